This is an optimization exercise on Yosys and OpenROAD, whose aim is small area, not a production implementation.
At most, simulation tests tie the RTL to the original design; equivalence was not proved.
Runs are listed by start time; runs that overlapped did not see each other's results, and the first one shown may already differ from the original design.
Not every run is shown, and edits may drop behaviour that the tests do not exercise.
The RTL of runs 2 to 7 and 21 was laid out without a check of its function. The clock port is modelled as an ideal driver; clocking choices that lean on that would not hold on a real chip.

===== constraint.sdc =====
create_clock -name core_clock -period 20.0 [get_ports {clk}]
set_input_delay 4.0000 -clock core_clock [delete_from_list [all_inputs] [get_ports {clk}]]
set_output_delay 4.0000 -clock core_clock [all_outputs]
set_load 0.01 [all_outputs]

===== config.mk =====
export PLATFORM = sky130hd
export DESIGN_NAME = svm_core
export DESIGN_NICKNAME = svm_core
export VERILOG_FILES = /design/flow/design.v
export SDC_FILE = /design/flow/constraint.sdc
export NUM_CORES = 8
export LEC_CHECK = 0
export CAP_MARGIN = 20
export CORE_MARGIN = 2
export CORE_UTILIZATION = 30
export SLEW_MARGIN = 20

===== run.sh =====
#!/bin/bash
# synth_recipe.tcl (not shown) runs the flow's synth.tcl, then flattens the netlist and writes it again
# the make line also repeats each setting of config.mk as NAME=value (left out here)
make -C /OpenROAD-flow-scripts/flow DESIGN_CONFIG=/design/flow/config.mk WORK_HOME=/design/flow/orfs CLKGATE_MAP_FILE= SYNTH_SCRIPT=/design/flow/synth_recipe.tcl finish

===== design.v =====
module svm_decoder (
    input  wire [31:0] inst,        
    output wire        compressed,  
    output reg         illegal,     
    output reg  [3:0]  alu_op,
    output reg  [4:0]  ra_sel,      
    output reg  [4:0]  rb_sel,      
    output reg  [4:0]  rd_sel,      
    output reg  [31:0] imm,
    output reg         use_imm,     
    output reg         writes_rd,   
    output reg         is_load,
    output reg         is_store,
    output reg         is_branch,
    output reg  [2:0]  br_cond,
    output reg         is_call,
    output reg         is_break,
    output reg  [15:0] sys_num
);
    localparam ALU_ADD  = 4'd0, ALU_SUB = 4'd1, ALU_AND = 4'd2, ALU_OR  = 4'd3,
               ALU_XOR  = 4'd4, ALU_SLL = 4'd5, ALU_SRL = 4'd6, ALU_SRA = 4'd7,
               ALU_PASS = 4'd8;
    localparam BR_EZ = 3'd0, BR_NZ = 3'd1, BR_EQ = 3'd2, BR_NE = 3'd3,
               BR_LT = 3'd4, BR_GE = 3'd5, BR_LTU = 3'd6, BR_GEU = 3'd7;
    wire [5:0] opcode = inst[5:0];
    wire [4:0] pair   = opcode[5:1];    
    assign compressed = opcode[0];
    wire [31:0] imm16_s = {{16{inst[31]}}, inst[31:16]};
    wire [31:0] imm16_u = {16'b0, inst[31:16]};
    wire [31:0] imm7_s  = {{25{inst[15]}}, inst[15:9]};
    wire [31:0] imm7_u  = {25'b0, inst[15:9]};
    wire [31:0] imm4_s  = {{28{inst[15]}}, inst[15:12]};
    always @(*) begin
        illegal   = 1'b0;
        alu_op    = ALU_ADD;
        ra_sel    = 5'd0;
        rb_sel    = 5'd0;
        rd_sel    = 5'd0;
        imm       = 32'b0;
        use_imm   = 1'b0;
        writes_rd = 1'b0;
        is_load   = 1'b0;
        is_store  = 1'b0;
        is_branch = 1'b0;
        br_cond   = BR_EZ;
        is_call   = 1'b0;
        is_break  = 1'b0;
        sys_num   = 16'b0;
        case (pair)
            5'd1, 5'd9:   alu_op = ALU_ADD;
            5'd2, 5'd10:  alu_op = ALU_SUB;
            5'd3, 5'd11:  alu_op = ALU_AND;
            5'd4, 5'd12:  alu_op = ALU_OR;
            5'd5, 5'd13:  alu_op = ALU_XOR;
            5'd6, 5'd14:  alu_op = ALU_SLL;
            5'd7, 5'd15:  alu_op = ALU_SRL;
            5'd8, 5'd16:  alu_op = ALU_SRA;
            default:      alu_op = ALU_PASS;
        endcase
        if (!compressed) begin
            case (pair)
                5'd0, 5'd31: illegal = 1'b1;
                5'd1, 5'd2, 5'd3, 5'd4, 5'd5, 5'd6, 5'd7, 5'd8: begin   
                    writes_rd = 1'b1;
                    rd_sel = inst[10:6];
                    ra_sel = inst[15:11];
                    rb_sel = inst[20:16];
                end
                5'd9, 5'd10, 5'd11, 5'd12, 5'd13, 5'd14, 5'd15, 5'd16, 5'd17: begin  
                    writes_rd = 1'b1;
                    rd_sel  = inst[10:6];
                    ra_sel  = inst[15:11];
                    imm     = imm16_s;
                    use_imm = 1'b1;
                end
                5'd18: begin   
                    writes_rd = 1'b1;
                    rd_sel  = inst[10:6];
                    imm     = {inst[31:16], 16'b0};
                    use_imm = 1'b1;
                end
                5'd19: begin   
                    is_load = 1'b1;
                    rd_sel  = inst[10:6];
                    ra_sel  = inst[15:11];
                    imm     = imm16_s;
                end
                5'd20: begin   
                    is_store = 1'b1;
                    rb_sel   = inst[10:6];
                    ra_sel   = inst[15:11];
                    imm      = imm16_s;
                end
                5'd21, 5'd22, 5'd23, 5'd24, 5'd25, 5'd26, 5'd27, 5'd28: begin  
                    is_branch = 1'b1;
                    ra_sel    = inst[10:6];
                    rb_sel    = inst[15:11];
                    imm       = imm16_s;
                    case (pair)
                        5'd21: br_cond = BR_EZ;
                        5'd22: br_cond = BR_NZ;
                        5'd23: br_cond = BR_EQ;
                        5'd24: br_cond = BR_NE;
                        5'd25: br_cond = BR_LT;
                        5'd26: br_cond = BR_GE;
                        5'd27: br_cond = BR_LTU;
                        default: br_cond = BR_GEU;
                    endcase
                end
                5'd29: begin   
                    is_call = 1'b1;
                    sys_num = imm16_u[15:0];
                end
                default: begin  
                    is_break = 1'b1;
                end
            endcase
        end else begin
            case (pair)
                5'd0, 5'd1, 5'd2, 5'd3, 5'd4, 5'd5, 5'd6, 5'd7, 5'd8: begin  
                    writes_rd = 1'b1;
                    rd_sel = inst[10:6];
                    ra_sel = inst[10:6];
                    rb_sel = inst[15:11];
                end
                5'd9, 5'd10, 5'd11, 5'd12, 5'd13, 5'd14, 5'd15, 5'd16, 5'd17: begin  
                    writes_rd = 1'b1;
                    rd_sel  = {2'b0, inst[8:6]};
                    ra_sel  = {2'b0, inst[8:6]};
                    imm     = imm7_s;
                    use_imm = 1'b1;
                end
                5'd18: begin   
                    writes_rd = 1'b1;
                    rd_sel  = {2'b0, inst[8:6]};
                    imm     = {9'b0, inst[15:9], 16'b0};
                    use_imm = 1'b1;
                end
                5'd19: begin   
                    is_load = 1'b1;
                    rd_sel  = {2'b0, inst[8:6]};
                    ra_sel  = {2'b0, inst[11:9]};
                    imm     = imm4_s;
                end
                5'd20: begin   
                    is_store = 1'b1;
                    rb_sel   = {2'b0, inst[8:6]};
                    ra_sel   = {2'b0, inst[11:9]};
                    imm      = imm4_s;
                end
                5'd21, 5'd22: begin  
                    is_branch = 1'b1;
                    ra_sel    = {2'b0, inst[8:6]};
                    imm       = imm4_s;
                    br_cond   = (pair == 5'd21) ? BR_EZ : BR_NZ;
                end
                5'd29: begin   
                    is_call = 1'b1;
                    sys_num = imm7_u[15:0];
                end
                5'd30: begin   
                    is_break = 1'b1;
                end
                default: illegal = 1'b1;  
            endcase
        end
    end
endmodule
module svm_alu (
    input  wire [3:0]  op,
    input  wire [31:0] a,
    input  wire [31:0] b,
    output reg  [31:0] y
);
    wire [4:0] sh = b[4:0];
    always @(*) begin
        case (op)
            4'd0:    y = a + b;
            4'd1:    y = a - b;
            4'd2:    y = a & b;
            4'd3:    y = a | b;
            4'd4:    y = a ^ b;
            4'd5:    y = a << sh;
            4'd6:    y = a >> sh;
            4'd7:    y = $signed(a) >>> sh;
            default: y = b;
        endcase
    end
endmodule
module svm_branch_unit (
    input  wire [2:0]  cond,
    input  wire [31:0] a,
    input  wire [31:0] b,
    output reg         taken
);
    always @(*) begin
        case (cond)
            3'd0:    taken = (a == 32'b0);
            3'd1:    taken = (a != 32'b0);
            3'd2:    taken = (a == b);
            3'd3:    taken = (a != b);
            3'd4:    taken = ($signed(a) <  $signed(b));
            3'd5:    taken = ($signed(a) >= $signed(b));
            3'd6:    taken = (a <  b);
            default: taken = (a >= b);
        endcase
    end
endmodule
module svm_core (
    input  wire        clk,
    input  wire        rst,           
    input  wire [31:0] entry,         
    input  wire [1:0]  break_mode,    
    output wire        mem_req,
    output wire        mem_we,
    output wire [31:0] mem_addr,
    output wire [31:0] mem_wdata,
    input  wire        mem_ack,
    input  wire [31:0] mem_rdata,
    output wire        sys_req,
    output wire [2:0]  sys_n,
    output wire [31:0] sys_a0,
    output wire [31:0] sys_a1,
    output wire [31:0] sys_a2,
    output wire [31:0] sys_a3,
    input  wire        sys_ack,
    input  wire [31:0] sys_result,
    output wire        brk_valid,
    output wire [31:0] brk_addr,
    output wire [2:0]  status,
    output wire [31:0] trap_addr,
    output wire [31:0] trap_info,
    input  wire [4:0]  dbg_sel,
    output wire [31:0] dbg_data
);
    localparam S_FETCH0 = 3'd0, S_FETCH1 = 3'd1, S_EXEC = 3'd2,
               S_MEM    = 3'd3, S_SYS    = 3'd4, S_HALT = 3'd5;
    localparam ST_RUN = 3'd0, ST_DECODE = 3'd1, ST_MEMORY = 3'd3,
               ST_SYSCALL = 3'd4, ST_BREAK = 3'd5, ST_EXIT = 3'd6;
    localparam ACC_FETCH = 32'd0, ACC_LOAD = 32'd1, ACC_STORE = 32'd2, ACC_SYSCALL = 32'd3;
    reg  [2:0]  state;
    reg  [31:0] pc;
    reg  [31:0] sp;
    reg  [31:0] gpr [2:31];
    reg  [15:0] ir_lo, ir_hi;
    reg  [31:0] ea_r;
    reg  [2:0]  status_r;
    reg  [31:0] trap_addr_r;
    reg  [31:0] trap_info_r;
    function [31:0] read_reg(input [4:0] idx);
        begin
            if (idx == 5'd0)      read_reg = pc;
            else if (idx == 5'd1) read_reg = sp;
            else                  read_reg = gpr[idx];
        end
    endfunction
    wire [31:0] inst = {ir_hi, ir_lo};
    wire        compressed, illegal, use_imm, writes_rd;
    wire        is_load, is_store, is_branch, is_call, is_break;
    wire [3:0]  alu_op;
    wire [4:0]  ra_sel, rb_sel, rd_sel;
    wire [31:0] imm;
    wire [2:0]  br_cond;
    wire [15:0] sys_num;
    svm_decoder u_dec (
        .inst(inst), .compressed(compressed), .illegal(illegal), .alu_op(alu_op),
        .ra_sel(ra_sel), .rb_sel(rb_sel), .rd_sel(rd_sel), .imm(imm),
        .use_imm(use_imm), .writes_rd(writes_rd), .is_load(is_load),
        .is_store(is_store), .is_branch(is_branch), .br_cond(br_cond),
        .is_call(is_call), .is_break(is_break), .sys_num(sys_num)
    );
    wire [31:0] ilen     = compressed ? 32'd2 : 32'd4;
    wire [31:0] pc_seq   = pc + ilen;
    wire [31:0] inst_all = compressed ? {16'b0, ir_lo} : inst;
    wire [31:0] rs_a = read_reg(ra_sel);
    wire [31:0] rs_b = read_reg(rb_sel);
    wire [31:0] x4 = gpr[4], x5 = gpr[5], x6 = gpr[6], x7 = gpr[7];
    wire [31:0] alu_y;
    svm_alu u_alu (.op(alu_op), .a(rs_a), .b(use_imm ? imm : rs_b), .y(alu_y));
    wire taken;
    svm_branch_unit u_br (.cond(br_cond), .a(rs_a), .b(rs_b), .taken(taken));
    wire [31:0] ea        = rs_a + imm;
    wire        ea_fault  = (ea > 32'hfffffffc);
    reg  [31:0] buf_ptr, buf_len;
    always @(*) begin
        case (sys_num[2:0])
            3'd1, 3'd2: begin buf_ptr = x5; buf_len = x6; end
            3'd3, 3'd5: begin buf_ptr = x4; buf_len = x5; end
            default:    begin buf_ptr = 32'b0; buf_len = 32'b0; end
        endcase
    end
    wire [32:0] buf_end   = {1'b0, buf_ptr} + {1'b0, buf_len};
    wire        buf_fault = (buf_len != 32'b0) && (buf_end > 33'h1_0000_0000);
    reg         rf_we;
    reg  [4:0]  rf_waddr;
    reg  [31:0] rf_wdata;
    always @(*) begin
        rf_we    = 1'b0;
        rf_waddr = rd_sel;
        rf_wdata = alu_y;
        if (state == S_EXEC && !illegal && writes_rd) begin
            rf_we = (rd_sel != 5'd0);
        end else if (state == S_MEM && mem_ack && is_load) begin
            rf_we    = (rd_sel != 5'd0);
            rf_wdata = mem_rdata;
        end else if (state == S_SYS && sys_ack) begin
            rf_we    = 1'b1;
            rf_waddr = 5'd3;
            rf_wdata = sys_result;
        end
    end
    always @(posedge clk) begin
        if (rst)
            sp <= 32'hfffffffc;
        else if (rf_we && rf_waddr == 5'd1)
            sp <= rf_wdata;
    end
    always @(posedge clk) begin
        if (!rst && rf_we && rf_waddr[4:1] != 4'd0)
            gpr[rf_waddr] <= rf_wdata;
    end
    always @(posedge clk) begin
        if (rst) begin
            state       <= S_FETCH0;
            pc          <= entry;
            status_r    <= ST_RUN;
            trap_addr_r <= 32'b0;
            trap_info_r <= 32'b0;
            ir_lo       <= 16'b0;
            ir_hi       <= 16'b0;
            ea_r        <= 32'b0;
        end else begin
            case (state)
                S_FETCH0: begin
                    if (pc == 32'hffffffff) begin
                        state       <= S_HALT;
                        status_r    <= ST_MEMORY;
                        trap_addr_r <= pc;
                        trap_info_r <= ACC_FETCH;
                    end else if (mem_ack) begin
                        ir_lo <= mem_rdata[15:0];
                        ir_hi <= 16'b0;
                        if (mem_rdata[0]) begin
                            state <= S_EXEC;
                        end else if (pc > 32'hfffffffc) begin
                            state       <= S_HALT;
                            status_r    <= ST_MEMORY;
                            trap_addr_r <= pc + 32'd2;
                            trap_info_r <= ACC_FETCH;
                        end else begin
                            state <= S_FETCH1;
                        end
                    end
                end
                S_FETCH1: begin
                    if (mem_ack) begin
                        ir_hi <= mem_rdata[15:0];
                        state <= S_EXEC;
                    end
                end
                S_EXEC: begin
                    if (illegal) begin
                        state       <= S_HALT;
                        status_r    <= ST_DECODE;
                        trap_addr_r <= pc;
                        trap_info_r <= inst_all;
                    end else if (writes_rd) begin
                        pc    <= (rd_sel == 5'd0) ? alu_y : pc_seq;
                        state <= S_FETCH0;
                    end else if (is_branch) begin
                        pc    <= taken ? pc + imm : pc_seq;
                        state <= S_FETCH0;
                    end else if (is_load || is_store) begin
                        if (ea_fault) begin
                            state       <= S_HALT;
                            status_r    <= ST_MEMORY;
                            trap_addr_r <= ea;
                            trap_info_r <= is_load ? ACC_LOAD : ACC_STORE;
                        end else begin
                            ea_r  <= ea;
                            state <= S_MEM;
                        end
                    end else if (is_call) begin
                        if (sys_num > 16'd5) begin
                            state       <= S_HALT;
                            status_r    <= ST_SYSCALL;
                            trap_addr_r <= pc;
                            trap_info_r <= {16'b0, sys_num};
                        end else if (sys_num == 16'd0) begin
                            state       <= S_HALT;
                            status_r    <= ST_EXIT;
                            trap_addr_r <= pc;
                            trap_info_r <= x4;
                        end else if (buf_fault) begin
                            state       <= S_HALT;
                            status_r    <= ST_MEMORY;
                            trap_addr_r <= buf_ptr;
                            trap_info_r <= ACC_SYSCALL;
                        end else begin
                            state <= S_SYS;
                        end
                    end else begin
                        pc <= pc_seq;
                        if (break_mode[1]) begin
                            state       <= S_HALT;
                            status_r    <= ST_BREAK;
                            trap_addr_r <= pc;
                            trap_info_r <= 32'b0;
                        end else begin
                            state <= S_FETCH0;
                        end
                    end
                end
                S_MEM: begin
                    if (mem_ack) begin
                        pc    <= (is_load && rd_sel == 5'd0) ? mem_rdata : pc_seq;
                        state <= S_FETCH0;
                    end
                end
                S_SYS: begin
                    if (sys_ack) begin
                        pc    <= pc_seq;
                        state <= S_FETCH0;
                    end
                end
                default: state <= S_HALT;
            endcase
        end
    end
    assign mem_req   = (state == S_FETCH0 && pc != 32'hffffffff) ||
                       (state == S_FETCH1) || (state == S_MEM);
    assign mem_we    = (state == S_MEM) && is_store;
    assign mem_addr  = (state == S_FETCH0) ? pc :
                       (state == S_FETCH1) ? pc + 32'd2 : ea_r;
    assign mem_wdata = rs_b;
    assign sys_req = (state == S_SYS);
    assign sys_n   = sys_num[2:0];
    assign sys_a0  = x4;
    assign sys_a1  = x5;
    assign sys_a2  = x6;
    assign sys_a3  = x7;
    assign brk_valid = (state == S_EXEC) && !illegal && is_break && (break_mode != 2'd0);
    assign brk_addr  = pc;
    assign status    = status_r;
    assign trap_addr = trap_addr_r;
    assign trap_info = trap_info_r;
    assign dbg_data  = read_reg(dbg_sel);
endmodule

==> impl_metrics.tcl, run 1 <==
set metrics [dict create \
    htree_levels 4 \
    crit_end "dbg_data[12]" \
    post_cts_resized 0 \
    criticalPathCategory "primary input to primary output" \
    max_stage_delay_ns 0.84 \
    grt_overflow 0 \
    grt.total_usage_pct 39.1 \
    antenna_found_initial 91 \
    dieWidth_um 548 \
    cp.required_ns 16.00 \
    yosys_register_bits 1225 \
    ys_seq_area_share_pct 39.5 \
    regToRegEndpoint "gpr[23][31]$_DFFE_PP_" \
    grt_pass1_vias 86400 \
    drtAntennaViolNets 0 \
    hold_viol_final 0 \
    drive_above_1_share_pct 14.0 \
    drt-wirelength-per-cell_um 44.9 \
    worstPathArrival_ns 10.10 \
    core_um2 294000 \
    path_max_fanout 69 \
    worstSetupStartpoint "dbg_sel[0]" \
    fin_nets 9897 \
    maxCapViolCount 0 \
    yosysMostFrequentCell "nand2_1" \
    postCtsHoldBufs 0 \
    portBuffers 436 \
    clkTransAtPathRegs_ns 0.05 \
    drt_first_iter_violations 18200 \
    synth-edff-count 1055 \
    syn_avg_cell_area_um2 9.67 \
    cts_setup_buffers 0 \
    slew_viol_final 0 \
    drc 0 \
    start_kind "primary input" \
    synth_cell_types 113 \
    max_freq_ghz 0.0709 \
    status "finished clean" \
    dr_total_vias 95800 \
    clock_sinks 1225 \
    grt_setup_unrepaired "no" \
    drt_first_pass_iters 8 \
    synth-main-ff-cell "edfxtp_1" \
    tightest_slew_ns 1.40 \
    clockRootBuffer "clkbuf_16" \
    hold_class "flop to flop" \
    syn_inst 9186 \
    critPathMostFrequentCell "buf_4" \
    cts_max_path_buffers 3 \
    grt_pass1_wl_mm 801 \
    cp-end-kind "primary output" \
    fin_skew_ns 0.0814 \
    rr_worst_depth 33 \
    reg2reg_slack_ns 7.00 \
    synth_top_area_share_pct 35.7 \
    die_h_um 548 \
    r2r-start "ir_lo[3]$_SDFFE_PP0P_" \
    start_util_pct 30.2 \
    post-dp-hpwl_mm 424 \
    viasPerCell 7.02 \
    post-route-period-util_pct 70.5 \
    crit_slowest_cell "buf_4" \
    synthArstFlopShare_pct 0 \
    row_count 199 \
    numCtsBuffers 146 \
    dpl.cell_count 13300 \
    finalNonFillerCells 13600 \
    yosysWarnings 4 \
    totalWireLength_mm 613 \
    synth_common_cells "nand2_1 (1476), edfxtp_1 (1055), nor2_1 (546)" \
    period_needed_ns 14.10 \
    critical_path.cell_chain "buf_8, buf_4, buf_4, buf_4, mux4_2, mux4_2, a22o_1, a21oi_1, o21ai_0, buf_4, clkdlybuf4s50_1" \
    yosys-top-cells-area "edfxtp_1 (36%), mux4_2 (9.3%), nand2_1 (6.2%)" \
    ios 437 \
    relSlewSlack_pct 6.76 \
    cts_tree "built" \
    dieArea_um2 300000 \
    setup_viol 0 \
    grt_max_degree 160 \
    yosysTopAreaCell "edfxtp_1" \
    fin_tns_setup_ns 0 \
    clk_latency_ns 0.88 \
    syn-cell-area_um2 88800 \
    areaGrowthSynthToFinish_pct 18.6 \
    gp_congestion 1.06 \
]
-- sequential cells by signal (all words and copies together), names as in the netlist, 4 cells and up --
signal / cells
ea_r: 32
u_alu.op: 4
trap_addr_r: 32
ir_lo: 16
sp: 32
gpr: 1023
trap_info_r: 32
pc: 32
ir_hi: 16
-- cells by family after synthesis --
logic type / Yosys count / share of synthesized area (%)
simple gates: 3224 / 16.4
compound gates: 2528 / 19.9
flops: 1225 / 39.5
buf+inv: 953 / 4.37
mux: 838 / 14.6
fa+ha+maj: 242 / 3.45
xor+xnor: 175 / 1.73
other cells: 1 / 0.00422
-- stage by stage --
stage | worst slack (ns) | cell area [um2] | util, % | hold WS [ns]
after floorplan | 9.07 | 89000 | - | 0.460
after global placement | 6.11 | 99700 | 33.9 | 0.445
after detailed placement | 6.08 | 99800 | 33.9 | 0.450
after CTS | 6.08 | 105000 | 35.7 | 0.456
after global routing | 5.71 | 105000 | 35.8 | 0.472
final | 5.90 | 105000 | 35.8 | 0.458
-- critical path: cells and delay by family --
family          cells  cell delay (ns)
mux                 2             1.10
buf+inv             6             3.59
compound gates      3             1.12
-- area by class of cell --
class | count | area, um2
clock buffers | 173 | 3830
multi-input cells | 7070 | 51100
diodes | 59 | 148
clock inverters | 93 | 1360
fillers | 29300 | 189000
well taps | 3919 | 4900
repair buffers | 916 | 8260
flip-flops and latches | 1225 | 35100
inverters | 189 | 709
-- placed cells by master, fill, tap and decap left out, drive strengths merged, types with 170 or more instances in the layout --
| cell type | n |
|---|---|
| nand2 | 1479 |
| edfxtp | 1055 |
| nor2 | 549 |
| buf | 484 |
| nand3 | 475 |
| o21ai | 474 |
| a21oi | 432 |
| mux2i | 431 |
| clkdlybuf4s50 | 430 |
| mux4 | 365 |
| ha | 237 |
| inv | 188 |
| clkbuf | 175 |
| a31oi | 172 |
| dfxtp | 170 |
-- worst min path at each step --
stage	from	endpoint	slack, ns	cells after the start
floorplan	ea_r[0]$_SDFFE_PP0P_	ea_r[0]$_SDFFE_PP0P_	0.46	2
global placement	trap_addr_r[27]$_SDFFE_PP0P_	trap_addr_r[27]$_SDFFE_PP0P_	0.45	2
detailed placement	trap_addr_r[27]$_SDFFE_PP0P_	trap_addr_r[27]$_SDFFE_PP0P_	0.45	2
CTS	trap_addr_r[27]$_SDFFE_PP0P_	trap_addr_r[27]$_SDFFE_PP0P_	0.46	2
global route	trap_addr_r[27]$_SDFFE_PP0P_	trap_addr_r[27]$_SDFFE_PP0P_	0.47	2
finish	trap_addr_r[16]$_SDFFE_PP0P_	trap_addr_r[16]$_SDFFE_PP0P_	0.46	2
-- layer usage --
| metal | track usage (%) | part of all wire (%) | up-vias |
|---|---|---|---|
| li1 | - | - | 36400 |
| met1 | 45.5 | 34 | 47000 |
| met2 | 53.8 | 39 | 9704 |
| met3 | 17.2 | 15 | 2678 |
| met4 | 34.9 | 11 | 60 |
| met5 | 1.11 | 0.15 | - |
Power of run 1 is not shown: the default activity estimate is doubtful for this run.
==> run 2, diff against run 1 <==
==> design.v (replaced) <==
module svm_core (
    input  wire        clk,
    input  wire        rst,
    input  wire [31:0] entry,
    input  wire [1:0]  break_mode,
    output wire        mem_req,
    output wire        mem_we,
    output wire [31:0] mem_addr,
    output wire [31:0] mem_wdata,
    input  wire        mem_ack,
    input  wire [31:0] mem_rdata,
    output wire        sys_req,
    output wire [2:0]  sys_n,
    output wire [31:0] sys_a0,
    output wire [31:0] sys_a1,
    output wire [31:0] sys_a2,
    output wire [31:0] sys_a3,
    input  wire        sys_ack,
    input  wire [31:0] sys_result,
    output wire        brk_valid,
    output wire [31:0] brk_addr,
    output wire [2:0]  status,
    output wire [31:0] trap_addr,
    output wire [31:0] trap_info,
    input  wire [4:0]  dbg_sel,
    output wire [31:0] dbg_data
);
    localparam S_INIT = 4'd0, S_EXEC = 4'd1, S_SHIFT = 4'd2, S_PC = 4'd3,
               S_TRAP = 4'd4, S_HALT = 4'd5, S_FWAIT = 4'd6, S_MWAIT = 4'd7,
               S_SWAIT = 4'd8;
    localparam TK_FETCH0 = 3'd0, TK_FETCH2 = 3'd1, TK_LOAD = 3'd2, TK_STORE = 3'd3,
               TK_SYSBUF = 3'd4, TK_SYSNUM = 3'd5, TK_EXIT = 3'd6, TK_BREAK = 3'd7;
    reg  [5:0]  ph;
    reg  [3:0]  S;
    reg         W;           
    reg  [2:0]  tk;
    reg  [2:0]  status_r;
    reg         xf;          
    reg  [31:0] T;
    reg  [31:0] IR;
    reg         cb;          
    reg         c, f1, f2, pcc;
    reg  [4:0]  sreg;
    reg  [32:0] ring [0:31];
    wire        ph32 = ph[5];
    wire [4:0]  k    = ph[4:0];
    wire        act  = !W && !ph32;      
    wire        dec  = !W && ph32;       
    wire [4:0] pair = IR[5:1];
    wire std = !cb;
    wire p_alu_r  = (pair >= 5'd1 && pair <= 5'd8);
    wire p_alu_i  = (pair >= 5'd9 && pair <= 5'd16);
    wire p_li     = (pair == 5'd17);
    wire p_lui    = (pair == 5'd18);
    wire p_load   = (pair == 5'd19);
    wire p_store  = (pair == 5'd20);
    wire p_br     = std ? (pair >= 5'd21 && pair <= 5'd28) : (pair == 5'd21 || pair == 5'd22);
    wire p_call   = (pair == 5'd29);
    wire p_break  = (pair == 5'd30);
    wire p_mv     = cb && (pair == 5'd0);
    wire illegal  = std ? (pair == 5'd0 || pair == 5'd31)
                        : ((pair >= 5'd23 && pair <= 5'd28) || pair == 5'd31);
    wire [2:0] aop = pair[2:0] - 3'd1;           
    wire is_aluop = p_alu_r || p_alu_i;
    wire is_shift = is_aluop && (aop == 3'd5 || aop == 3'd6 || aop == 3'd7);
    wire is_pass  = p_mv || p_li || p_lui;
    wire is_alu   = (is_aluop && !is_shift) || is_pass;    
    wire use_imm  = p_alu_i || p_li || p_lui || p_load || p_store;
    wire [4:0] f_10_6  = IR[10:6];
    wire [4:0] f_15_11 = IR[15:11];
    wire [4:0] f_20_16 = IR[20:16];
    wire [4:0] f_8_6   = {2'b00, IR[8:6]};
    wire [4:0] f_11_9  = {2'b00, IR[11:9]};
    wire [2:0] n3     = std ? IR[18:16] : IR[11:9];
    wire       n_big  = std ? (|IR[31:19] || IR[18:16] > 3'd5) : (|IR[15:12] || IR[11:9] > 3'd5);
    wire       n_zero = (n3 == 3'd0) && !n_big;
    wire       n_x4   = (n3 == 3'd3 || n3 == 3'd5);    
    wire       n_nobuf = (n3 == 3'd4);
    wire [4:0] rd_f = (std || p_mv || (is_aluop && p_alu_r)) ? f_10_6 : f_8_6;
    wire [3:0] j4 = k[3:0];
    wire hi16 = IR[5'd16 + {1'b0, j4}];
    reg  imm_bit;
    always @(*) begin
        imm_bit = 1'b0;
        if (std) begin
            if (p_lui) imm_bit = k[4] & hi16;
            else       imm_bit = k[4] ? IR[31] : hi16;
        end else if (p_lui) begin
            imm_bit = k[4] && (j4 < 4'd7) && IR[5'd9 + {1'b0, j4}];
        end else if (p_load || p_store || p_br) begin
            imm_bit = (k < 5'd4) ? IR[5'd12 + k] : IR[15];
        end else begin
            imm_bit = (k < 5'd7) ? IR[5'd9 + k] : IR[15];
        end
    end
    reg  [4:0] a_sel, b_sel;
    always @(*) begin
        if (S == S_TRAP)              a_sel = 5'd4;
        else if (p_call)              a_sel = n_x4 ? 5'd4 : 5'd5;
        else if (std)                 a_sel = p_br ? f_10_6 : f_15_11;
        else if (p_load || p_store)   a_sel = f_11_9;
        else if (p_alu_i || p_br)     a_sel = f_8_6;
        else                          a_sel = f_10_6;
        if (p_call)                   b_sel = n_x4 ? 5'd5 : 5'd6;
        else if (std && !p_br)        b_sel = f_20_16;
        else                          b_sel = f_15_11;
    end
    wire a_tap = ring[a_sel][0];
    wire b_tap = ring[b_sel][0];
    wire p_tap = ring[0][0];
    wire [2:0] bq = pair[2:0] - 3'd5;    
    wire br_zero  = p_br && (!std || bq[2:1] == 2'b00);
    wire br_sgn   = p_br && std && bq[2:1] == 2'b10;
    wire sub      = p_br || (is_aluop && aop == 3'd1);
    wire b_raw    = use_imm ? imm_bit : (br_zero ? 1'b0 : b_tap);
    wire b_call   = n_nobuf ? 1'b0 : b_tap;
    wire b_op     = p_call ? b_call : b_raw;
    wire a_x      = a_tap ^ (br_sgn && k == 5'd31);
    wire b_x      = b_op ^ sub ^ (br_sgn && k == 5'd31);
    wire c_in     = (k == 5'd0) ? sub : c;
    wire sum      = a_x ^ b_x ^ c_in;
    wire c_out    = (a_x & b_x) | (a_x & c_in) | (b_x & c_in);
    reg  res;
    always @(*) begin
        if (is_pass)                                   res = b_op;
        else if (is_aluop && aop == 3'd2)              res = a_tap & b_op;
        else if (is_aluop && aop == 3'd3)              res = a_tap | b_op;
        else if (is_aluop && aop == 3'd4)              res = a_tap ^ b_op;
        else                                           res = sum;
    end
    wire br_val = bq[2] ? c : f1;
    wire taken  = bq[0] ? br_val : !br_val;
    wire       sll     = (aop == 3'd5);
    wire [4:0] kk      = sll ? k : ~k;
    wire       sh_ok   = (kk >= sreg);
    wire [4:0] sh_idx  = sll ? (5'd0 - sreg) : sreg;
    wire       sh_fill = (aop == 3'd7) & c;
    wire       shres   = sh_ok ? T[sh_idx] : sh_fill;
    wire ilen_bit = cb ? (k == 5'd1) : (k == 5'd2);
    reg  inc_bit;
    always @(*) begin
        if (S == S_TRAP)                   inc_bit = (k == 5'd1);
        else if (S == S_PC && p_br)        inc_bit = taken ? imm_bit : ilen_bit;
        else if (S == S_PC && is_shift && rd_f == 5'd0) inc_bit = 1'b0;
        else                               inc_bit = ilen_bit;
    end
    wire pcc_in = (k == 5'd0) ? 1'b0 : pcc;
    wire pcsum  = p_tap ^ inc_bit ^ pcc_in;
    wire pcc_out = (p_tap & inc_bit) | (p_tap & pcc_in) | (inc_bit & pcc_in);
    reg        we;           
    reg  [4:0] wsel;
    reg        wbit;
    reg        p_we;         
    reg        p_in;
    reg        t_sh;         
    reg        t_in;
    reg        ir_sh;
    reg        ir_in;
    always @(*) begin
        we = 1'b0; wsel = rd_f; wbit = res; p_we = 1'b0; p_in = pcsum;
        t_sh = 1'b0; t_in = pcsum; ir_sh = 1'b0; ir_in = 1'b0;
        if (act) begin
            case (S)
                S_INIT: begin
                    we = 1'b1; wsel = 5'd1; wbit = (k >= 5'd2);
                    p_we = 1'b1; p_in = entry[k];
                    t_sh = 1'b1; t_in = entry[k];
                end
                S_EXEC: begin
                    if (is_alu) begin
                        we = 1'b1;
                        p_we = 1'b1; p_in = (rd_f == 5'd0) ? res : pcsum;
                        t_sh = 1'b1; t_in = p_in;
                    end else if (is_shift) begin
                        t_sh = 1'b1; t_in = a_tap;
                    end else if (p_load || p_store) begin
                        t_sh = 1'b1; t_in = sum;
                    end else if (p_call) begin
                        t_sh = !n_big && !n_zero; t_in = a_tap;
                    end else if (p_break && !illegal) begin
                        p_we = 1'b1;
                        t_sh = !break_mode[1]; t_in = pcsum;
                    end
                end
                S_SHIFT: begin
                    we = 1'b1; wbit = shres;
                    p_we = (rd_f == 5'd0); p_in = shres;
                    t_sh = 1'b1; t_in = T[0];
                end
                S_PC: begin
                    if (p_load) begin
                        we = 1'b1; wbit = T[0];
                        p_in = (rd_f == 5'd0) ? T[0] : pcsum;
                        t_in = p_in;
                    end else if (p_call) begin
                        we = 1'b1; wsel = 5'd3; wbit = T[0];
                    end
                    p_we = 1'b1;
                    t_sh = 1'b1;
                end
                S_TRAP: begin
                    ir_sh = 1'b1;
                    t_sh = (tk == TK_FETCH2);
                    case (tk)
                        TK_LOAD:   ir_in = (k == 5'd0);
                        TK_STORE:  ir_in = (k == 5'd1);
                        TK_SYSBUF: ir_in = (k < 5'd2);
                        TK_SYSNUM: ir_in = cb ? ((k < 5'd7) & IR[9]) : ((k < 5'd16) & IR[16]);
                        TK_EXIT:   ir_in = a_tap;
                        default:   ir_in = 1'b0;
                    endcase
                end
                default: ;
            endcase
        end
    end
    wire t_hi  = &T[31:2];
    wire t_ff  = t_hi & T[1] & T[0];
    wire t_gt  = t_hi & (T[1] | T[0]);         
    wire end_instr = (S == S_INIT) || (S == S_PC) ||
                     (S == S_EXEC && !illegal && (is_alu || (p_break && !break_mode[1])));
    wire fetch_now = (dec && end_instr && !t_ff) || (S == S_FWAIT);
    wire ls_now    = (dec && S == S_EXEC && !illegal && (p_load || p_store) && !t_gt) || (S == S_MWAIT);
    wire buf_fault = f1 & c & f2;
    wire call_go   = dec && S == S_EXEC && !illegal && p_call && !n_big && !n_zero && !buf_fault;
    wire sys_now   = call_go || (S == S_SWAIT);
    assign mem_req  = fetch_now || ls_now;
    assign mem_we   = ls_now && p_store;
    assign mem_addr = T;
    assign sys_req  = sys_now;
    assign sys_n    = n3;
    wire freeze = !rst && (ph32 ? (sys_now && !sys_ack) : xf);
    wire [4:0]  wsel2 = (S == S_HALT) ? dbg_sel : (std ? f_10_6 : f_8_6);
    wire [32:0] M = ring[wsel2];
    wire [32:0] r1 = ph[0] ? {M[31:0],  M[32]}     : M;
    wire [32:0] r2 = ph[1] ? {r1[30:0], r1[32:31]} : r1;
    wire [32:0] r3 = ph[2] ? {r2[28:0], r2[32:29]} : r2;
    wire [32:0] r4 = ph[3] ? {r3[24:0], r3[32:25]} : r3;
    wire [32:0] r5 = ph[4] ? {r4[16:0], r4[32:17]} : r4;
    wire [32:0] r6 = ph[5] ? {r5[0],    r5[32:1]}  : r5;
    assign mem_wdata = r6[31:0];
    assign dbg_data  = r6[31:0];
    assign sys_a0 = ring[4][32:1];
    assign sys_a1 = ring[5][32:1];
    assign sys_a2 = ring[6][32:1];
    assign sys_a3 = ring[7][32:1];
    assign brk_valid = act && k == 5'd0 && S == S_EXEC && !illegal && p_break && (break_mode != 2'd0);
    assign brk_addr  = T;
    assign status    = status_r;
    assign trap_addr = T;
    assign trap_info = IR;
    integer r;
    always @(posedge clk) begin
        for (r = 0; r < 32; r = r + 1) begin
            if (!(freeze && r >= 4 && r <= 7)) begin
                if (r == 0)
                    ring[r] <= {p_we ? p_in : ring[r][0], ring[r][32:1]};
                else
                    ring[r] <= {(we && wsel == r) ? wbit : ring[r][0], ring[r][32:1]};
            end
        end
    end
    wire fetch_ack = fetch_now && mem_ack;
    wire ls_ack    = ls_now && mem_ack;
    wire sys_ack_i = sys_now && sys_ack;
    always @(posedge clk) begin
        if (fetch_ack) begin
            IR <= {mem_rdata[0] ? 16'b0 : mem_rdata[31:16], mem_rdata[15:0]};
            cb <= mem_rdata[0];
        end else if (ir_sh) begin
            IR <= {ir_in, IR[31:1]};
        end
        if (ls_ack && !p_store)
            T <= mem_rdata;
        else if (sys_ack_i)
            T <= sys_result;
        else if (t_sh)
            T <= {t_in, T[31:1]};
        if (act) begin
            pcc <= pcc_out;
            if (S == S_EXEC) begin
                if (is_shift) begin
                    c <= a_tap;
                    if (k < 5'd5) sreg <= {b_op, sreg[4:1]};
                end else begin
                    c <= c_out;
                end
                f1 <= ((k == 5'd0) ? 1'b0 : f1) | (p_call ? b_call : (a_x ^ b_x ^ sub));
                f2 <= ((k == 5'd0) ? 1'b0 : f2) | sum;
            end
        end
    end
    always @(posedge clk) begin
        if (rst) begin
            ph       <= 6'd0;
            S        <= S_INIT;
            W        <= 1'b0;
            status_r <= 3'd0;
            xf       <= 1'b0;
            tk       <= TK_FETCH0;
        end else begin
            ph <= ph32 ? 6'd0 : ph + 6'd1;
            xf <= freeze;
            if (W) begin
                if (ph32) W <= 1'b0;
            end else if (ph32 || S == S_FWAIT || S == S_MWAIT || S == S_SWAIT) begin
                if (fetch_now) begin
                    if (mem_ack) begin
                        S  <= (!mem_rdata[0] && t_gt) ? S_TRAP : S_EXEC;
                        tk <= TK_FETCH2;
                        W  <= !ph32;
                    end else begin
                        S <= S_FWAIT;
                    end
                end else if (ls_now) begin
                    if (mem_ack) begin
                        S <= S_PC;
                        W <= !ph32;
                    end else begin
                        S <= S_MWAIT;
                    end
                end else if (sys_now) begin
                    if (sys_ack) begin
                        S <= S_PC;
                        W <= !ph32;
                    end else begin
                        S <= S_SWAIT;
                    end
                end else begin
                    case (S)
                        S_INIT, S_PC: begin
                            S <= S_TRAP; tk <= TK_FETCH0;
                        end
                        S_EXEC: begin
                            if (illegal) begin
                                status_r <= 3'd1; S <= S_HALT;
                            end else if (is_alu) begin
                                S <= S_TRAP; tk <= TK_FETCH0;
                            end else if (is_shift) begin
                                S <= S_SHIFT;
                            end else if (p_load || p_store) begin
                                S <= S_TRAP; tk <= p_load ? TK_LOAD : TK_STORE;
                            end else if (p_br) begin
                                S <= S_PC;
                            end else if (p_call) begin
                                S <= S_TRAP;
                                tk <= n_big ? TK_SYSNUM : n_zero ? TK_EXIT : TK_SYSBUF;
                            end else begin
                                S <= S_TRAP; tk <= break_mode[1] ? TK_BREAK : TK_FETCH0;
                            end
                        end
                        S_SHIFT: S <= S_PC;
                        S_TRAP: begin
                            S <= S_HALT;
                            case (tk)
                                TK_SYSNUM: status_r <= 3'd4;
                                TK_EXIT:   status_r <= 3'd6;
                                TK_BREAK:  status_r <= 3'd5;
                                default:   status_r <= 3'd3;
                            endcase
                        end
                        default: ;
                    endcase
                end
            end
        end
    end
endmodule
--- a/config.mk
+++ b/config.mk
@@ -5,7 +5,8 @@
 export SDC_FILE = /design/flow/constraint.sdc
 export NUM_CORES = 8
 export LEC_CHECK = 0
+export ABC_AREA = 1
 export CAP_MARGIN = 20
 export CORE_MARGIN = 2
-export CORE_UTILIZATION = 30
+export CORE_UTILIZATION = 50
 export SLEW_MARGIN = 20
==> run 2 against run 1 <==
  * Setup slack gained 0.12 ns
  * Clock-buffer cell count down 18
  * Fmax rose by 0.89%
  * Flip-flop and latch count is 77 lower
  * Global-route usage shrank 3.5 points
  * Wire length down 74%
  * Via count down 63%
  * Sequential share of layout area is 16 points higher
==> impl_metrics.tcl, run 2 <==
set metrics [dict create \
    yosys-top-cells-area "dfxtp_1 (44%), edfxtp_1 (14%), nand2_1 (11%)" \
    start_util_pct 50.5 \
    max_flop_register "ring" \
    final_cell_mix "nand2_1 (1218), dfxtp_1 (941), clkdlybuf4s50_1 (436)" \
    clkTransAtPathRegs_ns 0.06 \
    drt_first_pass_iters 8 \
    crit_slowest_cell "nor4_1" \
    top_regs "ring x1056, IR x32, T x32" \
    cp-end-kind "primary output" \
    status "finished clean" \
    fill_cells 7572 \
    period_needed_ns 13.97 \
    grt_max_degree 86 \
    path_max_fanout 28 \
    cp_num_buf_inv 5 \
    dieArea_um2 88600 \
    drt_first_iter_violations 4651 \
    clockRootBuffer "clkbuf_16" \
    dr_total_vias 35600 \
    yosysWarnings 2 \
    yosysTopAreaCell "dfxtp_1" \
    syn_avg_cell_area_um2 9.00 \
    drt-wirelength-per-cell_um 26.1 \
    max_freq_ghz 0.0716 \
    post-dp-hpwl_mm 121 \
    syn-cell-area_um2 43100 \
    setup_viol 0 \
    core_um2 85300 \
    gp_congestion 0.985 \
    row_count 107 \
    yosysMostFrequentCell "nand2_1" \
    grt.total_usage_pct 35.5 \
    yosys_register_bits 1148 \
    tightest_slew_ns 1.10 \
    slew_viol_final 0 \
    largest_reg_flops 1056 \
    worstPathArrival_ns 9.97 \
    numCtsBuffers 110 \
    synth_cell_types 66 \
    clock_sinks 1148 \
    whs_path_depth 0 \
    htree_levels 3 \
    syn_inst 4788 \
    critPathTopFamily "simple AND/OR/NAND/NOR gates" \
    start_kind "primary input" \
    synth-main-ff-cell "dfxtp_1" \
    hold_viol_final 0 \
    ys_seq_area_share_pct 58.1 \
    relSlewSlack_pct 26.1 \
    synth-edff-count 206 \
    fin_skew_ns 0.0339 \
    dieWidth_um 298 \
    antenna_found_initial 10 \
    cts_max_path_buffers 3 \
    critical_path.cell_chain "clkdlybuf4s50_1, inv_1, o21ai_4, inv_4, nand3_2, inv_2, nand2_1, nand4_1, nor4_1, nand4_1, o21ai_0, o21ai_1, o21ai_1, nand2_1, nand3_1, nand3_1, nand3_1, nand2_1, clkdlybuf4s50_1" \
    grt_overflow 0 \
    grt_pass1_wl_mm 233 \
    fin_tns_setup_ns 0 \
    maxCapViolCount 0 \
    post_cts_resized 0 \
    postCtsHoldBufs 0 \
    die_h_um 298 \
    synth_common_cells "nand2_1 (1218), dfxtp_1 (942), nand3_1 (373)" \
    rr_worst_depth 30 \
    cts_setup_buffers 0 \
    cp.required_ns 16.00 \
    portBuffers 436 \
    hold_class "flop to flop" \
    cts_tree "built" \
    areaGrowthSynthToFinish_pct 17.4 \
    clk_latency_ns 0.71 \
    synthArstFlopShare_pct 0 \
    post-route-period-util_pct 69.9 \
    totalWireLength_mm 162 \
    grt_setup_unrepaired "no" \
    viasPerCell 5.74 \
    drc 0 \
    fin_nets 5097 \
    max_stage_delay_ns 0.81 \
    cp.depth 19 \
    final_common_cell "nand2_1" \
    drtAntennaViolNets 0 \
    synth_top_area_share_pct 43.7 \
    drive_above_1_share_pct 6.15 \
    criticalPathCategory "primary input to primary output" \
    ios 437 \
    grt_pass1_vias 33000 \
]
run 2: final timing paths:
check,startpoint,end,slack (ns)
worst max-delay path,dbg_sel[4],dbg_data[26],6.03
worst min-delay path,ring[8][28]$_DFF_P_,ring[8][27]$_DFF_P_,0.33
worst max register to register,IR[2]$_DFFE_PP_,ring[4][32]$_DFFE_PN_,12.92
worst min register to register,ring[8][28]$_DFF_P_,ring[8][27]$_DFF_P_,0.33
run 2: cell families after synthesis:
group,count (synthesis),share of synthesized area [%]
buffers and inverters,791,9.24
AOI/OAI and AO/OA,626,9.61
xor gates and xnor gates,15,0.305
adders and majority gates,26,0.789
muxes,5,0.116
DFF,1148,58.1
and+or+nand+nor,2177,21.8
run 2: metal layers:
| layer | GRT usage, % | routed length (um) | share of wire, % | up-vias |
|---|---|---|---|---|
| li1 | - | - | - | 16200 |
| met1 | 52.6 | 72300 | 45 | 17400 |
| met2 | 52.2 | 69200 | 43 | 1810 |
| met3 | 8.41 | 16600 | 10 | 208 |
| met4 | 8.66 | 3540 | 2.2 | 6 |
| met5 | 0 | 46 | 0.028 | - |
run 2: final cells by class:
type | count | area, um2 | area share, %
Timing Repair Buffer | 479 | 4680 | 9.26
Inverter | 376 | 1420 | 2.80
Antenna cell | 2 | 5.00 | 0.00989
Tap cell | 1144 | 1430 | 2.83
Multi-Input combinational cell | 2849 | 14100 | 27.9
Clock inverter | 50 | 706 | 1.39
Sequential cell | 1148 | 25000 | 49.5
Clock buffer | 155 | 3210 | 6.34
run 2: per-stage QoR:
stage                     cells  util, %  cell area (um2)  worst slack (ns)  hold WS (ns)
final                      6203     59.3            50600              6.03         0.330
after global routing       6202     59.3            50600              5.97         0.328
after CTS                  6200     59.3            50600              6.21         0.322
after detailed placement   5995     54.7            46700              6.22         0.333
after global placement     5995     54.7            46700              5.72         0.331
after floorplan            4788        -            43100              9.69         0.326
Power of run 2 is not shown: the default activity estimate is doubtful for this run.
==> run 3, diff against run 2 <==
--- a/design.v
+++ b/design.v
@@ -1,3 +1,32 @@
+module svm_dec5 (
+    input  wire [4:0]  s,
+    output wire [31:0] oh
+);
+    assign oh = 32'd1 << s;
+endmodule
+module svm_rfmux (
+    input  wire [1023:0] d,
+    input  wire [31:0]   oh,
+    output reg  [31:0]   o
+);
+    integer r;
+    always @(*) begin
+        o = 32'b0;
+        for (r = 0; r < 32; r = r + 1)
+            o = o | (d[r*32 +: 32] & {32{oh[r]}});
+    end
+endmodule
+module svm_rot32 (
+    input  wire [31:0] d,
+    input  wire [4:0]  n,
+    output wire [31:0] o
+);
+    wire [31:0] r1 = n[0] ? {d[30:0],  d[31]}     : d;
+    wire [31:0] r2 = n[1] ? {r1[29:0], r1[31:30]} : r1;
+    wire [31:0] r3 = n[2] ? {r2[27:0], r2[31:28]} : r2;
+    wire [31:0] r4 = n[3] ? {r3[23:0], r3[31:24]} : r3;
+    assign o       = n[4] ? {r4[15:0], r4[31:16]} : r4;
+endmodule
 module svm_core (
     input  wire        clk,
     input  wire        rst,
@@ -30,7 +59,7 @@
                S_SWAIT = 4'd8;
     localparam TK_FETCH0 = 3'd0, TK_FETCH2 = 3'd1, TK_LOAD = 3'd2, TK_STORE = 3'd3,
                TK_SYSBUF = 3'd4, TK_SYSNUM = 3'd5, TK_EXIT = 3'd6, TK_BREAK = 3'd7;
-    reg  [5:0]  ph;
+    reg  [4:0]  ph;
     reg  [3:0]  S;
     reg         W;           
     reg  [2:0]  tk;
@@ -41,11 +70,13 @@
     reg         cb;          
     reg         c, f1, f2, pcc;
     reg  [4:0]  sreg;
-    reg  [32:0] ring [0:31];
-    wire        ph32 = ph[5];
-    wire [4:0]  k    = ph[4:0];
-    wire        act  = !W && !ph32;      
-    wire        dec  = !W && ph32;       
+    reg  [31:0] ring [0:31];
+    wire [4:0]  k    = ph;
+    wire        ph31 = &ph;
+    wire        pass = (S == S_INIT) || (S == S_EXEC) || (S == S_SHIFT) ||
+                       (S == S_PC) || (S == S_TRAP);
+    wire        act  = !W && pass;       
+    wire        last = act && ph31;      
     wire [4:0] pair = IR[5:1];
     wire std = !cb;
     wire p_alu_r  = (pair >= 5'd1 && pair <= 5'd8);
@@ -76,7 +107,7 @@
     wire       n_zero = (n3 == 3'd0) && !n_big;
     wire       n_x4   = (n3 == 3'd3 || n3 == 3'd5);    
     wire       n_nobuf = (n3 == 3'd4);
-    wire [4:0] rd_f = (std || p_mv || (is_aluop && p_alu_r)) ? f_10_6 : f_8_6;
+    wire [4:0] rd_f = (std || p_mv || p_alu_r) ? f_10_6 : f_8_6;
     wire [3:0] j4 = k[3:0];
     wire hi16 = IR[5'd16 + {1'b0, j4}];
     reg  imm_bit;
@@ -115,8 +146,8 @@
     wire b_raw    = use_imm ? imm_bit : (br_zero ? 1'b0 : b_tap);
     wire b_call   = n_nobuf ? 1'b0 : b_tap;
     wire b_op     = p_call ? b_call : b_raw;
-    wire a_x      = a_tap ^ (br_sgn && k == 5'd31);
-    wire b_x      = b_op ^ sub ^ (br_sgn && k == 5'd31);
+    wire a_x      = a_tap ^ (br_sgn && ph31);
+    wire b_x      = b_op ^ sub ^ (br_sgn && ph31);
     wire c_in     = (k == 5'd0) ? sub : c;
     wire sum      = a_x ^ b_x ^ c_in;
     wire c_out    = (a_x & b_x) | (a_x & c_in) | (b_x & c_in);
@@ -128,8 +159,11 @@
         else if (is_aluop && aop == 3'd4)              res = a_tap ^ b_op;
         else                                           res = sum;
     end
+    wire f1_in = ((k == 5'd0) ? 1'b0 : f1) | (p_call ? b_call : (a_tap ^ b_op));
+    wire f2_in = ((k == 5'd0) ? 1'b0 : f2) | sum;
     wire br_val = bq[2] ? c : f1;
     wire taken  = bq[0] ? br_val : !br_val;
+    wire buf_fault = f1_in & c_out & f2_in;
     wire       sll     = (aop == 3'd5);
     wire [4:0] kk      = sll ? k : ~k;
     wire       sh_ok   = (kk >= sreg);
@@ -214,36 +248,42 @@
             endcase
         end
     end
-    wire t_hi  = &T[31:2];
-    wire t_ff  = t_hi & T[1] & T[0];
-    wire t_gt  = t_hi & (T[1] | T[0]);         
+    wire [31:0] T_nx = t_sh ? {t_in, T[31:1]} : T;
+    wire a_hi  = &T_nx[31:2];
+    wire a_ff  = a_hi & T_nx[1] & T_nx[0];
+    wire a_gt  = a_hi & (T_nx[1] | T_nx[0]);        
     wire end_instr = (S == S_INIT) || (S == S_PC) ||
                      (S == S_EXEC && !illegal && (is_alu || (p_break && !break_mode[1])));
-    wire fetch_now = (dec && end_instr && !t_ff) || (S == S_FWAIT);
-    wire ls_now    = (dec && S == S_EXEC && !illegal && (p_load || p_store) && !t_gt) || (S == S_MWAIT);
-    wire buf_fault = f1 & c & f2;
-    wire call_go   = dec && S == S_EXEC && !illegal && p_call && !n_big && !n_zero && !buf_fault;
+    wire fetch_now = (last && end_instr && !a_ff) || (S == S_FWAIT);
+    wire ls_now    = (last && S == S_EXEC && !illegal && (p_load || p_store) && !a_gt) || (S == S_MWAIT);
+    wire call_go   = last && S == S_EXEC && !illegal && p_call && !n_big && !n_zero && !buf_fault;
     wire sys_now   = call_go || (S == S_SWAIT);
     assign mem_req  = fetch_now || ls_now;
     assign mem_we   = ls_now && p_store;
-    assign mem_addr = T;
+    assign mem_addr = T_nx;
     assign sys_req  = sys_now;
     assign sys_n    = n3;
-    wire freeze = !rst && (ph32 ? (sys_now && !sys_ack) : xf);
+    wire freeze = !rst && (ph31 ? (sys_now && !sys_ack) : xf);
     wire [4:0]  wsel2 = (S == S_HALT) ? dbg_sel : (std ? f_10_6 : f_8_6);
-    wire [32:0] M = ring[wsel2];
-    wire [32:0] r1 = ph[0] ? {M[31:0],  M[32]}     : M;
-    wire [32:0] r2 = ph[1] ? {r1[30:0], r1[32:31]} : r1;
-    wire [32:0] r3 = ph[2] ? {r2[28:0], r2[32:29]} : r2;
-    wire [32:0] r4 = ph[3] ? {r3[24:0], r3[32:25]} : r3;
-    wire [32:0] r5 = ph[4] ? {r4[16:0], r4[32:17]} : r4;
-    wire [32:0] r6 = ph[5] ? {r5[0],    r5[32:1]}  : r5;
-    assign mem_wdata = r6[31:0];
-    assign dbg_data  = r6[31:0];
-    assign sys_a0 = ring[4][32:1];
-    assign sys_a1 = ring[5][32:1];
-    assign sys_a2 = ring[6][32:1];
-    assign sys_a3 = ring[7][32:1];
+    wire [31:0] oh;
+    svm_dec5 u_dec (.s(wsel2), .oh(oh));
+    wire [1023:0] rf_flat;
+    genvar g;
+    generate
+        for (g = 0; g < 32; g = g + 1) begin : g_flat
+            assign rf_flat[g*32 +: 32] = ring[g];
+        end
+    endgenerate
+    wire [31:0] M;
+    svm_rfmux u_mux (.d(rf_flat), .oh(oh), .o(M));
+    wire [31:0] rd_par;
+    svm_rot32 u_rot (.d(M), .n(ph), .o(rd_par));
+    assign mem_wdata = rd_par;
+    assign dbg_data  = rd_par;
+    assign sys_a0 = {ring[4][0], ring[4][31:1]};
+    assign sys_a1 = {ring[5][0], ring[5][31:1]};
+    assign sys_a2 = {ring[6][0], ring[6][31:1]};
+    assign sys_a3 = {ring[7][0], ring[7][31:1]};
     assign brk_valid = act && k == 5'd0 && S == S_EXEC && !illegal && p_break && (break_mode != 2'd0);
     assign brk_addr  = T;
     assign status    = status_r;
@@ -254,9 +294,9 @@
         for (r = 0; r < 32; r = r + 1) begin
             if (!(freeze && r >= 4 && r <= 7)) begin
                 if (r == 0)
-                    ring[r] <= {p_we ? p_in : ring[r][0], ring[r][32:1]};
+                    ring[r] <= {p_we ? p_in : ring[r][0], ring[r][31:1]};
                 else
-                    ring[r] <= {(we && wsel == r) ? wbit : ring[r][0], ring[r][32:1]};
+                    ring[r] <= {(we && wsel == r) ? wbit : ring[r][0], ring[r][31:1]};
             end
         end
     end
@@ -285,83 +325,81 @@
                 end else begin
                     c <= c_out;
                 end
-                f1 <= ((k == 5'd0) ? 1'b0 : f1) | (p_call ? b_call : (a_x ^ b_x ^ sub));
-                f2 <= ((k == 5'd0) ? 1'b0 : f2) | sum;
+                f1 <= f1_in;
+                f2 <= f2_in;
             end
         end
     end
     always @(posedge clk) begin
         if (rst) begin
-            ph       <= 6'd0;
+            ph       <= 5'd0;
             S        <= S_INIT;
             W        <= 1'b0;
             status_r <= 3'd0;
             xf       <= 1'b0;
             tk       <= TK_FETCH0;
         end else begin
-            ph <= ph32 ? 6'd0 : ph + 6'd1;
+            ph <= ph + 5'd1;
             xf <= freeze;
             if (W) begin
-                if (ph32) W <= 1'b0;
-            end else if (ph32 || S == S_FWAIT || S == S_MWAIT || S == S_SWAIT) begin
-                if (fetch_now) begin
-                    if (mem_ack) begin
-                        S  <= (!mem_rdata[0] && t_gt) ? S_TRAP : S_EXEC;
-                        tk <= TK_FETCH2;
-                        W  <= !ph32;
-                    end else begin
-                        S <= S_FWAIT;
-                    end
-                end else if (ls_now) begin
-                    if (mem_ack) begin
-                        S <= S_PC;
-                        W <= !ph32;
-                    end else begin
-                        S <= S_MWAIT;
-                    end
-                end else if (sys_now) begin
-                    if (sys_ack) begin
-                        S <= S_PC;
-                        W <= !ph32;
-                    end else begin
-                        S <= S_SWAIT;
-                    end
+                if (ph31) W <= 1'b0;
+            end else if (fetch_now) begin
+                if (mem_ack) begin
+                    S  <= (!mem_rdata[0] && a_gt) ? S_TRAP : S_EXEC;
+                    tk <= TK_FETCH2;
+                    W  <= !ph31;
+                end else begin
+                    S <= S_FWAIT;
+                end
+            end else if (ls_now) begin
+                if (mem_ack) begin
+                    S <= S_PC;
+                    W <= !ph31;
+                end else begin
+                    S <= S_MWAIT;
+                end
+            end else if (sys_now) begin
+                if (sys_ack) begin
+                    S <= S_PC;
+                    W <= !ph31;
                 end else begin
-                    case (S)
-                        S_INIT, S_PC: begin
+                    S <= S_SWAIT;
+                end
+            end else if (last) begin
+                case (S)
+                    S_INIT, S_PC: begin
+                        S <= S_TRAP; tk <= TK_FETCH0;
+                    end
+                    S_EXEC: begin
+                        if (illegal) begin
+                            status_r <= 3'd1; S <= S_HALT;
+                        end else if (is_alu) begin
                             S <= S_TRAP; tk <= TK_FETCH0;
+                        end else if (is_shift) begin
+                            S <= S_SHIFT;
+                        end else if (p_load || p_store) begin
+                            S <= S_TRAP; tk <= p_load ? TK_LOAD : TK_STORE;
+                        end else if (p_br) begin
+                            S <= S_PC;
+                        end else if (p_call) begin
+                            S <= S_TRAP;
+                            tk <= n_big ? TK_SYSNUM : n_zero ? TK_EXIT : TK_SYSBUF;
+                        end else begin
+                            S <= S_TRAP; tk <= break_mode[1] ? TK_BREAK : TK_FETCH0;
                         end
-                        S_EXEC: begin
-                            if (illegal) begin
-                                status_r <= 3'd1; S <= S_HALT;
-                            end else if (is_alu) begin
-                                S <= S_TRAP; tk <= TK_FETCH0;
-                            end else if (is_shift) begin
-                                S <= S_SHIFT;
-                            end else if (p_load || p_store) begin
-                                S <= S_TRAP; tk <= p_load ? TK_LOAD : TK_STORE;
-                            end else if (p_br) begin
-                                S <= S_PC;
-                            end else if (p_call) begin
-                                S <= S_TRAP;
-                                tk <= n_big ? TK_SYSNUM : n_zero ? TK_EXIT : TK_SYSBUF;
-                            end else begin
-                                S <= S_TRAP; tk <= break_mode[1] ? TK_BREAK : TK_FETCH0;
-                            end
-                        end
-                        S_SHIFT: S <= S_PC;
-                        S_TRAP: begin
-                            S <= S_HALT;
-                            case (tk)
-                                TK_SYSNUM: status_r <= 3'd4;
-                                TK_EXIT:   status_r <= 3'd6;
-                                TK_BREAK:  status_r <= 3'd5;
-                                default:   status_r <= 3'd3;
-                            endcase
-                        end
-                        default: ;
-                    endcase
-                end
+                    end
+                    S_SHIFT: S <= S_PC;
+                    S_TRAP: begin
+                        S <= S_HALT;
+                        case (tk)
+                            TK_SYSNUM: status_r <= 3'd4;
+                            TK_EXIT:   status_r <= 3'd6;
+                            TK_BREAK:  status_r <= 3'd5;
+                            default:   status_r <= 3'd3;
+                        endcase
+                    end
+                    default: ;
+                endcase
             end
         end
     end
--- a/config.mk
+++ b/config.mk
@@ -5,8 +5,8 @@
 export SDC_FILE = /design/flow/constraint.sdc
 export NUM_CORES = 8
 export LEC_CHECK = 0
-export ABC_AREA = 1
 export CAP_MARGIN = 20
 export CORE_MARGIN = 2
-export CORE_UTILIZATION = 50
+export CORE_UTILIZATION = 60
 export SLEW_MARGIN = 20
+export SYNTH_HIERARCHICAL = 1
==> run 3 against run 2 <==
  * Still clean on timing, DRC and antenna
  * Sequential share of layout area is 0.66 points higher
  * Synthesized cell count shrank 29%
  * Wire length is 15% lower
==> impl_metrics.tcl, run 3 <==
set metrics [dict create \
    setup_viol 0 \
    yosysWarnings 9 \
    criticalPathCategory "primary input to primary output" \
    synthArstFlopShare_pct 0 \
    post-dp-hpwl_mm 99.3 \
    dr_wl_met2_mm 63.8 \
    drt-wirelength-per-cell_um 30.3 \
    syn_inst 3418 \
    max_stage_delay_ns 0.72 \
    post-route-period-util_pct 66.9 \
    cts_setup_buffers 0 \
    cts_max_path_buffers 3 \
    hold_class "flop to flop" \
    postCtsHoldBufs 0 \
    synth_common_cells "dfxtp_1 (945), a22oi_1 (518), buf_4 (198)" \
    areaGrowthSynthToFinish_pct 17.0 \
    tightest_slew_ns 1.15 \
    cp-end-kind "primary output" \
    dieWidth_um 265 \
    maxCapViolCount 0 \
    synth-edff-count 170 \
    viasPerCell 6.79 \
    grt_setup_unrepaired "no" \
    drtAntennaViolNets 0 \
    totalWireLength_mm 138 \
    max_flop_register "ring" \
    wl_met1_mm 53.5 \
    final_common_cell "dfxtp_1" \
    synth-main-ff-cell "dfxtp_1" \
    largest_reg_flops 1024 \
    drt_first_iter_violations 4059 \
    start_kind "primary input" \
    cts_tree "built" \
    final_cell_mix "dfxtp_1 (940), a22oi_1 (518), clkdlybuf4s50_1 (436)" \
    reg2reg_slack_ns 11.06 \
    grt_pass1_vias 30000 \
    status "finished clean" \
    grt_max_degree 66 \
    drive_above_1_share_pct 13.1 \
    die_h_um 265 \
    worstPathArrival_ns 9.38 \
    ff_latch_area_um2 24000 \
    yosys-top-cells-area "dfxtp_1 (46%), edfxtp_1 (12%), a22oi_1 (9.5%)" \
    yosysMostFrequentCell "dfxtp_1" \
    fin_skew_ns 0.0295 \
    hold_ws_ns 0.334 \
    start_util_pct 60.8 \
    syn_avg_cell_area_um2 12.0 \
    dieArea_um2 70300 \
    portBuffers 436 \
    post_cts_resized 0 \
    yosys_register_bits 1115 \
    fin_tns_setup_ns 0 \
    yosysTopAreaCell "dfxtp_1" \
    clockRootBuffer "clkbuf_16" \
    multi_input_area_um2 14500 \
    critical_path.cell_chain "clkdlybuf4s50_1, nand2_1, o21ai_0, nand2b_1, nor2_4, a22oi_1, nand4_1, or4_1, mux4_2, mux4_1, mux2_2, clkdlybuf4s50_1" \
    critPathTopFamily "simple AND/OR/NAND/NOR gates" \
    cp.required_ns 16.00 \
    grt.total_usage_pct 38.2 \
    ys_seq_area_share_pct 58.7 \
    core_um2 67400 \
    top_regs "ring x1024, IR x32, T x32" \
    fill_cells 4615 \
    hold_viol_final 0 \
    grt_pass1_wl_mm 200 \
    htree_levels 3 \
    gp_congestion 1.02 \
    drt_first_pass_iters 8 \
    clkTransAtPathRegs_ns 0.06 \
    syn-cell-area_um2 40900 \
    drc 0 \
    path_max_fanout 32 \
    highest_layer "met5" \
    clk_latency_ns 0.68 \
    row_count 95 \
    max_freq_ghz 0.0747 \
    numCtsBuffers 98 \
    slew_viol_final 0 \
    clock_sinks 1115 \
    wl_met3_mm 12.9 \
    grt_overflow 0 \
    antenna_found_initial 4 \
    synth_cell_types 98 \
    crit_slowest_cell "nand2b_1" \
    period_needed_ns 13.38 \
    synth_top_area_share_pct 46.2 \
    ios 437 \
    relSlewSlack_pct 23.2 \
    fin_nets 3725 \
    dr_total_vias 30900 \
    cp_num_buf_inv 2 \
    critPathMostFrequentCell "clkdlybuf4s50_1" \
]
[run 3: metrics by stage]
stage / setup WS [ns] / utilization, % / instance area (um2) / cells
3_5_place_dp: 6.74 / 66.0 / 44500 / 4362
3_3_place_gp: 6.83 / 65.9 / 44400 / 4361
4_1_cts: 6.73 / 70.9 / 47800 / 4547
5_1_grt: 6.49 / 71.1 / 47900 / 4551
6_report: 6.62 / 71.1 / 47900 / 4554
2_1_floorplan: 8.89 / - / 40900 / 3418
[run 3: cells by family after synthesis]
kind of cell               after synthesis  share of synthesized area, %
and+or+nand+nor                        708                          9.00
DFF                                   1115                          58.7
AOI/OAI and AO/OA                      860                          15.3
muxes                                  243                          9.31
xor gates and xnor gates                19                         0.406
buffers and inverters                  448                          6.53
adders and majority gates               25                         0.801
[run 3: worst paths after layout]
path,from,end,depth (start not counted)
worst max-delay path,dbg_sel[2],mem_wdata[12],12
worst max register to register,IR[1]$_DFFE_PP_,IR[8]$_DFFE_PP_,22
worst min-delay path,ring[8][22]$_DFF_P_,ring[8][21]$_DFF_P_,0
worst min register to register,ring[8][22]$_DFF_P_,ring[8][21]$_DFF_P_,0
[run 3: routing by layer]
metal | vias up | global-route usage, %
li1 | 13200 | -
met1 | 15300 | 49.6
met2 | 2014 | 61.6
met3 | 387 | 7.20
met4 | 4 | 19.6
met5 | - | 0
[run 3: cell type report]
cell class	instances	share of cell area, %
antenna	3	0.0157
clock inverter	46	1.02
inverter	40	0.313
multi-input combinational	1855	30.2
clock buffer	139	5.98
timing repair buffer	483	10.0
sequential	1115	50.2
tap	873	2.28
[run 3: per-module statistics from Yosys (local to each module, per instance)]
module     cell area [um2]  times used  flip-flops and latches  cells
svm_core             33400           1                    1115   2487
svm_rfmux             5380           1                       0    768
svm_rot32             1950           1                       0    116
svm_dec5               214           1                       0     47
Power of run 3 is not shown: the default activity estimate is doubtful for this run.
==> run 4, diff against run 3 <==
--- a/config.mk
+++ b/config.mk
@@ -8,5 +8,6 @@
 export CAP_MARGIN = 20
 export CORE_MARGIN = 2
 export CORE_UTILIZATION = 60
+export CTS_BUF_LIST = sky130_fd_sc_hd__clkbuf_4
 export SLEW_MARGIN = 20
 export SYNTH_HIERARCHICAL = 1
==> run 4 against run 3 <==
  * Critical endpoint is now mem_we
  * Register-to-register slack got worse by 0.02 ns
  * Clock skew increased by 0.095 ns
  * Worst hold slack got worse by 0.056 ns
  * Still clean on timing, DRC and antenna
  * Highest routed layer unchanged
  * Critical path depth increased by 10
==> impl_metrics.tcl, run 4 <==
set metrics [dict create \
    hold_viol_final 0 \
    final_cell_mix "dfxtp_1 (940), a22oi_1 (518), clkdlybuf4s50_1 (436)" \
    antenna_found_initial 9 \
    yosysTopAreaCell "dfxtp_1" \
    stdcell_area_um2 47900 \
    yosysMostFrequentCell "dfxtp_1" \
    fin_nets 3908 \
    row_count 95 \
    areaGrowthSynthToFinish_pct 17.0 \
    status "finished clean" \
    dpl.cell_count 4362 \
    grt_pass1_wl_mm 203 \
    grt.total_usage_pct 38.8 \
    multi_input_area_um2 14500 \
    ios 437 \
    fin_skew_ns 0.124 \
    drtAntennaViolNets 0 \
    ys_seq_area_share_pct 58.7 \
    syn_avg_cell_area_um2 12.0 \
    clock_sinks 1115 \
    yosys-top-cells-area "dfxtp_1 (46%), edfxtp_1 (12%), a22oi_1 (9.5%)" \
    max_flop_register "ring" \
    synth_cell_types 98 \
    post_cts_resized 0 \
    hold_class "flop to flop" \
    max_freq_ghz 0.0733 \
    fill_cells 4732 \
    drc 0 \
    totalWireLength_mm 138 \
    criticalPathCategory "flop to primary output" \
    synth-edff-count 170 \
    syn_inst 3418 \
    htree_levels 5 \
    finalNonFillerCells 4825 \
    viasPerCell 6.62 \
    syn-cell-area_um2 40900 \
    yosysWarnings 9 \
    gp_congestion 1.02 \
    tightest_slew_ns 1.22 \
    worstPathArrival_ns 9.65 \
    top_regs "ring x1024, IR x32, T x32" \
    cts_tree "built" \
    dr_total_vias 32000 \
    grt_overflow 0 \
    post-dp-hpwl_mm 99.3 \
    drive_above_1_share_pct 18.8 \
    synth_top_area_share_pct 46.2 \
    clockRootBuffer "clkbuf_4" \
    ff_latch_area_um2 24000 \
    dpl-instance-area_um2 44500 \
    path_max_fanout 14 \
    synth-main-ff-cell "dfxtp_1" \
    slew_viol_final 0 \
    cts_max_path_buffers 4 \
    core_um2 67400 \
    clkTransAtPathRegs_ns 0.07 \
    post-route-util_pct 71.1 \
    numCtsBuffers 282 \
    maxCapViolCount 0 \
    grt_max_degree 66 \
    largest_reg_flops 1024 \
    cp.required_ns 16.00 \
    drt_first_pass_iters 8 \
    drt_first_iter_violations 3985 \
    start_kind "flop" \
    cp-end-kind "primary output" \
    setup_viol 0 \
    postCtsHoldBufs 0 \
    relSlewSlack_pct 18.9 \
    grt_setup_unrepaired "no" \
    post-route-period-util_pct 68.3 \
    cts_setup_buffers 0 \
    drt-wirelength-per-cell_um 28.6 \
    grt_pass1_vias 31500 \
    period_needed_ns 13.65 \
    synthArstFlopShare_pct 0 \
    portBuffers 436 \
    yosys_register_bits 1115 \
    fin_tns_setup_ns 0 \
    die_h_um 265 \
    start_util_pct 60.8 \
    dieArea_um2 70300 \
    synth_common_cells "dfxtp_1 (945), a22oi_1 (518), buf_4 (198)" \
    final_common_cell "dfxtp_1" \
    clk_latency_ns 1.15 \
    dieWidth_um 265 \
]
[run 4: changes by cell type in the layout (fill, tap and decap cells not counted), sizes merged]
| cell | before | now |
|---|---|---|
| clkbuf | 139 | 409 |
| clkinv | 34 | 42 |
| inv | 47 | 43 |
| buf | 47 | 46 |
| bufinv | 5 | 4 |
| diode | 3 | 2 |
[run 4: kinds of logic after synthesis]
family,synth area share [%]
flops,58.7
compound gates,15.3
simple gates,9.00
buf+inv,6.53
mux,9.31
fa+ha+maj,0.801
xor+xnor,0.406
[run 4: through the flow]
| step | hold WS (ns) | setup WS, ns |
|---|---|---|
| after floorplan | 0.331 | 8.89 |
| after global placement | 0.334 | 6.83 |
| after detailed placement | 0.336 | 6.74 |
| after CTS | 0.263 | 6.51 |
| after global routing | 0.280 | 6.06 |
| final | 0.277 | 6.35 |
[run 4: cell type report]
cell class,instances,share of cell area (%)
flip-flops and latches,1115,50.2
multi-input cells,1855,30.2
repair buffers,482,9.95
clock buffers,409,6.41
well taps,873,2.28
clock inverters,49,0.614
inverters,40,0.313
diodes,2,0.0104
[run 4: worst max-delay path: stages, from the launching register on]
cell	delay (ns)
edfxtp_1	0.83
ha_1	0.64
or4_4	0.25
nand4_1	0.54
a2bb2oi_2	0.55
nand2_1	0.36
mux2_2	0.38
o2111ai_1	0.18
o211ai_1	0.12
or4b_4	0.62
mux2i_1	0.62
xnor2_1	0.21
fa_1	0.59
a221oi_1	0.33
o211ai_1	0.16
a32o_1	0.32
nor2_1	0.11
o21ai_1	0.22
nand2_1	0.30
o31a_1	0.25
nand2b_1	0.09
a211oi_1	0.26
clkdlybuf4s50_1	0.62
[run 4: final timing paths]
kind / slack, ns / endpoint / start / depth (start not counted)
setup reg to reg: 11.04 / IR[11]$_DFFE_PP_ / IR[1]$_DFFE_PP_ / 22
setup / recovery: 6.35 / mem_we / IR[1]$_DFFE_PP_ / 22
hold reg to reg: 0.28 / ring[23][4]$_DFF_P_ / ring[23][5]$_DFF_P_ / 0
hold / removal: 0.28 / ring[23][4]$_DFF_P_ / ring[23][5]$_DFF_P_ / 0
[run 4: routing by layer]
| metal | global-route usage [%] | vias up | share of wire (%) |
|---|---|---|---|
| met2 | 61.4 | 2114 | 47 |
| met1 | 49.2 | 15700 | 38 |
| met5 | 0 | - | 0.058 |
| li1 | - | 13700 | - |
| met3 | 9.04 | 441 | 9.9 |
| met4 | 21.6 | 12 | 5.3 |
[run 4: modules after synthesis, one instance, submodules excluded]
module     area [um2]  flip-flops and latches
svm_rfmux        5380                       0
svm_rot32        1950                       0
svm_core        33400                    1115
svm_dec5          214                       0
Power of run 4 is not shown: the default activity estimate is doubtful for this run.
==> run 5, diff against run 4 <==
--- a/design.v
+++ b/design.v
@@ -4,28 +4,91 @@
 );
     assign oh = 32'd1 << s;
 endmodule
+module svm_aoi222 (
+    input  wire a0, s0, a1, s1, a2, s2,
+    output wire y
+);
+    assign y = ~((a0 & s0) | (a1 & s1) | (a2 & s2));
+endmodule
+module svm_mux2i (
+    input  wire a, b, s,
+    output wire y
+);
+    assign y = ~(s ? b : a);
+endmodule
+module svm_rfbit (
+    input  wire [31:0] d,
+    input  wire [31:0] oh,
+    output wire        o_n
+);
+    wire [10:0] y;
+    genvar g;
+    generate
+        for (g = 0; g < 10; g = g + 1) begin : g_a
+            svm_aoi222 u (.a0(d[3*g]), .s0(oh[3*g]), .a1(d[3*g+1]), .s1(oh[3*g+1]),
+                          .a2(d[3*g+2]), .s2(oh[3*g+2]), .y(y[g]));
+        end
+    endgenerate
+    assign y[10] = ~((d[30] & oh[30]) | (d[31] & oh[31]));
+    assign o_n = ~(~&y[3:0] | ~&y[7:4] | ~&y[10:8]);
+endmodule
 module svm_rfmux (
     input  wire [1023:0] d,
     input  wire [31:0]   oh,
-    output reg  [31:0]   o
+    output wire [31:0]   o_n
 );
-    integer r;
-    always @(*) begin
-        o = 32'b0;
-        for (r = 0; r < 32; r = r + 1)
-            o = o | (d[r*32 +: 32] & {32{oh[r]}});
-    end
+    genvar i, r;
+    generate
+        for (i = 0; i < 32; i = i + 1) begin : g_bit
+            wire [31:0] col;
+            for (r = 0; r < 32; r = r + 1) begin : g_r
+                assign col[r] = d[r*32 + i];
+            end
+            svm_rfbit u (.d(col), .oh(oh), .o_n(o_n[i]));
+        end
+    endgenerate
 endmodule
 module svm_rot32 (
-    input  wire [31:0] d,
+    input  wire [31:0] d_n,
     input  wire [4:0]  n,
     output wire [31:0] o
 );
-    wire [31:0] r1 = n[0] ? {d[30:0],  d[31]}     : d;
-    wire [31:0] r2 = n[1] ? {r1[29:0], r1[31:30]} : r1;
-    wire [31:0] r3 = n[2] ? {r2[27:0], r2[31:28]} : r2;
-    wire [31:0] r4 = n[3] ? {r3[23:0], r3[31:24]} : r3;
-    assign o       = n[4] ? {r4[15:0], r4[31:16]} : r4;
+    wire [31:0] s [0:5];
+    assign s[0] = d_n;
+    genvar st, i;
+    generate
+        for (st = 0; st < 5; st = st + 1) begin : g_st
+            for (i = 0; i < 32; i = i + 1) begin : g_i
+                svm_mux2i u (.a(s[st][i]), .b(s[st][(i + 32 - (1 << st)) % 32]), .s(n[st]), .y(s[st+1][i]));
+            end
+        end
+    endgenerate
+    assign o = s[5];
+endmodule
+module svm_mux4 (
+    input  wire [3:0] d,
+    input  wire [1:0] s,
+    output wire       o
+);
+    assign o = d[s];
+endmodule
+module svm_mux32 (
+    input  wire [31:0] d,
+    input  wire [4:0]  s,
+    output wire        o_n
+);
+    wire [7:0] l1;
+    wire [1:0] l2;
+    genvar g;
+    generate
+        for (g = 0; g < 8; g = g + 1) begin : g_l1
+            svm_mux4 u (.d(d[4*g +: 4]), .s(s[1:0]), .o(l1[g]));
+        end
+        for (g = 0; g < 2; g = g + 1) begin : g_l2
+            svm_mux4 u (.d(l1[4*g +: 4]), .s(s[3:2]), .o(l2[g]));
+        end
+    endgenerate
+    svm_mux2i u_l3 (.a(l2[0]), .b(l2[1]), .s(s[4]), .y(o_n));
 endmodule
 module svm_core (
     input  wire        clk,
@@ -56,7 +119,7 @@
 );
     localparam S_INIT = 4'd0, S_EXEC = 4'd1, S_SHIFT = 4'd2, S_PC = 4'd3,
                S_TRAP = 4'd4, S_HALT = 4'd5, S_FWAIT = 4'd6, S_MWAIT = 4'd7,
-               S_SWAIT = 4'd8;
+               S_SWAIT = 4'd8, S_LWB = 4'd9;
     localparam TK_FETCH0 = 3'd0, TK_FETCH2 = 3'd1, TK_LOAD = 3'd2, TK_STORE = 3'd3,
                TK_SYSBUF = 3'd4, TK_SYSNUM = 3'd5, TK_EXIT = 3'd6, TK_BREAK = 3'd7;
     reg  [4:0]  ph;
@@ -74,7 +137,7 @@
     wire [4:0]  k    = ph;
     wire        ph31 = &ph;
     wire        pass = (S == S_INIT) || (S == S_EXEC) || (S == S_SHIFT) ||
-                       (S == S_PC) || (S == S_TRAP);
+                       (S == S_PC) || (S == S_TRAP) || (S == S_LWB);
     wire        act  = !W && pass;       
     wire        last = act && ph31;      
     wire [4:0] pair = IR[5:1];
@@ -136,9 +199,19 @@
         else if (std && !p_br)        b_sel = f_20_16;
         else                          b_sel = f_15_11;
     end
-    wire a_tap = ring[a_sel][0];
-    wire b_tap = ring[b_sel][0];
-    wire p_tap = ring[0][0];
+    wire [31:0] taps;
+    genvar gt;
+    generate
+        for (gt = 0; gt < 32; gt = gt + 1) begin : g_tap
+            assign taps[gt] = ring[gt][0];
+        end
+    endgenerate
+    wire a_tap_n, b_tap_n;
+    svm_mux32 u_ta (.d(taps), .s(a_sel), .o_n(a_tap_n));
+    svm_mux32 u_tb (.d(taps), .s(b_sel), .o_n(b_tap_n));
+    wire a_tap = ~a_tap_n;
+    wire b_tap = ~b_tap_n;
+    wire p_tap = taps[0];
     wire [2:0] bq = pair[2:0] - 3'd5;    
     wire br_zero  = p_br && (!std || bq[2:1] == 2'b00);
     wire br_sgn   = p_br && std && bq[2:1] == 2'b10;
@@ -169,7 +242,9 @@
     wire       sh_ok   = (kk >= sreg);
     wire [4:0] sh_idx  = sll ? (5'd0 - sreg) : sreg;
     wire       sh_fill = (aop == 3'd7) & c;
-    wire       shres   = sh_ok ? T[sh_idx] : sh_fill;
+    wire       t_at_n;
+    svm_mux32 u_tt (.d(T), .s(sh_idx), .o_n(t_at_n));
+    wire       shres   = sh_ok ? ~t_at_n : sh_fill;
     wire ilen_bit = cb ? (k == 5'd1) : (k == 5'd2);
     reg  inc_bit;
     always @(*) begin
@@ -181,6 +256,9 @@
     wire pcc_in = (k == 5'd0) ? 1'b0 : pcc;
     wire pcsum  = p_tap ^ inc_bit ^ pcc_in;
     wire pcc_out = (p_tap & inc_bit) | (p_tap & pcc_in) | (inc_bit & pcc_in);
+    wire entry_k_n;
+    svm_mux32 u_te (.d(entry), .s(k), .o_n(entry_k_n));
+    wire entry_k = ~entry_k_n;
     reg        we;           
     reg  [4:0] wsel;
     reg        wbit;
@@ -197,8 +275,8 @@
             case (S)
                 S_INIT: begin
                     we = 1'b1; wsel = 5'd1; wbit = (k >= 5'd2);
-                    p_we = 1'b1; p_in = entry[k];
-                    t_sh = 1'b1; t_in = entry[k];
+                    p_we = 1'b1; p_in = entry_k;
+                    t_sh = 1'b1; t_in = entry_k;
                 end
                 S_EXEC: begin
                     if (is_alu) begin
@@ -221,12 +299,14 @@
                     p_we = (rd_f == 5'd0); p_in = shres;
                     t_sh = 1'b1; t_in = T[0];
                 end
+                S_LWB: begin
+                    we = 1'b1; wsel = sreg; wbit = IR[0];
+                    ir_sh = 1'b1;
+                    p_we = 1'b1; p_in = (sreg == 5'd0) ? IR[0] : pcsum;
+                    t_sh = 1'b1; t_in = p_in;
+                end
                 S_PC: begin
-                    if (p_load) begin
-                        we = 1'b1; wbit = T[0];
-                        p_in = (rd_f == 5'd0) ? T[0] : pcsum;
-                        t_in = p_in;
-                    end else if (p_call) begin
+                    if (p_call) begin
                         we = 1'b1; wsel = 5'd3; wbit = T[0];
                     end
                     p_we = 1'b1;
@@ -252,7 +332,7 @@
     wire a_hi  = &T_nx[31:2];
     wire a_ff  = a_hi & T_nx[1] & T_nx[0];
     wire a_gt  = a_hi & (T_nx[1] | T_nx[0]);        
-    wire end_instr = (S == S_INIT) || (S == S_PC) ||
+    wire end_instr = (S == S_INIT) || (S == S_PC) || (S == S_LWB) ||
                      (S == S_EXEC && !illegal && (is_alu || (p_break && !break_mode[1])));
     wire fetch_now = (last && end_instr && !a_ff) || (S == S_FWAIT);
     wire ls_now    = (last && S == S_EXEC && !illegal && (p_load || p_store) && !a_gt) || (S == S_MWAIT);
@@ -274,10 +354,10 @@
             assign rf_flat[g*32 +: 32] = ring[g];
         end
     endgenerate
-    wire [31:0] M;
-    svm_rfmux u_mux (.d(rf_flat), .oh(oh), .o(M));
+    wire [31:0] M_n;
+    svm_rfmux u_mux (.d(rf_flat), .oh(oh), .o_n(M_n));
     wire [31:0] rd_par;
-    svm_rot32 u_rot (.d(M), .n(ph), .o(rd_par));
+    svm_rot32 u_rot (.d_n(M_n), .n(ph), .o(rd_par));
     assign mem_wdata = rd_par;
     assign dbg_data  = rd_par;
     assign sys_a0 = {ring[4][0], ring[4][31:1]};
@@ -307,21 +387,21 @@
         if (fetch_ack) begin
             IR <= {mem_rdata[0] ? 16'b0 : mem_rdata[31:16], mem_rdata[15:0]};
             cb <= mem_rdata[0];
+        end else if (ls_ack && !p_store) begin
+            IR <= mem_rdata;
         end else if (ir_sh) begin
             IR <= {ir_in, IR[31:1]};
         end
-        if (ls_ack && !p_store)
-            T <= mem_rdata;
-        else if (sys_ack_i)
+        if (sys_ack_i)
             T <= sys_result;
         else if (t_sh)
             T <= {t_in, T[31:1]};
         if (act) begin
             pcc <= pcc_out;
             if (S == S_EXEC) begin
+                if (k < 5'd5) sreg <= {is_shift ? b_op : rd_f[k], sreg[4:1]};
                 if (is_shift) begin
                     c <= a_tap;
-                    if (k < 5'd5) sreg <= {b_op, sreg[4:1]};
                 end else begin
                     c <= c_out;
                 end
@@ -353,7 +433,7 @@
                 end
             end else if (ls_now) begin
                 if (mem_ack) begin
-                    S <= S_PC;
+                    S <= p_store ? S_PC : S_LWB;
                     W <= !ph31;
                 end else begin
                     S <= S_MWAIT;
@@ -367,7 +447,7 @@
                 end
             end else if (last) begin
                 case (S)
-                    S_INIT, S_PC: begin
+                    S_INIT, S_PC, S_LWB: begin
                         S <= S_TRAP; tk <= TK_FETCH0;
                     end
                     S_EXEC: begin
--- a/config.mk
+++ b/config.mk
@@ -8,6 +8,8 @@
 export CAP_MARGIN = 20
 export CORE_MARGIN = 2
 export CORE_UTILIZATION = 60
-export CTS_BUF_LIST = sky130_fd_sc_hd__clkbuf_4
+export CTS_BUF_LIST = sky130_fd_sc_hd__clkbuf_8
+export CTS_CLUSTER_DIAMETER = 80
+export CTS_CLUSTER_SIZE = 16
 export SLEW_MARGIN = 20
 export SYNTH_HIERARCHICAL = 1
==> run 5 against run 4 <==
  * Still clean on timing, DRC and antenna
  * Fmax is 5.0% higher
  * Setup slack better by 0.65 ns
  * Critical path type unchanged
  * Critical path depth is 2 higher
==> impl_metrics.tcl, run 5 <==
set metrics [dict create \
    worstPathArrival_ns 9.00 \
    min_to "ring[8][3]$_DFF_P_" \
    grt_overflow 0 \
    drt_first_pass_iters 14 \
    regToRegEndpoint "IR[31]$_DFFE_PP_" \
    final_cell_mix "dfxtp_1 (940), clkdlybuf4s50_1 (436), a222oi_1 (322)" \
    yosys_register_bits 1115 \
    setup_viol 0 \
    ys_seq_area_share_pct 62.1 \
    synth_top_area_share_pct 48.9 \
    grt_pass1_wl_mm 172 \
    clock_sinks 1115 \
    max_freq_ghz 0.0769 \
    syn_inst 2962 \
    criticalPathCategory "flop to primary output" \
    clk_latency_ns 0.73 \
    stdcell_area_um2 44300 \
    synth-main-ff-cell "dfxtp_1" \
    grt_max_degree 79 \
    start_kind "flop" \
    totalWireLength_mm 116 \
    grt_setup_unrepaired "no" \
    die_h_um 258 \
    dpl-instance-area_um2 42800 \
    clockRootBuffer "clkbuf_8" \
    hold_ws_ns 0.330 \
    htree_levels 3 \
    hold_viol_final 0 \
    drt-wirelength-per-cell_um 27.8 \
    final_common_cell "dfxtp_1" \
    dieWidth_um 258 \
    grt.total_usage_pct 34.0 \
    viasPerCell 6.53 \
    synth-edff-count 170 \
    period_needed_ns 13.00 \
    row_count 93 \
    gp_congestion 0.953 \
    post-dp-hpwl_mm 81.7 \
    hold_class "flop to flop" \
    max_flop_register "ring" \
    largest_reg_flops 1024 \
    fin_nets 3408 \
    post_cts_resized 0 \
    worstSetupStartpoint "IR[2]$_DFFE_PP_" \
    setup_ws_ns 7.00 \
    cts_tree "built" \
    antenna_found_initial 2 \
    reg2reg_slack_ns 10.40 \
    areaGrowthSynthToFinish_pct 14.6 \
    cts_max_path_buffers 3 \
    grt-busiest-layer "met2" \
    critPathMostFrequentCell "inv_1" \
    syn_avg_cell_area_um2 13.1 \
    portBuffers 436 \
    synthArstFlopShare_pct 0 \
    grt_pass1_vias 26800 \
    cts_setup_buffers 0 \
    dr_total_vias 27300 \
    rr_worst_depth 25 \
    relSlewSlack_pct 25.3 \
    path_max_fanout 13 \
    clkTransAtPathRegs_ns 0.10 \
    syn-cell-area_um2 38700 \
    numCtsBuffers 82 \
    yosysWarnings 9 \
    worstHoldStart "ring[8][4]$_DFF_P_" \
    r2r-start "IR[2]$_DFFE_PP_" \
    cp-end-kind "primary output" \
    crit_slowest_cell "edfxtp_1" \
    ios 437 \
    synth_cell_types 95 \
    yosys-top-cells-area "dfxtp_1 (49%), edfxtp_1 (13%), a222oi_1 (8.3%)" \
    max_stage_delay_ns 0.73 \
    fin_skew_ns 0.0398 \
    fill_cells 4618 \
    postCtsHoldBufs 0 \
    yosysMostFrequentCell "dfxtp_1" \
    fin_tns_setup_ns 0 \
    critical_path.cell_chain "inv_1, ha_1, or4_4, o2111a_1, nor2_1, mux2i_1, a21oi_2, mux4_2, mux4_2, mux2i_1, a21oi_1, a31oi_1, o31a_1, xnor2_1, fa_1, inv_1, o22ai_1, a221o_1, nand3_1, a2111oi_4, o31a_1, and3_1, inv_1, clkdlybuf4s50_1" \
    whs_path_depth 0 \
    dieArea_um2 66500 \
    tightest_slew_ns 1.12 \
    drive_above_1_share_pct 11.4 \
    maxCapViolCount 0 \
    yosysTopAreaCell "dfxtp_1" \
    core_um2 64100 \
    synth_common_cells "dfxtp_1 (945), a222oi_1 (322), nand2_1 (198)" \
    post-route-period-util_pct 65.0 \
    cp.required_ns 16.00 \
    drc 0 \
    top_regs "ring x1024, IR x32, T x32" \
    use_met1_pct 42.8 \
    met2_usage_pct 55.1 \
    grtUsageMet3_pct 4.87 \
    slew_viol_final 0 \
    status "finished clean" \
    pre_cts_ws_ns 7.29 \
    drt_first_iter_violations 4272 \
    start_util_pct 60.3 \
    drtAntennaViolNets 0 \
]
## run 5: cell count changes in the layout (fill, tap and decap cells not counted), moves of 51 or more
cell / before / now
mux4_2: 97 / 46
mux2i_1: 50 / 191
nand4_1: 152 / 80
clkbuf_4: 409 / 0
a222oi_1: 1 / 322
clkbuf_8: 0 / 83
a22oi_1: 518 / 6
## run 5: worst max-delay path, delay by kind of cell, from the launching register on
family	cells	cell delay (ns)
AOI/OAI and AO/OA	9	2.64
xor gates and xnor gates	1	0.14
adders and majority gates	2	0.98
buffers and inverters	4	0.83
DFF	1	0.73
muxes	4	1.48
and+or+nand+nor	4	1.47
## run 5: layout make-up
cell class	count	area [um2]	area share [%]
Inverter	36	140	0.316
Tap cell	855	1070	2.41
Timing Repair Buffer	485	4750	10.7
Clock inverter	45	308	0.694
Antenna cell	2	5.00	0.0113
Clock buffer	83	1140	2.58
Sequential cell	1115	24000	54.2
Multi-Input combinational cell	1554	12900	29.1
## run 5: per-module statistics from Yosys (local to each module, per instance), excerpt
module,copies in the design,cell area [um2],cells,flops+latches
svm_mux2i,164,10.0,1,0
svm_core,1,31500,2231,1115
svm_dec5,1,214,47,0
svm_mux4,40,22.5,1,0
svm_rfbit,32,37.5,5,0
svm_aoi222,320,10.0,1,0
## run 5: per-stage QoR
stage | util [%] | instances
floorplan | - | 2962
global placement | 66.8 | 4044
detailed placement | 66.8 | 4044
CTS | 69.1 | 4172
global route | 69.1 | 4174
finish | 69.1 | 4175
## run 5: cells by family after synthesis
logic type	synth area share, %
AND/OR/NAND/NOR	8.18
multiplexers	10.3
adder cells (fa/ha/maj)	0.912
buffers and inverters	4.92
AO/OA/AOI/OAI	13.2
flip-flops	62.1
XOR/XNOR	0.408
## run 5: metal layers
| metal | vias up | wire length, um |
|---|---|---|
| met5 | - | 0 |
| met2 | 1433 | 55200 |
| met1 | 13500 | 44800 |
| met3 | 298 | 8110 |
| met4 | 0 | 8140 |
| li1 | 12100 | - |
## run 5: worst max-delay path by stage
stage | end | slack, ns | cells after the start
floorplan | mem_wdata[0] | 8.66 | 12
global placement | mem_wdata[16] | 7.39 | 14
detailed placement | dbg_data[16] | 7.29 | 14
CTS | mem_req | 6.83 | 24
global route | mem_req | 6.64 | 24
finish | mem_req | 7.00 | 24
Power of run 5 is not shown: the default activity estimate is doubtful for this run.
==> run 6, diff against run 5 <==
--- a/config.mk
+++ b/config.mk
@@ -8,8 +8,7 @@
 export CAP_MARGIN = 20
 export CORE_MARGIN = 2
 export CORE_UTILIZATION = 60
-export CTS_BUF_LIST = sky130_fd_sc_hd__clkbuf_8
-export CTS_CLUSTER_DIAMETER = 80
-export CTS_CLUSTER_SIZE = 16
+export CTS_CLUSTER_DIAMETER = 100
+export CTS_CLUSTER_SIZE = 26
 export SLEW_MARGIN = 20
 export SYNTH_HIERARCHICAL = 1
==> run 6 against run 5 <==
  * Still clean
  * Design area hardly changed
  * Synthesized area did not move
  * Register-to-register slack improved by 0.05 ns
  * Non-clock buffer count did not move
  * Global-route usage decreased by 0.10 points
  * Setup slack gained 0.049 ns
  * Via count fell by 0.32%
  * Critical path depth unchanged
  * First-iteration DRC count fell by 1.1%
  * Clock-buffer cell count fell by 9
  * Clock skew is 0.0098 ns higher
  * Die area unchanged
  * Critical path type unchanged
  * Critical endpoint unchanged
  * Largest cell class unchanged
  * Highest routed layer unchanged
==> impl_metrics.tcl, run 6 <==
set metrics [dict create \
    dieWidth_um 258 \
    setup_ws_ns 7.05 \
    totalWireLength_mm 116 \
    drt_first_pass_iters 12 \
    yosys.area_share.simple_pct 8.18 \
    multi_input_area_um2 12900 \
    portBuffers 436 \
    start_kind "flop" \
    grt_pass1_wl_mm 172 \
    cp-end-kind "primary output" \
    synth_top_area_share_pct 48.9 \
    gp_congestion 0.953 \
    synth_cell_types 95 \
    clockRootBuffer "clkbuf_16" \
    crit_slowest_cell "edfxtp_1" \
    grt_overflow 0 \
    tightest_slew_ns 1.13 \
    syn_inst 2962 \
    muxShareOfSynthArea_pct 10.3 \
    synth_fa_ha_area_share_pct 0.912 \
    post-dp-hpwl_mm 81.7 \
    numCtsBuffers 50 \
    cts_tree "built" \
    ios 437 \
    viasPerCell 6.58 \
    critical_path.cell_chain "inv_1, ha_1, or4_4, o2111a_1, nor2_1, mux2i_1, a21oi_2, mux4_2, mux4_2, mux2i_1, a21oi_1, a31oi_1, o31a_1, xnor2_1, fa_1, inv_1, o22ai_1, a221o_1, nand3_1, a2111oi_4, o31a_1, and3_1, inv_1, clkdlybuf4s50_1" \
    synth_compound_area_share_pct 13.2 \
    start_util_pct 60.3 \
    post_cts_resized 0 \
    yosys-top-cells-area "dfxtp_1 (49%), edfxtp_1 (13%), a222oi_1 (8.3%)" \
    fill_cells 4588 \
    criticalPathCategory "flop to primary output" \
    clkTransAtPathRegs_ns 0.10 \
    maxCapViolCount 0 \
    final_cell_mix "dfxtp_1 (940), clkdlybuf4s50_1 (436), a222oi_1 (322)" \
    drive_above_1_share_pct 10.4 \
    cp.required_ns 16.00 \
    postCtsHoldBufs 0 \
    max_stage_delay_ns 0.74 \
    largest_reg_flops 1024 \
    post-route-util_pct 69.2 \
    worstPathArrival_ns 8.95 \
    synth_comb_area_leader "compound AO/OA/AOI/OAI gates" \
    cp_num_buf_inv 4 \
    period_needed_ns 12.95 \
    drtAntennaViolNets 0 \
    yosysTopAreaCell "dfxtp_1" \
    htree_levels 2 \
    drt_first_iter_violations 4227 \
    synth_common_cells "dfxtp_1 (945), a222oi_1 (322), nand2_1 (198)" \
    antenna_found_initial 1 \
    syn_avg_cell_area_um2 13.1 \
    dr_total_vias 27200 \
    pre_cts_ws_ns 7.29 \
    synthArstFlopShare_pct 0 \
    synth-xor-area-share_pct 0.408 \
    fin_skew_ns 0.0496 \
    ys_seq_area_share_pct 62.1 \
    clock_sinks 1115 \
    grt_pass1_vias 26500 \
    cts_setup_buffers 0 \
    yosys_register_bits 1115 \
    clk_latency_ns 0.66 \
    drc 0 \
    setup_viol 0 \
    critPathTopFamily "compound AO/OA/AOI/OAI gates" \
    ff_latch_area_um2 24000 \
    fin_tns_setup_ns 0 \
    max_flop_register "ring" \
    core_um2 64100 \
    grt_setup_unrepaired "no" \
    status "finished clean" \
    yosysWarnings 9 \
    die_h_um 258 \
    relSlewSlack_pct 24.8 \
    top_regs "ring x1024, IR x32, T x32" \
    synth-main-ff-cell "dfxtp_1" \
    path_max_fanout 13 \
    grt.total_usage_pct 33.9 \
    cts_max_path_buffers 3 \
    grt_max_degree 79 \
    post-route-period-util_pct 64.8 \
    final_common_cell "dfxtp_1" \
    max_freq_ghz 0.0772 \
    critPathMostFrequentCell "inv_1" \
    drt-wirelength-per-cell_um 28.2 \
    synth-edff-count 170 \
    fin_nets 3376 \
    hold_class "flop to flop" \
    syn-cell-area_um2 38700 \
    row_count 93 \
    areaGrowthSynthToFinish_pct 14.6 \
    hold_viol_final 0 \
    yosysMostFrequentCell "dfxtp_1" \
    slew_viol_final 0 \
    dieArea_um2 66500 \
]
run 6: layer usage:
metal / global-route usage, % / wire (um)
met4: 20.4 / 7900
met5: 0 / 0
met3: 4.41 / 7940
met1: 43.0 / 44800
met2: 55.8 / 55800
run 6: final timing paths:
kind	startpoint	endpoint	slack, ns	cells after the start
min reg2reg	ring[11][5]$_DFF_P_	ring[11][4]$_DFF_P_	0.32	0
max	IR[2]$_DFFE_PP_	mem_req	7.05	24
min	ring[11][5]$_DFF_P_	ring[11][4]$_DFF_P_	0.32	0
max reg2reg	IR[2]$_DFFE_PP_	IR[31]$_DFFE_PP_	10.45	25
run 6: cells by family after synthesis:
group	count (synthesis)
muxes	326
AOI/OAI and AO/OA	592
DFF	1115
and+or+nand+nor	591
buffers and inverters	293
xor gates and xnor gates	18
adders and majority gates	27
run 6: area by class of cell:
| type | instances | share of cell area [%] |
|---|---|---|
| flip-flops and latches | 1115 | 54.2 |
| multi-input cells | 1554 | 29.0 |
| repair buffers | 485 | 10.7 |
| clock buffers | 74 | 3.02 |
| well taps | 855 | 2.41 |
| inverters | 36 | 0.316 |
| clock inverters | 8 | 0.305 |
| diodes | 1 | 0.00564 |
run 6: through the flow:
step / hold WS [ns] / cell area [um2] / instances
6_report: 0.316 / 44400 / 4128
5_1_grt: 0.328 / 44400 / 4127
4_1_cts: 0.315 / 44300 / 4126
3_5_place_dp: 0.336 / 42800 / 4044
3_3_place_gp: 0.332 / 42800 / 4044
2_1_floorplan: 0.330 / 38700 / 2962
run 6: per-module statistics from Yosys, one instance, submodules excluded, excerpt:
module      area (um2)  flip-flops and latches  cells  copies in the design
svm_aoi222        10.0                       0      1                   320
svm_core         31500                    1115   2231                     1
svm_dec5           214                       0     47                     1
svm_mux2i         10.0                       0      1                   164
svm_mux4          22.5                       0      1                    40
svm_rfbit         37.5                       0      5                    32
Power of run 6 is not shown: the default activity estimate is doubtful for this run.
==> run 7, diff against run 6 <==
==> flow/run.sh (new file) <==
#!/bin/bash
# Own layout flow: the standard ORFS flow, with smaller port buffers and a
# clock tree without dummy loads. Every tool's output goes to a log of its own.
set -euo pipefail
export BUFFER_PORTS_ARGS="-buffer_cell sky130_fd_sc_hd__buf_1"
export CTS_ARGS="-sink_clustering_enable -repair_clock_nets -dont_use_dummy_load"
bash standard.sh > standard_flow.log 2>&1
==> standard.sh (new file) <==
#!/bin/bash
# synth_recipe.tcl (not shown) runs the flow's synth.tcl, then flattens the netlist and writes it again
# the make line also repeats each setting of config.mk as NAME=value (left out here)
make -C /OpenROAD-flow-scripts/flow DESIGN_CONFIG=/design/flow/config.mk WORK_HOME=/design/flow/orfs CLKGATE_MAP_FILE= SYNTH_SCRIPT=/design/flow/synth_recipe.tcl "${@:-finish}"
--- a/config.mk
+++ b/config.mk
@@ -8,7 +8,5 @@
 export CAP_MARGIN = 20
 export CORE_MARGIN = 2
 export CORE_UTILIZATION = 60
-export CTS_CLUSTER_DIAMETER = 100
-export CTS_CLUSTER_SIZE = 26
 export SLEW_MARGIN = 20
 export SYNTH_HIERARCHICAL = 1
removed: run.sh
==> run 7 against run 6 <==
  * Cell count rose by 0.29%
  * Synthesized cell count did not move
  * Clock-buffer cell count rose by 27
  * Highest routed layer unchanged
  * Non-clock buffer count fell by 6
  * Still clean on timing, DRC and antenna
  * Wire length fell by 1.6%
  * Synthesized area did not move
  * Critical path type unchanged
==> impl_metrics.tcl, run 7 <==
set metrics [dict create \
    largest_reg_flops 1024 \
    hold_viol_final 0 \
    die_h_um 258 \
    post-dp-hpwl_mm 79.4 \
    grt_pass1_vias 26700 \
    drtAntennaViolNets 0 \
    syn_inst 2962 \
    antenna_found_initial 0 \
    gp_congestion 0.918 \
    fin_tns_setup_ns 0 \
    clockRootBuffer "clkbuf_16" \
    dieWidth_um 258 \
    criticalPathCategory "flop to primary output" \
    path_max_fanout 13 \
    clk_latency_ns 0.66 \
    crit_slowest_cell "a21oi_1" \
    synth-main-ff-cell "dfxtp_1" \
    ios 437 \
    tightest_slew_ns 1.16 \
    grt.total_usage_pct 33.3 \
    grt_overflow 0 \
    core_um2 64100 \
    synth_cell_types 95 \
    fin_skew_ns 0.0799 \
    setup_viol 0 \
    rr_worst_depth 25 \
    post_cts_resized 0 \
    cp-end-kind "primary output" \
    row_count 93 \
    portBuffers 436 \
    period_needed_ns 12.91 \
    maxCapViolCount 0 \
    ys_seq_area_share_pct 62.1 \
    drt_first_pass_iters 14 \
    dieArea_um2 66500 \
    fill_cells 4809 \
    start_util_pct 60.3 \
    fin_nets 3421 \
    post-route-period-util_pct 64.6 \
    syn-cell-area_um2 38700 \
    worstPathArrival_ns 8.91 \
    viasPerCell 6.60 \
    finalNonFillerCells 4140 \
    yosysMostFrequentCell "dfxtp_1" \
    cts_tree "built" \
    critical_path.cell_chain "inv_1, ha_1, or4_4, o2111a_1, nor2_1, mux2i_1, a21oi_1, mux4_2, mux4_2, mux2i_1, a21oi_1, a31oi_1, o31a_1, xnor2_1, fa_1, inv_1, o22ai_1, a221o_1, nand3_1, a2111oi_4, o31a_1, and3_1, inv_1, buf_1" \
    syn_avg_cell_area_um2 13.1 \
    clock_sinks 1115 \
    status "finished clean" \
    yosysTopAreaCell "dfxtp_1" \
    cts_max_path_buffers 3 \
    drt_first_iter_violations 4207 \
    whs_path_depth 0 \
    drc 0 \
    n_antenna_cell 0 \
    hold_class "flop to flop" \
    yosys-top-cells-area "dfxtp_1 (49%), edfxtp_1 (13%), a222oi_1 (8.3%)" \
    critPathMostFrequentCell "inv_1" \
    areaGrowthSynthToFinish_pct 10.2 \
    totalWireLength_mm 115 \
    grt_max_degree 74 \
    final_common_cell "dfxtp_1" \
    cts_setup_buffers 0 \
    drive_above_1_share_pct 11.4 \
    synth_top_area_share_pct 48.9 \
    synthArstFlopShare_pct 0 \
    numCtsBuffers 101 \
    dr_total_vias 27300 \
    synth_common_cells "dfxtp_1 (945), a222oi_1 (322), nand2_1 (198)" \
    dpl.cell_count 4039 \
    max_freq_ghz 0.0774 \
    drt-wirelength-per-cell_um 27.7 \
    clkTransAtPathRegs_ns 0.06 \
    yosysWarnings 9 \
    synth-edff-count 170 \
    post-route-util_pct 66.5 \
    relSlewSlack_pct 22.9 \
    postCtsHoldBufs 0 \
    final_cell_mix "dfxtp_1 (940), buf_1 (436), a222oi_1 (322)" \
    max_stage_delay_ns 0.93 \
    slew_viol_final 0 \
    htree_levels 3 \
    cp.required_ns 16.00 \
    grt_setup_unrepaired "no" \
    start_kind "flop" \
    top_regs "ring x1024, IR x32, T x32" \
    max_flop_register "ring" \
    grt_pass1_wl_mm 170 \
    yosys_register_bits 1115 \
    ff_latch_area_um2 24000 \
    multi_input_area_um2 12900 \
]
[run 7: cell counts after synthesis]
No cell type changed its count.
[run 7: layout make-up]
class                           count  area share (%)
Sequential cell                  1115            56.4
Inverter                           36           0.329
Multi-Input combinational cell   1554            30.3
Tap cell                          855            2.51
Clock buffer                      101            5.93
Timing Repair Buffer              479            4.60
[run 7: layer usage]
layer	global-route usage, %	vias to the layer above	share of wire, %
li1	-	12000	-
met1	42.5	13700	39
met2	56.1	1359	49
met3	4.41	231	6.5
met4	16.7	0	5.0
met5	0	-	0
[run 7: worst max-delay path: cells and delay by family (launching register included)]
kind / cells / cell delay (ns)
flip-flops: 1 / 0.77
buffers and inverters: 4 / 0.54
multiplexers: 4 / 1.41
AND/OR/NAND/NOR: 4 / 1.47
XOR/XNOR: 1 / 0.13
AO/OA/AOI/OAI: 9 / 2.95
adder cells (fa/ha/maj): 2 / 1.00
[run 7: Yosys stat by module (local to each module, per instance), excerpt]
| module | cells inside | area, um2 |
|---|---|---|
| svm_mux4 | 1 | 22.5 |
| svm_dec5 | 47 | 214 |
| svm_core | 2231 | 31500 |
| svm_aoi222 | 1 | 10.0 |
| svm_rfbit | 5 | 37.5 |
| svm_mux2i | 1 | 10.0 |
[run 7: stage by stage]
stage | hold slack [ns] | cell area [um2] | setup slack [ns]
6_report | 0.303 | 42600 | 7.09
5_1_grt | 0.295 | 42600 | 6.72
4_1_cts | 0.295 | 42600 | 7.25
3_5_place_dp | 0.335 | 40100 | 7.92
3_3_place_gp | 0.333 | 40100 | 7.75
2_1_floorplan | 0.330 | 38700 | 8.66
[run 7: worst paths after layout]
check	startpoint	end	slack, ns
setup / recovery	IR[2]$_DFFE_PP_	mem_req	7.09
setup reg to reg	IR[2]$_DFFE_PP_	IR[17]$_DFFE_PP_	10.15
hold / removal	ring[23][3]$_DFF_P_	ring[23][2]$_DFF_P_	0.30
hold reg to reg	ring[23][3]$_DFF_P_	ring[23][2]$_DFF_P_	0.30
[run 7: cells by family (layout without fill, tap and decap cells)]
family	count (synthesis)	after routing	share of synthesized area, %
muxes	326	326	10.3
DFF	1115	1115	62.1
xor gates and xnor gates	18	18	0.408
AOI/OAI and AO/OA	592	592	13.2
buffers and inverters	293	616	4.92
and+or+nand+nor	591	591	8.18
adders and majority gates	27	27	0.912
Power of run 7 is not shown: the default activity estimate is doubtful for this run.
==> run 8, diff against run 7 <==
--- a/design.v
+++ b/design.v
@@ -154,9 +154,9 @@
     wire p_mv     = cb && (pair == 5'd0);
     wire illegal  = std ? (pair == 5'd0 || pair == 5'd31)
                         : ((pair >= 5'd23 && pair <= 5'd28) || pair == 5'd31);
-    wire [2:0] aop = pair[2:0] - 3'd1;           
+    wire [2:0] po = pair[2:0];
     wire is_aluop = p_alu_r || p_alu_i;
-    wire is_shift = is_aluop && (aop == 3'd5 || aop == 3'd6 || aop == 3'd7);
+    wire is_shift = is_aluop && (po == 3'd6 || po == 3'd7 || po == 3'd0);
     wire is_pass  = p_mv || p_li || p_lui;
     wire is_alu   = (is_aluop && !is_shift) || is_pass;    
     wire use_imm  = p_alu_i || p_li || p_lui || p_load || p_store;
@@ -171,8 +171,12 @@
     wire       n_x4   = (n3 == 3'd3 || n3 == 3'd5);    
     wire       n_nobuf = (n3 == 3'd4);
     wire [4:0] rd_f = (std || p_mv || p_alu_r) ? f_10_6 : f_8_6;
-    wire [3:0] j4 = k[3:0];
-    wire hi16 = IR[5'd16 + {1'b0, j4}];
+    wire [3:0]  j4    = k[3:0];
+    wire [15:0] ir_hi = IR[31:16];
+    wire [6:0]  ir_c7 = IR[15:9];
+    wire [3:0]  ir_c4 = IR[15:12];
+    wire hi16 = ir_hi[j4];
+    wire c7   = ir_c7[j4[2:0]];
     reg  imm_bit;
     always @(*) begin
         imm_bit = 1'b0;
@@ -180,11 +184,11 @@
             if (p_lui) imm_bit = k[4] & hi16;
             else       imm_bit = k[4] ? IR[31] : hi16;
         end else if (p_lui) begin
-            imm_bit = k[4] && (j4 < 4'd7) && IR[5'd9 + {1'b0, j4}];
+            imm_bit = k[4] && !j4[3] && (j4[2:0] != 3'd7) && c7;
         end else if (p_load || p_store || p_br) begin
-            imm_bit = (k < 5'd4) ? IR[5'd12 + k] : IR[15];
+            imm_bit = (k[4:2] == 3'd0) ? ir_c4[k[1:0]] : IR[15];
         end else begin
-            imm_bit = (k < 5'd7) ? IR[5'd9 + k] : IR[15];
+            imm_bit = (k[4:3] == 2'd0 && k[2:0] != 3'd7) ? c7 : IR[15];
         end
     end
     reg  [4:0] a_sel, b_sel;
@@ -212,10 +216,10 @@
     wire a_tap = ~a_tap_n;
     wire b_tap = ~b_tap_n;
     wire p_tap = taps[0];
-    wire [2:0] bq = pair[2:0] - 3'd5;    
-    wire br_zero  = p_br && (!std || bq[2:1] == 2'b00);
-    wire br_sgn   = p_br && std && bq[2:1] == 2'b10;
-    wire sub      = p_br || (is_aluop && aop == 3'd1);
+    wire br_zero  = p_br && (!std || po == 3'd5 || po == 3'd6);
+    wire br_sgn   = p_br && std && (po == 3'd1 || po == 3'd2);
+    wire br_usec  = (po == 3'd1 || po == 3'd2 || po == 3'd3 || po == 3'd4);
+    wire sub      = p_br || (is_aluop && po == 3'd2);
     wire b_raw    = use_imm ? imm_bit : (br_zero ? 1'b0 : b_tap);
     wire b_call   = n_nobuf ? 1'b0 : b_tap;
     wire b_op     = p_call ? b_call : b_raw;
@@ -227,21 +231,21 @@
     reg  res;
     always @(*) begin
         if (is_pass)                                   res = b_op;
-        else if (is_aluop && aop == 3'd2)              res = a_tap & b_op;
-        else if (is_aluop && aop == 3'd3)              res = a_tap | b_op;
-        else if (is_aluop && aop == 3'd4)              res = a_tap ^ b_op;
+        else if (is_aluop && po == 3'd3)               res = a_tap & b_op;
+        else if (is_aluop && po == 3'd4)               res = a_tap | b_op;
+        else if (is_aluop && po == 3'd5)               res = a_tap ^ b_op;
         else                                           res = sum;
     end
     wire f1_in = ((k == 5'd0) ? 1'b0 : f1) | (p_call ? b_call : (a_tap ^ b_op));
     wire f2_in = ((k == 5'd0) ? 1'b0 : f2) | sum;
-    wire br_val = bq[2] ? c : f1;
-    wire taken  = bq[0] ? br_val : !br_val;
+    wire br_val = br_usec ? c : f1;
+    wire taken  = po[0] ? !br_val : br_val;
     wire buf_fault = f1_in & c_out & f2_in;
-    wire       sll     = (aop == 3'd5);
+    wire       sll     = (po == 3'd6);
     wire [4:0] kk      = sll ? k : ~k;
     wire       sh_ok   = (kk >= sreg);
     wire [4:0] sh_idx  = sll ? (5'd0 - sreg) : sreg;
-    wire       sh_fill = (aop == 3'd7) & c;
+    wire       sh_fill = (po == 3'd0) & c;
     wire       t_at_n;
     svm_mux32 u_tt (.d(T), .s(sh_idx), .o_n(t_at_n));
     wire       shres   = sh_ok ? ~t_at_n : sh_fill;
==> flow/run.sh (replaced) <==
#!/bin/bash
# Own layout flow: the standard ORFS flow, with small port buffers and a
# leaner clock tree. Every tool's output goes to a log of its own.
set -euo pipefail
export BUFFER_PORTS_ARGS="-buffer_cell sky130_fd_sc_hd__buf_1"
export CTS_ARGS="-sink_clustering_enable -repair_clock_nets -dont_use_dummy_load -root_buf sky130_fd_sc_hd__clkbuf_16 -buf_list sky130_fd_sc_hd__clkbuf_4"
bash standard.sh > standard_flow.log 2>&1
==> run 8 against run 7 <==
  * Fmax up 2.6%
  * Sequential share of layout area up 0.76 points
  * Critical path depth is 2 higher
  * Worst hold slack better by 0.013 ns
  * Critical path type unchanged
  * Critical endpoint is now mem_we
  * Largest cell class unchanged
  * Highest routed layer is now met5
==> impl_metrics.tcl, run 8 <==
set metrics [dict create \
    status "finished clean" \
    grt.total_usage_pct 34.1 \
    setup_viol 0 \
    gp_congestion 1.02 \
    max_flop_register "ring" \
    period_needed_ns 12.59 \
    drtAntennaViolNets 0 \
    synth_common_cells "dfxtp_1 (945), a222oi_1 (320), buf_4 (194)" \
    grt_setup_unrepaired "no" \
    post-route-period-util_pct 62.9 \
    syn_avg_cell_area_um2 13.6 \
    grt_pass1_vias 26600 \
    syn_inst 2793 \
    grt_max_degree 68 \
    dpl.cell_count 3874 \
    yosysMostFrequentCell "dfxtp_1" \
    cts_tree "built" \
    yosys_register_bits 1115 \
    synth-main-ff-cell "dfxtp_1" \
    row_count 92 \
    slew_viol_final 0 \
    worstPathArrival_ns 8.59 \
    synth-edff-count 170 \
    criticalPathCategory "flop to primary output" \
    finalNonFillerCells 4157 \
    tightest_slew_ns 1.17 \
    synthArstFlopShare_pct 0 \
    start_util_pct 60.4 \
    cp.required_ns 16.00 \
    fill_cells 4675 \
    yosysTopAreaCell "dfxtp_1" \
    grt_overflow 0 \
    drt_first_iter_violations 3879 \
    totalWireLength_mm 114 \
    max_stage_delay_ns 0.62 \
    htree_levels 5 \
    fin_nets 3434 \
    worstSetupStartpoint "IR[1]$_DFFE_PP_" \
    post-dp-hpwl_mm 78.6 \
    dr_total_vias 27100 \
    largest_reg_flops 1024 \
    start_kind "flop" \
    yosysWarnings 9 \
    clkTransAtPathRegs_ns 0.06 \
    grt_pass1_wl_mm 166 \
    syn-cell-area_um2 37900 \
    yosys-top-cells-area "dfxtp_1 (50%), edfxtp_1 (13%), a222oi_1 (8.5%)" \
    postCtsHoldBufs 0 \
    crit_slowest_cell "nor3_1" \
    dieWidth_um 255 \
    maxCapViolCount 0 \
    path_max_fanout 31 \
    core_um2 62700 \
    drive_above_1_share_pct 17.1 \
    final_common_cell "dfxtp_1" \
    dieArea_um2 65100 \
    worstHoldStart "ring[1][5]$_DFF_P_" \
    max_freq_ghz 0.0794 \
    viasPerCell 6.52 \
    clockRootBuffer "clkbuf_16" \
    final_cell_mix "dfxtp_1 (940), buf_1 (436), a222oi_1 (320)" \
    ys_seq_area_share_pct 63.4 \
    ios 437 \
    clk_latency_ns 0.76 \
    cts_max_path_buffers 4 \
    top_regs "ring x1024, IR x32, T x32" \
    post_cts_resized 0 \
    cts_setup_buffers 0 \
    r2r-start "IR[1]$_DFFE_PP_" \
    cp-end-kind "primary output" \
    relSlewSlack_pct 21.1 \
    antenna_found_initial 1 \
    drt-wirelength-per-cell_um 27.4 \
    drt_first_pass_iters 13 \
    synth_cell_types 91 \
    portBuffers 436 \
    hold_viol_final 0 \
    fin_tns_setup_ns 0 \
    numCtsBuffers 280 \
    drc 0 \
    synth_top_area_share_pct 50.0 \
    areaGrowthSynthToFinish_pct 11.1 \
    die_h_um 255 \
    hold_class "flop to flop" \
    clock_sinks 1115 \
    fin_skew_ns 0.0723 \
]
[run 8: cell types whose count changed in the layout (fill, tap and decap cells not counted), sizes merged, moves of 19 or more]
cell    before  now
mux2        89  116
nand3       41   18
clkbuf     101  280
o21ai       67   45
nand2      200  119
nor2       115   96
[run 8: per-layer routing]
metal,GRT usage (%),wire length [um],up-vias
li1,-,-,11900
met1,44.2,46200,13500
met2,54.8,54100,1476
met3,7.76,9050,211
met4,15.8,4390,2
met5,0,13,-
[run 8: modules after synthesis (local to each module, per instance), excerpt]
| module | cells | cell area, um2 | flops+latches | times used |
|---|---|---|---|---|
| svm_dec5 | 47 | 214 | 0 | 1 |
| svm_aoi222 | 1 | 10.0 | 0 | 320 |
| svm_mux2i | 1 | 10.0 | 0 | 164 |
| svm_core | 2062 | 30700 | 1115 | 1 |
| svm_mux4 | 1 | 22.5 | 0 | 40 |
| svm_rfbit | 5 | 37.5 | 0 | 32 |
[run 8: per-stage QoR]
stage	setup WS (ns)	hold WS [ns]	cell area, um2	utilization (%)
after floorplan	8.67	0.330	37900	-
after global placement	7.82	0.333	39400	62.8
after detailed placement	7.82	0.336	39400	62.8
after CTS	7.56	0.320	42100	67.0
after global routing	7.00	0.330	42100	67.0
final	7.41	0.316	42100	67.1
[run 8: kinds of logic after synthesis]
| logic type | count (synthesis) | share of synthesized area [%] |
|---|---|---|
| compound gates | 548 | 12.9 |
| xor+xnor | 17 | 0.393 |
| fa+ha+maj | 17 | 0.601 |
| buf+inv | 281 | 4.79 |
| flops | 1115 | 63.4 |
| mux | 340 | 10.8 |
| simple gates | 475 | 7.07 |
[run 8: critical path, delay by kind of cell (launching register included)]
family                     cells  cell delay, ns
DFF                            1            0.36
muxes                          5            1.90
adders and majority gates      1            0.57
buffers and inverters          4            0.86
and+or+nand+nor                4            1.63
AOI/OAI and AO/OA             10            2.11
xor gates and xnor gates       2            0.38
[run 8: path summary, 6_finish.rpt]
| kind | endpoint | cells past startpoint | slack [ns] |
|---|---|---|---|
| max | mem_we | 26 | 7.41 |
| min | ring[1][4]$_DFF_P_ | 0 | 0.32 |
| max reg2reg | ring[4][9]$_DFFE_PN_ | 25 | 11.16 |
| min reg2reg | ring[1][4]$_DFF_P_ | 0 | 0.32 |
[run 8: layout make-up]
cell class | instances | area, um2 | area share [%]
well taps | 846 | 1060 | 2.52
repair buffers | 484 | 2000 | 4.75
inverters | 32 | 120 | 0.286
diodes | 3 | 7.51 | 0.0178
flip-flops and latches | 1115 | 24000 | 57.1
multi-input cells | 1397 | 12200 | 28.9
clock buffers | 280 | 2680 | 6.37
Power of run 8 is not shown: the default activity estimate is doubtful for this run.
==> run 9, diff against run 8 <==
==> run.sh (new file) <==
#!/bin/bash
# synth_recipe.tcl (not shown) runs the flow's synth.tcl, then flattens the netlist and writes it again
# the make line also repeats each setting of config.mk as NAME=value (left out here)
make -C /OpenROAD-flow-scripts/flow DESIGN_CONFIG=/design/flow/config.mk WORK_HOME=/design/flow/orfs CLKGATE_MAP_FILE= SYNTH_SCRIPT=/design/flow/synth_recipe.tcl finish
--- a/config.mk
+++ b/config.mk
@@ -8,5 +8,7 @@
 export CAP_MARGIN = 20
 export CORE_MARGIN = 2
 export CORE_UTILIZATION = 60
+export CTS_CLUSTER_DIAMETER = 100
+export CTS_CLUSTER_SIZE = 26
 export SLEW_MARGIN = 20
 export SYNTH_HIERARCHICAL = 1
removed: flow/run.sh
removed: standard.sh
==> run 9 against run 8 <==
  * Register-to-register slack got worse by 0.02 ns
  * Clock-buffer cell count fell by 210
  * Via count fell by 3.3%
  * Cell count fell by 4.8%
  * Critical endpoint is now dbg_data[25]
  * Non-clock buffer count rose by 1
  * First-iteration DRC count rose by 0.90%
  * Largest cell class unchanged
  * Setup slack got worse by 0.57 ns
  * Worst hold slack improved by 0.029 ns
  * Sequential share of layout area fell by 2.0 points
  * Clock skew fell by 0.047 ns
==> impl_metrics.tcl, run 9 <==
set metrics [dict create \
    status "finished clean" \
    core_um2 62700 \
    post_cts_resized 0 \
    gp_congestion 0.972 \
    drt_first_pass_iters 15 \
    yosysTopAreaCell "dfxtp_1" \
    synth-edff-count 170 \
    hold_class "flop to flop" \
    yosysWarnings 9 \
    clkTransAtPathRegs_ns 0.10 \
    row_count 92 \
    clk_latency_ns 0.65 \
    final_cell_mix "dfxtp_1 (940), clkdlybuf4s50_1 (436), a222oi_1 (320)" \
    die_h_um 255 \
    relSlewSlack_pct 30.1 \
    worstPathArrival_ns 9.16 \
    cts_max_path_buffers 3 \
    drt-wirelength-per-cell_um 28.6 \
    synth_cell_types 91 \
    tightest_slew_ns 1.05 \
    yosysMostFrequentCell "dfxtp_1" \
    period_needed_ns 13.16 \
    dieArea_um2 65100 \
    cp-end-kind "primary output" \
    r2r-start "IR[1]$_DFFE_PP_" \
    grt_max_degree 79 \
    synth_common_cells "dfxtp_1 (945), a222oi_1 (320), buf_4 (194)" \
    grt_setup_unrepaired "no" \
    totalWireLength_mm 113 \
    pre_cts_ws_ns 7.06 \
    antenna_found_initial 1 \
    regToRegEndpoint "ring[4][29]$_DFFE_PN_" \
    fin_tns_setup_ns 0 \
    grt.total_usage_pct 33.5 \
    syn_inst 2793 \
    syn-cell-area_um2 37900 \
    postCtsHoldBufs 0 \
    criticalPathCategory "primary input to primary output" \
    start_kind "primary input" \
    ys_seq_area_share_pct 63.4 \
    top_regs "ring x1024, IR x32, T x32" \
    post-route-period-util_pct 65.8 \
    yosys_register_bits 1115 \
    cp.required_ns 16.00 \
    dr_total_vias 26200 \
    fin_nets 3206 \
    maxCapViolCount 0 \
    hold_ws_ns 0.344 \
    areaGrowthSynthToFinish_pct 15.2 \
    grt_overflow 0 \
    ios 437 \
    clock_sinks 1115 \
    final_common_cell "dfxtp_1" \
    setup_viol 0 \
    numCtsBuffers 51 \
    cts_setup_buffers 0 \
    synthArstFlopShare_pct 0 \
    largest_reg_flops 1024 \
    portBuffers 436 \
    start_util_pct 60.4 \
    cts_tree "built" \
    max_stage_delay_ns 0.77 \
    syn_avg_cell_area_um2 13.6 \
    reg2reg_slack_ns 11.14 \
    setup_ws_ns 6.84 \
    synth_top_area_share_pct 50.0 \
    hold_viol_final 0 \
    grt_pass1_wl_mm 164 \
    max_freq_ghz 0.0760 \
    htree_levels 2 \
    yosys-top-cells-area "dfxtp_1 (50%), edfxtp_1 (13%), a222oi_1 (8.5%)" \
    synth-main-ff-cell "dfxtp_1" \
    viasPerCell 6.62 \
    dieWidth_um 255 \
    post-route-util_pct 69.5 \
    drive_above_1_share_pct 11.1 \
    whs_path_depth 0 \
    crit_slowest_cell "nor2_4" \
    fin_skew_ns 0.0252 \
    critPathMostFrequentCell "mux2i_1" \
    post-dp-hpwl_mm 80.1 \
    min_to "ring[11][15]$_DFF_P_" \
    drc 0 \
    rr_worst_depth 25 \
    path_max_fanout 32 \
    drtAntennaViolNets 0 \
    drt_first_iter_violations 3914 \
    grt_pass1_vias 25000 \
    slew_viol_final 0 \
    critical_path.cell_chain "clkdlybuf4s50_1, nand2_1, o21ai_0, or3b_1, nor2_4, a222oi_1, nand4_1, nor4_2, mux2i_1, mux2i_1, mux2i_1, mux2i_1, mux2i_1, clkdlybuf4s50_1" \
    worstHoldStart "ring[11][16]$_DFF_P_" \
    clockRootBuffer "clkbuf_16" \
    max_flop_register "ring" \
]
[run 9: worst max-delay path, delay by kind of cell]
family                 cells  cell delay, ns
AND/OR/NAND/NOR            5            1.82
AO/OA/AOI/OAI              2            0.52
multiplexers               5            1.68
buffers and inverters      2            1.11
[run 9: cell families after synthesis]
family	share of synthesized area [%]
flops	63.4
fa+ha+maj	0.601
mux	10.8
compound gates	12.9
simple gates	7.07
xor+xnor	0.393
buf+inv	4.79
[run 9: layout make-up]
cell class                      instances  area [um2]
Fill cell                            4409       19100
Antenna cell                            1        2.50
Inverter                               32         120
Tap cell                              846        1060
Timing Repair Buffer                  485        4730
Multi-Input combinational cell       1397       12200
Clock buffer                           70        1370
Sequential cell                      1115       24000
Clock inverter                         10         146
[run 9: how the worst max path moves through the flow]
stage                    startpoint             to  cells after the start
floorplan                dbg_sel[0]   mem_wdata[0]                     12
global placement         dbg_sel[3]  mem_wdata[21]                     14
detailed placement       dbg_sel[3]   dbg_data[25]                     14
CTS                      dbg_sel[3]   dbg_data[25]                     14
global route        IR[1]$_DFFE_PP_         mem_we                     26
finish                   dbg_sel[3]   dbg_data[25]                     14
[run 9: through the flow]
step	instances	instance area, um2
5_1_grt	3956	43600
2_1_floorplan	2793	37900
4_1_cts	3955	43600
3_3_place_gp	3875	42100
6_report	3956	43600
3_5_place_dp	3875	42100
[run 9: layer usage]
metal	global-route usage, %	part of all wire (%)	up-vias	wire length, um
li1	-	-	11400	-
met1	45.0	40	13100	45700
met2	54.9	47	1482	53300
met3	4.38	7.8	227	8820
met4	14.5	4.7	0	5320
met5	0	0	-	0
[run 9: modules after synthesis, one instance, submodules excluded, excerpt]
module	cell area, um2	copies in the design	cells inside	flip-flops and latches
svm_core	30700	1	2062	1115
svm_rfbit	37.5	32	5	0
svm_aoi222	10.0	320	1	0
svm_mux4	22.5	40	1	0
svm_dec5	214	1	47	0
svm_mux2i	10.0	164	1	0
Power of run 9 is not shown: the default activity estimate is doubtful for this run.
==> run 10, diff against run 9 <==
==> flow/run.sh (new file) <==
#!/bin/bash
# Own layout flow: the standard ORFS flow, with small port buffers and a
# leaner clock tree. Every tool's output goes to a log of its own.
set -euo pipefail
export BUFFER_PORTS_ARGS="-buffer_cell sky130_fd_sc_hd__buf_1"
export CTS_ARGS="-sink_clustering_enable -repair_clock_nets -dont_use_dummy_load -sink_clustering_size 26 -sink_clustering_max_diameter 100"
bash standard.sh > standard_flow.log 2>&1
==> standard.sh (new file) <==
#!/bin/bash
# synth_recipe.tcl (not shown) runs the flow's synth.tcl, then flattens the netlist and writes it again
# the make line also repeats each setting of config.mk as NAME=value (left out here)
make -C /OpenROAD-flow-scripts/flow DESIGN_CONFIG=/design/flow/config.mk WORK_HOME=/design/flow/orfs CLKGATE_MAP_FILE= SYNTH_SCRIPT=/design/flow/synth_recipe.tcl "${@:-finish}"
--- a/config.mk
+++ b/config.mk
@@ -8,7 +8,5 @@
 export CAP_MARGIN = 20
 export CORE_MARGIN = 2
 export CORE_UTILIZATION = 60
-export CTS_CLUSTER_DIAMETER = 100
-export CTS_CLUSTER_SIZE = 26
 export SLEW_MARGIN = 20
 export SYNTH_HIERARCHICAL = 1
removed: run.sh
==> run 10 against run 9 <==
  * Still clean
  * Global-route usage decreased by 0.68 points
  * Via count decreased by 0.99%
  * Utilization decreased by 4.8 points
  * Worst hold slack got worse by 0.064 ns
  * Flip-flop and latch count unchanged
  * First-iteration DRC count increased by 1.8%
  * Fmax increased by 5.8%
  * Cell count decreased by 0.78%
  * Synthesized area unchanged
  * Wire length decreased by 2.3%
  * Setup slack improved by 0.72 ns
  * Critical endpoint is now mem_wdata[10]
  * Highest routed layer is now met5
==> impl_metrics.tcl, run 10 <==
set metrics [dict create \
    die_h_um 255 \
    drt_first_iter_violations 3983 \
    dieWidth_um 255 \
    grt_max_degree 68 \
    fin_skew_ns 0.103 \
    yosys_register_bits 1115 \
    htree_levels 2 \
    synth_top_area_share_pct 50.0 \
    synth_common_cells "dfxtp_1 (945), a222oi_1 (320), buf_4 (194)" \
    worstPathArrival_ns 8.44 \
    ys_seq_area_share_pct 63.4 \
    grt_pass1_vias 24600 \
    clockRootBuffer "clkbuf_16" \
    areaGrowthSynthToFinish_pct 7.30 \
    post-route-period-util_pct 62.2 \
    period_needed_ns 12.44 \
    hold_class "flop to flop" \
    max_flop_register "ring" \
    crit_slowest_cell "mux2i_1" \
    synth_cell_types 91 \
    final_common_cell "dfxtp_1" \
    dieArea_um2 65100 \
    post_cts_resized 0 \
    ios 437 \
    clk_latency_ns 0.66 \
    maxCapViolCount 0 \
    yosysTopAreaCell "dfxtp_1" \
    max_stage_delay_ns 0.65 \
    critPathMostFrequentCell "mux2i_1" \
    cts_max_path_buffers 3 \
    clkTransAtPathRegs_ns 0.09 \
    final_cell_mix "dfxtp_1 (940), buf_1 (436), a222oi_1 (320)" \
    slew_viol_final 0 \
    numCtsBuffers 50 \
    dr_total_vias 25900 \
    largest_reg_flops 1024 \
    gp_congestion 1.02 \
    portBuffers 436 \
    top_regs "ring x1024, IR x32, T x32" \
    grt_setup_unrepaired "no" \
    drive_above_1_share_pct 10.9 \
    viasPerCell 6.61 \
    row_count 92 \
    criticalPathCategory "primary input to primary output" \
    max_freq_ghz 0.0804 \
    critPathTopFamily "multiplexers" \
    antenna_found_initial 2 \
    cp.required_ns 16.00 \
    grt_overflow 0 \
    path_max_fanout 32 \
    start_kind "primary input" \
    cts_tree "built" \
    status "finished clean" \
    syn_inst 2793 \
    drc 0 \
    fin_tns_setup_ns 0 \
    fin_nets 3204 \
    start_util_pct 60.4 \
    yosysMostFrequentCell "dfxtp_1" \
    drt-wirelength-per-cell_um 28.2 \
    tightest_slew_ns 1.17 \
    post-dp-hpwl_mm 78.6 \
    synth-main-ff-cell "dfxtp_1" \
    core_um2 62700 \
    cp_num_buf_inv 3 \
    postCtsHoldBufs 0 \
    grt_pass1_wl_mm 161 \
    grt.total_usage_pct 32.9 \
    yosysWarnings 9 \
    syn_avg_cell_area_um2 13.6 \
    syn-cell-area_um2 37900 \
    setup_viol 0 \
    yosys-top-cells-area "dfxtp_1 (50%), edfxtp_1 (13%), a222oi_1 (8.5%)" \
    hold_viol_final 0 \
    drt_first_pass_iters 17 \
    cts_setup_buffers 0 \
    drtAntennaViolNets 0 \
    relSlewSlack_pct 21.3 \
    clock_sinks 1115 \
    cp-end-kind "primary output" \
    totalWireLength_mm 111 \
    synth-edff-count 170 \
    synthArstFlopShare_pct 0 \
    critical_path.cell_chain "buf_1, nand2_1, o21ai_0, nand3b_1, nor2_2, buf_4, a222oi_1, nand4_1, nor4_2, mux2i_1, mux2i_1, mux2i_1, mux2i_1, mux2i_1, buf_1" \
]
==> run 10: final timing paths <==
path | start | endpoint | slack [ns] | depth (start not counted)
worst max-delay path | dbg_sel[3] | mem_wdata[10] | 7.56 | 15
worst min-delay path | ring[22][28]$_DFF_P_ | ring[22][27]$_DFF_P_ | 0.28 | 0
worst max register to register | IR[1]$_DFFE_PP_ | ring[4][8]$_DFFE_PN_ | 11.20 | 25
worst min register to register | ring[22][28]$_DFF_P_ | ring[22][27]$_DFF_P_ | 0.28 | 0
==> run 10: per-stage QoR <==
stage	util [%]	hold WS (ns)	std cells	worst slack, ns	area, um2
final	64.8	0.281	3925	7.56	40600
after global routing	64.8	0.281	3925	7.12	40600
after CTS	64.8	0.274	3924	7.70	40600
after detailed placement	62.8	0.336	3874	7.82	39400
after global placement	62.8	0.333	3874	7.82	39400
after floorplan	-	0.330	2793	8.67	37900
==> run 10: logic make-up after synthesis <==
logic type                 synth area share [%]
adders and majority gates                 0.601
AOI/OAI and AO/OA                          12.9
DFF                                        63.4
and+or+nand+nor                            7.07
muxes                                      10.8
buffers and inverters                      4.79
xor gates and xnor gates                  0.393
==> run 10: worst reg2reg max path: stages (launching register included) <==
cell and delay, ns:
edfxtp_1 0.37, buf_4 0.26, o21a_1 0.32, xnor2_1 0.15, nor3_1 0.62, nor2_1 0.35, mux2i_1 0.19, o21ai_1 0.16
buf_4 0.24, mux4_2 0.59, mux4_2 0.48, mux2i_1 0.44, o21ai_0 0.18, a32oi_1 0.28, a21oi_1 0.24, xor2_1 0.24
fa_1 0.62, a21oi_1 0.06, inv_1 0.08, nand3_1 0.20, a31o_2 0.36, nand2b_1 0.11, inv_1 0.07, mux2i_1 0.19
or2_4 0.78, buf_4 0.83
==> run 10: per-module statistics from Yosys (local to each module, per instance), excerpt <==
module | cell area, um2 | copies in the design
svm_rfbit | 37.5 | 32
svm_aoi222 | 10.0 | 320
svm_mux2i | 10.0 | 164
svm_core | 30700 | 1
svm_mux4 | 22.5 | 40
svm_dec5 | 214 | 1
==> run 10: layout make-up <==
type / instances / area (um2)
Antenna cell: 1 / 2.50
Multi-Input combinational cell: 1397 / 12200
Inverter: 32 / 120
Timing Repair Buffer: 484 / 2000
Tap cell: 846 / 1060
Clock buffer: 50 / 1250
Sequential cell: 1115 / 24000
Fill cell: 4774 / 22100
==> run 10: routing by layer <==
metal	up-vias	global-route usage, %	part of all wire (%)
met5	-	0	0.012
met4	2	11.9	3.7
met3	205	4.57	7.5
met2	1411	54.0	47
met1	12900	44.7	41
li1	11400	-	-
Power of run 10 is not shown: the default activity estimate is doubtful for this run.
==> run 11, diff against run 10 <==
==> flow/run.sh (replaced) <==
#!/bin/bash
# Own layout flow: the standard ORFS flow, with small port buffers, a
# leaner clock tree and gate downsizing after placement. Every tool's output
# goes to a log of its own.
set -euo pipefail
here=$(pwd)
export BUFFER_PORTS_ARGS="-buffer_cell sky130_fd_sc_hd__buf_1"
export CTS_ARGS="-sink_clustering_enable -repair_clock_nets -dont_use_dummy_load -sink_clustering_size 26 -sink_clustering_max_diameter 100"
export POST_RESIZE_TCL="$here/flow/recover.tcl"
bash standard.sh > standard_flow.log 2>&1
==> flow/recover.tcl (new file) <==
# area recovery after placement resizing: downsize gates off the critical paths
estimate_parasitics -placement
repair_timing -recover_power 100 -verbose
==> run 11 against run 10 <==
  * Highest routed layer is now met4
  * Flip-flop and latch count stayed put
  * Critical endpoint is now mem_we
  * Utilization hardly changed
  * Setup slack worse by 0.49 ns
  * First-iteration DRC count is 6.7% lower
  * Critical path type is now flop to primary output
  * Largest cell class unchanged
  * Worst hold slack better by 0.033 ns
  * Still clean on timing, DRC and antenna
  * Global-route usage hardly changed
  * Register-to-register slack worse by 0.23 ns
  * Non-clock buffer count is 5 higher
  * Critical path depth is 11 higher
==> impl_metrics.tcl, run 11 <==
set metrics [dict create \
    grt.total_usage_pct 32.9 \
    clockRootBuffer "clkbuf_16" \
    dieArea_um2 65100 \
    start_util_pct 60.4 \
    drt_first_pass_iters 14 \
    setup_ws_ns 7.07 \
    totalWireLength_mm 110 \
    portBuffers 436 \
    worstPathArrival_ns 8.93 \
    final_cell_mix "dfxtp_1 (941), buf_1 (436), a222oi_1 (320)" \
    maxCapViolCount 0 \
    post-route-util_pct 64.8 \
    cts_max_path_buffers 3 \
    areaGrowthSynthToFinish_pct 7.33 \
    clkTransAtPathRegs_ns 0.09 \
    ys_seq_area_share_pct 63.4 \
    status "finished clean" \
    relSlewSlack_pct 24.3 \
    drive_above_1_share_pct 10.4 \
    yosys-top-cells-area "dfxtp_1 (50%), edfxtp_1 (13%), a222oi_1 (8.5%)" \
    grt_overflow 0 \
    grt_pass1_vias 24600 \
    drt_first_iter_violations 3717 \
    start_kind "flop" \
    fin_nets 3209 \
    dr_total_vias 25900 \
    ios 437 \
    top_regs "ring x1024, IR x32, T x32" \
    synth_common_cells "dfxtp_1 (945), a222oi_1 (320), buf_4 (194)" \
    grt_max_degree 68 \
    htree_levels 2 \
    yosysMostFrequentCell "dfxtp_1" \
    tightest_slew_ns 1.13 \
    fill_cells 4844 \
    cp.required_ns 16.00 \
    max_flop_register "ring" \
    yosysTopAreaCell "dfxtp_1" \
    yosys_register_bits 1115 \
    slew_viol_final 0 \
    largest_reg_flops 1024 \
    post_cts_resized 0 \
    row_count 92 \
    drc 0 \
    period_needed_ns 12.93 \
    worstHoldStart "ring[9][28]$_DFF_P_" \
    synth-edff-count 170 \
    synth_top_area_share_pct 50.0 \
    cp-end-kind "primary output" \
    cts_setup_buffers 0 \
    fin_tns_setup_ns 0 \
    hold_viol_final 0 \
    die_h_um 255 \
    pre_cts_ws_ns 5.46 \
    clk_latency_ns 0.65 \
    regToRegEndpoint "IR[14]$_DFFE_PP_" \
    worstSetupStartpoint "IR[1]$_DFFE_PP_" \
    core_um2 62700 \
    post-dp-hpwl_mm 78.5 \
    grt_pass1_wl_mm 161 \
    post-route-period-util_pct 64.7 \
    max_freq_ghz 0.0773 \
    synth_cell_types 91 \
    drt-wirelength-per-cell_um 28.0 \
    dpl.cell_count 3874 \
    synthArstFlopShare_pct 0 \
    path_max_fanout 31 \
    gp_congestion 1.02 \
    reg2reg_slack_ns 10.97 \
    postCtsHoldBufs 0 \
    viasPerCell 6.59 \
    syn-cell-area_um2 37900 \
    grt_setup_unrepaired "no" \
    final_common_cell "dfxtp_1" \
    rr_worst_depth 29 \
    antenna_found_initial 2 \
    synth-main-ff-cell "dfxtp_1" \
    numCtsBuffers 50 \
    fin_skew_ns 0.0851 \
    hold_class "flop to flop" \
    dieWidth_um 255 \
    crit_end "mem_we" \
    clock_sinks 1115 \
    setup_viol 0 \
    yosysWarnings 9 \
    drtAntennaViolNets 0 \
    syn_avg_cell_area_um2 13.6 \
    r2r-start "IR[1]$_DFFE_PP_" \
    syn_inst 2793 \
    criticalPathCategory "flop to primary output" \
    finalNonFillerCells 3931 \
    cts_tree "built" \
]
==> run 11: cell counts after synthesis <==
Identical to the previous run, type by type.
==> run 11: worst min path at each step <==
| stage | endpoint | slack, ns | depth (start not counted) |
|---|---|---|---|
| after floorplan | ring[0][0]$_DFF_P_ | 0.33 | 0 |
| after global placement | ring[0][13]$_DFF_P_ | 0.33 | 0 |
| after detailed placement | ring[21][13]$_DFF_P_ | 0.34 | 0 |
| after CTS | ring[27][26]$_DFF_P_ | 0.31 | 0 |
| after global routing | ring[11][27]$_DFF_P_ | 0.31 | 0 |
| final | ring[9][27]$_DFF_P_ | 0.31 | 0 |
==> run 11: layout make-up <==
| cell class | count | area, um2 | share of cell area, % |
|---|---|---|---|
| Antenna cell | 2 | 5.00 | 0.0123 |
| Clock buffer | 50 | 1250 | 3.08 |
| Inverter | 32 | 120 | 0.296 |
| Multi-Input combinational cell | 1397 | 12100 | 29.8 |
| Sequential cell | 1115 | 24000 | 59.1 |
| Tap cell | 846 | 1060 | 2.60 |
| Timing Repair Buffer | 489 | 2080 | 5.12 |
==> run 11: through the flow <==
step | hold WS, ns | instance area (um2)
after floorplan | 0.330 | 37900
after global placement | 0.333 | 39400
after detailed placement | 0.336 | 39200
after CTS | 0.309 | 40500
after global routing | 0.315 | 40600
final | 0.313 | 40600
==> run 11: worst max-delay path, stage by stage (launching register included) <==
cell and delay [ns]:
edfxtp_1 0.37, clkbuf_2 0.44, o21a_1 0.40, xnor2_1 0.15
nor3_1 0.62, nor2_1 0.34, mux2i_1 0.20, o21ai_1 0.15
buf_4 0.24, mux4_2 0.58, mux4_2 0.48, mux2i_1 0.44
o21ai_0 0.18, a32oi_1 0.27, a21oi_1 0.22, xor2_1 0.23
fa_1 0.56, a21boi_0 0.20, a21o_1 0.15, mux2_1 0.20
a31oi_1 0.10, nor2_1 0.32, o22ai_1 0.24, a31oi_1 0.55
inv_1 0.15, nor4_1 0.30, buf_1 0.26
==> run 11: modules after synthesis, one instance, submodules excluded, a selection <==
module | cells inside | flops+latches
svm_aoi222 | 1 | 0
svm_core | 2062 | 1115
svm_dec5 | 47 | 0
svm_mux2i | 1 | 0
svm_mux4 | 1 | 0
svm_rfbit | 5 | 0
==> run 11: cells by family after synthesis <==
kind of cell / Yosys count / synth area share, %
compound gates: 548 / 12.9
xor+xnor: 17 / 0.393
fa+ha+maj: 17 / 0.601
buf+inv: 281 / 4.79
flops: 1115 / 63.4
mux: 340 / 10.8
simple gates: 475 / 7.07
==> run 11: routing by layer <==
metal / part of all wire, % / vias up / GRT usage, %
li1: - / 11400 / -
met1: 41 / 13000 / 44.6
met2: 47 / 1289 / 53.8
met3: 7.2 / 210 / 4.59
met4: 3.9 / 0 / 12.5
met5: 0 / - / 0
Power of run 11 is not shown: the default activity estimate is doubtful for this run.
==> run 12, diff against run 11 <==
--- a/config.mk
+++ b/config.mk
@@ -5,8 +5,8 @@
 export SDC_FILE = /design/flow/constraint.sdc
 export NUM_CORES = 8
 export LEC_CHECK = 0
-export CAP_MARGIN = 20
+export CAP_MARGIN = 0
 export CORE_MARGIN = 2
 export CORE_UTILIZATION = 60
-export SLEW_MARGIN = 20
+export SLEW_MARGIN = 0
 export SYNTH_HIERARCHICAL = 1
==> run 12 against run 11 <==
  * Still clean on timing, DRC and antenna
  * Clock-buffer cell count did not move
  * Synthesized area did not move
  * Global-route usage did not move
  * Wire length rose by 0.12%
  * Via count fell by 0.16%
  * Non-clock buffer count fell by 4
  * Design area fell by 0.26%
  * Register-to-register slack got worse by 0.98 ns
  * Clock skew rose by 0.0012 ns
  * Flip-flop and latch count did not move
  * Die area did not move
  * Sequential share of layout area rose by 0.15 points
  * Critical endpoint unchanged
==> impl_metrics.tcl, run 12 <==
set metrics [dict create \
    post_cts_resized 0 \
    criticalPathCategory "flop to primary output" \
    synth-edff-count 170 \
    fill_cells 4860 \
    clock_sinks 1115 \
    r2r-start "IR[3]$_DFFE_PP_" \
    hold_class "flop to flop" \
    slew_viol_final 0 \
    synth-main-ff-cell "dfxtp_1" \
    drt_first_iter_violations 3899 \
    post-route-period-util_pct 66.4 \
    areaGrowthSynthToFinish_pct 7.06 \
    totalWireLength_mm 110 \
    ios 437 \
    grt_max_degree 68 \
    final_cell_mix "dfxtp_1 (941), buf_1 (436), a222oi_1 (320)" \
    grt_pass1_vias 24600 \
    clkTransAtPathRegs_ns 0.09 \
    post-dp-hpwl_mm 78.5 \
    grt_overflow 0 \
    min_to "ring[9][27]$_DFF_P_" \
    numCtsBuffers 50 \
    htree_levels 2 \
    ys_seq_area_share_pct 63.4 \
    largest_reg_flops 1024 \
    drt-wirelength-per-cell_um 28.1 \
    drt_first_pass_iters 14 \
    stdcell_area_um2 40500 \
    regToRegEndpoint "IR[8]$_DFFE_PP_" \
    viasPerCell 6.59 \
    syn-cell-area_um2 37900 \
    top_regs "ring x1024, IR x32, T x32" \
    synth_common_cells "dfxtp_1 (945), a222oi_1 (320), buf_4 (194)" \
    dieArea_um2 65100 \
    max_flop_register "ring" \
    relSlewSlack_pct 7.38 \
    rr_worst_depth 27 \
    antenna_found_initial 2 \
    yosysTopAreaCell "dfxtp_1" \
    yosys_register_bits 1115 \
    portBuffers 436 \
    start_util_pct 60.4 \
    yosysMostFrequentCell "dfxtp_1" \
    syn_avg_cell_area_um2 13.6 \
    fin_tns_setup_ns 0 \
    max_freq_ghz 0.0753 \
    yosysWarnings 9 \
    setup_viol 0 \
    synthArstFlopShare_pct 0 \
    grt_setup_unrepaired "no" \
    final_common_cell "dfxtp_1" \
    yosys-top-cells-area "dfxtp_1 (50%), edfxtp_1 (13%), a222oi_1 (8.5%)" \
    worstHoldStart "ring[9][28]$_DFF_P_" \
    drive_above_1_share_pct 10.1 \
    synth_top_area_share_pct 50.0 \
    maxCapViolCount 0 \
    path_max_fanout 27 \
    die_h_um 255 \
    row_count 92 \
    worstPathArrival_ns 9.28 \
    grt.total_usage_pct 32.9 \
    reg2reg_slack_ns 9.99 \
    dr_total_vias 25900 \
    period_needed_ns 13.28 \
    cp.required_ns 16.00 \
    clockRootBuffer "clkbuf_16" \
    start_kind "flop" \
    cp-end-kind "primary output" \
    drc 0 \
    dpl-instance-area_um2 39200 \
    cts_tree "built" \
    status "finished clean" \
    postCtsHoldBufs 0 \
    whs_path_depth 0 \
    grt_pass1_wl_mm 161 \
    dieWidth_um 255 \
    core_um2 62700 \
    syn_inst 2793 \
    fin_skew_ns 0.0863 \
    cts_max_path_buffers 3 \
    hold_viol_final 0 \
    fin_nets 3205 \
    clk_latency_ns 0.65 \
    drtAntennaViolNets 0 \
    synth_cell_types 91 \
    tightest_slew_ns 1.39 \
    gp_congestion 1.02 \
    cts_setup_buffers 0 \
]
run 12: cell types whose count changed in the layout (fill, tap and decap cells not counted):
cell	change
buf_12	-2
clkbuf_2	-5
clkbuf_4	-1
clkbuf_1	+5
buf_16	-2
buf_2	+1
run 12: cells by family (layout without fill, tap and decap cells):
| logic type | Yosys count | in the layout | synth area share [%] |
|---|---|---|---|
| muxes | 340 | 340 | 10.8 |
| DFF | 1115 | 1115 | 63.4 |
| xor gates and xnor gates | 17 | 17 | 0.393 |
| buffers and inverters | 281 | 567 | 4.79 |
| adders and majority gates | 17 | 17 | 0.601 |
| other | 0 | 2 | 0 |
| and+or+nand+nor | 475 | 475 | 7.07 |
| AOI/OAI and AO/OA | 548 | 548 | 12.9 |
run 12: final cells by class:
cell class	instances	area (um2)	share of cell area (%)
clock buffer	50	1250	3.09
antenna	2	5.00	0.0123
timing repair buffer	485	1980	4.88
tap	846	1060	2.61
multi-input combinational	1397	12100	29.8
inverter	32	120	0.296
sequential	1115	24000	59.3
run 12: worst max-delay path by stage:
stage / startpoint / end / cells past startpoint
after floorplan: dbg_sel[0] / mem_wdata[0] / 12
after global placement: dbg_sel[3] / mem_wdata[24] / 14
after detailed placement: ph[0]$_SDFF_PP0_ / ring[4][15]$_DFFE_PN_ / 18
after CTS: ph[0]$_SDFF_PP0_ / ring[4][15]$_DFFE_PN_ / 18
after global routing: IR[3]$_DFFE_PP_ / mem_we / 26
final: IR[3]$_DFFE_PP_ / mem_we / 26
run 12: worst max-delay path, cell delays in order, from the launching register on:
cell	delay (ns)
edfxtp_1	0.32
clkbuf_1	0.93
o21a_1	0.35
xnor2_1	0.09
nor3_1	0.64
nor2_1	0.34
mux2i_1	0.20
o21ai_1	0.15
buf_4	0.24
mux4_2	0.58
mux4_2	0.48
mux2i_1	0.43
o21ai_0	0.17
a32oi_1	0.27
a21oi_1	0.23
xor2_1	0.23
fa_1	0.56
a21boi_0	0.20
a21o_1	0.15
mux2_1	0.21
a31oi_1	0.10
nor2_1	0.32
o22ai_1	0.23
a31oi_1	0.55
inv_1	0.15
nor4_1	0.29
buf_1	0.25
run 12: stage by stage:
step	hold WS (ns)	setup slack, ns	util, %	std cells
6_report	0.307	6.72	64.6	3927
5_1_grt	0.315	6.19	64.6	3926
4_1_cts	0.309	5.58	64.6	3924
3_5_place_dp	0.336	5.46	62.6	3874
3_3_place_gp	0.333	7.82	62.8	3874
2_1_floorplan	0.330	8.67	-	2793
run 12: metal layers:
metal	share of wire, %	GRT usage, %	up-vias
met5	0	0	-
met4	4.0	12.5	0
met3	7.3	4.59	212
met2	47	53.8	1309
met1	41	44.6	12900
li1	-	-	11400
run 12: per-module statistics from Yosys (local to each module, per instance), excerpt:
module | area (um2) | times used | flip-flops and latches
svm_rfbit | 37.5 | 32 | 0
svm_mux2i | 10.0 | 164 | 0
svm_aoi222 | 10.0 | 320 | 0
svm_mux4 | 22.5 | 40 | 0
svm_dec5 | 214 | 1 | 0
svm_core | 30700 | 1 | 1115
Power of run 12 is not shown: the default activity estimate is doubtful for this run.
==> run 13, diff against run 12 <==
==> flow/run.sh (replaced) <==
#!/bin/bash
# Own layout flow: the standard ORFS flow, with small port buffers, a
# leaner clock tree and the synthesized gates downsized before placement.
# Every tool's output goes to a log of its own.
set -euo pipefail
here=$(pwd)
export BUFFER_PORTS_ARGS="-buffer_cell sky130_fd_sc_hd__buf_1"
export CTS_ARGS="-sink_clustering_enable -repair_clock_nets -dont_use_dummy_load -sink_clustering_size 26 -sink_clustering_max_diameter 100"
export POST_FLOORPLAN_TCL="$here/flow/downsize.tcl"
bash standard.sh > standard_flow.log 2>&1
==> flow/downsize.tcl (new file) <==
# Downsize every standard cell to the smallest-area variant of the same cell
# (same function, other drive strength). Timing and slew are repaired by the
# later steps of the flow.
set db [ord::get_db]
set block [ord::get_db_block]
set areas {}
foreach lib [$db getLibs] {
  foreach m [$lib getMasters] {
    dict set areas [$m getName] [expr {[$m getWidth] * [$m getHeight]}]
  }
}
set dont_use [split $::env(DONT_USE_CELLS)]
set swapped 0
set saved 0
foreach inst [$block getInsts] {
  set m [$inst getMaster]
  set name [$m getName]
  if {![regexp {^(sky130_fd_sc_hd__[a-z0-9]+)_([0-9]+)$} $name -> base sz]} { continue }
  if {[string match "*tap*" $base] || [string match "*fill*" $base] || [string match "*decap*" $base]} { continue }
  set best $name
  set best_a [dict get $areas $name]
  foreach cand [dict keys $areas "${base}_*"] {
    if {![regexp "^${base}_\[0-9\]+\$" $cand]} { continue }
    if {[lsearch -exact $dont_use $cand] >= 0} { continue }
    set a [dict get $areas $cand]
    if {$a < $best_a} { set best $cand; set best_a $a }
  }
  if {$best ne $name} {
    set nm [$db findMaster $best]
    if {$nm ne "NULL" && [$inst swapMaster $nm]} {
      incr swapped
      set saved [expr {$saved + [dict get $areas $name] - $best_a}]
    }
  }
}
puts "downsize: swapped $swapped instances, saved [expr {$saved / 1e6}] um^2"
removed: flow/recover.tcl
==> run 13 against run 12 <==
  * Global-route usage is 0.67 points lower
  * Die area stayed put
  * Critical path depth is 1 lower
  * Fmax is 1.4% higher
  * Still clean
  * Register-to-register slack better by 0.84 ns
  * Flip-flop and latch count stayed put
  * Clock skew is 0.020 ns lower
  * Largest cell class unchanged
  * Critical path type unchanged
  * First-iteration DRC count is 2.7% lower
  * Cell count hardly changed
  * Worst hold slack better by 0.019 ns
  * Synthesized area stayed put
  * Setup slack better by 0.19 ns
==> impl_metrics.tcl, run 13 <==
set metrics [dict create \
    fin_skew_ns 0.0662 \
    dr_total_vias 25600 \
    grt_pass1_wl_mm 156 \
    drtAntennaViolNets 0 \
    period_needed_ns 13.09 \
    clkTransAtPathRegs_ns 0.09 \
    areaGrowthSynthToFinish_pct 6.46 \
    cp-end-kind "primary output" \
    n_antenna_cell 0 \
    slew_viol_final 0 \
    cts_max_path_buffers 3 \
    setup_viol 0 \
    yosysTopAreaCell "dfxtp_1" \
    yosys-top-cells-area "dfxtp_1 (50%), edfxtp_1 (13%), a222oi_1 (8.5%)" \
    postCtsHoldBufs 0 \
    cts_tree "built" \
    synth_top_area_share_pct 50.0 \
    grt.total_usage_pct 32.2 \
    gp_congestion 0.994 \
    syn_avg_cell_area_um2 13.6 \
    synth_common_cells "dfxtp_1 (945), a222oi_1 (320), buf_4 (194)" \
    dpl-instance-area_um2 39100 \
    fin_nets 3204 \
    dieArea_um2 65100 \
    stdcell_area_um2 40300 \
    ios 437 \
    row_count 92 \
    yosysWarnings 9 \
    grt_pass1_vias 24200 \
    core_um2 62700 \
    fin_tns_setup_ns 0 \
    tightest_slew_ns 1.24 \
    worstPathArrival_ns 9.09 \
    start_util_pct 60.4 \
    synth-edff-count 170 \
    post_cts_resized 0 \
    numCtsBuffers 49 \
    grt_overflow 0 \
    drt_first_pass_iters 15 \
    top_regs "ring x1024, IR x32, T x32" \
    cts_setup_buffers 0 \
    post-route-period-util_pct 65.5 \
    drt-wirelength-per-cell_um 27.7 \
    yosys_register_bits 1115 \
    max_freq_ghz 0.0764 \
    drt_first_iter_violations 3793 \
    ys_seq_area_share_pct 63.4 \
    synth-main-ff-cell "dfxtp_1" \
    portBuffers 436 \
    clockRootBuffer "clkbuf_16" \
    fill_cells 4855 \
    htree_levels 2 \
    syn_inst 2793 \
    largest_reg_flops 1024 \
    hold_class "flop to flop" \
    totalWireLength_mm 109 \
    grt_setup_unrepaired "no" \
    path_max_fanout 31 \
    synth_cell_types 91 \
    final_cell_mix "dfxtp_1 (940), buf_1 (436), a222oi_1 (320)" \
    cp.required_ns 16.00 \
    syn-cell-area_um2 37900 \
    maxCapViolCount 0 \
    drive_above_1_share_pct 9.42 \
    start_kind "flop" \
    relSlewSlack_pct 16.4 \
    hold_viol_final 0 \
    clk_latency_ns 0.62 \
    dieWidth_um 255 \
    viasPerCell 6.53 \
    criticalPathCategory "flop to primary output" \
    die_h_um 255 \
    drc 0 \
    antenna_found_initial 0 \
    max_stage_delay_ns 0.85 \
    final_common_cell "dfxtp_1" \
    yosysMostFrequentCell "dfxtp_1" \
    status "finished clean" \
    max_flop_register "ring" \
    post-dp-hpwl_mm 77.0 \
    crit_slowest_cell "o21ai_1" \
    grt_max_degree 66 \
    synthArstFlopShare_pct 0 \
    clock_sinks 1115 \
]
## run 13: metrics by stage
step | hold WS [ns] | utilization, % | instances | setup slack [ns]
global route | 0.333 | 64.3 | 3924 | 6.23
finish | 0.327 | 64.3 | 3924 | 6.91
global placement | 0.332 | 62.3 | 3875 | 7.72
CTS | 0.331 | 64.3 | 3924 | 7.01
detailed placement | 0.335 | 62.3 | 3875 | 7.64
floorplan | 0.330 | - | 2793 | 8.67
## run 13: Yosys stat by module, one instance, submodules excluded, a selection
module	flops+latches	area, um2	times used
svm_dec5	0	214	1
svm_mux4	0	22.5	40
svm_mux2i	0	10.0	164
svm_core	1115	30700	1
svm_aoi222	0	10.0	320
svm_rfbit	0	37.5	32
## run 13: cell type report
cell class              instances  area (um2)  share of cell area (%)
multi-input cells            1397       11900                    29.4
clock buffers                  49        1230                    3.04
repair buffers                485        2000                    4.97
inverters                      32         120                   0.298
flip-flops and latches       1115       24000                    59.6
well taps                     846        1060                    2.63
## run 13: worst max-delay path, delay by kind of cell (launching register included)
family / cells / cell delay, ns
compound gates: 10 / 3.10
mux: 5 / 1.91
simple gates: 4 / 1.51
buf+inv: 3 / 0.66
fa+ha+maj: 1 / 0.53
xor+xnor: 2 / 0.43
flops: 1 / 0.37
## run 13: routing by layer
layer | track usage (%) | wire, um | vias to the layer above | share of wire (%)
met5 | 0 | 0 | - | 0
met4 | 14.0 | 4980 | 0 | 4.6
met3 | 4.33 | 7810 | 219 | 7.2
met2 | 53.0 | 51600 | 1228 | 47
met1 | 42.9 | 44300 | 12800 | 41
li1 | - | - | 11400 | -
## run 13: cell families (layout without fill, tap and decap cells)
| group | after synthesis | in the layout | share of synthesized area, % |
|---|---|---|---|
| AO/OA/AOI/OAI | 548 | 548 | 12.9 |
| XOR/XNOR | 17 | 17 | 0.393 |
| adder cells (fa/ha/maj) | 17 | 17 | 0.601 |
| buffers and inverters | 281 | 566 | 4.79 |
| flip-flops | 1115 | 1115 | 63.4 |
| multiplexers | 340 | 340 | 10.8 |
| AND/OR/NAND/NOR | 475 | 475 | 7.07 |
## run 13: path summary, 6_finish.rpt
| kind | startpoint | endpoint | slack (ns) | cells past startpoint |
|---|---|---|---|---|
| max | IR[1]$_DFFE_PP_ | mem_we | 6.91 | 25 |
| min | ring[12][28]$_DFF_P_ | ring[12][27]$_DFF_P_ | 0.33 | 0 |
| max reg2reg | IR[1]$_DFFE_PP_ | ring[7][15]$_DFFE_PN_ | 10.83 | 24 |
| min reg2reg | ring[12][28]$_DFF_P_ | ring[12][27]$_DFF_P_ | 0.33 | 0 |
Power of run 13 is not shown: the default activity estimate is doubtful for this run.
==> run 14, diff against run 13 <==
--- a/config.mk
+++ b/config.mk
@@ -7,6 +7,6 @@
 export LEC_CHECK = 0
 export CAP_MARGIN = 0
 export CORE_MARGIN = 2
-export CORE_UTILIZATION = 60
+export CORE_UTILIZATION = 75
 export SLEW_MARGIN = 0
 export SYNTH_HIERARCHICAL = 1
==> run 14 against run 13 <==
  * Still clean on timing, DRC and antenna
  * Die area down 20%
  * Non-clock buffer count up 7
  * Global-route usage up 11 points
  * Via count up 8.2%
  * Synthesized cell count is the same
  * Wire length grew 6.1%
  * Design area down 0.44%
  * Cell count fell by 4.3%
  * Critical path type unchanged
==> impl_metrics.tcl, run 14 <==
set metrics [dict create \
    post-route-period-util_pct 63.1 \
    numCtsBuffers 49 \
    top_regs "ring x1024, IR x32, T x32" \
    clock_sinks 1115 \
    drc 0 \
    yosys-top-cells-area "dfxtp_1 (50%), edfxtp_1 (13%), a222oi_1 (8.5%)" \
    grt.total_usage_pct 42.8 \
    synthArstFlopShare_pct 0 \
    cp.required_ns 16.00 \
    worstPathArrival_ns 8.62 \
    yosys_register_bits 1115 \
    r2r-start "IR[2]$_DFFE_PP_" \
    clockRootBuffer "clkbuf_16" \
    crit_end "mem_we" \
    areaGrowthSynthToFinish_pct 5.99 \
    synth-main-ff-cell "dfxtp_1" \
    yosysTopAreaCell "dfxtp_1" \
    clkTransAtPathRegs_ns 0.10 \
    cts_max_path_buffers 3 \
    hold_viol_final 0 \
    grt_pass1_wl_mm 171 \
    grt_max_degree 66 \
    postCtsHoldBufs 0 \
    dr_total_vias 27700 \
    syn-cell-area_um2 37900 \
    drive_above_1_share_pct 9.63 \
    dieArea_um2 52300 \
    maxCapViolCount 0 \
    synth_cell_types 91 \
    reg2reg_slack_ns 11.18 \
    relSlewSlack_pct 29.8 \
    synth-edff-count 170 \
    largest_reg_flops 1024 \
    path_max_fanout 34 \
    post-dp-hpwl_mm 76.0 \
    grt_setup_unrepaired "no" \
    core_um2 50000 \
    status "finished clean" \
    dieWidth_um 229 \
    ys_seq_area_share_pct 63.4 \
    syn_inst 2793 \
    grt_overflow 0 \
    post_cts_resized 0 \
    clk_latency_ns 0.64 \
    rr_worst_depth 25 \
    regToRegEndpoint "ring[7][16]$_DFFE_PN_" \
    antenna_found_initial 2 \
    hold_class "flop to flop" \
    worstSetupStartpoint "IR[2]$_DFFE_PP_" \
    row_count 82 \
    max_stage_delay_ns 0.60 \
    grt_pass1_vias 26700 \
    criticalPathCategory "flop to primary output" \
    crit_slowest_cell "mux4_2" \
    final_common_cell "dfxtp_1" \
    htree_levels 2 \
    ios 437 \
    syn_avg_cell_area_um2 13.6 \
    start_kind "flop" \
    totalWireLength_mm 115 \
    drt-wirelength-per-cell_um 30.7 \
    fin_skew_ns 0.0686 \
    start_util_pct 75.8 \
    cp-end-kind "primary output" \
    fin_nets 3211 \
    final_cell_mix "dfxtp_1 (940), buf_1 (436), a222oi_1 (320)" \
    slew_viol_final 0 \
    max_freq_ghz 0.0792 \
    cts_tree "built" \
    yosysWarnings 9 \
    max_flop_register "ring" \
    synth_common_cells "dfxtp_1 (945), a222oi_1 (320), buf_4 (194)" \
    viasPerCell 7.38 \
    fin_tns_setup_ns 0 \
    cts_setup_buffers 0 \
    drt_first_iter_violations 5105 \
    die_h_um 229 \
    tightest_slew_ns 1.05 \
    gp_congestion 1.03 \
    drt_first_pass_iters 14 \
    drtAntennaViolNets 0 \
    setup_viol 0 \
    worstHoldStart "ring[18][4]$_DFF_P_" \
    yosysMostFrequentCell "dfxtp_1" \
    portBuffers 436 \
    synth_top_area_share_pct 50.0 \
    period_needed_ns 12.62 \
    n_antenna_cell 0 \
]
## run 14: cell counts after synthesis
Identical to the previous run, type by type.
## run 14: cell type report
class | count | area [um2]
Sequential cell | 1115 | 24000
Timing Repair Buffer | 492 | 2060
Fill cell | 2768 | 9830
Multi-Input combinational cell | 1397 | 11900
Inverter | 32 | 120
Tap cell | 672 | 841
Clock buffer | 49 | 1230
## run 14: cell families (layout without fill, tap and decap cells)
kind of cell / count (synthesis) / in the layout / synth area share [%]
compound gates: 548 / 548 / 12.9
flops: 1115 / 1115 / 63.4
mux: 340 / 340 / 10.8
buf+inv: 281 / 573 / 4.79
xor+xnor: 17 / 17 / 0.393
fa+ha+maj: 17 / 17 / 0.601
simple gates: 475 / 475 / 7.07
## run 14: worst min path at each step
stage | end | cells past startpoint
after floorplan | ring[0][0]$_DFF_P_ | 0
after global placement | ring[15][10]$_DFF_P_ | 0
after detailed placement | ring[9][19]$_DFF_P_ | 0
after CTS | ring[1][7]$_DFF_P_ | 0
after global routing | ring[1][7]$_DFF_P_ | 0
final | ring[18][3]$_DFF_P_ | 0
## run 14: worst max-delay path: cells and delay by family (launching register included)
family                     cells  cell delay [ns]
and+or+nand+nor                4             1.49
buffers and inverters          4             0.88
xor gates and xnor gates       2             0.37
AOI/OAI and AO/OA             10             2.43
DFF                            1             0.37
muxes                          5             1.88
adders and majority gates      1             0.56
## run 14: routing by layer
| layer | vias to the layer above | GRT usage (%) | wire length [um] | part of all wire, % |
|---|---|---|---|---|
| met2 | 2271 | 69.1 | 53900 | 47 |
| li1 | 11400 | - | - | - |
| met4 | 0 | 25.8 | 8410 | 7.3 |
| met1 | 13600 | 54.4 | 40700 | 35 |
| met3 | 425 | 7.35 | 12100 | 11 |
| met5 | - | 0 | 0 | 0 |
## run 14: per-stage QoR
| stage | setup slack (ns) | utilization [%] | hold slack [ns] | area (um2) | cells |
|---|---|---|---|---|---|
| floorplan | 8.67 | - | 0.330 | 37900 | 2793 |
| global placement | 7.84 | 77.9 | 0.332 | 38900 | 3708 |
| detailed placement | 7.85 | 77.9 | 0.336 | 38900 | 3708 |
| CTS | 7.61 | 80.3 | 0.310 | 40100 | 3757 |
| global route | 7.10 | 80.3 | 0.321 | 40100 | 3757 |
| finish | 7.38 | 80.3 | 0.312 | 40100 | 3757 |
## run 14: per-module statistics from Yosys (local to each module, per instance), excerpt
module	cells inside	flops+latches
svm_rfbit	5	0
svm_mux4	1	0
svm_dec5	47	0
svm_mux2i	1	0
svm_core	2062	1115
svm_aoi222	1	0
Power of run 14 is not shown: the default activity estimate is doubtful for this run.
==> run 15, diff against run 14 <==
--- a/config.mk
+++ b/config.mk
@@ -7,6 +7,6 @@
 export LEC_CHECK = 0
 export CAP_MARGIN = 0
 export CORE_MARGIN = 2
-export CORE_UTILIZATION = 75
+export CORE_UTILIZATION = 45
 export SLEW_MARGIN = 0
 export SYNTH_HIERARCHICAL = 1
==> run 15 against run 14 <==
  * Still clean
  * Non-clock buffer count decreased by 3
  * Sequential share of layout area is 0.92 points lower
  * Clock-buffer cell count rose by 5
  * Die area increased by 65%
  * Wire length up 1.2%
  * Cell count increased by 11%
  * Setup slack worse by 0.74 ns
  * Design area is 1.6% higher
  * Clock skew rose by 0.065 ns
  * Flip-flop and latch count unchanged
  * First-iteration DRC count fell by 30%
  * Fmax down 5.6%
  * Largest cell class unchanged
  * Highest routed layer unchanged
==> impl_metrics.tcl, run 15 <==
set metrics [dict create \
    drt_first_iter_violations 3548 \
    whs_path_depth 0 \
    cp.required_ns 16.00 \
    gp_congestion 0.930 \
    drt-wirelength-per-cell_um 28.0 \
    antenna_found_initial 1 \
    drive_above_1_share_pct 9.33 \
    grt_pass1_wl_mm 168 \
    yosys-top-cells-area "dfxtp_1 (50%), edfxtp_1 (13%), a222oi_1 (8.5%)" \
    synth_cell_types 91 \
    grt_overflow 0 \
    syn_inst 2793 \
    fin_skew_ns 0.133 \
    max_stage_delay_ns 1.08 \
    clockRootBuffer "clkbuf_16" \
    rr_worst_depth 24 \
    final_common_cell "dfxtp_1" \
    grt_pass1_vias 24800 \
    hold_ws_ns 0.295 \
    worstPathArrival_ns 9.36 \
    ys_seq_area_share_pct 63.4 \
    grt_setup_unrepaired "no" \
    synth_top_area_share_pct 50.0 \
    relSlewSlack_pct 7.75 \
    grt.total_usage_pct 25.9 \
    synth-main-ff-cell "dfxtp_1" \
    numCtsBuffers 54 \
    cts_setup_buffers 0 \
    post-route-period-util_pct 66.8 \
    hold_class "flop to flop" \
    portBuffers 436 \
    grt_max_degree 69 \
    clkTransAtPathRegs_ns 0.09 \
    clk_latency_ns 0.68 \
    cp-end-kind "primary output" \
    drt_first_pass_iters 14 \
    finalNonFillerCells 4167 \
    synthArstFlopShare_pct 0 \
    yosys_register_bits 1115 \
    cts_max_path_buffers 3 \
    period_needed_ns 13.36 \
    syn_avg_cell_area_um2 13.6 \
    post_cts_resized 0 \
    setup_viol 0 \
    yosysMostFrequentCell "dfxtp_1" \
    n_antenna_cell 0 \
    top_regs "ring x1024, IR x32, T x32" \
    max_freq_ghz 0.0748 \
    synth_common_cells "dfxtp_1 (945), a222oi_1 (320), buf_4 (194)" \
    postCtsHoldBufs 0 \
    fin_tns_setup_ns 0 \
    min_to "ring[12][5]$_DFF_P_" \
    r2r-start "IR[1]$_DFFE_PP_" \
    path_max_fanout 31 \
    post-dp-hpwl_mm 82.6 \
    post-route-util_pct 48.9 \
    dieArea_um2 86500 \
    start_util_pct 45.4 \
    htree_levels 2 \
    viasPerCell 6.21 \
    final_cell_mix "dfxtp_1 (940), buf_1 (436), a222oi_1 (320)" \
    yosysWarnings 9 \
    yosysTopAreaCell "dfxtp_1" \
    cts_tree "built" \
    crit_slowest_cell "a21boi_0" \
    row_count 106 \
    maxCapViolCount 0 \
    areaGrowthSynthToFinish_pct 7.65 \
    worstHoldStart "ring[12][6]$_DFF_P_" \
    ios 437 \
    reg2reg_slack_ns 10.46 \
    syn-cell-area_um2 37900 \
    drc 0 \
    fin_nets 3213 \
    slew_viol_final 0 \
    dieWidth_um 294 \
    die_h_um 294 \
    drtAntennaViolNets 0 \
    tightest_slew_ns 1.37 \
    status "finished clean" \
    hold_viol_final 0 \
    synth-edff-count 170 \
    dr_total_vias 25900 \
    core_um2 83400 \
    clock_sinks 1115 \
    regToRegEndpoint "ring[7][27]$_DFFE_PN_" \
    largest_reg_flops 1024 \
    start_kind "flop" \
    totalWireLength_mm 117 \
    dpl.cell_count 4113 \
    max_flop_register "ring" \
    criticalPathCategory "flop to primary output" \
]
-- run 15: cell counts after synthesis --
No cell type changed its count.
-- run 15: logic make-up after synthesis --
family                   after synthesis  share of synthesized area [%]
AO/OA/AOI/OAI                        548                           12.9
AND/OR/NAND/NOR                      475                           7.07
XOR/XNOR                              17                          0.393
adder cells (fa/ha/maj)               17                          0.601
multiplexers                         340                           10.8
flip-flops                          1115                           63.4
buffers and inverters                281                           4.79
-- run 15: critical path, delay by kind of cell (launching register included) --
family / cells / cell delay (ns)
simple gates: 4 / 1.69
flops: 1 / 0.32
compound gates: 10 / 3.34
mux: 5 / 1.75
fa+ha+maj: 1 / 0.56
buf+inv: 3 / 0.77
xor+xnor: 2 / 0.32
-- run 15: metrics by stage --
step           setup WS (ns)  area, um2
2_1_floorplan           8.67      37900
3_3_place_gp            7.46      39400
3_5_place_dp            7.42      39400
4_1_cts                 6.79      40800
5_1_grt                 6.18      40800
6_report                6.64      40800
-- run 15: area by class of cell --
cell class                 instances  area (um2)
inverter                          32         120
multi-input combinational       1397       11900
timing repair buffer             489        2030
clock buffer                      54        1350
sequential                      1115       24000
fill                            7287       42700
tap                             1080        1350
-- run 15: Yosys stat by module, one instance, submodules excluded, a selection --
module      times used  cells inside  cell area [um2]  flops+latches
svm_aoi222         320             1             10.0              0
svm_dec5             1            47              214              0
svm_rfbit           32             5             37.5              0
svm_mux4            40             1             22.5              0
svm_core             1          2062            30700           1115
svm_mux2i          164             1             10.0              0
-- run 15: worst max-delay path by stage --
stage,from,end,depth (start not counted)
3_3_place_gp,IR[1]$_DFFE_PP_,mem_we,25
3_5_place_dp,IR[1]$_DFFE_PP_,mem_we,25
6_report,IR[1]$_DFFE_PP_,mem_we,25
2_1_floorplan,dbg_sel[0],mem_wdata[0],12
5_1_grt,IR[1]$_DFFE_PP_,mem_we,25
4_1_cts,IR[1]$_DFFE_PP_,mem_we,25
-- run 15: layer usage --
layer,share of wire [%],track usage [%],vias up
met5,0,0,-
met4,4.5,11.6,0
met3,6.0,2.90,217
met2,48,43.2,1195
met1,41,33.8,13000
li1,-,-,11400
Power of run 15 is not shown: the default activity estimate is doubtful for this run.
==> run 16, diff against run 15 <==
--- a/design.v
+++ b/design.v
@@ -19,7 +19,7 @@
 module svm_rfbit (
     input  wire [31:0] d,
     input  wire [31:0] oh,
-    output wire        o_n
+    output wire        o
 );
     wire [10:0] y;
     genvar g;
@@ -30,12 +30,12 @@
         end
     endgenerate
     assign y[10] = ~((d[30] & oh[30]) | (d[31] & oh[31]));
-    assign o_n = ~(~&y[3:0] | ~&y[7:4] | ~&y[10:8]);
+    assign o = ~&y[3:0] | ~&y[7:4] | ~&y[10:8];
 endmodule
 module svm_rfmux (
     input  wire [1023:0] d,
     input  wire [31:0]   oh,
-    output wire [31:0]   o_n
+    output wire [31:0]   o
 );
     genvar i, r;
     generate
@@ -44,26 +44,9 @@
             for (r = 0; r < 32; r = r + 1) begin : g_r
                 assign col[r] = d[r*32 + i];
             end
-            svm_rfbit u (.d(col), .oh(oh), .o_n(o_n[i]));
-        end
-    endgenerate
-endmodule
-module svm_rot32 (
-    input  wire [31:0] d_n,
-    input  wire [4:0]  n,
-    output wire [31:0] o
-);
-    wire [31:0] s [0:5];
-    assign s[0] = d_n;
-    genvar st, i;
-    generate
-        for (st = 0; st < 5; st = st + 1) begin : g_st
-            for (i = 0; i < 32; i = i + 1) begin : g_i
-                svm_mux2i u (.a(s[st][i]), .b(s[st][(i + 32 - (1 << st)) % 32]), .s(n[st]), .y(s[st+1][i]));
-            end
+            svm_rfbit u (.d(col), .oh(oh), .o(o[i]));
         end
     endgenerate
-    assign o = s[5];
 endmodule
 module svm_mux4 (
     input  wire [3:0] d,
@@ -118,16 +101,12 @@
     output wire [31:0] dbg_data
 );
     localparam S_INIT = 4'd0, S_EXEC = 4'd1, S_SHIFT = 4'd2, S_PC = 4'd3,
-               S_TRAP = 4'd4, S_HALT = 4'd5, S_FWAIT = 4'd6, S_MWAIT = 4'd7,
-               S_SWAIT = 4'd8, S_LWB = 4'd9;
-    localparam TK_FETCH0 = 3'd0, TK_FETCH2 = 3'd1, TK_LOAD = 3'd2, TK_STORE = 3'd3,
+               S_TRAP = 4'd4, S_HALT = 4'd5, S_LWB = 4'd6;
+    localparam TK_FETCH  = 3'd0, TK_DECODE = 3'd1, TK_LOAD = 3'd2, TK_STORE = 3'd3,
                TK_SYSBUF = 3'd4, TK_SYSNUM = 3'd5, TK_EXIT = 3'd6, TK_BREAK = 3'd7;
     reg  [4:0]  ph;
     reg  [3:0]  S;
-    reg         W;           
     reg  [2:0]  tk;
-    reg  [2:0]  status_r;
-    reg         xf;          
     reg  [31:0] T;
     reg  [31:0] IR;
     reg         cb;          
@@ -138,8 +117,10 @@
     wire        ph31 = &ph;
     wire        pass = (S == S_INIT) || (S == S_EXEC) || (S == S_SHIFT) ||
                        (S == S_PC) || (S == S_TRAP) || (S == S_LWB);
-    wire        act  = !W && pass;       
-    wire        last = act && ph31;      
+    wire        act  = pass;             
+    wire        last = pass && ph31;     
+    wire        go;                      
+    wire [31:0] M;                       
     wire [4:0] pair = IR[5:1];
     wire std = !cb;
     wire p_alu_r  = (pair >= 5'd1 && pair <= 5'd8);
@@ -242,19 +223,21 @@
     wire taken  = po[0] ? !br_val : br_val;
     wire buf_fault = f1_in & c_out & f2_in;
     wire       sll     = (po == 3'd6);
-    wire [4:0] kk      = sll ? k : ~k;
-    wire       sh_ok   = (kk >= sreg);
+    wire [4:0] imm5    = std ? IR[20:16] : IR[13:9];
+    wire [4:0] s_src   = use_imm ? imm5 : M[4:0];
+    wire [4:0] s_now   = (k == 5'd0) ? s_src : sreg;
     wire [4:0] sh_idx  = sll ? (5'd0 - sreg) : sreg;
-    wire       sh_fill = (po == 3'd0) & c;
     wire       t_at_n;
     svm_mux32 u_tt (.d(T), .s(sh_idx), .o_n(t_at_n));
-    wire       shres   = sh_ok ? ~t_at_n : sh_fill;
+    wire       t_at    = ~t_at_n;
+    wire       sll_res = (k >= s_now) & ((s_now == 5'd0) ? a_tap : t_at);
+    wire       sh_fill = (po == 3'd0) & c;
+    wire       shres   = (~k >= sreg) ? t_at : sh_fill;
     wire ilen_bit = cb ? (k == 5'd1) : (k == 5'd2);
     reg  inc_bit;
     always @(*) begin
-        if (S == S_TRAP)                   inc_bit = (k == 5'd1);
-        else if (S == S_PC && p_br)        inc_bit = taken ? imm_bit : ilen_bit;
-        else if (S == S_PC && is_shift && rd_f == 5'd0) inc_bit = 1'b0;
+        if (S == S_PC && p_br)        inc_bit = taken ? imm_bit : ilen_bit;
+        else if (S == S_PC && is_shift)    inc_bit = 1'b0;    
         else                               inc_bit = ilen_bit;
     end
     wire pcc_in = (k == 5'd0) ? 1'b0 : pcc;
@@ -287,7 +270,12 @@
                         we = 1'b1;
                         p_we = 1'b1; p_in = (rd_f == 5'd0) ? res : pcsum;
                         t_sh = 1'b1; t_in = p_in;
+                    end else if (is_shift && sll) begin
+                        we = 1'b1; wbit = sll_res;
+                        p_we = 1'b1; p_in = (rd_f == 5'd0) ? sll_res : pcsum;
+                        t_sh = 1'b1; t_in = a_tap;
                     end else if (is_shift) begin
+                        p_we = (rd_f != 5'd0);
                         t_sh = 1'b1; t_in = a_tap;
                     end else if (p_load || p_store) begin
                         t_sh = 1'b1; t_in = sum;
@@ -301,7 +289,7 @@
                 S_SHIFT: begin
                     we = 1'b1; wbit = shres;
                     p_we = (rd_f == 5'd0); p_in = shres;
-                    t_sh = 1'b1; t_in = T[0];
+                    t_sh = 1'b1; t_in = (rd_f == 5'd0) ? shres : p_tap;
                 end
                 S_LWB: begin
                     we = 1'b1; wsel = sreg; wbit = IR[0];
@@ -310,16 +298,14 @@
                     t_sh = 1'b1; t_in = p_in;
                 end
                 S_PC: begin
-                    if (p_call) begin
-                        we = 1'b1; wsel = 5'd3; wbit = T[0];
-                    end
                     p_we = 1'b1;
                     t_sh = 1'b1;
                 end
                 S_TRAP: begin
                     ir_sh = 1'b1;
-                    t_sh = (tk == TK_FETCH2);
+                    t_sh = (tk == TK_FETCH); t_in = (k == 5'd0) ? T[0] : T[31];
                     case (tk)
+                        TK_DECODE: ir_in = (cb && k[4]) ? 1'b0 : IR[0];
                         TK_LOAD:   ir_in = (k == 5'd0);
                         TK_STORE:  ir_in = (k == 5'd1);
                         TK_SYSBUF: ir_in = (k < 5'd2);
@@ -336,19 +322,19 @@
     wire a_hi  = &T_nx[31:2];
     wire a_ff  = a_hi & T_nx[1] & T_nx[0];
     wire a_gt  = a_hi & (T_nx[1] | T_nx[0]);        
-    wire end_instr = (S == S_INIT) || (S == S_PC) || (S == S_LWB) ||
+    wire end_instr = (S == S_INIT) || (S == S_PC) || (S == S_LWB) || (S == S_SHIFT) ||
                      (S == S_EXEC && !illegal && (is_alu || (p_break && !break_mode[1])));
-    wire fetch_now = (last && end_instr && !a_ff) || (S == S_FWAIT);
-    wire ls_now    = (last && S == S_EXEC && !illegal && (p_load || p_store) && !a_gt) || (S == S_MWAIT);
-    wire call_go   = last && S == S_EXEC && !illegal && p_call && !n_big && !n_zero && !buf_fault;
-    wire sys_now   = call_go || (S == S_SWAIT);
+    wire fetch_now = last && end_instr && !a_ff;
+    wire ls_now    = last && S == S_EXEC && !illegal && (p_load || p_store) && !a_gt;
+    wire sys_now   = last && S == S_EXEC && !illegal && p_call && !n_big && !n_zero && !buf_fault;
+    assign go = !(((fetch_now || ls_now) && !mem_ack) || (sys_now && !sys_ack) || (S == S_HALT));
     assign mem_req  = fetch_now || ls_now;
     assign mem_we   = ls_now && p_store;
     assign mem_addr = T_nx;
     assign sys_req  = sys_now;
     assign sys_n    = n3;
-    wire freeze = !rst && (ph31 ? (sys_now && !sys_ack) : xf);
-    wire [4:0]  wsel2 = (S == S_HALT) ? dbg_sel : (std ? f_10_6 : f_8_6);
+    wire [4:0]  wsel2 = (S == S_HALT) ? dbg_sel : (S == S_EXEC && is_shift) ? b_sel :
+                        (std ? f_10_6 : f_8_6);
     wire [31:0] oh;
     svm_dec5 u_dec (.s(wsel2), .oh(oh));
     wire [1023:0] rf_flat;
@@ -358,25 +344,32 @@
             assign rf_flat[g*32 +: 32] = ring[g];
         end
     endgenerate
-    wire [31:0] M_n;
-    svm_rfmux u_mux (.d(rf_flat), .oh(oh), .o_n(M_n));
-    wire [31:0] rd_par;
-    svm_rot32 u_rot (.d_n(M_n), .n(ph), .o(rd_par));
-    assign mem_wdata = rd_par;
-    assign dbg_data  = rd_par;
+    svm_rfmux u_mux (.d(rf_flat), .oh(oh), .o(M));
+    assign mem_wdata = {M[0], M[31:1]};
+    assign dbg_data  = M;
     assign sys_a0 = {ring[4][0], ring[4][31:1]};
     assign sys_a1 = {ring[5][0], ring[5][31:1]};
     assign sys_a2 = {ring[6][0], ring[6][31:1]};
     assign sys_a3 = {ring[7][0], ring[7][31:1]};
     assign brk_valid = act && k == 5'd0 && S == S_EXEC && !illegal && p_break && (break_mode != 2'd0);
     assign brk_addr  = T;
-    assign status    = status_r;
+    reg  [2:0] st_code;
+    always @(*) begin
+        case (tk)
+            TK_DECODE: st_code = 3'd1;
+            TK_SYSNUM: st_code = 3'd4;
+            TK_EXIT:   st_code = 3'd6;
+            TK_BREAK:  st_code = 3'd5;
+            default:   st_code = 3'd3;
+        endcase
+    end
+    assign status    = (S == S_HALT) ? st_code : 3'd0;
     assign trap_addr = T;
     assign trap_info = IR;
     integer r;
     always @(posedge clk) begin
         for (r = 0; r < 32; r = r + 1) begin
-            if (!(freeze && r >= 4 && r <= 7)) begin
+            if (go) begin
                 if (r == 0)
                     ring[r] <= {p_we ? p_in : ring[r][0], ring[r][31:1]};
                 else
@@ -388,22 +381,27 @@
     wire ls_ack    = ls_now && mem_ack;
     wire sys_ack_i = sys_now && sys_ack;
     always @(posedge clk) begin
+        if (go) begin
         if (fetch_ack) begin
-            IR <= {mem_rdata[0] ? 16'b0 : mem_rdata[31:16], mem_rdata[15:0]};
+            IR <= mem_rdata;
             cb <= mem_rdata[0];
         end else if (ls_ack && !p_store) begin
             IR <= mem_rdata;
+        end else if (sys_ack_i) begin
+            IR <= sys_result;
         end else if (ir_sh) begin
             IR <= {ir_in, IR[31:1]};
         end
-        if (sys_ack_i)
-            T <= sys_result;
-        else if (t_sh)
+        if (t_sh)
             T <= {t_in, T[31:1]};
         if (act) begin
             pcc <= pcc_out;
             if (S == S_EXEC) begin
-                if (k < 5'd5) sreg <= {is_shift ? b_op : rd_f[k], sreg[4:1]};
+                if (is_shift) begin
+                    if (k == 5'd0) sreg <= s_src;
+                end else if (k < 5'd5) begin
+                    sreg <= {p_call ? (k < 5'd2) : rd_f[k], sreg[4:1]};
+                end
                 if (is_shift) begin
                     c <= a_tap;
                 end else begin
@@ -413,54 +411,34 @@
                 f2 <= f2_in;
             end
         end
+        end
     end
     always @(posedge clk) begin
         if (rst) begin
             ph       <= 5'd0;
             S        <= S_INIT;
-            W        <= 1'b0;
-            status_r <= 3'd0;
-            xf       <= 1'b0;
-            tk       <= TK_FETCH0;
-        end else begin
+            tk       <= TK_FETCH;
+        end else if (go) begin
             ph <= ph + 5'd1;
-            xf <= freeze;
-            if (W) begin
-                if (ph31) W <= 1'b0;
-            end else if (fetch_now) begin
-                if (mem_ack) begin
-                    S  <= (!mem_rdata[0] && a_gt) ? S_TRAP : S_EXEC;
-                    tk <= TK_FETCH2;
-                    W  <= !ph31;
-                end else begin
-                    S <= S_FWAIT;
-                end
+            if (fetch_now) begin
+                S  <= (!mem_rdata[0] && a_gt) ? S_TRAP : S_EXEC;
+                tk <= TK_FETCH;
             end else if (ls_now) begin
-                if (mem_ack) begin
-                    S <= p_store ? S_PC : S_LWB;
-                    W <= !ph31;
-                end else begin
-                    S <= S_MWAIT;
-                end
+                S <= p_store ? S_PC : S_LWB;
             end else if (sys_now) begin
-                if (sys_ack) begin
-                    S <= S_PC;
-                    W <= !ph31;
-                end else begin
-                    S <= S_SWAIT;
-                end
+                S <= S_LWB;
             end else if (last) begin
                 case (S)
-                    S_INIT, S_PC, S_LWB: begin
-                        S <= S_TRAP; tk <= TK_FETCH0;
+                    S_INIT, S_PC, S_LWB, S_SHIFT: begin
+                        S <= S_TRAP; tk <= TK_FETCH;
                     end
                     S_EXEC: begin
                         if (illegal) begin
-                            status_r <= 3'd1; S <= S_HALT;
+                            S <= S_TRAP; tk <= TK_DECODE;
                         end else if (is_alu) begin
-                            S <= S_TRAP; tk <= TK_FETCH0;
+                            S <= S_TRAP; tk <= TK_FETCH;
                         end else if (is_shift) begin
-                            S <= S_SHIFT;
+                            S <= sll ? S_PC : S_SHIFT;
                         end else if (p_load || p_store) begin
                             S <= S_TRAP; tk <= p_load ? TK_LOAD : TK_STORE;
                         end else if (p_br) begin
@@ -469,19 +447,10 @@
                             S <= S_TRAP;
                             tk <= n_big ? TK_SYSNUM : n_zero ? TK_EXIT : TK_SYSBUF;
                         end else begin
-                            S <= S_TRAP; tk <= break_mode[1] ? TK_BREAK : TK_FETCH0;
+                            S <= S_TRAP; tk <= break_mode[1] ? TK_BREAK : TK_FETCH;
                         end
                     end
-                    S_SHIFT: S <= S_PC;
-                    S_TRAP: begin
-                        S <= S_HALT;
-                        case (tk)
-                            TK_SYSNUM: status_r <= 3'd4;
-                            TK_EXIT:   status_r <= 3'd6;
-                            TK_BREAK:  status_r <= 3'd5;
-                            default:   status_r <= 3'd3;
-                        endcase
-                    end
+                    S_TRAP: S <= S_HALT;
                     default: ;
                 endcase
             end
--- a/config.mk
+++ b/config.mk
@@ -7,6 +7,6 @@
 export LEC_CHECK = 0
 export CAP_MARGIN = 0
 export CORE_MARGIN = 2
-export CORE_UTILIZATION = 45
+export CORE_UTILIZATION = 60
 export SLEW_MARGIN = 0
 export SYNTH_HIERARCHICAL = 1
==> run 16 against run 15 <==
  * Fmax rose by 7.4%
  * Clock skew shrank 0.044 ns
  * Worst hold slack improved by 0.13 ns
  * Synthesized cell count decreased by 1.3%
  * Sequential share of layout area grew 9.7 points
  * Non-clock buffer count is 10 lower
  * Critical endpoint is now mem_req
  * Largest cell class unchanged
==> impl_metrics.tcl, run 16 <==
set metrics [dict create \
    numCtsBuffers 50 \
    cp-end-kind "primary output" \
    synth-edff-count 1098 \
    status "finished clean" \
    worstSetupStartpoint "IR[3]$_DFFE_PP_" \
    ys_seq_area_share_pct 72.9 \
    row_count 100 \
    synth_comb_area_leader "compound AO/OA/AOI/OAI gates" \
    regToRegEndpoint "ring[7][1]$_DFFE_PN_" \
    post-route-period-util_pct 62.2 \
    yosysTopAreaCell "edfxtp_1" \
    setup_viol 0 \
    yosys_register_bits 1109 \
    critical_path.cell_chain "o21ai_1, nand2_1, nand2_1, a21oi_1, mux2i_1, o21bai_1, mux4_2, mux4_2, mux2i_1, o21ai_0, a211oi_1, nor2_1, xor2_1, fa_1, o21ai_0, a31o_1, a311o_1, a31oi_1, a21bo_2, a21oi_1, o211ai_1, buf_1" \
    wl_met1_mm 47.8 \
    dieArea_um2 78100 \
    worstPathArrival_ns 8.44 \
    grt.total_usage_pct 31.3 \
    drive_above_1_share_pct 7.93 \
    grt_overflow 0 \
    fill_cells 5355 \
    synth_top_area_share_pct 72.4 \
    areaGrowthSynthToFinish_pct 6.20 \
    largest_reg_flops 1024 \
    rr_worst_depth 26 \
    synth_cell_types 84 \
    hold_viol_final 0 \
    clockRootBuffer "clkbuf_16" \
    synth-xor-area-share_pct 0.154 \
    fin_skew_ns 0.0892 \
    max_stage_delay_ns 0.98 \
    synth_common_cells "edfxtp_1 (1098), a222oi_1 (320), buf_4 (192)" \
    crit_slowest_cell "edfxtp_1" \
    n_antenna_cell 0 \
    relSlewSlack_pct 12.7 \
    clock_sinks 1109 \
    grt_pass1_vias 26800 \
    start_kind "flop" \
    period_needed_ns 12.44 \
    cts_max_path_buffers 3 \
    tightest_slew_ns 1.31 \
    maxCapViolCount 0 \
    post-dp-hpwl_mm 84.8 \
    synth_compound_area_share_pct 11.9 \
    grt_pass1_wl_mm 180 \
    yosysMostFrequentCell "edfxtp_1" \
    max_freq_ghz 0.0804 \
    hold_class "flop to flop" \
    ios 437 \
    fin_tns_setup_ns 0 \
    yosysWarnings 8 \
    drt_first_iter_violations 5139 \
    start_util_pct 60.8 \
    portBuffers 436 \
    syn_avg_cell_area_um2 16.5 \
    drt_first_pass_iters 13 \
    core_um2 74800 \
    drt-wirelength-per-cell_um 31.4 \
    highest_layer "met5" \
    path_max_fanout 32 \
    postCtsHoldBufs 0 \
    clk_latency_ns 0.66 \
    drc 0 \
    gp_congestion 0.996 \
    reg2reg_slack_ns 8.62 \
    synthArstFlopShare_pct 0 \
    fin_nets 3158 \
    final_common_cell "edfxtp_1" \
    htree_levels 2 \
    max_flop_register "ring" \
    syn-cell-area_um2 45500 \
    totalWireLength_mm 126 \
    muxShareOfSynthArea_pct 4.00 \
    syn_inst 2758 \
    criticalPathCategory "flop to primary output" \
    crit_end "mem_req" \
    viasPerCell 7.19 \
    grt_max_degree 227 \
    antenna_found_initial 7 \
    yosys-top-cells-area "edfxtp_1 (72%), a222oi_1 (7.0%), buf_4 (3.2%)" \
    r2r-start "IR[3]$_DFFE_PP_" \
    cts_setup_buffers 0 \
    dieWidth_um 279 \
    yosys.area_share.simple_pct 6.36 \
    cp.required_ns 16.00 \
    cts_tree "built" \
    die_h_um 279 \
    wl_met3_mm 11.5 \
    final_cell_mix "edfxtp_1 (1098), buf_1 (436), a222oi_1 (320)" \
    slew_viol_final 0 \
    post_cts_resized 0 \
    clkTransAtPathRegs_ns 0.10 \
    drtAntennaViolNets 0 \
    synth_fa_ha_area_share_pct 0.610 \
    dr_total_vias 28700 \
    grt_setup_unrepaired "no" \
    dr_wl_met2_mm 61.0 \
    top_regs "ring x1024, IR x32, T x32" \
    synth-main-ff-cell "edfxtp_1" \
]
[run 16: area by class of cell]
class | instances | area, um2 | area share, %
Inverter | 39 | 154 | 0.318
Timing Repair Buffer | 479 | 1980 | 4.11
Tap cell | 969 | 1210 | 2.51
Clock buffer | 50 | 1250 | 2.59
Sequential cell | 1109 | 33200 | 68.7
Multi-Input combinational cell | 1351 | 10500 | 21.8
[run 16: how the worst min path moves through the flow]
stage	cells past startpoint	to	start
2_1_floorplan	0	ring[0][0]$_DFFE_PN_	ring[0][1]$_DFFE_PN_
3_3_place_gp	0	ring[18][17]$_DFFE_PN_	ring[18][18]$_DFFE_PN_
5_1_grt	0	ring[19][17]$_DFFE_PN_	ring[19][18]$_DFFE_PN_
3_5_place_dp	0	ring[12][21]$_DFFE_PN_	ring[12][22]$_DFFE_PN_
6_report	0	ring[19][17]$_DFFE_PN_	ring[19][18]$_DFFE_PN_
4_1_cts	0	ring[19][17]$_DFFE_PN_	ring[19][18]$_DFFE_PN_
[run 16: logic make-up after synthesis]
| group | Yosys count |
|---|---|
| AND/OR/NAND/NOR | 558 |
| adder cells (fa/ha/maj) | 21 |
| buffers and inverters | 298 |
| multiplexers | 124 |
| AO/OA/AOI/OAI | 640 |
| XOR/XNOR | 8 |
| flip-flops | 1109 |
[run 16: per-layer routing]
layer | vias to the layer above | global-route usage [%]
li1 | 12000 | -
met1 | 14600 | 43.1
met2 | 1849 | 51.3
met3 | 234 | 4.30
met4 | 2 | 12.3
met5 | - | 0
[run 16: per-module statistics from Yosys, one instance, submodules excluded, excerpt]
| module | copies in the design | cells | flops+latches |
|---|---|---|---|
| svm_core | 1 | 2187 | 1109 |
| svm_dec5 | 1 | 47 | 0 |
| svm_rfbit | 32 | 5 | 0 |
| svm_mux4 | 40 | 1 | 0 |
| svm_aoi222 | 320 | 1 | 0 |
| svm_mux2i | 4 | 1 | 0 |
[run 16: through the flow]
stage	cell area, um2	hold slack [ns]	setup slack [ns]	std cells	util (%)
after floorplan	45500	0.426	0.784	2758	-
after global placement	47100	0.426	8.64	3947	62.9
after detailed placement	47100	0.432	8.29	3947	62.9
after CTS	48300	0.420	7.63	3997	64.6
after global routing	48300	0.434	6.93	3997	64.6
final	48300	0.421	7.56	3997	64.6
[run 16: worst max-delay path, delay by kind of cell (launching register included)]
family,cells,cell delay [ns]
AOI/OAI and AO/OA,12,3.97
xor gates and xnor gates,1,0.22
adders and majority gates,1,0.57
buffers and inverters,1,0.17
DFF,1,0.98
muxes,4,1.49
and+or+nand+nor,3,0.44
Power of run 16 is not shown: the default activity estimate is doubtful for this run.
==> run 17, diff against run 16 <==
--- a/config.mk
+++ b/config.mk
@@ -7,6 +7,6 @@
 export LEC_CHECK = 0
 export CAP_MARGIN = 0
 export CORE_MARGIN = 2
-export CORE_UTILIZATION = 60
+export CORE_UTILIZATION = 70
 export SLEW_MARGIN = 0
 export SYNTH_HIERARCHICAL = 1
==> run 17 against run 16 <==
  * Still clean on timing, DRC and antenna
  * Wire length is 0.55% higher
  * Critical path depth did not move
  * First-iteration DRC count grew 8.9%
  * Synthesized cell count unchanged
  * Design area fell by 0.36%
  * Die area is 14% lower
  * Global-route usage rose by 5.7 points
  * Clock skew shrank 0.032 ns
  * Sequential share of layout area rose by 0.25 points
  * Via count up 3.0%
  * Flip-flop and latch count unchanged
==> impl_metrics.tcl, run 17 <==
set metrics [dict create \
    htree_levels 2 \
    post-dp-hpwl_mm 84.3 \
    portBuffers 436 \
    path_max_fanout 32 \
    synth_common_cells "edfxtp_1 (1098), a222oi_1 (320), buf_4 (192)" \
    cts_tree "built" \
    max_stage_delay_ns 1.03 \
    clockRootBuffer "clkbuf_16" \
    numCtsBuffers 50 \
    drtAntennaViolNets 0 \
    yosys_register_bits 1109 \
    drc 0 \
    yosys-top-cells-area "edfxtp_1 (72%), a222oi_1 (7.0%), buf_4 (3.2%)" \
    yosysTopAreaCell "edfxtp_1" \
    synth-main-ff-cell "edfxtp_1" \
    fin_skew_ns 0.0571 \
    synth_cell_types 84 \
    critical_path.cell_chain "o21ai_1, nand2_1, nand2_1, a21oi_1, mux2i_1, o21bai_1, mux4_2, mux4_2, mux2i_1, o21ai_0, a211oi_1, nor2_1, xor2_1, fa_1, o21ai_0, a31o_1, a311o_1, a31oi_1, a21bo_2, a21oi_1, o211ai_1, buf_1" \
    cts_max_path_buffers 3 \
    tightest_slew_ns 1.31 \
    top_regs "ring x1024, IR x32, T x32" \
    post-route-period-util_pct 63.3 \
    syn-cell-area_um2 45500 \
    drt-wirelength-per-cell_um 32.6 \
    dr_total_vias 29600 \
    row_count 93 \
    dieArea_um2 67100 \
    final_common_cell "edfxtp_1" \
    ys_seq_area_share_pct 72.9 \
    fin_tns_setup_ns 0 \
    crit_slowest_cell "edfxtp_1" \
    setup_viol 0 \
    antenna_found_initial 2 \
    cp.required_ns 16.00 \
    synthArstFlopShare_pct 0 \
    syn_avg_cell_area_um2 16.5 \
    clkTransAtPathRegs_ns 0.10 \
    status "finished clean" \
    areaGrowthSynthToFinish_pct 5.82 \
    yosysMostFrequentCell "edfxtp_1" \
    start_kind "flop" \
    grt_pass1_wl_mm 181 \
    grt_pass1_vias 27400 \
    grt.total_usage_pct 37.0 \
    post_cts_resized 0 \
    synth_top_area_share_pct 72.4 \
    grt_overflow 0 \
    gp_congestion 0.990 \
    clock_sinks 1109 \
    relSlewSlack_pct 12.9 \
    criticalPathCategory "flop to primary output" \
    postCtsHoldBufs 0 \
    slew_viol_final 0 \
    grt_setup_unrepaired "no" \
    die_h_um 259 \
    dpl-instance-area_um2 46900 \
    viasPerCell 7.62 \
    maxCapViolCount 0 \
    synth-edff-count 1098 \
    drt_first_iter_violations 5594 \
    cts_setup_buffers 0 \
    dieWidth_um 259 \
    start_util_pct 70.7 \
    cp_num_buf_inv 1 \
    critPathTopFamily "compound AO/OA/AOI/OAI gates" \
    max_flop_register "ring" \
    ios 437 \
    hold_class "flop to flop" \
    stdcell_area_um2 48200 \
    worstPathArrival_ns 8.67 \
    totalWireLength_mm 126 \
    drive_above_1_share_pct 7.80 \
    grt_max_degree 207 \
    period_needed_ns 12.67 \
    cp-end-kind "primary output" \
    core_um2 64300 \
    hold_viol_final 0 \
    hold_ws_ns 0.447 \
    max_freq_ghz 0.0789 \
    clk_latency_ns 0.63 \
    yosysWarnings 8 \
    final_cell_mix "edfxtp_1 (1098), buf_1 (436), a222oi_1 (320)" \
    drt_first_pass_iters 13 \
    fin_nets 3154 \
    largest_reg_flops 1024 \
    syn_inst 2758 \
]
-- run 17: cell counts after synthesis --
Identical to the previous run, type by type.
-- run 17: cells by family after synthesis --
group	count (synthesis)	share of synthesized area (%)
flip-flops	1109	72.9
AO/OA/AOI/OAI	640	11.9
AND/OR/NAND/NOR	558	6.36
buffers and inverters	298	4.09
multiplexers	124	4.00
adder cells (fa/ha/maj)	21	0.610
XOR/XNOR	8	0.154
-- run 17: layer usage --
metal,vias up,global-route usage [%],wire [um]
met1,14600,49.0,42700
met4,2,18.9,7460
met5,-,0,14
met3,343,6.37,15100
met2,2640,60.2,61100
li1,12000,-,-
-- run 17: final cells by class --
type / count / area, um2
antenna: 1 / 2.50
clock buffer: 50 / 1250
fill: 3769 / 16200
inverter: 39 / 154
multi-input combinational: 1351 / 10500
sequential: 1109 / 33200
tap: 855 / 1070
timing repair buffer: 475 / 1970
-- run 17: path summary, 6_finish.rpt --
check / cells past startpoint / end / slack (ns) / startpoint
setup reg to reg: 26 / ring[22][16]$_DFFE_PN_ / 8.20 / IR[1]$_DFFE_PP_
setup / recovery: 22 / mem_req / 7.33 / IR[1]$_DFFE_PP_
hold / removal: 0 / ring[15][2]$_DFFE_PN_ / 0.45 / ring[15][3]$_DFFE_PN_
hold reg to reg: 0 / ring[15][2]$_DFFE_PN_ / 0.45 / ring[15][3]$_DFFE_PN_
-- run 17: Yosys stat by module, one instance, submodules excluded, excerpt --
| module | copies in the design | flops+latches | cell area (um2) |
|---|---|---|---|
| svm_dec5 | 1 | 0 | 214 |
| svm_mux4 | 40 | 0 | 22.5 |
| svm_mux2i | 4 | 0 | 10.0 |
| svm_rfbit | 32 | 0 | 36.3 |
| svm_core | 1 | 1109 | 40000 |
| svm_aoi222 | 320 | 0 | 10.0 |
-- run 17: stage by stage --
| stage | cells | utilization, % | setup slack (ns) |
|---|---|---|---|
| after floorplan | 2758 | - | 0.784 |
| after detailed placement | 3829 | 72.9 | 8.07 |
| after global routing | 3879 | 74.8 | 6.84 |
| final | 3880 | 74.8 | 7.33 |
| after global placement | 3829 | 72.9 | 8.48 |
| after CTS | 3879 | 74.8 | 7.43 |
Power of run 17 is not shown: the default activity estimate is doubtful for this run.
==> run 18, diff against run 17 <==
--- a/flow/run.sh
+++ b/flow/run.sh
@@ -5,6 +5,6 @@
 set -euo pipefail
 here=$(pwd)
 export BUFFER_PORTS_ARGS="-buffer_cell sky130_fd_sc_hd__buf_1"
-export CTS_ARGS="-sink_clustering_enable -repair_clock_nets -dont_use_dummy_load -sink_clustering_size 26 -sink_clustering_max_diameter 100"
+export CTS_ARGS="-sink_clustering_enable -repair_clock_nets -dont_use_dummy_load -sink_clustering_size 30 -sink_clustering_max_diameter 120"
 export POST_FLOORPLAN_TCL="$here/flow/downsize.tcl"
 bash standard.sh > standard_flow.log 2>&1
--- a/config.mk
+++ b/config.mk
@@ -7,6 +7,6 @@
 export LEC_CHECK = 0
 export CAP_MARGIN = 0
 export CORE_MARGIN = 2
-export CORE_UTILIZATION = 70
+export CORE_UTILIZATION = 60
 export SLEW_MARGIN = 0
 export SYNTH_HIERARCHICAL = 1
==> run 18 against run 17 <==
  * Non-clock buffer count increased by 4
  * Via count decreased by 3.2%
  * Wire length decreased by 0.73%
  * Utilization decreased by 10 points
  * Critical endpoint unchanged
  * Largest cell class unchanged
  * Still clean
  * Highest routed layer unchanged
  * Synthesized cell count unchanged
  * Setup slack improved by 0.28 ns
  * Fmax increased by 2.3%
  * Global-route usage decreased by 5.8 points
  * Flip-flop and latch count unchanged
  * Design area unchanged
  * Cell count increased by 2.9%
  * First-iteration DRC count decreased by 11%
==> impl_metrics.tcl, run 18 <==
set metrics [dict create \
    start_kind "flop" \
    hold_ws_ns 0.445 \
    yosys_register_bits 1109 \
    grt.total_usage_pct 31.2 \
    grt_max_degree 227 \
    dr_total_vias 28600 \
    grt_pass1_vias 26700 \
    hold_class "flop to flop" \
    ios 437 \
    synth_cell_types 84 \
    row_count 100 \
    start_util_pct 60.8 \
    grt_overflow 0 \
    post-dp-hpwl_mm 84.8 \
    yosysTopAreaCell "edfxtp_1" \
    top_regs "ring x1024, IR x32, T x32" \
    clkTransAtPathRegs_ns 0.11 \
    ys_seq_area_share_pct 72.9 \
    clock_sinks 1109 \
    dieArea_um2 78100 \
    max_freq_ghz 0.0807 \
    worstPathArrival_ns 8.39 \
    regToRegEndpoint "ring[11][29]$_DFFE_PN_" \
    synth-main-ff-cell "edfxtp_1" \
    post_cts_resized 0 \
    slew_viol_final 0 \
    postCtsHoldBufs 0 \
    core_um2 74800 \
    areaGrowthSynthToFinish_pct 5.82 \
    cts_setup_buffers 0 \
    relSlewSlack_pct 11.1 \
    maxCapViolCount 0 \
    drtAntennaViolNets 0 \
    largest_reg_flops 1024 \
    clk_latency_ns 0.63 \
    viasPerCell 7.17 \
    grt_setup_unrepaired "no" \
    grt_pass1_wl_mm 180 \
    worstHoldStart "ring[0][6]$_DFFE_PN_" \
    drc 0 \
    cp.required_ns 16.00 \
    drt_first_pass_iters 15 \
    yosysWarnings 8 \
    syn-cell-area_um2 45500 \
    fill_cells 5376 \
    totalWireLength_mm 125 \
    period_needed_ns 12.39 \
    antenna_found_initial 2 \
    synth_top_area_share_pct 72.4 \
    die_h_um 279 \
    numCtsBuffers 43 \
    post-route-period-util_pct 61.9 \
    synth_common_cells "edfxtp_1 (1098), a222oi_1 (320), buf_4 (192)" \
    synth-edff-count 1098 \
    path_max_fanout 32 \
    drt-wirelength-per-cell_um 31.4 \
    rr_worst_depth 26 \
    htree_levels 2 \
    whs_path_depth 0 \
    min_to "ring[0][5]$_DFFE_PN_" \
    final_common_cell "edfxtp_1" \
    yosysMostFrequentCell "edfxtp_1" \
    cts_tree "built" \
    clockRootBuffer "clkbuf_16" \
    setup_viol 0 \
    fin_nets 3151 \
    syn_avg_cell_area_um2 16.5 \
    fin_skew_ns 0.0526 \
    gp_congestion 0.996 \
    finalNonFillerCells 3991 \
    yosys-top-cells-area "edfxtp_1 (72%), a222oi_1 (7.0%), buf_4 (3.2%)" \
    dpl.cell_count 3947 \
    syn_inst 2758 \
    status "finished clean" \
    tightest_slew_ns 1.33 \
    hold_viol_final 0 \
    dieWidth_um 279 \
    drive_above_1_share_pct 7.71 \
    drt_first_iter_violations 5004 \
    cts_max_path_buffers 3 \
    synthArstFlopShare_pct 0 \
    reg2reg_slack_ns 8.59 \
    max_flop_register "ring" \
    portBuffers 436 \
    final_cell_mix "edfxtp_1 (1098), buf_1 (436), a222oi_1 (320)" \
    criticalPathCategory "flop to primary output" \
    r2r-start "IR[3]$_DFFE_PP_" \
    fin_tns_setup_ns 0 \
    cp-end-kind "primary output" \
]
## run 18: cell counts after synthesis
No cell type changed its count.
## run 18: per-module statistics from Yosys (local to each module, per instance), a selection
module      copies in the design  flops+latches  cell area (um2)
svm_aoi222                   320              0             10.0
svm_core                       1           1109            40000
svm_dec5                       1              0              214
svm_mux2i                      4              0             10.0
svm_mux4                      40              0             22.5
svm_rfbit                     32              0             36.3
## run 18: final cells by class
| class | count | area, um2 | share of cell area [%] |
|---|---|---|---|
| antenna | 1 | 2.50 | 0.00520 |
| clock buffer | 43 | 1080 | 2.23 |
| inverter | 39 | 154 | 0.320 |
| multi-input combinational | 1351 | 10500 | 21.9 |
| sequential | 1109 | 33200 | 68.9 |
| tap | 969 | 1210 | 2.52 |
| timing repair buffer | 479 | 1980 | 4.12 |
## run 18: cells by family (layout without fill, tap and decap cells)
family	count (synthesis)	count (layout)	synth area share (%)
flops	1109	1109	72.9
mux	124	124	4.00
xor+xnor	8	8	0.154
buf+inv	298	561	4.09
other cells	0	1	0
fa+ha+maj	21	21	0.610
compound gates	640	640	11.9
simple gates	558	558	6.36
## run 18: critical path, stage by stage, from the launching register on
cell and delay [ns]:
edfxtp_1 0.98, o21ai_1 0.26, nand2_1 0.16, nand2_1 0.06, a21oi_1 0.50, mux2i_1 0.17
o21bai_1 0.90, mux4_2 0.61, mux4_2 0.48, mux2i_1 0.22, o21ai_0 0.14, a211oi_1 0.39
nor2_1 0.23, xor2_1 0.22, fa_1 0.58, o21ai_0 0.10, a31o_1 0.26, a311o_1 0.32
a31oi_1 0.16, a21bo_2 0.28, a21oi_1 0.38, o211ai_1 0.23, buf_1 0.18
## run 18: worst max path at each step
stage / to / startpoint
after CTS: mem_req / IR[3]$_DFFE_PP_
final: mem_req / IR[3]$_DFFE_PP_
after global routing: mem_req / IR[3]$_DFFE_PP_
after detailed placement: mem_req / IR[3]$_DFFE_PP_
after floorplan: ph[1]$_SDFFE_PP0N_ / IR[3]$_DFFE_PP_
after global placement: mem_req / IR[3]$_DFFE_PP_
## run 18: per-stage QoR
step / utilization [%] / area, um2 / setup WS, ns
after floorplan: - / 45500 / 0.784
after global placement: 62.9 / 47100 / 8.64
after detailed placement: 62.9 / 47100 / 8.29
after CTS: 64.4 / 48200 / 7.62
after global routing: 64.4 / 48200 / 6.92
final: 64.4 / 48200 / 7.61
## run 18: per-layer routing
| layer | GRT usage [%] | wire, um |
|---|---|---|
| met3 | 4.24 | 12000 |
| met2 | 51.7 | 61400 |
| met1 | 43.3 | 47300 |
| met5 | 0 | 12 |
| met4 | 10.7 | 4630 |
Power of run 18 is not shown: the default activity estimate is doubtful for this run.
==> run 19, diff against run 18 <==
--- a/design.v
+++ b/design.v
@@ -327,7 +327,8 @@
     wire fetch_now = last && end_instr && !a_ff;
     wire ls_now    = last && S == S_EXEC && !illegal && (p_load || p_store) && !a_gt;
     wire sys_now   = last && S == S_EXEC && !illegal && p_call && !n_big && !n_zero && !buf_fault;
-    assign go = !(((fetch_now || ls_now) && !mem_ack) || (sys_now && !sys_ack) || (S == S_HALT));
+    assign go = !(rst || ((fetch_now || ls_now) && !mem_ack) || (sys_now && !sys_ack) ||
+                  (S == S_HALT));
     assign mem_req  = fetch_now || ls_now;
     assign mem_we   = ls_now && p_store;
     assign mem_addr = T_nx;
--- a/flow/run.sh
+++ b/flow/run.sh
@@ -5,6 +5,6 @@
 set -euo pipefail
 here=$(pwd)
 export BUFFER_PORTS_ARGS="-buffer_cell sky130_fd_sc_hd__buf_1"
-export CTS_ARGS="-sink_clustering_enable -repair_clock_nets -dont_use_dummy_load -sink_clustering_size 30 -sink_clustering_max_diameter 120"
+export CTS_ARGS="-sink_clustering_enable -repair_clock_nets -dont_use_dummy_load -sink_clustering_size 26 -sink_clustering_max_diameter 100"
 export POST_FLOORPLAN_TCL="$here/flow/downsize.tcl"
 bash standard.sh > standard_flow.log 2>&1
==> run 19 against run 18 <==
  * Synthesized area up 0.31%
  * Cell count down 1.5%
  * Flip-flop and latch count unchanged
  * Critical endpoint is now mem_we
==> impl_metrics.tcl, run 19 <==
set metrics [dict create \
    dieArea_um2 78300 \
    yosys_register_bits 1109 \
    post-dp-hpwl_mm 85.2 \
    cp.required_ns 16.00 \
    worstPathArrival_ns 8.45 \
    drt-wirelength-per-cell_um 31.7 \
    reg2reg_slack_ns 8.72 \
    grt_pass1_vias 26300 \
    yosysMostFrequentCell "edfxtp_1" \
    drc 0 \
    drive_above_1_share_pct 9.49 \
    syn_inst 2668 \
    start_kind "flop" \
    start_util_pct 60.3 \
    synth_top_area_share_pct 72.2 \
    final_common_cell "edfxtp_1" \
    row_count 101 \
    regToRegEndpoint "ring[9][2]$_DFFE_PN_" \
    clockRootBuffer "clkbuf_16" \
    post_cts_resized 0 \
    ys_seq_area_share_pct 72.7 \
    grt_setup_unrepaired "no" \
    drt_first_pass_iters 15 \
    htree_levels 2 \
    clock_sinks 1109 \
    gp_congestion 0.953 \
    r2r-start "IR[1]$_DFFE_PP_" \
    ios 437 \
    top_regs "ring x1024, IR x32, T x32" \
    hold_class "flop to flop" \
    final_cell_mix "edfxtp_1 (1098), buf_1 (436), a222oi_1 (320)" \
    cp-end-kind "primary output" \
    rr_worst_depth 25 \
    cts_setup_buffers 0 \
    clkTransAtPathRegs_ns 0.09 \
    areaGrowthSynthToFinish_pct 6.16 \
    slew_viol_final 0 \
    path_max_fanout 33 \
    post-route-util_pct 64.0 \
    dieWidth_um 280 \
    setup_viol 0 \
    synthArstFlopShare_pct 0 \
    whs_path_depth 0 \
    synth-main-ff-cell "edfxtp_1" \
    fill_cells 5372 \
    stdcell_area_um2 48500 \
    post-route-period-util_pct 62.3 \
    maxCapViolCount 0 \
    relSlewSlack_pct 17.7 \
    synth_common_cells "edfxtp_1 (1098), a222oi_1 (320), buf_4 (194)" \
    grt_pass1_wl_mm 178 \
    largest_reg_flops 1024 \
    grt_overflow 0 \
    dpl-instance-area_um2 47200 \
    numCtsBuffers 51 \
    die_h_um 280 \
    cts_max_path_buffers 3 \
    viasPerCell 7.13 \
    max_freq_ghz 0.0803 \
    fin_skew_ns 0.104 \
    dr_total_vias 28000 \
    clk_latency_ns 0.66 \
    yosys-top-cells-area "edfxtp_1 (72%), a222oi_1 (7.0%), buf_4 (3.2%)" \
    synth_cell_types 91 \
    fin_tns_setup_ns 0 \
    criticalPathCategory "flop to primary output" \
    portBuffers 436 \
    grt.total_usage_pct 30.9 \
    status "finished clean" \
    cts_tree "built" \
    totalWireLength_mm 125 \
    yosysTopAreaCell "edfxtp_1" \
    drtAntennaViolNets 0 \
    hold_viol_final 0 \
    fin_nets 3081 \
    grt_max_degree 217 \
    yosysWarnings 8 \
    core_um2 75700 \
    syn-cell-area_um2 45700 \
    postCtsHoldBufs 0 \
    synth-edff-count 1098 \
    antenna_found_initial 0 \
    drt_first_iter_violations 4824 \
    worstHoldStart "ring[14][6]$_DFFE_PN_" \
    max_flop_register "ring" \
    min_to "ring[14][5]$_DFFE_PN_" \
    worstSetupStartpoint "IR[1]$_DFFE_PP_" \
    period_needed_ns 12.45 \
    tightest_slew_ns 1.23 \
    syn_avg_cell_area_um2 17.1 \
]
## run 19: changes by cell type in the layout (fill, tap and decap cells not counted), moves of 6 or more
cell	delta
mux2i_1	+6
mux2_1	+28
nand2_1	-61
a31oi_1	-17
o41ai_1	-16
o21ai_1	-7
o31ai_1	-6
nand3_1	+8
clkbuf_16	+8
nor2_1	-21
mux2_2	+38
o21ai_0	-19
## run 19: how the worst max path moves through the flow
stage / to / cells after the start
finish: mem_we / 23
detailed placement: mem_we / 23
floorplan: S[0]$_SDFFE_PP0P_ / 26
global placement: mem_we / 23
CTS: mem_we / 23
global route: mem_we / 23
## run 19: critical path, cell delays in order (launching register included)
cell      delay, ns
edfxtp_1       0.35
buf_4          0.26
o21ai_0        0.44
xnor2_1        0.15
a21oi_1        0.56
mux2i_1        0.17
o21bai_1       0.89
mux4_2         0.61
mux4_2         0.47
mux2i_1        0.21
o21ai_0        0.13
a31oi_1        0.50
o21bai_1       0.26
xor2_1         0.15
fa_1           0.54
inv_1          0.06
a211oi_1       0.25
a31oi_1        0.07
o221ai_1       0.28
nand4_1        0.15
o21ai_0        0.72
nand3b_1       0.30
nor2b_1        0.22
buf_1          0.13
## run 19: per-stage QoR
stage / setup slack, ns / std cells / hold WS (ns)
finish: 7.55 / 3930 / 0.411
global route: 6.94 / 3929 / 0.427
detailed placement: 8.25 / 3878 / 0.432
global placement: 8.38 / 3878 / 0.427
CTS: 7.65 / 3929 / 0.407
floorplan: 5.76 / 2668 / 0.426
## run 19: Yosys stat by module (local to each module, per instance), a selection
module	flops+latches	times used
svm_mux4	0	40
svm_core	1109	1
svm_dec5	0	1
svm_aoi222	0	320
svm_rfbit	0	32
svm_mux2i	0	4
## run 19: per-layer routing
metal	GRT usage [%]	up-vias	routed length, um	part of all wire (%)
met2	51.4	1748	61600	49
met3	3.69	202	11300	9.0
met4	11.0	0	4780	3.8
li1	-	11800	-	-
met1	42.6	14300	47100	38
met5	0	-	0	0
## run 19: cell type report
| type | count | area [um2] | area share (%) |
|---|---|---|---|
| repair buffers | 478 | 1960 | 4.05 |
| diodes | 1 | 2.50 | 0.00516 |
| well taps | 978 | 1220 | 2.52 |
| inverters | 35 | 139 | 0.287 |
| flip-flops and latches | 1109 | 33200 | 68.5 |
| multi-input cells | 1278 | 10700 | 22.0 |
| clock buffers | 51 | 1280 | 2.63 |
## run 19: logic make-up (layout without fill, tap and decap cells)
group                    count (synthesis)  in the layout  synth area share (%)
multiplexers                           199            199                  5.90
adder cells (fa/ha/maj)                 22             22                 0.630
XOR/XNOR                                10             10                 0.192
AO/OA/AOI/OAI                          571            571                  10.9
flip-flops                            1109           1109                  72.7
buffers and inverters                  281            564                  4.01
AND/OR/NAND/NOR                        476            476                  5.67
other                                    0              1                     0
Power of run 19 is not shown: the default activity estimate is doubtful for this run.
==> run 20, diff against run 19 <==
--- a/flow/run.sh
+++ b/flow/run.sh
@@ -5,6 +5,6 @@
 set -euo pipefail
 here=$(pwd)
 export BUFFER_PORTS_ARGS="-buffer_cell sky130_fd_sc_hd__buf_1"
-export CTS_ARGS="-sink_clustering_enable -repair_clock_nets -dont_use_dummy_load -sink_clustering_size 26 -sink_clustering_max_diameter 100"
+export CTS_ARGS="-sink_clustering_enable -repair_clock_nets -dont_use_dummy_load -sink_clustering_size 28 -sink_clustering_max_diameter 110"
 export POST_FLOORPLAN_TCL="$here/flow/downsize.tcl"
 bash standard.sh > standard_flow.log 2>&1
==> run 20 against run 19 <==
  * Via count about the same
  * Cell count fell by 0.10%
  * Non-clock buffer count stayed put
  * Highest routed layer unchanged
  * First-iteration DRC count down 0.39%
  * Critical path type unchanged
  * Sequential share of layout area rose by 0.11 points
  * Design area fell by 0.16%
  * Die area unchanged
  * Clock-buffer cell count decreased by 3
  * Fmax is 0.61% higher
==> impl_metrics.tcl, run 20 <==
set metrics [dict create \
    status "finished clean" \
    grt_pass1_wl_mm 177 \
    grt_overflow 0 \
    grt_max_degree 217 \
    cp-end-kind "primary output" \
    period_needed_ns 12.38 \
    ios 437 \
    cp.required_ns 16.00 \
    fin_nets 3078 \
    rr_worst_depth 25 \
    fin_tns_setup_ns 0 \
    dr_total_vias 28000 \
    reg2reg_slack_ns 8.70 \
    start_util_pct 60.3 \
    drc 0 \
    dieWidth_um 280 \
    slew_viol_final 0 \
    yosysTopAreaCell "edfxtp_1" \
    n_antenna_cell 0 \
    criticalPathCategory "flop to primary output" \
    post-dp-hpwl_mm 85.2 \
    areaGrowthSynthToFinish_pct 5.99 \
    numCtsBuffers 48 \
    dpl-instance-area_um2 47200 \
    fin_skew_ns 0.105 \
    post_cts_resized 0 \
    cts_max_path_buffers 3 \
    hold_viol_final 0 \
    final_common_cell "edfxtp_1" \
    die_h_um 280 \
    regToRegEndpoint "ring[9][2]$_DFFE_PN_" \
    synthArstFlopShare_pct 0 \
    postCtsHoldBufs 0 \
    stdcell_area_um2 48400 \
    row_count 101 \
    post-route-period-util_pct 61.9 \
    totalWireLength_mm 125 \
    drive_above_1_share_pct 9.40 \
    cts_tree "built" \
    start_kind "flop" \
    whs_path_depth 0 \
    drt-wirelength-per-cell_um 31.8 \
    grt_pass1_vias 26200 \
    htree_levels 2 \
    ys_seq_area_share_pct 72.7 \
    syn_avg_cell_area_um2 17.1 \
    clockRootBuffer "clkbuf_16" \
    dieArea_um2 78300 \
    grt.total_usage_pct 30.8 \
    antenna_found_initial 0 \
    worstHoldStart "ring[23][31]$_DFFE_PN_" \
    gp_congestion 0.953 \
    worstPathArrival_ns 8.38 \
    path_max_fanout 33 \
    min_to "ring[23][30]$_DFFE_PN_" \
    clkTransAtPathRegs_ns 0.11 \
    max_flop_register "ring" \
    yosysWarnings 8 \
    grt_setup_unrepaired "no" \
    fill_cells 5360 \
    synth_top_area_share_pct 72.2 \
    cts_setup_buffers 0 \
    core_um2 75700 \
    syn_inst 2668 \
    syn-cell-area_um2 45700 \
    yosysMostFrequentCell "edfxtp_1" \
    max_freq_ghz 0.0808 \
    drt_first_iter_violations 4805 \
    portBuffers 436 \
    tightest_slew_ns 1.24 \
    setup_viol 0 \
    synth_common_cells "edfxtp_1 (1098), a222oi_1 (320), buf_4 (194)" \
    synth_cell_types 91 \
    top_regs "ring x1024, IR x32, T x32" \
    clock_sinks 1109 \
    r2r-start "IR[1]$_DFFE_PP_" \
    clk_latency_ns 0.65 \
    viasPerCell 7.14 \
    yosys-top-cells-area "edfxtp_1 (72%), a222oi_1 (7.0%), buf_4 (3.2%)" \
    drt_first_pass_iters 15 \
    relSlewSlack_pct 17.5 \
    drtAntennaViolNets 0 \
    hold_ws_ns 0.392 \
    post-route-util_pct 63.9 \
    largest_reg_flops 1024 \
    hold_class "flop to flop" \
    final_cell_mix "edfxtp_1 (1098), buf_1 (436), a222oi_1 (320)" \
    synth-edff-count 1098 \
    yosys_register_bits 1109 \
    synth-main-ff-cell "edfxtp_1" \
    maxCapViolCount 0 \
]
==> run 20: cell counts after synthesis <==
Identical to the previous run, type by type.
==> run 20: worst max-delay path, stage by stage, from the launching register on <==
cell and delay (ns):
edfxtp_1 0.36, buf_4 0.26, o21ai_0 0.41, xnor2_1 0.13, a21oi_1 0.56, mux2i_1 0.17, o21bai_1 0.90, mux4_2 0.62
mux4_2 0.47, mux2i_1 0.22, o21ai_0 0.13, a31oi_1 0.49, o21bai_1 0.26, xor2_1 0.14, fa_1 0.54, inv_1 0.06
a211oi_1 0.25, a31oi_1 0.07, o221ai_1 0.28, nand4_1 0.15, o21ai_0 0.70, nand3b_1 0.28, nor2b_1 0.21, buf_1 0.12
==> run 20: kinds of logic (layout without fill, tap and decap cells) <==
logic type               after synthesis  in the layout  share of synthesized area, %
AO/OA/AOI/OAI                        571            571                          10.9
multiplexers                         199            199                          5.90
XOR/XNOR                              10             10                         0.192
flip-flops                          1109           1109                          72.7
AND/OR/NAND/NOR                      476            476                          5.67
adder cells (fa/ha/maj)               22             22                         0.630
buffers and inverters                281            561                          4.01
==> run 20: metrics by stage <==
step	setup WS, ns	instances
3_5_place_dp	8.25	3878
6_report	7.62	3926
4_1_cts	7.61	3926
2_1_floorplan	5.76	2668
5_1_grt	6.89	3926
3_3_place_gp	8.38	3878
==> run 20: worst max-delay path by stage <==
stage,start,end,slack (ns)
4_1_cts,IR[1]$_DFFE_PP_,mem_we,7.61
2_1_floorplan,IR[1]$_DFFE_PP_,S[0]$_SDFFE_PP0P_,5.76
3_5_place_dp,IR[1]$_DFFE_PP_,mem_we,8.25
6_report,IR[1]$_DFFE_PP_,mem_we,7.62
5_1_grt,IR[1]$_DFFE_PP_,mem_we,6.89
3_3_place_gp,IR[1]$_DFFE_PP_,mem_we,8.38
==> run 20: layout make-up <==
type | instances | area, um2 | share of cell area (%)
Tap cell | 978 | 1220 | 2.53
Sequential cell | 1109 | 33200 | 68.6
Multi-Input combinational cell | 1278 | 10700 | 22.0
Clock buffer | 48 | 1200 | 2.48
Timing Repair Buffer | 478 | 1960 | 4.06
Inverter | 35 | 139 | 0.287
==> run 20: modules after synthesis, one instance, submodules excluded, excerpt <==
module | times used | cell area, um2 | cells | flops+latches
svm_dec5 | 1 | 214 | 47 | 0
svm_mux4 | 40 | 22.5 | 1 | 0
svm_mux2i | 4 | 10.0 | 1 | 0
svm_rfbit | 32 | 36.3 | 5 | 0
svm_aoi222 | 320 | 10.0 | 1 | 0
svm_core | 1 | 40100 | 2097 | 1109
==> run 20: metal layers <==
layer	GRT usage (%)	vias up	wire length, um
met2	51.2	1887	61400
li1	-	11800	-
met5	0	-	0
met3	3.93	175	11700
met1	42.5	14200	47000
met4	10.8	0	4580
Power of run 20 is not shown: the default activity estimate is doubtful for this run.
==> run 21, diff against run 20 <==
--- a/design.v
+++ b/design.v
@@ -34,7 +34,8 @@
 endmodule
 module svm_rfmux (
     input  wire [1023:0] d,
-    input  wire [31:0]   oh,
+    input  wire [31:0]   oh_lo,    
+    input  wire [31:0]   oh_hi,    
     output wire [31:0]   o
 );
     genvar i, r;
@@ -44,7 +45,7 @@
             for (r = 0; r < 32; r = r + 1) begin : g_r
                 assign col[r] = d[r*32 + i];
             end
-            svm_rfbit u (.d(col), .oh(oh), .o(o[i]));
+            svm_rfbit u (.d(col), .oh(i < 16 ? oh_lo : oh_hi), .o(o[i]));
         end
     endgenerate
 endmodule
@@ -336,8 +337,9 @@
     assign sys_n    = n3;
     wire [4:0]  wsel2 = (S == S_HALT) ? dbg_sel : (S == S_EXEC && is_shift) ? b_sel :
                         (std ? f_10_6 : f_8_6);
-    wire [31:0] oh;
-    svm_dec5 u_dec (.s(wsel2), .oh(oh));
+    wire [31:0] oh_lo, oh_hi;
+    svm_dec5 u_dec_lo (.s(wsel2), .oh(oh_lo));
+    svm_dec5 u_dec_hi (.s(wsel2), .oh(oh_hi));
     wire [1023:0] rf_flat;
     genvar g;
     generate
@@ -345,7 +347,7 @@
             assign rf_flat[g*32 +: 32] = ring[g];
         end
     endgenerate
-    svm_rfmux u_mux (.d(rf_flat), .oh(oh), .o(M));
+    svm_rfmux u_mux (.d(rf_flat), .oh_lo(oh_lo), .oh_hi(oh_hi), .o(M));
     assign mem_wdata = {M[0], M[31:1]};
     assign dbg_data  = M;
     assign sys_a0 = {ring[4][0], ring[4][31:1]};
--- a/flow/run.sh
+++ b/flow/run.sh
@@ -5,6 +5,6 @@
 set -euo pipefail
 here=$(pwd)
 export BUFFER_PORTS_ARGS="-buffer_cell sky130_fd_sc_hd__buf_1"
-export CTS_ARGS="-sink_clustering_enable -repair_clock_nets -dont_use_dummy_load -sink_clustering_size 28 -sink_clustering_max_diameter 110"
+export CTS_ARGS="-sink_clustering_enable -repair_clock_nets -dont_use_dummy_load -sink_clustering_size 26 -sink_clustering_max_diameter 100"
 export POST_FLOORPLAN_TCL="$here/flow/downsize.tcl"
 bash standard.sh > standard_flow.log 2>&1
==> run 21 against run 20 <==
  * Utilization rose by 0.37 points
  * Synthesized cell count rose by 1.8%
  * Register-to-register slack got worse by 0.03 ns
  * Cell count rose by 2.1%
  * Critical path depth fell by 1
  * First-iteration DRC count fell by 0.87%
  * Highest routed layer unchanged
==> impl_metrics.tcl, run 21 <==
set metrics [dict create \
    status "finished clean" \
    n_antenna_cell 0 \
    final_cell_mix "edfxtp_1 (1098), buf_1 (436), a222oi_1 (320)" \
    synth_cell_types 91 \
    yosysTopAreaCell "edfxtp_1" \
    slew_viol_final 0 \
    pre_cts_ws_ns 7.98 \
    yosysWarnings 8 \
    row_count 101 \
    clockRootBuffer "clkbuf_16" \
    viasPerCell 7.05 \
    drtAntennaViolNets 0 \
    setup_ws_ns 7.29 \
    start_util_pct 60.5 \
    dr_wl_met2_mm 59.7 \
    portBuffers 436 \
    drt_first_pass_iters 13 \
    clock_sinks 1109 \
    gp_congestion 0.980 \
    top_regs "ring x1024, IR x32, T x32" \
    wl_met3_mm 11.0 \
    syn-cell-area_um2 45900 \
    yosysMostFrequentCell "edfxtp_1" \
    die_h_um 280 \
    critical_path.cell_chain "o21ai_0, xnor2_1, a21oi_1, mux2i_1, o21bai_1, mux4_2, mux4_2, mux2i_1, o21ai_0, a31oi_1, o21bai_1, xor2_1, fa_1, inv_1, a211oi_1, a31oi_1, o221ai_1, nand4_1, o21ai_0, nand3b_1, nor2b_1, buf_1" \
    grt_pass1_vias 26600 \
    cp.required_ns 16.00 \
    grt_pass1_wl_mm 174 \
    max_flop_register "ring" \
    synth-edff-count 1098 \
    drt-wirelength-per-cell_um 30.3 \
    finalNonFillerCells 4009 \
    htree_levels 2 \
    syn_inst 2715 \
    core_um2 75800 \
    max_stage_delay_ns 0.96 \
    hold_class "flop to flop" \
    dpl.cell_count 3959 \
    grt_max_degree 202 \
    ios 437 \
    highest_layer "met4" \
    grt_setup_unrepaired "no" \
    drc 0 \
    clkTransAtPathRegs_ns 0.11 \
    wl_met1_mm 45.2 \
    grt_overflow 0 \
    cts_max_path_buffers 3 \
    totalWireLength_mm 122 \
    dr_total_vias 28300 \
    worstPathArrival_ns 8.71 \
    path_max_fanout 27 \
    maxCapViolCount 0 \
    antenna_found_initial 0 \
    crit_slowest_cell "edfxtp_1" \
    ys_seq_area_share_pct 72.4 \
    start_kind "flop" \
    drt_first_iter_violations 4763 \
    numCtsBuffers 50 \
    cp-end-kind "primary output" \
    grt.total_usage_pct 30.0 \
    drive_above_1_share_pct 9.67 \
    post-route-util_pct 64.3 \
    largest_reg_flops 1024 \
    dieArea_um2 78700 \
    synth_top_area_share_pct 71.9 \
    post-route-period-util_pct 63.6 \
    final_common_cell "edfxtp_1" \
    postCtsHoldBufs 0 \
    cts_setup_buffers 0 \
    yosys_register_bits 1109 \
    hold_viol_final 0 \
    yosys-top-cells-area "edfxtp_1 (72%), a222oi_1 (7.0%), buf_4 (3.2%)" \
    clk_latency_ns 0.66 \
    setup_viol 0 \
    fin_skew_ns 0.118 \
    cts_tree "built" \
    synthArstFlopShare_pct 0 \
    synth-main-ff-cell "edfxtp_1" \
    post_cts_resized 0 \
    critPathMostFrequentCell "o21ai_0" \
    post-dp-hpwl_mm 84.5 \
    relSlewSlack_pct 6.11 \
    period_needed_ns 12.71 \
    fin_nets 3161 \
    criticalPathCategory "flop to primary output" \
    fin_tns_setup_ns 0 \
    tightest_slew_ns 1.40 \
    synth_common_cells "edfxtp_1 (1098), a222oi_1 (320), buf_4 (194)" \
    areaGrowthSynthToFinish_pct 6.28 \
    max_freq_ghz 0.0787 \
    syn_avg_cell_area_um2 16.9 \
    dieWidth_um 280 \
]
==> run 21: cell count changes after synthesis <==
cell	delta
or3_1	+1
nand3b_1	+3
nand2b_1	+2
clkbuf_1	+3
nand3_1	+1
nor2_1	+32
nand2_1	+1
or3b_1	+3
or2_2	+1
==> run 21: final cells by class <==
cell class / count / area, um2
Tap cell: 978 / 1220
Clock buffer: 50 / 1250
Inverter: 35 / 139
Multi-Input combinational cell: 1322 / 10700
Fill cell: 5474 / 27100
Sequential cell: 1109 / 33200
Timing Repair Buffer: 515 / 2240
==> run 21: critical path, delay by kind of cell (launching register included) <==
| family | cells | cell delay (ns) |
|---|---|---|
| simple gates | 3 | 0.62 |
| fa+ha+maj | 1 | 0.55 |
| xor+xnor | 2 | 0.34 |
| flops | 1 | 0.96 |
| mux | 4 | 1.51 |
| compound gates | 10 | 3.97 |
| buf+inv | 2 | 0.19 |
==> run 21: cells by family after synthesis <==
family / share of synthesized area, %
AOI/OAI and AO/OA: 10.8
xor gates and xnor gates: 0.191
adders and majority gates: 0.627
buffers and inverters: 4.02
DFF: 72.4
muxes: 5.88
and+or+nand+nor: 6.09
==> run 21: per-module statistics from Yosys (local to each module, per instance), excerpt <==
module | area, um2 | flip-flops and latches | cells inside
svm_mux4 | 22.5 | 0 | 1
svm_dec5 | 214 | 0 | 47
svm_mux2i | 10.0 | 0 | 1
svm_core | 40100 | 1109 | 2097
svm_rfbit | 36.3 | 0 | 5
svm_aoi222 | 10.0 | 0 | 1
==> run 21: metal layers <==
layer,GRT usage [%],vias up
met3,5.19,230
li1,-,12000
met5,0,-
met1,39.6,14400
met2,49.6,1679
met4,12.5,0
==> run 21: path summary, 6_finish.rpt <==
kind	start	end	slack, ns	cells past startpoint
max	IR[2]$_DFFE_PP_	mem_we	7.29	22
max reg2reg	IR[2]$_DFFE_PP_	ring[1][31]$_DFFE_PN_	8.67	25
min reg2reg	ring[25][1]$_DFFE_PN_	ring[25][0]$_DFFE_PN_	0.42	0
min	ring[25][1]$_DFFE_PN_	ring[25][0]$_DFFE_PN_	0.42	0
==> run 21: per-stage QoR <==
stage	instance area [um2]	hold slack, ns
after floorplan	45900	0.426
after global placement	47500	0.427
after detailed placement	47500	0.433
after CTS	48700	0.410
after global routing	48700	0.424
final	48700	0.416
Power of run 21 is not shown: the default activity estimate is doubtful for this run.

[afterwards: timing with drivers on the ports]
How much do the figures lean on ideal ports? The routed layouts below were timed once more, with nothing changed but the port constraints. Step 1 sets driving cells, clkbuf_16 on the clock port and buf_2 on the other inputs (assumed; they add their load-dependent delay and slew). Step 2 also shifts input and output timing later by t, the mid clock arrival at the registers, as if the neighbouring blocks saw the same clock. Slacks: no drivers / after step 1 / after step 2; pairs: no drivers / after step 1.
| run | t, ns | setup slack, ns | hold WS [ns] | worst setup path after step 2 | latest minus earliest clock arrival (ns) |
|---|---|---|---|---|---|
| run 1 | 0.952 | 5.902 / 5.855 / 5.855 | 0.458 / 0.458 / 0.458 | input to output | 0.081 / 0.082 |
| run 2 | 0.762 | 6.026 / 5.993 / 5.993 | 0.330 / 0.330 / 0.330 | input to output | 0.035 / 0.034 |
| run 3 | 0.726 | 6.618 / 6.594 / 6.594 | 0.334 / 0.334 / 0.334 | input to output | 0.040 / 0.041 |
| run 4 | 1.151 | 6.350 / 6.282 / 6.580 | 0.277 / 0.277 / 0.277 | input to output | 0.142 / 0.143 |
| run 5 | 0.778 | 6.996 / 6.929 / 6.973 | 0.330 / 0.330 / 0.330 | input to output | 0.041 / 0.041 |
| run 6 | 0.709 | 7.046 / 6.976 / 7.065 | 0.316 / 0.316 / 0.316 | input to output | 0.050 / 0.049 |
| run 7 | 0.688 | 7.086 / 7.017 / 7.705 | 0.303 / 0.303 / 0.303 | register to output | 0.082 / 0.083 |
| run 8 | 0.790 | 7.411 / 7.345 / 7.484 | 0.316 / 0.316 / 0.316 | input to output | 0.072 / 0.072 |
| run 9 | 0.700 | 6.842 / 6.815 / 6.815 | 0.344 / 0.344 / 0.344 | input to output | 0.029 / 0.029 |
| run 10 | 0.681 | 7.559 / 7.502 / 7.523 | 0.281 / 0.281 / 0.281 | input to output | 0.110 / 0.110 |
| run 11 | 0.674 | 7.070 / 7.003 / 7.174 | 0.313 / 0.313 / 0.313 | input to output | 0.085 / 0.086 |
| run 12 | 0.674 | 6.723 / 6.656 / 7.170 | 0.307 / 0.307 / 0.307 | input to output | 0.086 / 0.087 |
| run 13 | 0.658 | 6.910 / 6.842 / 7.500 | 0.327 / 0.327 / 0.327 | register to output | 0.067 / 0.067 |
| run 14 | 0.674 | 7.381 / 7.320 / 7.489 | 0.312 / 0.312 / 0.312 | input to output | 0.075 / 0.076 |
| run 15 | 0.682 | 6.638 / 6.569 / 7.252 | 0.295 / 0.295 / 0.295 | register to output | 0.134 / 0.133 |
| run 16 | 0.682 | 7.565 / 7.495 / 8.177 | 0.421 / 0.421 / 0.421 | register to output | 0.089 / 0.089 |
| run 17 | 0.676 | 7.331 / 7.258 / 7.935 | 0.447 / 0.447 / 0.447 | register to output | 0.058 / 0.057 |
| run 18 | 0.672 | 7.611 / 7.540 / 8.213 | 0.445 / 0.445 / 0.445 | register to output | 0.053 / 0.053 |
| run 19 | 0.677 | 7.549 / 7.479 / 8.156 | 0.411 / 0.411 / 0.411 | register to output | 0.104 / 0.104 |
| run 20 | 0.670 | 7.625 / 7.554 / 8.224 | 0.392 / 0.392 / 0.392 | register to output | 0.106 / 0.106 |
| run 21 | 0.668 | 7.288 / 7.221 / 7.889 | 0.416 / 0.416 / 0.416 | register to output | 0.119 / 0.118 |
After both steps every run listed still meets setup and hold. For run 1, which loses most, drivers alone change the setup slack by -0.047 ns; drivers and shift together by -0.047 ns.
